This design comes from an exercise in tuning for small area on the open sky130 flow, not from production work.
At most, simulation tests tie the RTL to the original design; equivalence was not proved.
The runs stand in the order in which they began. Some may have run side by side, so a run need not build on the results above it, and the first need not be the original design.
Some runs may be left out. An edit can pass the tests and still lose a function that they never use.
Only the layout flow was run in run 5; the RTL was not checked for function there.
No activity file was given, so power comes from the tool's default toggle rates.

===== config.mk =====
export PLATFORM = sky130hd
export DESIGN_NAME = ts4231_ctrl
export DESIGN_NICKNAME = ts4231_ctrl
export VERILOG_FILES = /design/flow/design.v
export SDC_FILE = /design/flow/constraint.sdc
export NUM_CORES = 4
export LEC_CHECK = 0
export CAP_MARGIN = 20
export CORE_MARGIN = 2
export CORE_UTILIZATION = 40
export SLEW_MARGIN = 20

===== constraint.sdc =====
create_clock -name core_clock -period 10.0 [get_ports {clk}]
set_input_delay 2.0000 -clock core_clock [delete_from_list [all_inputs] [get_ports {clk}]]
set_output_delay 2.0000 -clock core_clock [all_outputs]
set_load 0.01 [all_outputs]

===== design.v =====
module ts4231_ctrl (
    input  wire        clk,
    input  wire        rst,
    input  wire        tick_us,
    input  wire        tick_ms,
    input  wire        cmd_valid,
    input  wire [18:0] cmd,
    input  wire        e_in,
    input  wire        d_in,
    output reg         e_oe,
    output reg         e_out,
    output reg         d_oe,
    output reg         d_out,
    output reg         busy,
    output reg         res_valid,
    output reg         res_ok,
    output reg  [2:0]  res_status,
    output reg  [2:0]  res_bus,
    output reg  [15:0] res_data,
    output reg         configured
);
    localparam [2:0] OP_SAMPLE = 3'd0, OP_WAIT  = 3'd1, OP_WRITE = 3'd2,
                     OP_READ   = 3'd3, OP_CONF  = 3'd4, OP_WATCH = 3'd5,
                     OP_SLEEP  = 3'd6;
    localparam [2:0] BS_IDLE = 3'd0, BS_SLEEP = 3'd1, BS_WATCH = 3'd2,
                     BS_CONFIG = 3'd3, BS_UNKNOWN = 3'd4;
    localparam [2:0] ST_BUS_FAIL = 3'd1, ST_VERIFY_FAIL = 3'd2,
                     ST_WATCH_FAIL = 3'd3, ST_CONFIG_PASS = 3'd4;
    localparam [8:0] T_VOTE = 9'd500, T_DRV = 9'd1, T_RECOVER = 9'd100;
    localparam [3:0] U_SETE  = 4'd0,   
                     U_SETD  = 4'd1,   
                     U_OEE   = 4'd2,   
                     U_OED   = 4'd3,   
                     U_DLY1  = 4'd4,   
                     U_DLY100= 4'd5,   
                     U_SHIFT = 4'd6,   
                     U_SAMP  = 4'd7,   
                     U_LOOP  = 4'd8,   
                     U_LDCNT = 4'd9,   
                     U_CLRRD = 4'd10,  
                     U_END   = 4'd11;
    localparam [6:0] W_HS     = 7'd0,
                     W_WRITE  = 7'd19,
                     W_READ   = 7'd45,
                     W_WAKE_S = 7'd80,
                     W_WAKE_C = 7'd90,
                     W_SLEEP  = 7'd101;
    localparam [4:0] S_IDLE     = 5'd0,
                     S_VOTE     = 5'd1,    
                     S_VOTE_DLY = 5'd2,    
                     S_VOTE_END = 5'd3,    
                     S_WAVE     = 5'd4,    
                     S_WAVE_DLY = 5'd5,    
                     S_WFL_CHK  = 5'd6,
                     S_WFL_RISE = 5'd7,
                     S_WFL_FALL = 5'd8,
                     S_CFG_CHK  = 5'd9,
                     S_CFG_RD   = 5'd10,
                     S_CFG_CMP  = 5'd11,
                     S_EW_START = 5'd12,
                     S_EW_CHK1  = 5'd13,
                     S_EW_VOTE2 = 5'd14,
                     S_EW_CHK2  = 5'd15,
                     S_ES_START = 5'd16,
                     S_ES_CHK1  = 5'd17,
                     S_ES_VOTE2 = 5'd18,
                     S_ES_CHK2  = 5'd19,
                     S_RD_DONE  = 5'd20,
                     S_SB_DONE  = 5'd21,
                     S_FINISH   = 5'd22,
                     S_CFG_VOTE = 5'd23;
    reg [4:0]  state;
    reg [4:0]  ret_state;      
    reg [15:0] arg;
    reg [15:0] shreg;
    reg [15:0] rdata;
    reg [6:0]  upc;
    reg [3:0]  loop_cnt;
    reg [8:0]  dly_cnt;        
    reg [1:0]  vote_n;         
    reg [1:0]  cnt0, cnt1, cnt2, cnt3;
    reg [2:0]  vote;           
    reg [16:0] elapsed_ms;     
    reg [11:0] uinst;
    always @(*) begin
        case (upc)
            7'd0:  uinst = {U_OED,   1'b0, 7'd0};
            7'd1:  uinst = {U_OEE,   1'b0, 7'd0};
            7'd2:  uinst = {U_SETD,  1'b0, 7'd0};
            7'd3:  uinst = {U_SETE,  1'b0, 7'd0};
            7'd4:  uinst = {U_OEE,   1'b1, 7'd0};
            7'd5:  uinst = {U_DLY1,  1'b0, 7'd0};
            7'd6:  uinst = {U_SETE,  1'b1, 7'd0};
            7'd7:  uinst = {U_DLY1,  1'b0, 7'd0};
            7'd8:  uinst = {U_SETE,  1'b0, 7'd0};
            7'd9:  uinst = {U_DLY1,  1'b0, 7'd0};
            7'd10: uinst = {U_SETE,  1'b1, 7'd0};
            7'd11: uinst = {U_DLY1,  1'b0, 7'd0};
            7'd12: uinst = {U_OED,   1'b1, 7'd0};
            7'd13: uinst = {U_DLY1,  1'b0, 7'd0};
            7'd14: uinst = {U_SETD,  1'b1, 7'd0};
            7'd15: uinst = {U_DLY1,  1'b0, 7'd0};
            7'd16: uinst = {U_OEE,   1'b0, 7'd0};
            7'd17: uinst = {U_OED,   1'b0, 7'd0};
            7'd18: uinst = {U_END,   1'b0, 7'd0};
            7'd19: uinst = {U_SETE,  1'b1, 7'd0};
            7'd20: uinst = {U_SETD,  1'b1, 7'd0};
            7'd21: uinst = {U_OEE,   1'b1, 7'd0};
            7'd22: uinst = {U_OED,   1'b1, 7'd0};
            7'd23: uinst = {U_DLY1,  1'b0, 7'd0};
            7'd24: uinst = {U_SETD,  1'b0, 7'd0};
            7'd25: uinst = {U_DLY1,  1'b0, 7'd0};
            7'd26: uinst = {U_SETE,  1'b0, 7'd0};
            7'd27: uinst = {U_DLY1,  1'b0, 7'd0};
            7'd28: uinst = {U_LDCNT, 1'b0, 7'd15};
            7'd29: uinst = {U_SHIFT, 1'b0, 7'd0};    
            7'd30: uinst = {U_DLY1,  1'b0, 7'd0};
            7'd31: uinst = {U_SETE,  1'b1, 7'd0};
            7'd32: uinst = {U_DLY1,  1'b0, 7'd0};
            7'd33: uinst = {U_SETE,  1'b0, 7'd0};
            7'd34: uinst = {U_DLY1,  1'b0, 7'd0};
            7'd35: uinst = {U_LOOP,  1'b0, 7'd29};
            7'd36: uinst = {U_SETD,  1'b0, 7'd0};    
            7'd37: uinst = {U_DLY1,  1'b0, 7'd0};
            7'd38: uinst = {U_SETE,  1'b1, 7'd0};
            7'd39: uinst = {U_DLY1,  1'b0, 7'd0};
            7'd40: uinst = {U_SETD,  1'b1, 7'd0};
            7'd41: uinst = {U_DLY1,  1'b0, 7'd0};
            7'd42: uinst = {U_OEE,   1'b0, 7'd0};
            7'd43: uinst = {U_OED,   1'b0, 7'd0};
            7'd44: uinst = {U_END,   1'b0, 7'd0};
            7'd45: uinst = {U_CLRRD, 1'b0, 7'd0};
            7'd46: uinst = {U_SETE,  1'b1, 7'd0};
            7'd47: uinst = {U_SETD,  1'b1, 7'd0};
            7'd48: uinst = {U_OEE,   1'b1, 7'd0};
            7'd49: uinst = {U_OED,   1'b1, 7'd0};
            7'd50: uinst = {U_DLY1,  1'b0, 7'd0};
            7'd51: uinst = {U_SETD,  1'b0, 7'd0};
            7'd52: uinst = {U_DLY1,  1'b0, 7'd0};
            7'd53: uinst = {U_SETE,  1'b0, 7'd0};
            7'd54: uinst = {U_DLY1,  1'b0, 7'd0};
            7'd55: uinst = {U_SETD,  1'b1, 7'd0};
            7'd56: uinst = {U_DLY1,  1'b0, 7'd0};
            7'd57: uinst = {U_SETE,  1'b1, 7'd0};
            7'd58: uinst = {U_DLY1,  1'b0, 7'd0};
            7'd59: uinst = {U_OED,   1'b0, 7'd0};
            7'd60: uinst = {U_DLY1,  1'b0, 7'd0};
            7'd61: uinst = {U_SETE,  1'b0, 7'd0};
            7'd62: uinst = {U_DLY1,  1'b0, 7'd0};
            7'd63: uinst = {U_LDCNT, 1'b0, 7'd14};
            7'd64: uinst = {U_SETE,  1'b1, 7'd0};    
            7'd65: uinst = {U_DLY1,  1'b0, 7'd0};
            7'd66: uinst = {U_SAMP,  1'b0, 7'd0};
            7'd67: uinst = {U_SETE,  1'b0, 7'd0};
            7'd68: uinst = {U_DLY1,  1'b0, 7'd0};
            7'd69: uinst = {U_LOOP,  1'b0, 7'd64};
            7'd70: uinst = {U_SETD,  1'b0, 7'd0};    
            7'd71: uinst = {U_OED,   1'b1, 7'd0};
            7'd72: uinst = {U_DLY1,  1'b0, 7'd0};
            7'd73: uinst = {U_SETE,  1'b1, 7'd0};
            7'd74: uinst = {U_DLY1,  1'b0, 7'd0};
            7'd75: uinst = {U_SETD,  1'b1, 7'd0};
            7'd76: uinst = {U_DLY1,  1'b0, 7'd0};
            7'd77: uinst = {U_OEE,   1'b0, 7'd0};
            7'd78: uinst = {U_OED,   1'b0, 7'd0};
            7'd79: uinst = {U_END,   1'b0, 7'd0};
            7'd80: uinst = {U_SETD,  1'b1, 7'd0};
            7'd81: uinst = {U_OED,   1'b1, 7'd0};
            7'd82: uinst = {U_SETE,  1'b0, 7'd0};
            7'd83: uinst = {U_OEE,   1'b1, 7'd0};
            7'd84: uinst = {U_SETD,  1'b0, 7'd0};
            7'd85: uinst = {U_OED,   1'b0, 7'd0};
            7'd86: uinst = {U_SETE,  1'b1, 7'd0};
            7'd87: uinst = {U_OEE,   1'b0, 7'd0};
            7'd88: uinst = {U_DLY100,1'b0, 7'd0};
            7'd89: uinst = {U_END,   1'b0, 7'd0};
            7'd90: uinst = {U_SETE,  1'b1, 7'd0};
            7'd91: uinst = {U_OEE,   1'b1, 7'd0};
            7'd92: uinst = {U_SETD,  1'b1, 7'd0};
            7'd93: uinst = {U_OED,   1'b1, 7'd0};
            7'd94: uinst = {U_SETE,  1'b0, 7'd0};
            7'd95: uinst = {U_SETD,  1'b0, 7'd0};
            7'd96: uinst = {U_OED,   1'b0, 7'd0};
            7'd97: uinst = {U_SETE,  1'b1, 7'd0};
            7'd98: uinst = {U_OEE,   1'b0, 7'd0};
            7'd99: uinst = {U_DLY100,1'b0, 7'd0};
            7'd100: uinst = {U_END,   1'b0, 7'd0};
            7'd101: uinst = {U_SETE,  1'b0, 7'd0};
            7'd102: uinst = {U_OEE,   1'b1, 7'd0};
            7'd103: uinst = {U_DLY1,  1'b0, 7'd0};
            7'd104: uinst = {U_OEE,   1'b0, 7'd0};
            7'd105: uinst = {U_DLY1,  1'b0, 7'd0};
            7'd106: uinst = {U_END,   1'b0, 7'd0};
            default: uinst = {U_END, 1'b0, 7'd0};
        endcase
    end
    wire [3:0]  ukind  = uinst[11:8];
    wire        uval   = uinst[7];
    wire [6:0]  uarg   = uinst[6:0];
    wire [1:0]  bucket = {e_in, d_in};
    reg [2:0] vote_class;
    always @(*) begin
        if      (cnt0 >= 2'd2) vote_class = BS_IDLE;
        else if (cnt1 >= 2'd2) vote_class = BS_SLEEP;
        else if (cnt2 >= 2'd2) vote_class = BS_WATCH;
        else if (cnt3 >= 2'd2) vote_class = BS_CONFIG;
        else                   vote_class = BS_UNKNOWN;
    end
    wire timed_out = (elapsed_ms > {1'b0, arg});
    always @(posedge clk) begin
        if (rst) begin
            state      <= S_IDLE;
            ret_state  <= S_IDLE;
            busy       <= 1'b0;
            res_valid  <= 1'b0;
            configured <= 1'b0;
            e_oe       <= 1'b0;
            d_oe       <= 1'b0;
        end else begin
            case (state)
            S_IDLE: begin
                if (cmd_valid && cmd[18:16] != 3'd7) begin
                    arg       <= cmd[15:0];
                    busy      <= 1'b1;
                    res_valid <= 1'b0;
                    case (cmd[18:16])
                        OP_SAMPLE: begin
                            state <= S_VOTE; vote_n <= 2'd0;
                            cnt0 <= 0; cnt1 <= 0; cnt2 <= 0; cnt3 <= 0;
                            ret_state <= S_SB_DONE;
                        end
                        OP_WAIT: begin
                            state <= S_VOTE; vote_n <= 2'd0;
                            cnt0 <= 0; cnt1 <= 0; cnt2 <= 0; cnt3 <= 0;
                            ret_state <= S_WFL_CHK;
                        end
                        OP_WRITE: begin
                            shreg <= cmd[15:0];
                            upc   <= W_WRITE;
                            state <= S_WAVE;
                            ret_state <= S_FINISH;
                        end
                        OP_READ: begin
                            upc   <= W_READ;
                            state <= S_WAVE;
                            ret_state <= S_RD_DONE;
                        end
                        OP_CONF: begin
                            configured <= 1'b0;
                            upc   <= W_HS;
                            state <= S_WAVE;
                            ret_state <= S_CFG_VOTE;
                        end
                        OP_WATCH: state <= S_EW_START;
                        default:  state <= S_ES_START;    
                    endcase
                end
            end
            S_VOTE: begin
                case (bucket)
                    2'd0: cnt0 <= cnt0 + 2'd1;
                    2'd1: cnt1 <= cnt1 + 2'd1;
                    2'd2: cnt2 <= cnt2 + 2'd1;
                    default: cnt3 <= cnt3 + 2'd1;
                endcase
                dly_cnt <= 9'd0;
                state   <= S_VOTE_DLY;
            end
            S_VOTE_DLY: begin
                if (tick_us) begin
                    if (dly_cnt == T_VOTE) begin
                        if (vote_n == 2'd2) begin
                            state <= S_VOTE_END;
                        end else begin
                            vote_n <= vote_n + 2'd1;
                            state  <= S_VOTE;
                        end
                    end else begin
                        dly_cnt <= dly_cnt + 9'd1;
                    end
                end
            end
            S_VOTE_END: begin
                vote  <= vote_class;
                state <= ret_state;
            end
            S_WAVE: begin
                upc <= upc + 7'd1;
                case (ukind)
                    U_SETE:  e_out <= uval;
                    U_SETD:  d_out <= uval;
                    U_OEE:   e_oe  <= uval;
                    U_OED:   d_oe  <= uval;
                    U_DLY1, U_DLY100: begin
                        dly_cnt <= 9'd0;
                        upc     <= upc;
                        state   <= S_WAVE_DLY;
                    end
                    U_SHIFT: begin
                        shreg <= {shreg[14:0], 1'b0};
                        d_out <= shreg[14];
                    end
                    U_SAMP:  rdata <= {rdata[14:0], d_in};
                    U_LOOP: begin
                        loop_cnt <= loop_cnt - 4'd1;
                        if (loop_cnt != 4'd1) upc <= uarg;
                    end
                    U_LDCNT: loop_cnt <= uarg[3:0];
                    U_CLRRD: rdata <= 16'd0;
                    default: state <= ret_state;    
                endcase
            end
            S_WAVE_DLY: begin
                if (tick_us) begin
                    if (dly_cnt == ((ukind == U_DLY100) ? T_RECOVER : T_DRV)) begin
                        upc   <= upc + 7'd1;
                        state <= S_WAVE;
                    end else begin
                        dly_cnt <= dly_cnt + 9'd1;
                    end
                end
            end
            S_SB_DONE: begin
                res_bus <= vote;
                state   <= S_FINISH;
            end
            S_RD_DONE: begin
                res_data <= rdata;
                state    <= S_FINISH;
            end
            S_WFL_CHK: begin
                elapsed_ms <= 17'd0;
                if (vote != BS_IDLE) begin
                    res_ok <= 1'b1;
                    state  <= S_FINISH;
                end else begin
                    state <= S_WFL_RISE;
                end
            end
            S_WFL_RISE: begin
                if (tick_ms) elapsed_ms <= elapsed_ms + 17'd1;
                if (d_in) begin
                    state <= S_WFL_FALL;
                end else if (timed_out) begin
                    res_ok <= 1'b0;
                    state  <= S_FINISH;
                end
            end
            S_WFL_FALL: begin
                if (tick_ms) elapsed_ms <= elapsed_ms + 17'd1;
                if (!d_in) begin
                    res_ok <= 1'b1;
                    state  <= S_FINISH;
                end else if (timed_out) begin
                    res_ok <= 1'b0;
                    state  <= S_FINISH;
                end
            end
            S_CFG_VOTE: begin
                state <= S_VOTE; vote_n <= 2'd0;
                cnt0 <= 0; cnt1 <= 0; cnt2 <= 0; cnt3 <= 0;
                ret_state <= S_CFG_CHK;
            end
            S_CFG_CHK: begin
                if (vote != BS_CONFIG) begin
                    res_status <= ST_BUS_FAIL;
                    state      <= S_FINISH;
                end else begin
                    shreg     <= arg;
                    upc       <= W_WRITE;
                    state     <= S_WAVE;
                    ret_state <= S_CFG_RD;
                end
            end
            S_CFG_RD: begin
                upc       <= W_READ;
                state     <= S_WAVE;
                ret_state <= S_CFG_CMP;
            end
            S_CFG_CMP: begin
                if (rdata != arg) begin
                    res_status <= ST_VERIFY_FAIL;
                    state      <= S_FINISH;
                end else begin
                    configured <= 1'b1;
                    state      <= S_EW_START;
                end
            end
            S_EW_START: begin
                if (!configured) begin
                    res_ok <= 1'b0;
                    state  <= S_FINISH;
                end else begin
                    state <= S_VOTE; vote_n <= 2'd0;
                    cnt0 <= 0; cnt1 <= 0; cnt2 <= 0; cnt3 <= 0;
                    ret_state <= S_EW_CHK1;
                end
            end
            S_EW_CHK1: begin
                case (vote)
                    BS_SLEEP: begin
                        upc <= W_WAKE_S; state <= S_WAVE; ret_state <= S_EW_VOTE2;
                    end
                    BS_CONFIG: begin
                        upc <= W_WAKE_C; state <= S_WAVE; ret_state <= S_EW_VOTE2;
                    end
                    BS_WATCH: begin
                        res_ok     <= 1'b1;
                        res_status <= ST_CONFIG_PASS;
                        state      <= S_FINISH;
                    end
                    default: begin
                        res_ok     <= 1'b0;
                        res_status <= ST_WATCH_FAIL;
                        state      <= S_FINISH;
                    end
                endcase
            end
            S_EW_VOTE2: begin
                state <= S_VOTE; vote_n <= 2'd0;
                cnt0 <= 0; cnt1 <= 0; cnt2 <= 0; cnt3 <= 0;
                ret_state <= S_EW_CHK2;
            end
            S_EW_CHK2: begin
                res_ok     <= (vote == BS_WATCH);
                res_status <= (vote == BS_WATCH) ? ST_CONFIG_PASS : ST_WATCH_FAIL;
                state      <= S_FINISH;
            end
            S_ES_START: begin
                if (!configured) begin
                    res_ok <= 1'b0;
                    state  <= S_FINISH;
                end else begin
                    state <= S_VOTE; vote_n <= 2'd0;
                    cnt0 <= 0; cnt1 <= 0; cnt2 <= 0; cnt3 <= 0;
                    ret_state <= S_ES_CHK1;
                end
            end
            S_ES_CHK1: begin
                case (vote)
                    BS_WATCH: begin
                        upc <= W_SLEEP; state <= S_WAVE; ret_state <= S_ES_VOTE2;
                    end
                    BS_SLEEP: begin
                        res_ok <= 1'b1;
                        state  <= S_FINISH;
                    end
                    default: begin
                        res_ok <= 1'b0;
                        state  <= S_FINISH;
                    end
                endcase
            end
            S_ES_VOTE2: begin
                state <= S_VOTE; vote_n <= 2'd0;
                cnt0 <= 0; cnt1 <= 0; cnt2 <= 0; cnt3 <= 0;
                ret_state <= S_ES_CHK2;
            end
            S_ES_CHK2: begin
                res_ok <= (vote == BS_SLEEP);
                state  <= S_FINISH;
            end
            S_FINISH: begin
                busy      <= 1'b0;
                res_valid <= 1'b1;
                state     <= S_IDLE;
            end
            default: state <= S_IDLE;
            endcase
        end
    end
endmodule

===== run.sh =====
#!/bin/bash
# synth_recipe.tcl (not shown) runs the flow's synth.tcl, then flattens the netlist and writes it again
# the make line also repeats each setting of config.mk as NAME=value (left out here)
make -C /OpenROAD-flow-scripts/flow DESIGN_CONFIG=/design/flow/config.mk WORK_HOME=/design/flow/orfs CLKGATE_MAP_FILE= SYNTH_SCRIPT=/design/flow/synth_recipe.tcl finish

==> metrics.md, run 1 <==
| Metric | Value |
|---|---|
| Core Util, Final | 0.4753 |
| Startpoint Class | primary input |
| Setup-failing EPs final | 0 |
| Die Ht | 156.7 µm |
| Worst Setup End Kind | flip-flop |
| Setup ws final | 4.258 ns |
| Fmax | 174.1 MHz |
| Area after DPL | 0.01017 mm² |
| Post-CTS Resized | 0 |
| Pre-CTS WS | 3.897 ns |
| Routed length on met2 | 11.48 mm |
| #FFs+latches synth | 147 |
| CP Max Fanout | 23 |
| Area contributors post-synth | edfxtp_1 (39%), ha_1 (5.5%), dfxtp_1 (5.4%) |
| FP Rows | 55 |
| Core box area | 0.02278 mm² |
| Post-synth top area cell | edfxtp_1 |
| H-tree depth | 4 |
| Pleak | 0.003945 µW |
| Clk_skew | 0.009421 ns |
| Share of cells above drive strength 1 | 0.09668 |
| Top layer reached by signal wires | met4 |
| CTS buffer count | 17 |
| CP required | 10.30 ns |
| # IOs | 56 |
| CP top delay family | compound AO/OA/AOI/OAI gates |
| CP Cell Sequence | clkdlybuf4s50_1, nor2b_1, a21oi_1, a221o_1, a211oi_4, nand2_4, clkinv_4, mux2i_2, inv_2, ha_1, mux2i_1, nor2_1, a2111oi_2, a221oi_2 |
| Final global-route overflow total | 0 |
| Met3 Wirelength | 1.480 mm |
| Pwr/cell area | 269.3 mW/mm² |
| WL met1 | 11.40 mm |
| Critical setup path kind | in -> reg |
| Post-Layout Inst Area | 0.01083 mm² |
| Layout net count | 1,078 |
| Via count | 7,578 |
| Area growth from synthesis to layout | 16.02% |
| Initial DRC Count | 629 |
| Post-CTS setup buffer count | 0 |
| ANT nets after route | 0 |
| Die area | 0.02457 mm² |
| Routed WL | 25.19 mm |
| Netlist Area Pre-Place | 0.009331 mm² |
| CTS sink count | 147 |
| Top_reg_cell synth | edfxtp_1 |
| Initial DRT Pass Iterations | 5 |
| Slew of the pin with the lowest slew margin | 0.9435 ns |
| Crit path time final | 5.742 ns |
| First-pass GRT wire length | 39.55 mm |
| Final cell count without fillers | 1,337 |
| Synth unique cells | 93 |
| Placed insts | 1,305 |
| Hold crit path type | reg -> reg |
| N_diodes | 0 |
| Final Max Slew Viols | 0 |
| YS warnings | 1 |
| Initial core utilization | 0.4097 |
| Crit path DAT | 6.05 ns |
| Crit path largest cell delay | 0.72 ns |
| Initial antenna violation count | 0 |
| Setup TNS | 0 ns |
| Vias in the first global route | 7,243 |
| Run status | no timing/DRC/antenna violations |
| RSZ-0062 raised after global routing | no |
| Largest net degree at the start of global routing | 39 |
| CTS max path bufs | 2 |
| CP max-delay cell | clkdlybuf4s50_1 |
| Fin crit share | 0.5742 |
| Routed wire per std cell | 18.84 µm |
| Final GP Congestion | 0.9622 |
| Area share of the largest cell type after synthesis | 0.3926 |
| Post-DP HPWL | 17.97 mm |
| Commonest non-fill, non-tap cell in the layout | edfxtp_1 |
| Vias/cell | 5.668 |
| Hold Fails Final Rpt | 0 |
| Clock root cell | clkbuf_16 |
| Global Route Usage Sum | 0.2080 |
| Avg Cell Area, Syn | 9.610 µm² |
| VDD IR max | 0.0001536 V |
| Number of remaining DRC errors | 0 |
| Post-CTS Hold Fix Bufs | 0 |
| Async set-or-reset flop fraction in the synthesized netlist | 0 |
| Die Wd | 156.7 µm |
| Mapped Cells | 971 |
| EDFF count, synth | 122 |
| CTS tree | done |
| Slew headroom | 0.3703 |
| Worst Path Buf+Inv | 3 |
| Clock latency (worst-skew pair) | 0.43 ns |
| Clk slew on worst S/H paths | 0.07 ns |
| Most frequent cells in the layout | edfxtp_1 (122), nor2_1 (114), nand2_1 (107), clkdlybuf4s50_1 (55), a21oi_1 (54) |
| Sequential fraction of the synthesis area | 0.4462 |
| Port Buffer Count | 55 |
| Max_cap viols | 0 |
stage by stage:
stage	power, µW	hold WS (ns)
2_1_floorplan	1872	0.4327
3_3_place_gp	2191	0.4492
3_5_place_dp	2176	0.4504
4_1_cts	2903	0.4593
5_1_grt	3083	0.4765
6_report	2916	0.4546
power by group:
part / switching [µW] / total, µW / internal, µW
clock: 273 / 721 / 448
combinational: 837 / 1290 / 457
sequential: 106 / 901 / 795
worst paths after layout:
path,start,to,slack [ns],cells after the start
worst min register to register,busy,busy,0.45,2
worst max register to register,state[2],uinst[8],5.53,15
worst min-delay path,busy,busy,0.45,2
worst max-delay path,cmd[17],uinst[8],4.26,14
sequential cells by signal, summed over array words and instances, names as in the netlist, 3 cells and up:
name / count
ret_state: 5
state: 5
vote: 3
rdata: 16
upc: 7
shreg: 15
uinst: 10
res_data: 16
res_bus: 3
elapsed_ms: 17
res_status: 3
loop_cnt: 4
dly_cnt: 9
arg: 16
worst register-to-register path: cells and delay by family, from the launching register on:
kind,cells,cell delay [ns]
AND/OR/NAND/NOR,5,1.25
multiplexers,1,0.28
AO/OA/AOI/OAI,4,0.98
buffers and inverters,4,1.09
flip-flops,1,0.31
adder cells (fa/ha/maj),1,0.48
cell usage after synthesis, types with 13 or more instances:
cell type / instances
inv_1: 36
nand2_1: 107
nor2b_1: 28
edfxtp_1: 122
nand3_1: 24
a21o_1: 13
o21ai_0: 29
xor2_1: 31
a21oi_1: 54
ha_1: 41
nor2_1: 115
xnor2_1: 16
and3_1: 13
nor3_1: 33
a22oi_1: 18
clkbuf_1: 25
a211oi_1: 15
dfxtp_1: 25
per-layer routing:
| metal | vias to the layer above | global-route usage |
|---|---|---|
| met3 | 61 | 0.03628 |
| met5 | - | 0 |
| met1 | 3564 | 0.2825 |
| met4 | 0 | 0.09349 |
| li1 | 3651 | - |
| met2 | 302 | 0.3246 |
logic make-up after synthesis:
kind of cell | Yosys count | share of synthesized area
AOI/OAI and AO/OA | 224 | 0.1708
xor gates and xnor gates | 47 | 0.04411
adders and majority gates | 41 | 0.05497
buffers and inverters | 92 | 0.04438
DFF | 147 | 0.4462
muxes | 18 | 0.02226
and+or+nand+nor | 402 | 0.2172
cell type report:
cell class / instances / area [µm²]
Sequential cell: 147 / 4164
Timing Repair Buffer: 71 / 670.6
Tap cell: 313 / 391.6
Multi-Input combinational cell: 732 / 4777
Clock inverter: 14 / 226.5
Fill cell: 2156 / 11950
Inverter: 42 / 167.7
Clock buffer: 18 / 429.2
==> inputs of run 2 (changes only) <==
==> design.v (replaced) <==
module ts4231_ctrl (
    input  wire        clk,
    input  wire        rst,
    input  wire        tick_us,
    input  wire        tick_ms,
    input  wire        cmd_valid,
    input  wire [18:0] cmd,
    input  wire        e_in,
    input  wire        d_in,
    output reg         e_oe,
    output reg         e_out,
    output reg         d_oe,
    output reg         d_out,
    output wire        busy,
    output wire        res_valid,
    output wire        res_ok,
    output wire [2:0]  res_status,
    output wire [2:0]  res_bus,
    output wire [15:0] res_data,
    output reg         configured
);
    localparam [5:0]
        S_IDLE0 = 6'd0,  S_IDLE1 = 6'd1,  S_FIN  = 6'd2,
        S_VS    = 6'd3,  S_VD    = 6'd4,  S_GAPV = 6'd5,  S_GAPR = 6'd6,
        S_H0 = 6'd7,  S_H1 = 6'd8,  S_H2 = 6'd9,  S_H3 = 6'd10,
        S_H4 = 6'd11, S_H5 = 6'd12, S_H6 = 6'd13,
        S_F0 = 6'd14, S_F1 = 6'd15, S_F2 = 6'd16, S_F3 = 6'd17,
        S_WA = 6'd18, S_WB = 6'd19, S_WC = 6'd20,
        S_R4 = 6'd21, S_R5 = 6'd22, S_R6 = 6'd23, S_R7 = 6'd24,
        S_RA = 6'd25, S_RS = 6'd26, S_RB = 6'd27,
        S_T0 = 6'd28, S_T1 = 6'd29, S_T2 = 6'd30, S_T3 = 6'd31,
        S_K0 = 6'd32, S_C0 = 6'd33, S_C1 = 6'd34,
        S_K2 = 6'd35, S_K3 = 6'd36, S_K4 = 6'd37, S_K5 = 6'd38,
        S_REC = 6'd39, S_P0 = 6'd40, S_PZ = 6'd41,
        S_P1 = 6'd42, S_P2 = 6'd43;
    reg [5:0]  state, nstate;
    reg [15:0] sr;           
    reg [8:0]  dc;           
    reg [1:0]  vn;           
    reg [1:0]  va, vb;       
    reg [1:0]  op;           
    reg        fl;           
    reg        mis;          
    reg [1:0]  q;            
    assign busy       = (state != S_IDLE0) && (state != S_IDLE1);
    assign res_valid  = (state == S_IDLE1);
    assign res_ok     = (q == 2'd0);
    assign res_status = {q == 2'd0, q};
    wire   veq        = (va == vb);
    assign res_bus    = veq ? {1'b0, va} : 3'd4;
    assign res_data   = {2'b00, sr[13:0]};
    wire d1done = tick_us && dc[0];
    wire vdone  = tick_us && dc[8] && dc[7] && dc[6] && dc[5] && dc[4] && dc[2];
    wire rdone  = tick_us && dc[6] && dc[5] && dc[2];
    wire lpend  = ({va, vb} == 4'd0);
    wire v_idle   = veq && (va == 2'd0);
    wire v_sleep  = veq && (va == 2'd1);
    wire v_watch  = veq && (va == 2'd2);
    wire v_config = veq && (va == 2'd3);
    always @(*) begin
        {e_oe, e_out, d_oe, d_out} = 4'b0000;
        case (state)
            S_H0, S_H2, S_R7, S_RB, S_K4, S_P0: {e_oe, e_out, d_oe, d_out} = 4'b1000;
            S_H1, S_H3, S_F0, S_R6, S_RA, S_RS, S_C0, S_K5:
                                                {e_oe, e_out, d_oe, d_out} = 4'b1100;
            S_H4, S_F2, S_T1:                   {e_oe, e_out, d_oe, d_out} = 4'b1110;
            S_H5, S_F1, S_R5, S_T2, S_C1:       {e_oe, e_out, d_oe, d_out} = 4'b1111;
            S_H6, S_T3, S_K0:                   {e_oe, e_out, d_oe, d_out} = 4'b0011;
            S_F3, S_T0, S_K3:                   {e_oe, e_out, d_oe, d_out} = 4'b1010;
            S_R4, S_K2:                         {e_oe, e_out, d_oe, d_out} = 4'b1011;
            S_WA, S_WC:                         {e_oe, e_out, d_oe, d_out} = {3'b101, sr[14]};
            S_WB:                               {e_oe, e_out, d_oe, d_out} = {3'b111, sr[14]};
            default: ;
        endcase
    end
    always @(*) begin
        nstate = state;
        case (state)
            S_IDLE0, S_IDLE1: ;
            S_FIN:  nstate = S_IDLE1;
            S_VS:   nstate = S_VD;
            S_VD:   if (vdone) nstate = S_VS;
            S_GAPV: nstate = S_VS;
            S_GAPR: nstate = S_F0;
            S_H0:   if (d1done) nstate = S_H1;
            S_H1:   if (d1done) nstate = S_H2;
            S_H2:   if (d1done) nstate = S_H3;
            S_H3:   if (d1done) nstate = S_H4;
            S_H4:   if (d1done) nstate = S_H5;
            S_H5:   if (d1done) nstate = S_H6;
            S_H6:   nstate = S_GAPV;
            S_F0:   nstate = S_F1;
            S_F1:   if (d1done) nstate = S_F2;
            S_F2:   if (d1done) nstate = S_F3;
            S_F3:   if (d1done) nstate = fl ? S_R4 : S_WA;
            S_WA:   if (d1done) nstate = S_WB;
            S_WB:   if (d1done) nstate = S_WC;
            S_WC:   if (d1done) nstate = lpend ? S_T0 : S_WA;
            S_R4:   if (d1done) nstate = S_R5;
            S_R5:   if (d1done) nstate = S_R6;
            S_R6:   if (d1done) nstate = S_R7;
            S_R7:   if (d1done) nstate = S_RA;
            S_RA:   if (d1done) nstate = S_RS;
            S_RS:   nstate = S_RB;
            S_RB:   if (d1done) nstate = lpend ? S_T0 : S_RA;
            S_T0:   if (d1done) nstate = S_T1;
            S_T1:   if (d1done) nstate = S_T2;
            S_T2:   if (d1done) nstate = S_T3;
            S_T3:   nstate = (op != 2'd2) ? S_IDLE1 : (!fl ? S_GAPR : (mis ? S_IDLE1 : S_GAPV));
            S_K0:   nstate = S_K2;
            S_C0:   nstate = S_C1;
            S_C1:   nstate = S_K2;
            S_K2:   nstate = S_K3;
            S_K3:   nstate = S_K4;
            S_K4:   nstate = S_K5;
            S_K5:   nstate = S_REC;
            S_REC:  if (rdone) nstate = S_GAPV;
            S_P0:   if (d1done) nstate = S_PZ;
            S_PZ:   if (d1done) nstate = S_GAPV;
            S_P1:   if (d_in) nstate = S_P2; else if (mis) nstate = S_IDLE1;
            S_P2:   if (!d_in || mis) nstate = S_IDLE1;
            default: nstate = S_IDLE0;
        endcase
        if (state == S_VD && vdone && vn == 2'd2) begin
            case (op)
                2'd0: nstate = S_IDLE1;
                2'd1: nstate = v_idle ? S_P1 : S_IDLE1;
                2'd2: if (!configured) nstate = v_config ? S_F0 : S_IDLE1;
                      else if (!fl && v_sleep) nstate = S_K0;
                      else if (!fl && v_config) nstate = S_C0;
                      else nstate = S_IDLE1;
                default: nstate = (!fl && v_watch) ? S_P0 : S_IDLE1;
            endcase
        end
        if ((state == S_IDLE0 || state == S_IDLE1) && cmd_valid && cmd[18:16] != 3'd7) begin
            case (cmd[18:16])
                3'd0, 3'd1: nstate = S_VS;
                3'd2, 3'd3: nstate = S_F0;
                3'd4:       nstate = S_H0;
                default:    nstate = configured ? S_VS : S_FIN;
            endcase
        end
    end
    always @(posedge clk) begin
        state <= rst ? S_IDLE0 : nstate;
        dc    <= (nstate != state) ? 9'd0 : dc + {8'd0, tick_us};
        if (rst) vn <= 2'd0;
        else if (state == S_VD && vdone) vn <= (vn == 2'd2) ? 2'd0 : vn + 2'd1;
        if (rst) configured <= 1'b0;
        else if ((state == S_IDLE0 || state == S_IDLE1) && cmd_valid && cmd[18:16] == 3'd4)
            configured <= 1'b0;
        else if (state == S_T3 && op == 2'd2 && fl && !mis)
            configured <= 1'b1;
        case (state)
            S_IDLE0, S_IDLE1: if (cmd_valid && cmd[18:16] != 3'd7) begin
                sr  <= cmd[15:0];
                mis <= cmd[15] | cmd[14];
                fl  <= (cmd[18:16] == 3'd3);
                op  <= {cmd[18], (cmd[18:16] == 3'd1) || (cmd[18:16] == 3'd6)};
                q   <= 2'd3;
            end
            S_VS: case (vn)
                2'd0, 2'd1: begin va <= vb; vb <= {e_in, d_in}; end
                default: if (!veq) begin
                    if ({e_in, d_in} == va) vb <= va;
                    else                    va <= {e_in, d_in};
                end
            endcase
            S_VD: if (vdone && vn == 2'd2) begin
                case (op)
                    2'd1: begin mis <= 1'b0; q <= v_idle ? 2'd3 : 2'd0; end
                    2'd2: if (!configured) q <= 2'd1;
                          else begin
                              q <= v_watch ? 2'd0 : 2'd3;
                              fl <= 1'b1;
                          end
                    2'd3: begin q <= v_sleep ? 2'd0 : 2'd3; fl <= 1'b1; end
                    default: ;
                endcase
            end
            S_F3: if (d1done) {va, vb} <= fl ? 4'd13 : 4'd14;
            S_WC: if (d1done) begin
                {va, vb} <= {va, vb} - 4'd1;
                sr <= {sr[14:0], sr[14]};
            end
            S_RS: begin
                sr  <= {sr[14:0], d_in};
                mis <= mis | (d_in ^ sr[13]);
            end
            S_RB: if (d1done) {va, vb} <= {va, vb} - 4'd1;
            S_T3: begin
                if (!fl) fl <= 1'b1;
                else begin
                    fl <= 1'b0;
                    q  <= mis ? 2'd2 : 2'd3;
                end
            end
            S_P1, S_P2: begin
                if (tick_ms) begin
                    if (sr == 16'd0) mis <= 1'b1;
                    else             sr  <= sr - 16'd1;
                end
                if (state == S_P1 ? (!d_in && mis) : (d_in && mis)) q <= 2'd3;
                else q <= 2'd0;
            end
            default: ;
        endcase
    end
endmodule
==> run 2 against run 1 <==
Against the previous run: final cell count fell by 47%; critical endpoint is now dc[0]; synthesized cell count down 41%; area after synthesis shrank 54%; flip-flop and latch count is 103 lower; clock skew rose by 0.0055 ns; combinational power shrank 65%; via count down 40%; die area shrank 53%; wire length decreased by 45%; critical path depth down 4.
==> metrics.md, run 2 <==
| Metric | Value |
|---|---|
| Setup-failing EPs final | 0 (unchanged) |
| Post-CTS setup buffer count | 0 (unchanged) |
| Met3 Track Usage GR | 0.04280 (was 0.03628) |
| CP Max Fanout | 22 (was 23) |
| Worst Setup End Kind | flip-flop (unchanged) |
| Vias in the first global route | 4,207 (was 7,243) |
| Crit path largest cell delay | 0.71 ns (was 0.72 ns) |
| Setup TNS | 0 ns (unchanged) |
| FP Rows | 37 (was 55) |
| Top_reg_cell synth | edfxtp_1 (unchanged) |
| Slew of the pin with the lowest slew margin | 1.037 ns (was 0.9435 ns) |
| Initial antenna violation count | 0 (unchanged) |
| GR Util met1 | 0.3490 (was 0.2825) |
| First-pass GRT wire length | 22.07 mm (was 39.55 mm) |
| Core Util, Final | 0.4692 (was 0.4753) |
| CTS buffer count | 5 (was 17) |
| Largest net degree at the start of global routing | 43 (was 39) |
| Reg power frac | 0.309 (about the same) |
| Post-DP HPWL | 9.756 mm (was 17.97 mm) |
| Routing usage on met2 | 0.3594 (was 0.3246) |
| Hold Fails Final Rpt | 0 (unchanged) |
| CTS tree | done (unchanged) |
| CP Cell Sequence | clkdlybuf4s50_1, ha_1, nor2_1, a31oi_1, o21ai_0, a2111oi_1, mux2i_1, a211oi_1, nand4_2, nor2_1 (was clkdlybuf4s50_1, nor2b_1, a21oi_1, a221o_1, a211oi_4, nand2_4, clkinv_4, mux2i_2, inv_2, ha_1, mux2i_1, nor2_1, a2111oi_2, a221oi_2) |
| EDFF count, synth | 26 (was 122) |
| Max FFs per register | 16 (was 17) |
| Pleak | 0.001670 µW (was 0.003945 µW) |
| Post-synth top area cell | edfxtp_1 (unchanged) |
| N_diodes | 0 (unchanged) |
| Vias/cell | 6.390 (was 5.668) |
| Fmax | 196.3 MHz (was 174.1 MHz) |
| RSZ-0062 raised after global routing | no (unchanged) |
| ANT nets after route | 0 (unchanged) |
| Routed WL | 13.86 mm (was 25.19 mm) |
| CP max-delay cell | ha_1 (was clkdlybuf4s50_1) |
| Clock latency (worst-skew pair) | 0.32 ns (was 0.43 ns) |
| Hold crit path type | reg -> reg (unchanged) |
| Pwr/cell area | 177.4 mW/mm² (was 269.3 mW/mm²) |
| YS warnings | 1 (unchanged) |
| Final GP Congestion | 0.9637 (was 0.9622) |
| Routed wire per std cell | 19.39 µm (was 18.84 µm) |
| Biggest registers after layout | sr (16), dc (9), state (6) |
| Layout net count | 609 (was 1,078) |
| CTS max path bufs | 2 (unchanged) |
| Initial DRT Pass Iterations | 6 (was 5) |
| Die Ht | 108.0 µm (was 156.7 µm) |
| Area contributors post-synth | edfxtp_1 (18%), dfxtp_1 (8.3%), nor2_1 (6.2%) (was edfxtp_1 (39%), ha_1 (5.5%), dfxtp_1 (5.4%)) |
| Run status | no timing/DRC/antenna violations (unchanged) |
| Largest reg by FF count | sr (was elapsed_ms) |
| Post-CTS Hold Fix Bufs | 0 (unchanged) |
| Commonest non-fill, non-tap cell in the layout | nor2_1 (was edfxtp_1) |
| Via count | 4,569 (was 7,578) |
| Most used cell along the critical path | nor2_1 |
| Clock root cell | clkbuf_8 (was clkbuf_16) |
| Count leader, synth | nor2_1 (was edfxtp_1) |
| Initial DRC Count | 800 (was 629) |
| Critical setup path kind | in -> reg (unchanged) |
| Reg2Reg Depth | 9 (was 15) |
| Top Usage Layer GRT | met2 (unchanged) |
| Number of remaining DRC errors | 0 (unchanged) |
| Die area | 0.01166 mm² (was 0.02457 mm²) |
| Final global-route overflow total | 0 (unchanged) |
| Netlist Area Pre-Place | 0.004325 mm² (was 0.009331 mm²) |
| Port Buffer Count | 53 (was 55) |
| Async set-or-reset flop fraction in the synthesized netlist | 0 (unchanged) |
| Clk slew on worst S/H paths | 0.11 ns (was 0.07 ns) |
| Final Max Slew Viols | 0 (unchanged) |
| Global Route Usage Sum | 0.2378 (was 0.2080) |
| Mapped Cells | 570 (was 971) |
| Most frequent cells in the layout | nor2_1 (72), clkdlybuf4s50_1 (53), nand2_1 (37), o21ai_0 (34), a21oi_1 (31) (was edfxtp_1 (122), nor2_1 (114), nand2_1 (107), clkdlybuf4s50_1 (55), a21oi_1 (54)) |
| Sw Share | 0.4499 (was 0.4170) |
| Gate power share | 0.517 (was 0.444) |
| Core box area | 0.01042 mm² (was 0.02278 mm²) |
| Clk_skew | 0.01492 ns (was 0.009421 ns) |
| Area share of the largest cell type after synthesis | 0.1805 (was 0.3926) |
| Share of cells above drive strength 1 | 0.04836 (was 0.09668) |
| Startpoint Class | primary input (unchanged) |
| CTS sink count | 44 (was 147) |
| Clock power frac | 0.174 (was 0.247) |
| Avg Cell Area, Syn | 7.588 µm² (was 9.610 µm²) |
| Fillers | 1,069 (was 2,156) |
| #FFs+latches synth | 44 (was 147) |
| Initial core utilization | 0.4153 (was 0.4097) |
| Post-CTS Resized | 0 (unchanged) |
| Sequential fraction of the synthesis area | 0.2638 (was 0.4462) |
| Register area | 0.001141 mm² (was 0.004164 mm²) |
| # IOs | 56 (unchanged) |
| Fin crit share | 0.5094 (was 0.5742) |
| Area growth from synthesis to layout | 12.99% (was 16.02%) |
| Crit path DAT | 5.33 ns (was 6.05 ns) |
| CP required | 10.24 ns (was 10.30 ns) |
| Die Wd | 108.0 µm (was 156.7 µm) |
| Min-Delay Path Depth | 2 (unchanged) |
| Slew headroom | 0.3061 (was 0.3703) |
| Max_cap viols | 0 (unchanged) |
| P_sw | 390.2 µW (was 1216 µW) |
| Crit path time final | 5.094 ns (was 5.742 ns) |
| VDD IR max | 0.0001311 V (was 0.0001536 V) |
| Post-synth top cells | nor2_1 (72), nand2_1 (37), o21ai_0 (34), a21oi_1 (31), edfxtp_1 (26) (was edfxtp_1 (122), nor2_1 (115), nand2_1 (107), a21oi_1 (54), ha_1 (41)) |
| Synth unique cells | 71 (was 93) |
| P_int | 477.0 µW (was 1700 µW) |
| Multi-input gate area | 0.002818 mm² (was 0.004777 mm²) |
| H-tree depth | 2 (was 4) |
run 2: cell types whose count changed after synthesis, moves of 9 or more:
cell / previous run / this run
a21o_1: 13 / 4
a21oi_1: 54 / 31
buf_4: 4 / 18
edfxtp_1: 122 / 26
ha_1: 41 / 5
inv_1: 36 / 16
nand2_1: 107 / 37
nand4_1: 12 / 3
nor2_1: 115 / 72
nor2b_1: 28 / 16
nor3_1: 33 / 15
or3_1: 2 / 14
xor2_1: 31 / 11
run 2: per-layer routing:
metal  wire, µm  up-vias  part of all wire
met5          0        -                 0
met4        407        0             0.029
met3       1471       40              0.11
met2       6074      273              0.44
met1       5909     2126              0.43
li1           -     2130                 -
run 2: cell families after synthesis:
logic type               Yosys count  synth area share
AO/OA/AOI/OAI                    169            0.2679
XOR/XNOR                          26           0.05265
adder cells (fa/ha/maj)            5           0.01446
buffers and inverters             76           0.08707
flip-flops                        44            0.2638
multiplexers                       7           0.01649
other                              1         0.0008670
AND/OR/NAND/NOR                  242            0.2968
run 2: final cells by class:
| type | instances | share of cell area |
|---|---|---|
| repair buffers | 60 | 0.1193 |
| multi-input cells | 451 | 0.5765 |
| clock inverters | 3 | 0.009473 |
| inverters | 16 | 0.01229 |
| clock buffers | 5 | 0.01408 |
| well taps | 136 | 0.03482 |
| flip-flops and latches | 44 | 0.2335 |
run 2: worst max-delay path, delay by kind of cell:
kind	cells	cell delay (ns)
and+or+nand+nor	3	0.71
adders and majority gates	1	0.71
AOI/OAI and AO/OA	4	1.28
muxes	1	0.15
buffers and inverters	1	0.48
run 2: metrics by stage:
step                std cells  total power [µW]  setup WS (ns)  instance area [µm²]  hold WS [ns]
global route              715             919.1          4.762                 4887        0.5784
floorplan                 571             577.4          5.908                 4329        0.4722
CTS                       715             857.0          4.951                 4887        0.5348
detailed placement        707             705.9          4.634                 4772        0.5083
finish                    715             867.2          4.906                 4887        0.5324
global placement          707             708.8          4.722                 4772        0.4926
run 2: power groups by stage:
| stage | combinational [µW] | sequential [µW] | clock [µW] |
|---|---|---|---|
| after floorplan | 319 | 258 | 0 |
| after global placement | 439 | 270 | 0 |
| after detailed placement | 435 | 271 | 0 |
| after CTS | 437 | 267 | 152 |
| after global routing | 484 | 273 | 162 |
| final | 448 | 268 | 151 |
run 2: final timing paths:
kind | startpoint | endpoint | slack [ns]
worst max-delay path | tick_us | dc[0] | 4.91
worst max register to register | state[3] | dc[0] | 6.49
worst min register to register | dc[8] | dc[8] | 0.53
worst min-delay path | dc[8] | dc[8] | 0.53
==> inputs of run 3 (changes only) <==
==> design.v (replaced) <==
module ts4231_ctrl (
    input  wire        clk,
    input  wire        rst,
    input  wire        tick_us,
    input  wire        tick_ms,
    input  wire        cmd_valid,
    input  wire [18:0] cmd,
    input  wire        e_in,
    input  wire        d_in,
    output reg         e_oe,
    output reg         e_out,
    output reg         d_oe,
    output reg         d_out,
    output wire        busy,
    output wire        res_valid,
    output wire        res_ok,
    output wire [2:0]  res_status,
    output wire [2:0]  res_bus,
    output wire [15:0] res_data,
    output reg         configured
);
    localparam [5:0]
        S_IDLE0 = 6'd0,  S_IOK = 6'd1,  S_FIN  = 6'd2, S_IBUS = 6'd48, S_IVER = 6'd49, S_IFAIL = 6'd50,
        S_VS0   = 6'd3,  S_VD0   = 6'd4,  S_GAPV = 6'd5,  S_GAPR = 6'd6,
        S_H0 = 6'd7,  S_H1 = 6'd8,  S_H2 = 6'd9,  S_H3 = 6'd10,
        S_H4 = 6'd11, S_H5 = 6'd12, S_H6 = 6'd13,
        S_F0 = 6'd14, S_F1 = 6'd15, S_F2 = 6'd16, S_F3 = 6'd17,
        S_WA = 6'd18, S_WB = 6'd19, S_WC = 6'd20,
        S_R4 = 6'd21, S_R5 = 6'd22, S_R6 = 6'd23, S_R7 = 6'd24,
        S_RA = 6'd25, S_RS = 6'd26, S_RB = 6'd27,
        S_T0 = 6'd28, S_T1 = 6'd29, S_T2 = 6'd30, S_T3 = 6'd31,
        S_K0 = 6'd32, S_C0 = 6'd33, S_C1 = 6'd34,
        S_K2 = 6'd35, S_K3 = 6'd36, S_K4 = 6'd37, S_K5 = 6'd38,
        S_REC = 6'd39, S_P0 = 6'd40, S_PZ = 6'd41,
        S_P1 = 6'd42, S_P2 = 6'd43,
        S_VS1 = 6'd44, S_VD1 = 6'd45, S_VS2 = 6'd46, S_VD2 = 6'd47;
    reg [5:0]  state, nstate;
    reg [15:0] sr;           
    reg [8:0]  dc;           
    reg [1:0]  va, vb;       
    reg [1:0]  op;           
    reg        fl;           
    reg        mis;          
    wire idle = (state == S_IDLE0) || (state == S_IOK) || (state == S_IBUS) ||
                (state == S_IVER) || (state == S_IFAIL);
    wire acc  = idle && cmd_valid && (cmd[18:16] != 3'd7);
    assign busy       = !idle;
    assign res_valid  = idle && (state != S_IDLE0);
    assign res_ok     = (state == S_IOK);
    assign res_status = {state == S_IOK, (state == S_IVER) || (state == S_IFAIL),
                         (state == S_IBUS) || (state == S_IFAIL)};
    wire   veq        = (va == vb);
    assign res_bus    = veq ? {1'b0, va} : 3'd4;
    assign res_data   = {2'b00, sr[13:0]};
    wire d1done = tick_us && dc[0];
    wire vdone  = tick_us && dc[8] && dc[7] && dc[6] && dc[5] && dc[4] && dc[2];
    wire rdone  = tick_us && dc[6] && dc[5] && dc[2];
    wire lpend  = ({va, vb} == 4'd0);
    wire v_idle   = veq && (va == 2'd0);
    wire v_sleep  = veq && (va == 2'd1);
    wire v_watch  = veq && (va == 2'd2);
    wire v_config = veq && (va == 2'd3);
    reg isd1;
    always @(*) begin
        case (state)
            S_H0, S_H1, S_H2, S_H3, S_H4, S_H5, S_F1, S_F2, S_F3, S_WA, S_WB, S_WC,
            S_R4, S_R5, S_R6, S_R7, S_RA, S_RB, S_T0, S_T1, S_T2, S_P0, S_PZ: isd1 = 1'b1;
            default: isd1 = 1'b0;
        endcase
    end
    wire isvd = (state == S_VD0) || (state == S_VD1) || (state == S_VD2);
    wire dclr = isvd ? vdone : (state == S_REC) ? rdone : (!isd1 || d1done);
    always @(*) begin
        {e_oe, e_out, d_oe, d_out} = 4'b0000;
        case (state)
            S_H0, S_H2, S_R7, S_RB, S_K4, S_P0: {e_oe, e_out, d_oe, d_out} = 4'b1000;
            S_H1, S_H3, S_F0, S_R6, S_RA, S_RS, S_C0, S_K5:
                                                {e_oe, e_out, d_oe, d_out} = 4'b1100;
            S_H4, S_F2, S_T1:                   {e_oe, e_out, d_oe, d_out} = 4'b1110;
            S_H5, S_F1, S_R5, S_T2, S_C1:       {e_oe, e_out, d_oe, d_out} = 4'b1111;
            S_H6, S_T3, S_K0:                   {e_oe, e_out, d_oe, d_out} = 4'b0011;
            S_F3, S_T0, S_K3:                   {e_oe, e_out, d_oe, d_out} = 4'b1010;
            S_R4, S_K2:                         {e_oe, e_out, d_oe, d_out} = 4'b1011;
            S_WA, S_WC:                         {e_oe, e_out, d_oe, d_out} = {3'b101, sr[14]};
            S_WB:                               {e_oe, e_out, d_oe, d_out} = {3'b111, sr[14]};
            default: ;
        endcase
    end
    always @(*) begin
        nstate = state;
        case (state)
            S_IDLE0, S_IOK, S_IBUS, S_IVER, S_IFAIL:
                if (acc) case (cmd[18:16])
                    3'd0, 3'd1: nstate = S_VS0;
                    3'd2, 3'd3: nstate = S_F0;
                    3'd4:       nstate = S_H0;
                    default:    nstate = configured ? S_VS0 : S_FIN;
                endcase
            S_FIN:  nstate = S_IFAIL;
            S_VS0:  nstate = S_VD0;
            S_VD0:  if (vdone) nstate = S_VS1;
            S_VS1:  nstate = S_VD1;
            S_VD1:  if (vdone) nstate = S_VS2;
            S_VS2:  nstate = S_VD2;
            S_VD2:  if (vdone) case (op)
                        2'd0: nstate = S_IOK;
                        2'd1: nstate = v_idle ? S_P1 : S_IOK;
                        2'd2: if (!configured) nstate = v_config ? S_F0 : S_IBUS;
                              else if (!fl && v_sleep) nstate = S_K0;
                              else if (!fl && v_config) nstate = S_C0;
                              else nstate = v_watch ? S_IOK : S_IFAIL;
                        default: nstate = v_sleep ? S_IOK : (!fl && v_watch) ? S_P0 : S_IFAIL;
                    endcase
            S_GAPV: nstate = S_VS0;
            S_GAPR: nstate = S_F0;
            S_H0:   if (d1done) nstate = S_H1;
            S_H1:   if (d1done) nstate = S_H2;
            S_H2:   if (d1done) nstate = S_H3;
            S_H3:   if (d1done) nstate = S_H4;
            S_H4:   if (d1done) nstate = S_H5;
            S_H5:   if (d1done) nstate = S_H6;
            S_H6:   nstate = S_GAPV;
            S_F0:   nstate = S_F1;
            S_F1:   if (d1done) nstate = S_F2;
            S_F2:   if (d1done) nstate = S_F3;
            S_F3:   if (d1done) nstate = fl ? S_R4 : S_WA;
            S_WA:   if (d1done) nstate = S_WB;
            S_WB:   if (d1done) nstate = S_WC;
            S_WC:   if (d1done) nstate = lpend ? S_T0 : S_WA;
            S_R4:   if (d1done) nstate = S_R5;
            S_R5:   if (d1done) nstate = S_R6;
            S_R6:   if (d1done) nstate = S_R7;
            S_R7:   if (d1done) nstate = S_RA;
            S_RA:   if (d1done) nstate = S_RS;
            S_RS:   nstate = S_RB;
            S_RB:   if (d1done) nstate = lpend ? S_T0 : S_RA;
            S_T0:   if (d1done) nstate = S_T1;
            S_T1:   if (d1done) nstate = S_T2;
            S_T2:   if (d1done) nstate = S_T3;
            S_T3:   nstate = (op != 2'd2) ? S_IOK : (!fl ? S_GAPR : (mis ? S_IVER : S_GAPV));
            S_K0:   nstate = S_K2;
            S_C0:   nstate = S_C1;
            S_C1:   nstate = S_K2;
            S_K2:   nstate = S_K3;
            S_K3:   nstate = S_K4;
            S_K4:   nstate = S_K5;
            S_K5:   nstate = S_REC;
            S_REC:  if (rdone) nstate = S_GAPV;
            S_P0:   if (d1done) nstate = S_PZ;
            S_PZ:   if (d1done) nstate = S_GAPV;
            S_P1:   if (d_in) nstate = S_P2; else if (mis) nstate = S_IFAIL;
            S_P2:   if (!d_in) nstate = S_IOK; else if (mis) nstate = S_IFAIL;
            default: nstate = S_IDLE0;
        endcase
    end
    always @(posedge clk) begin
        state <= rst ? S_IDLE0 : nstate;
        dc    <= dclr ? 9'd0 : dc + {8'd0, tick_us};
        if (rst) configured <= 1'b0;
        else if (acc && cmd[18:16] == 3'd4)
            configured <= 1'b0;
        else if (state == S_T3 && op == 2'd2 && fl && !mis)
            configured <= 1'b1;
        if (idle) begin
            mis <= cmd[15] | cmd[14];
            fl  <= (cmd[18:16] == 3'd3);
            op  <= {cmd[18], (cmd[18:16] == 3'd1) || (cmd[18:16] == 3'd6)};
        end
        if (acc) sr <= cmd[15:0];
        case (state)
            S_VS0, S_VS1: begin va <= vb; vb <= {e_in, d_in}; end
            S_VS2: if (!veq) begin
                    if ({e_in, d_in} == va) vb <= va;
                    else                    va <= {e_in, d_in};
                end
            S_VD2: if (vdone) begin
                if (!op[1])    mis <= 1'b0;
                if (configured) fl <= 1'b1;
            end
            S_F3: if (d1done) {va, vb} <= fl ? 4'd13 : 4'd14;
            S_WC: if (d1done) begin
                {va, vb} <= {va, vb} - 4'd1;
                sr <= {sr[14:0], sr[14]};
            end
            S_RS: begin
                sr  <= {sr[14:0], d_in};
                mis <= mis | (d_in ^ sr[13]);
            end
            S_RB: if (d1done) {va, vb} <= {va, vb} - 4'd1;
            S_T3: fl <= !fl;
            S_P1, S_P2: begin
                if (tick_ms) begin
                    if (sr == 16'd0) mis <= 1'b1;
                    else             sr  <= sr - 16'd1;
                end
            end
            default: ;
        endcase
    end
endmodule
==> run 3 against run 2 <==
Against the previous run: sequential power increased by 24%; non-clock buffer count decreased by 1; sequential share of layout area decreased by 4.8 points; power increased by 58%; core utilization decreased by 0.88 points; via count decreased by 2.6%; flip-flop and latch count decreased by 3; cell area decreased by 2.7%; synthesized cell count increased by 3.5%.
==> metrics.md, run 3 <==
| Metric | Value |
|---|---|
| Reg2Reg Depth | 10 (was 9) |
| Area growth from synthesis to layout | 12.20% (was 12.99%) |
| Via count | 4,452 (was 4,569) |
| Sequential fraction of the synthesis area | 0.2079 (was 0.2638) |
| CP Max Fanout | 31 (was 22) |
| Mapped Cells | 590 (was 570) |
| Routed wire per std cell | 17.97 µm (was 19.39 µm) |
| Clock latency (worst-skew pair) | 0.30 ns (was 0.32 ns) |
| #FFs+latches synth | 41 (was 44) |
| CTS buffer count | 5 (unchanged) |
| Top_reg_cell synth | dfxtp_1 (was edfxtp_1) |
| Final GP Congestion | 1.018 (was 0.9637) |
| Hold Path Sink | dc[8] (unchanged) |
| Port Buffer Count | 53 (unchanged) |
| ANT nets after route | 0 (unchanged) |
| Post-CTS setup buffer count | 0 (unchanged) |
| RR Endpoint | isd1 (was dc[0]) |
| Die Wd | 106.9 µm (was 108.0 µm) |
| Crit path time final | 4.832 ns (was 5.094 ns) |
| Critical setup path kind | reg -> out (was in -> reg) |
| Share of cells above drive strength 1 | 0.05351 (was 0.04836) |
| GR Util met1 | 0.3345 (was 0.3490) |
| Core box area | 0.01032 mm² (was 0.01042 mm²) |
| Routed WL | 13.19 mm (was 13.86 mm) |
| Clk slew on worst S/H paths | 0.08 ns (was 0.11 ns) |
| Avg Cell Area, Syn | 7.181 µm² (was 7.588 µm²) |
| Final global-route overflow total | 0 (unchanged) |
| Layout net count | 629 (was 609) |
| FF-to-FF setup slack | 6.38 ns (was 6.49 ns) |
| Worst Setup End Kind | primary output (was flip-flop) |
| Number of remaining DRC errors | 0 (unchanged) |
| N_diodes | 0 (unchanged) |
| Routing usage on met2 | 0.3335 (was 0.3594) |
| VDD IR max | 0.0001946 V (was 0.0001311 V) |
| Post-CTS Resized | 0 (unchanged) |
| Max FFs per register | 16 (unchanged) |
| Async set-or-reset flop fraction in the synthesized netlist | 0 (unchanged) |
| EDFF count, synth | 6 (was 26) |
| Setup-failing EPs final | 0 (unchanged) |
| Commonest non-fill, non-tap cell in the layout | nor2_1 (unchanged) |
| Post-synth top cells | nor2_1 (55), nand2_1 (53), a21oi_1 (44), o21ai_0 (43), dfxtp_1 (35) (was nor2_1 (72), nand2_1 (37), o21ai_0 (34), a21oi_1 (31), edfxtp_1 (26)) |
| Biggest registers after layout | sr (16), dc (9), state (6) (unchanged) |
| Fmax | 206.9 MHz (was 196.3 MHz) |
| Die area | 0.01143 mm² (was 0.01166 mm²) |
| Count leader, synth | nor2_1 (unchanged) |
| RSZ-0062 raised after global routing | no (unchanged) |
| Setup ws final | 5.168 ns (was 4.906 ns) |
| Largest reg by FF count | sr (unchanged) |
| Hold Fails Final Rpt | 0 (unchanged) |
| Slew headroom | 0.3169 (was 0.3061) |
| Run status | no timing/DRC/antenna violations (unchanged) |
| Area after DPL | 0.004651 mm² (was 0.004772 mm²) |
| Hold crit path type | reg -> reg (unchanged) |
| FP Rows | 37 (unchanged) |
| Area share of the largest cell type after synthesis | 0.1654 (was 0.1805) |
| Post-Layout Inst Area | 0.004753 mm² (was 0.004887 mm²) |
| Clock root cell | clkbuf_8 (unchanged) |
| Die Ht | 106.9 µm (was 108.0 µm) |
| Initial antenna violation count | 0 (unchanged) |
| Crit Reg-Reg Startpoint | state[2] (was state[3]) |
| CTS tree | done (unchanged) |
| Initial DRT Pass Iterations | 5 (was 6) |
| Crit path DAT | 2.83 ns (was 5.33 ns) |
| Initial DRC Count | 400 (was 800) |
| Pre-CTS WS | 5.161 ns (was 4.634 ns) |
| CP required | 8.00 ns (was 10.24 ns) |
| First-pass GRT wire length | 20.51 mm (was 22.07 mm) |
| Top Usage Layer GRT | met1 (was met2) |
| Setup TNS | 0 ns (unchanged) |
| Vias/cell | 6.065 (was 6.390) |
| Clk_skew | 0.01491 ns (was 0.01492 ns) |
| Post-CTS Hold Fix Bufs | 0 (unchanged) |
| Most frequent cells in the layout | nor2_1 (55), nand2_1 (53), clkdlybuf4s50_1 (53), a21oi_1 (44), o21ai_0 (43) (was nor2_1 (72), clkdlybuf4s50_1 (53), nand2_1 (37), o21ai_0 (34), a21oi_1 (31)) |
| Vias in the first global route | 3,796 (was 4,207) |
| H-tree depth | 2 (unchanged) |
| Core Util, Final | 0.4604 (was 0.4692) |
| Netlist Area Pre-Place | 0.004237 mm² (was 0.004325 mm²) |
| Pwr/cell area | 288.1 mW/mm² (was 177.4 mW/mm²) |
| Largest net degree at the start of global routing | 42 (was 43) |
| Slew of the pin with the lowest slew margin | 1.023 ns (was 1.037 ns) |
| Post-DP HPWL | 9.256 mm (was 9.756 mm) |
| # IOs | 56 (unchanged) |
| Pleak | 0.001653 µW (was 0.001670 µW) |
| Fin crit share | 0.4832 (was 0.5094) |
| Max_cap viols | 0 (unchanged) |
| YS warnings | 1 (unchanged) |
| CTS max path bufs | 2 (unchanged) |
| CTS sink count | 41 (was 44) |
| Min-Delay Path Depth | 2 (unchanged) |
| Synth unique cells | 78 (was 71) |
| Initial core utilization | 0.4104 (was 0.4153) |
| Final Max Slew Viols | 0 (unchanged) |
| Post-synth top area cell | dfxtp_1 (was edfxtp_1) |
| Global Route Usage Sum | 0.2240 (was 0.2378) |
| Met3 Track Usage GR | 0.03769 (was 0.04280) |
| Area contributors post-synth | dfxtp_1 (17%), a21oi_1 (5.2%), o21ai_0 (5.1%) (was edfxtp_1 (18%), dfxtp_1 (8.3%), nor2_1 (6.2%)) |
| Worst hold start | dc[8] (unchanged) |
| Startpoint Class | flip-flop (was primary input) |
run 3: cell types whose count changed in the layout (fill, tap and decap cells not counted), sizes merged, moves of 5 or more:
cell,change
a21oi,+15
a22oi,-11
dfxtp,+17
edfxtp,-20
mux2i,+15
nand2,+17
nor2,-15
o21a,+5
o21ai,+9
o221ai,+6
or3,-12
run 3: how the worst max path moves through the flow:
stage,from,endpoint,slack [ns],cells after the start
floorplan,state[5],e_oe,5.95,9
global placement,d_in,isd1,5.25,12
detailed placement,d_in,isd1,5.16,12
CTS,state[2],e_oe,5.19,7
global route,state[2],e_oe,4.97,7
finish,state[2],e_oe,5.17,7
run 3: kinds of logic after synthesis:
family,after synthesis,share of synthesized area
simple gates,223,0.2652
compound gates,192,0.3069
buf+inv,81,0.09775
flops,41,0.2079
xor+xnor,24,0.04962
mux,22,0.05404
fa+ha+maj,6,0.01772
other cells,1,0.0008852
run 3: worst max-delay path, stage by stage (launching register included):
cell and delay (ns):
dfxtp_1 1.00, nor2_1 0.28, a2bb2oi_1 0.23, nor2_1 0.06
a211oi_1 0.21, a21oi_1 0.07, a21oi_1 0.14, clkdlybuf4s50_1 0.55
run 3: layer usage:
metal  share of wire  wire length, µm
met1            0.47             6195
met2            0.45             5988
met3           0.065              862
met4           0.011              140
met5               0                0
run 3: through the flow:
| stage | cells | total power (µW) | hold WS, ns |
|---|---|---|---|
| 6_report | 734 | 1370 | 0.5476 |
| 5_1_grt | 734 | 1475 | 0.6071 |
| 4_1_cts | 734 | 1362 | 0.5541 |
| 3_5_place_dp | 726 | 1232 | 0.5325 |
| 3_3_place_gp | 726 | 1223 | 0.5196 |
| 2_1_floorplan | 591 | 1019 | 0.4936 |
run 3: layout make-up:
type | count | area [µm²]
clock buffers | 7 | 97.59
inverters | 21 | 78.83
clock inverters | 1 | 5.005
well taps | 136 | 170.2
flip-flops and latches | 41 | 880.8
repair buffers | 59 | 575.6
multi-input cells | 469 | 2945
fillers | 1083 | 5570
run 3: power breakdown:
part           total, µW  switching, µW  internal, µW
clock network        126           62.1          64.2
logic                911            518           393
registers            332            104           228
total               1370            684           686
==> inputs of run 4 (changes only) <==
==> flow/run.sh (new file) <==
#!/bin/bash
set -euo pipefail
export BUFFER_PORTS_ARGS="-buffer_cell sky130_fd_sc_hd__buf_1"
export CTS_ARGS="-sink_clustering_enable -repair_clock_nets -dont_use_dummy_load"
bash standard.sh > orfs_make.log 2>&1
==> standard.sh (new file) <==
#!/bin/bash
# synth_recipe.tcl (not shown) runs the flow's synth.tcl, then flattens the netlist and writes it again
# the make line also repeats each setting of config.mk as NAME=value (left out here)
make -C /OpenROAD-flow-scripts/flow DESIGN_CONFIG=/design/flow/config.mk WORK_HOME=/design/flow/orfs CLKGATE_MAP_FILE= SYNTH_SCRIPT=/design/flow/synth_recipe.tcl "${@:-finish}"
removed: run.sh
==> run 4 against run 3 <==
Against the previous run: non-clock buffer count increased by 1; clock power decreased by 19%; die area unchanged; area after synthesis unchanged; sequential power decreased by 2%; critical path type unchanged; critical endpoint unchanged; highest routed layer unchanged.
==> metrics.md, run 4 <==
| Metric | Value |
|---|---|
| Commonest non-fill, non-tap cell in the layout | nor2_1 (unchanged) |
| Die Wd | 106.9 µm (unchanged) |
| Post-CTS setup buffer count | 0 (unchanged) |
| Avg Cell Area, Syn | 7.181 µm² (unchanged) |
| First-pass GRT wire length | 20.11 mm (was 20.51 mm) |
| Clk_skew | 0.02402 ns (was 0.01491 ns) |
| Worst hold start | dc[6] (was dc[8]) |
| Crit Reg-Reg Startpoint | state[0] (was state[2]) |
| #FFs+latches synth | 41 (unchanged) |
| ANT nets after route | 0 (unchanged) |
| Mapped Cells | 590 (unchanged) |
| Area contributors post-synth | dfxtp_1 (17%), a21oi_1 (5.2%), o21ai_0 (5.1%) (unchanged) |
| Pleak | 0.001501 µW (was 0.001653 µW) |
| Final GP Congestion | 0.9787 (was 1.018) |
| Die area | 0.01143 mm² (unchanged) |
| CP Cell Sequence | buf_4, inv_1, a2bb2oi_1, nor2_1, a211oi_1, a21oi_1, a21oi_1, buf_1 (was nor2_1, a2bb2oi_1, nor2_1, a211oi_1, a21oi_1, a21oi_1, clkdlybuf4s50_1) |
| Clock root cell | clkbuf_8 (unchanged) |
| CTS sink count | 41 (unchanged) |
| Run status | no timing/DRC/antenna violations (unchanged) |
| Fin crit share | 0.4339 (was 0.4832) |
| Most frequent cells in the layout | nor2_1 (55), nand2_1 (53), buf_1 (53), a21oi_1 (44), o21ai_0 (43) (was nor2_1 (55), nand2_1 (53), clkdlybuf4s50_1 (53), a21oi_1 (44), o21ai_0 (43)) |
| CP startpoint | state[0] (was state[2]) |
| Post-Layout Inst Area | 0.004400 mm² (was 0.004753 mm²) |
| YS warnings | 1 (unchanged) |
| Area share of the largest cell type after synthesis | 0.1654 (unchanged) |
| Clock latency (worst-skew pair) | 0.30 ns (about the same) |
| Top_reg_cell synth | dfxtp_1 (unchanged) |
| Routed wire per std cell | 17.12 µm (was 17.97 µm) |
| Count leader, synth | nor2_1 (unchanged) |
| Final hold slack | 0.5468 ns (was 0.5476 ns) |
| Fmax | 230.5 MHz (was 206.9 MHz) |
| Setup TNS | 0 ns (unchanged) |
| Vias/cell | 6.052 (was 6.065) |
| Max_cap viols | 0 (unchanged) |
| Startpoint Class | flip-flop (unchanged) |
| Port Buffer Count | 53 (unchanged) |
| Worst Setup End Kind | primary output (unchanged) |
| Slew headroom | 0.3443 (was 0.3169) |
| Crit path largest cell delay | 0.61 ns (was 1.00 ns) |
| Largest reg by FF count | sr (unchanged) |
| Async set-or-reset flop fraction in the synthesized netlist | 0 (unchanged) |
| CP Max Fanout | 24 (was 31) |
| Area after DPL | 0.004327 mm² (was 0.004651 mm²) |
| Area growth from synthesis to layout | 3.869% (was 12.20%) |
| Final cell count without fillers | 732 (was 734) |
| Routing usage on met2 | 0.3321 (was 0.3335) |
| # IOs | 56 (unchanged) |
| Final global-route overflow total | 0 (unchanged) |
| Via count | 4,430 (was 4,452) |
| Placed insts | 727 (was 726) |
| H-tree depth | 2 (unchanged) |
| Most used cell along the critical path | a21oi_1 |
| Initial core utilization | 0.4104 (unchanged) |
| Post-CTS Hold Fix Bufs | 0 (unchanged) |
| Post-synth top area cell | dfxtp_1 (unchanged) |
| Number of remaining DRC errors | 0 (unchanged) |
| Post-DP HPWL | 8.945 mm (was 9.256 mm) |
| EDFF count, synth | 6 (unchanged) |
| CTS tree | done (unchanged) |
| Top Usage Layer GRT | met2 (was met1) |
| Power after layout | 1270 µW (was 1370 µW) |
| Met3 Track Usage GR | 0.02736 (was 0.03769) |
| Share of cells above drive strength 1 | 0.05201 (was 0.05351) |
| Synth unique cells | 78 (unchanged) |
| Max FFs per register | 16 (unchanged) |
| Routed WL | 12.53 mm (was 13.19 mm) |
| Setup-failing EPs final | 0 (unchanged) |
| Crit path time final | 4.339 ns (was 4.832 ns) |
| Largest net degree at the start of global routing | 42 (unchanged) |
| N_diodes | 0 (unchanged) |
| Initial DRT Pass Iterations | 7 (was 5) |
| CTS buffer count | 5 (unchanged) |
| Post-synth top cells | nor2_1 (55), nand2_1 (53), a21oi_1 (44), o21ai_0 (43), dfxtp_1 (35) (unchanged) |
| CP required | 8.00 ns (about the same) |
| CP max-delay cell | dfxtp_1 (unchanged) |
| Crit path DAT | 2.34 ns (was 2.83 ns) |
| Vias in the first global route | 3,918 (was 3,796) |
| Hold Fails Final Rpt | 0 (unchanged) |
| FP Rows | 37 (unchanged) |
| RSZ-0062 raised after global routing | no (unchanged) |
| Initial antenna violation count | 0 (unchanged) |
| Layout net count | 630 (was 629) |
| CTS max path bufs | 2 (unchanged) |
| Initial DRC Count | 416 (was 400) |
| Global Route Usage Sum | 0.2167 (was 0.2240) |
| Final Max Slew Viols | 0 (unchanged) |
| Die Ht | 106.9 µm (unchanged) |
| Biggest registers after layout | sr (16), dc (9), state (6) (unchanged) |
| Slew of the pin with the lowest slew margin | 0.9761 ns (was 1.023 ns) |
| Hold crit path type | reg -> reg (unchanged) |
| VDD IR max | 0.0001155 V (was 0.0001946 V) |
| Sequential fraction of the synthesis area | 0.2079 (unchanged) |
| Netlist Area Pre-Place | 0.004237 mm² (unchanged) |
| Core box area | 0.01032 mm² (unchanged) |
| Clk slew on worst S/H paths | 0.08 ns (about the same) |
| Critical setup path kind | reg -> out (unchanged) |
| Post-CTS Resized | 0 (unchanged) |
| GR Util met1 | 0.3152 (was 0.3345) |
| Pwr/cell area | 288.6 mW/mm² (was 288.1 mW/mm²) |
==> run 4: cell count changes in the layout (fill, tap and decap cells not counted), sizes merged <==
cell	before	now
buf	6	60
clkdlybuf4s50	53	0
clkbuf	7	5
clkinv	2	1
==> run 4: worst max-delay path, delay by kind of cell (launching register included) <==
family / cells / cell delay [ns]
DFF: 1 / 0.61
and+or+nand+nor: 1 / 0.06
AOI/OAI and AO/OA: 4 / 0.62
buffers and inverters: 3 / 0.77
==> run 4: metal layers <==
layer / routed length (µm) / share of wire
met1: 5832 / 0.47
met2: 5695 / 0.45
met3: 756 / 0.060
met4: 249 / 0.020
met5: 0 / 0
==> run 4: path summary, 6_finish.rpt <==
check | slack (ns) | end | cells after the start
worst max-delay path | 5.66 | e_oe | 8
worst min-delay path | 0.55 | dc[6] | 2
worst max register to register | 6.46 | isd1 | 12
worst min register to register | 0.55 | dc[6] | 2
==> run 4: cell families after synthesis <==
group / share of synthesized area
AND/OR/NAND/NOR: 0.2652
AO/OA/AOI/OAI: 0.3069
buffers and inverters: 0.09775
flip-flops: 0.2079
XOR/XNOR: 0.04962
multiplexers: 0.05404
adder cells (fa/ha/maj): 0.01772
other: 0.0008852
==> run 4: report_power, final <==
part,internal [µW],switching (µW),leakage (µW)
logic,330,512,0.00112
registers,229,97.6,0.000346
clock network,45.2,56.7,0.0000359
==> run 4: metrics by stage <==
stage               utilization  worst slack, ns
floorplan                     -            5.947
global placement         0.4191            5.647
detailed placement       0.4191            5.514
CTS                      0.4258            5.704
global route             0.4263            5.541
finish                   0.4263            5.661
==> run 4: final cells by class <==
| cell class | instances | area, µm² |
|---|---|---|
| Fill cell | 1071 | 5923 |
| Multi-Input combinational cell | 469 | 2950 |
| Sequential cell | 41 | 880.8 |
| Timing Repair Buffer | 60 | 251.5 |
| Tap cell | 136 | 170.2 |
| Inverter | 21 | 78.83 |
| Clock buffer | 5 | 68.82 |
==> inputs of run 5 (changes only) <==
--- a/design.v
+++ b/design.v
@@ -53,23 +53,24 @@
     assign res_bus    = veq ? {1'b0, va} : 3'd4;
     assign res_data   = {2'b00, sr[13:0]};
     wire d1done = tick_us && dc[0];
-    wire vdone  = tick_us && dc[8] && dc[7] && dc[6] && dc[5] && dc[4] && dc[2];
+    wire vdone  = tick_us && dc[8] && dc[7] && dc[6] && dc[5] && dc[4] && dc[2] && dc[0];
     wire rdone  = tick_us && dc[6] && dc[5] && dc[2];
-    wire lpend  = ({va, vb} == 4'd0);
+    wire wlast  = dc[6] && dc[4] && dc[3] && dc[2];
+    wire rlast  = dc[6] && dc[2];
     wire v_idle   = veq && (va == 2'd0);
     wire v_sleep  = veq && (va == 2'd1);
     wire v_watch  = veq && (va == 2'd2);
     wire v_config = veq && (va == 2'd3);
-    reg isd1;
+    reg dcnt;
     always @(*) begin
         case (state)
             S_H0, S_H1, S_H2, S_H3, S_H4, S_H5, S_F1, S_F2, S_F3, S_WA, S_WB, S_WC,
-            S_R4, S_R5, S_R6, S_R7, S_RA, S_RB, S_T0, S_T1, S_T2, S_P0, S_PZ: isd1 = 1'b1;
-            default: isd1 = 1'b0;
+            S_R4, S_R5, S_R6, S_R7, S_RA, S_RS, S_RB, S_T0, S_T1, S_T2, S_P0, S_PZ,
+            S_VD0, S_VD1, S_VD2, S_REC: dcnt = 1'b1;
+            default: dcnt = 1'b0;
         endcase
     end
-    wire isvd = (state == S_VD0) || (state == S_VD1) || (state == S_VD2);
-    wire dclr = isvd ? vdone : (state == S_REC) ? rdone : (!isd1 || d1done);
+    wire dclr = !dcnt;
     always @(*) begin
         {e_oe, e_out, d_oe, d_out} = 4'b0000;
         case (state)
@@ -126,14 +127,14 @@
             S_F3:   if (d1done) nstate = fl ? S_R4 : S_WA;
             S_WA:   if (d1done) nstate = S_WB;
             S_WB:   if (d1done) nstate = S_WC;
-            S_WC:   if (d1done) nstate = lpend ? S_T0 : S_WA;
+            S_WC:   if (d1done) nstate = wlast ? S_T0 : S_WA;
             S_R4:   if (d1done) nstate = S_R5;
             S_R5:   if (d1done) nstate = S_R6;
             S_R6:   if (d1done) nstate = S_R7;
             S_R7:   if (d1done) nstate = S_RA;
             S_RA:   if (d1done) nstate = S_RS;
             S_RS:   nstate = S_RB;
-            S_RB:   if (d1done) nstate = lpend ? S_T0 : S_RA;
+            S_RB:   if (d1done) nstate = rlast ? S_T0 : S_RA;
             S_T0:   if (d1done) nstate = S_T1;
             S_T1:   if (d1done) nstate = S_T2;
             S_T2:   if (d1done) nstate = S_T3;
@@ -177,16 +178,11 @@
                 if (!op[1])    mis <= 1'b0;
                 if (configured) fl <= 1'b1;
             end
-            S_F3: if (d1done) {va, vb} <= fl ? 4'd13 : 4'd14;
-            S_WC: if (d1done) begin
-                {va, vb} <= {va, vb} - 4'd1;
-                sr <= {sr[14:0], sr[14]};
-            end
+            S_WC: if (d1done) sr <= {sr[14:0], sr[14]};
             S_RS: begin
                 sr  <= {sr[14:0], d_in};
                 mis <= mis | (d_in ^ sr[13]);
             end
-            S_RB: if (d1done) {va, vb} <= {va, vb} - 4'd1;
             S_T3: fl <= !fl;
             S_P1, S_P2: begin
                 if (tick_ms) begin
==> flow/run.sh (replaced) <==
#!/bin/bash
set -euo pipefail
export BUFFER_PORTS_ARGS="-buffer_cell sky130_fd_sc_hd__buf_1"
export GPL_KEEP_OVERFLOW=0
export CTS_ARGS="-sink_clustering_enable -repair_clock_nets -dont_use_dummy_load -buf_list sky130_fd_sc_hd__clkbuf_8 -root_buf sky130_fd_sc_hd__clkbuf_8"
bash standard.sh > orfs_make.log 2>&1
--- a/config.mk
+++ b/config.mk
@@ -5,7 +5,7 @@
 export SDC_FILE = /design/flow/constraint.sdc
 export NUM_CORES = 4
 export LEC_CHECK = 0
-export CAP_MARGIN = 20
+export CAP_MARGIN = 5
 export CORE_MARGIN = 2
-export CORE_UTILIZATION = 40
-export SLEW_MARGIN = 20
+export CORE_UTILIZATION = 65
+export SLEW_MARGIN = 5
==> run 5 against run 4 <==
Against the previous run: first-iteration DRC count fell by 3.1%; via count shrank 1.5%; synthesized cell count decreased by 3.1%; setup slack lost 0.74 ns; area after synthesis is 1.2% higher; critical endpoint is now d_out.
==> metrics.md, run 5 <==
| Metric | Value |
|---|---|
| Startpoint Class | flip-flop (unchanged) |
| Post-CTS Resized | 0 (unchanged) |
| Post-CTS Hold Fix Bufs | 0 (unchanged) |
| Final GP Congestion | 0.9606 (was 0.9787) |
| FF-to-FF setup slack | 5.50 ns (was 6.46 ns) |
| Sw Share | 0.5317 (was 0.5248) |
| Reg2Reg Depth | 12 (unchanged) |
| # IOs | 56 (unchanged) |
| Core Util, Final | 0.6650 (was 0.4263) |
| Fmax | 196.8 MHz (was 230.5 MHz) |
| Area contributors post-synth | dfxtp_1 (16%), a21oi_1 (4.9%), mux2i_1 (4.4%) (was dfxtp_1 (17%), a21oi_1 (5.2%), o21ai_0 (5.1%)) |
| CTS max path bufs | 2 (unchanged) |
| Fin crit share | 0.5082 (was 0.4339) |
| Vias in the first global route | 3,664 (was 3,918) |
| Most frequent cells in the layout | buf_1 (53), nor2_1 (49), nand2_1 (44), a21oi_1 (42), o21ai_0 (36) (was nor2_1 (55), nand2_1 (53), buf_1 (53), a21oi_1 (44), o21ai_0 (43)) |
| N_diodes | 0 (unchanged) |
| First-pass GRT wire length | 18.64 mm (was 20.11 mm) |
| Slew headroom | 0.1170 (was 0.3443) |
| CTS tree | done (unchanged) |
| Post-DP HPWL | 8.281 mm (was 8.945 mm) |
| VDD IR max | 0.0002262 V (was 0.0001155 V) |
| Async set-or-reset flop fraction in the synthesized netlist | 0 (unchanged) |
| YS warnings | 1 (unchanged) |
| Setup TNS | 0 ns (unchanged) |
| Clk slew on worst S/H paths | 0.09 ns (was 0.08 ns) |
| Largest reg by FF count | sr (unchanged) |
| Vias/cell | 6.775 (was 6.052) |
| Core box area | 0.006350 mm² (was 0.01032 mm²) |
| Routed wire per std cell | 18.21 µm (was 17.12 µm) |
| ANT nets after route | 0 (unchanged) |
| Layout net count | 600 (was 630) |
| Avg Cell Area, Syn | 7.498 µm² (was 7.181 µm²) |
| Crit path time final | 5.082 ns (was 4.339 ns) |
| Crit Reg-Reg Startpoint | state[4] (was state[0]) |
| Commonest non-fill, non-tap cell in the layout | buf_1 (was nor2_1) |
| Sequential fraction of the synthesis area | 0.2054 (was 0.2079) |
| Post-synth top area cell | dfxtp_1 (unchanged) |
| Routed WL | 11.73 mm (was 12.53 mm) |
| Netlist Area Pre-Place | 0.004289 mm² (was 0.004237 mm²) |
| P_sw | 714.3 µW (was 666.6 µW) |
| Hold Fails Final Rpt | 0 (unchanged) |
| Clock power frac | 0.074 (was 0.080) |
| Max_cap viols | 0 (unchanged) |
| FP Rows | 29 (was 37) |
| Run status | no timing/DRC/antenna violations (unchanged) |
| Count leader, synth | nor2_1 (unchanged) |
| Largest net degree at the start of global routing | 50 (was 42) |
| Mapped Cells | 572 (was 590) |
| Crit path DAT | 3.08 ns (was 2.34 ns) |
| Worst Setup End Kind | primary output (unchanged) |
| Port Buffer Count | 53 (unchanged) |
| RR Endpoint | dcnt (was isd1) |
| Clk_skew | 0.01908 ns (was 0.02402 ns) |
| Final Max Slew Viols | 0 (unchanged) |
| P_int | 629.1 µW (was 603.6 µW) |
| Share of cells above drive strength 1 | 0.05644 (was 0.05201) |
| Max FFs per register | 16 (unchanged) |
| CTS sink count | 41 (unchanged) |
| Worst hold start | sr[11] (was dc[6]) |
| Clock root cell | clkbuf_8 (unchanged) |
| Number of remaining DRC errors | 0 (unchanged) |
| Initial antenna violation count | 0 (unchanged) |
| Slew of the pin with the lowest slew margin | 1.323 ns (was 0.9761 ns) |
| Final hold slack | 0.5620 ns (was 0.5468 ns) |
| Setup-failing EPs final | 0 (unchanged) |
| Initial core utilization | 0.6755 (was 0.4104) |
| Die Ht | 85.23 µm (was 106.9 µm) |
| Die area | 0.007264 mm² (was 0.01143 mm²) |
| EDFF count, synth | 6 (unchanged) |
| Post-synth top cells | nor2_1 (49), nand2_1 (44), a21oi_1 (42), o21ai_0 (36), dfxtp_1 (35) (was nor2_1 (55), nand2_1 (53), a21oi_1 (44), o21ai_0 (43), dfxtp_1 (35)) |
| Hold Path Sink | sr[12] (was dc[6]) |
| Gate power share | 0.600 (was 0.663) |
| RSZ-0062 raised after global routing | no (unchanged) |
| Hold crit path type | reg -> reg (unchanged) |
| Post-CTS setup buffer count | 0 (unchanged) |
| Pleak | 0.001451 µW (was 0.001501 µW) |
| Min-Delay Path Depth | 2 (unchanged) |
| H-tree depth | 2 (unchanged) |
| Area share of the largest cell type after synthesis | 0.1634 (was 0.1654) |
| Reg power frac | 0.326 (was 0.257) |
| Biggest registers after layout | sr (16), dc (9), state (6) (unchanged) |
| #FFs+latches synth | 41 (unchanged) |
| Initial DRT Pass Iterations | 5 (was 7) |
| Final global-route overflow total | 0 (unchanged) |
| Via count | 4,363 (was 4,430) |
| CP required | 8.00 ns (about the same) |
| Initial DRC Count | 403 (was 416) |
| Synth unique cells | 80 (was 78) |
| Fillers | 613 (was 1,071) |
| Die Wd | 85.23 µm (was 106.9 µm) |
| Top_reg_cell synth | dfxtp_1 (unchanged) |
| CP Max Fanout | 41 (was 24) |
| CTS buffer count | 5 (unchanged) |
| Clock latency (worst-skew pair) | 0.30 ns (about the same) |
| Critical setup path kind | reg -> out (unchanged) |
| Pwr/cell area | 318.1 mW/mm² (was 288.6 mW/mm²) |
| Global Route Usage Sum | 0.3148 (was 0.2167) |
| Area growth from synthesis to layout | -1.546% (was 3.869%) |
## run 5: worst max path at each step
stage,cells past startpoint,from,slack [ns],to
detailed placement,13,d_in,5.17,dcnt
global route,6,state[4],4.75,d_out
finish,6,state[4],4.92,d_out
global placement,6,state[4],5.26,d_out
floorplan,13,d_in,5.58,dcnt
CTS,6,state[4],5.00,d_out
## run 5: power groups by stage
stage / Combinational [µW] / Sequential (µW) / Clock, µW
floorplan: 834 / 285 / 0
global placement: 774 / 425 / 0
detailed placement: 790 / 430 / 0
CTS: 794 / 427 / 100
global route: 893 / 454 / 104
finish: 807 / 437 / 99.4
## run 5: logic make-up (layout without fill, tap and decap cells)
kind of cell,Yosys count,after routing,share of synthesized area
and+or+nand+nor,216,216,0.2614
AOI/OAI and AO/OA,181,181,0.2923
buffers and inverters,80,74,0.1178
DFF,41,41,0.2054
muxes,26,26,0.06272
xor gates and xnor gates,22,22,0.04493
adders and majority gates,5,5,0.01459
other,1,2,0.0008743
## run 5: layout make-up
type / count / area (µm²) / area share
multi-input cells: 452 / 2913 / 0.6898
flip-flops and latches: 41 / 885.9 / 0.2098
repair buffers: 53 / 198.9 / 0.04711
well taps: 77 / 96.34 / 0.02281
clock buffers: 5 / 68.82 / 0.01630
inverters: 16 / 60.06 / 0.01422
## run 5: per-stage QoR
stage	instances	setup slack [ns]	total power [µW]	cell area, µm²
after floorplan	573	5.577	1119	4293
after global placement	639	5.257	1199	4143
after detailed placement	639	5.173	1221	4144
after CTS	644	4.997	1321	4213
after global routing	644	4.749	1451	4223
final	644	4.918	1343	4223
## run 5: critical path: stages (launching register included)
cell and delay (ns):
dfxtp_1 1.21, inv_1 0.39, nor2_1 0.42, a21oi_1 0.13, o32a_1 0.30, o22ai_1 0.17, buf_1 0.17
## run 5: routing by layer
metal	vias to the layer above	wire length (µm)	GRT usage
li1	2096	-	-
met1	2015	5299	0.4604
met2	237	5252	0.4766
met3	15	1060	0.05350
met4	0	117	0.08802
met5	-	0	0
==> inputs of run 6 (changes only) <==
==> design.v (replaced) <==
module ts4231_ctrl(clk, rst, tick_us, tick_ms, cmd_valid, cmd, e_in, d_in, e_oe, e_out, d_oe, d_out, busy, res_valid, res_ok, res_status, res_bus, res_data, configured);
  input clk;
  wire clk;
  input rst;
  wire rst;
  input tick_us;
  wire tick_us;
  input tick_ms;
  wire tick_ms;
  input cmd_valid;
  wire cmd_valid;
  input [18:0] cmd;
  wire [18:0] cmd;
  input e_in;
  wire e_in;
  input d_in;
  wire d_in;
  output e_oe;
  wire e_oe;
  output e_out;
  wire e_out;
  output d_oe;
  wire d_oe;
  output d_out;
  wire d_out;
  output busy;
  wire busy;
  output res_valid;
  wire res_valid;
  output res_ok;
  wire res_ok;
  output [2:0] res_status;
  wire [2:0] res_status;
  output [2:0] res_bus;
  wire [2:0] res_bus;
  output [15:0] res_data;
  wire [15:0] res_data;
  output configured;
  reg configured;
  wire pn000;
  wire [1:0] pn001;
  wire [1:0] pn002;
  wire pn003;
  wire pn004;
  wire pn005;
  wire pn006;
  wire pn007;
  wire pn008;
  wire pn009;
  wire pn010;
  wire pn011;
  wire pn012;
  wire pn013;
  wire pn014;
  wire pn015;
  wire pn016;
  wire pn017;
  wire pn018;
  wire pn019;
  wire pn020;
  wire pn021;
  wire pn022;
  wire pn023;
  wire pn024;
  wire pn025;
  wire pn026;
  wire pn027;
  wire pn028;
  wire pn029;
  wire pn030;
  wire pn031;
  wire pn032;
  wire pn033;
  wire pn034;
  wire pn035;
  wire pn036;
  wire pn037;
  wire pn038;
  wire pn039;
  wire pn040;
  wire pn041;
  wire pn042;
  wire pn043;
  wire pn044;
  wire pn045;
  wire pn046;
  wire pn047;
  wire pn048;
  wire pn049;
  wire pn050;
  wire pn051;
  wire pn052;
  wire pn053;
  wire pn054;
  wire pn055;
  wire pn056;
  wire pn057;
  wire pn058;
  wire pn059;
  wire pn060;
  wire pn061;
  wire pn062;
  wire pn063;
  wire pn064;
  wire pn065;
  wire pn066;
  wire pn067;
  wire pn068;
  wire pn069;
  wire pn070;
  wire pn071;
  wire pn072;
  wire pn073;
  wire pn074;
  wire pn075;
  wire pn076;
  wire pn077;
  wire pn078;
  wire pn079;
  wire pn080;
  wire pn081;
  wire pn082;
  wire pn083;
  wire pn084;
  wire pn085;
  wire pn086;
  wire pn087;
  wire pn088;
  wire pn089;
  wire pn090;
  wire pn091;
  wire pn092;
  wire pn093;
  wire pn094;
  wire pn095;
  wire pn096;
  wire pn097;
  wire pn098;
  wire pn099;
  wire pn100;
  wire pn101;
  wire pn102;
  wire pn103;
  wire pn104;
  wire pn105;
  wire pn106;
  wire pn107;
  wire pn108;
  wire pn109;
  wire pn110;
  wire pn111;
  wire pn112;
  wire pn113;
  wire pn114;
  wire pn115;
  wire pn116;
  wire pn117;
  wire pn118;
  wire pn119;
  wire pn120;
  wire pn121;
  wire pn122;
  wire pn123;
  wire pn124;
  wire pn125;
  wire pn126;
  wire pn127;
  wire pn128;
  wire pn129;
  wire pn130;
  wire pn131;
  wire pn132;
  wire pn133;
  wire pn134;
  wire pn135;
  wire pn136;
  wire pn137;
  wire pn138;
  wire pn139;
  wire pn140;
  wire pn141;
  wire pn142;
  wire pn143;
  wire pn144;
  wire pn145;
  wire pn146;
  wire pn147;
  wire pn148;
  wire pn149;
  wire pn150;
  wire pn151;
  wire pn152;
  wire pn153;
  wire pn154;
  wire pn155;
  wire pn156;
  wire pn157;
  wire pn158;
  wire pn159;
  wire pn160;
  wire pn161;
  wire pn162;
  wire pn163;
  wire pn164;
  wire pn165;
  wire pn166;
  wire pn167;
  wire pn168;
  wire pn169;
  wire pn170;
  wire pn171;
  wire pn172;
  wire pn173;
  wire pn174;
  wire pn175;
  wire pn176;
  wire pn177;
  wire pn178;
  wire pn179;
  wire pn180;
  wire pn181;
  wire pn182;
  wire pn183;
  wire pn184;
  wire pn185;
  wire pn186;
  wire pn187;
  wire pn188;
  wire pn189;
  wire pn190;
  wire pn191;
  wire pn192;
  wire pn193;
  wire pn194;
  wire pn195;
  wire pn196;
  wire pn197;
  wire pn198;
  wire pn199;
  wire pn200;
  wire pn201;
  wire pn202;
  wire pn203;
  wire pn204;
  wire pn205;
  wire pn206;
  wire pn207;
  wire pn208;
  wire pn209;
  wire pn210;
  wire pn211;
  wire pn212;
  wire pn213;
  wire pn214;
  wire pn215;
  wire pn216;
  wire pn217;
  wire pn218;
  wire pn219;
  wire pn220;
  wire pn221;
  wire pn222;
  wire pn223;
  wire pn224;
  wire pn225;
  wire pn226;
  wire pn227;
  wire pn228;
  wire pn229;
  wire pn230;
  wire pn231;
  wire pn232;
  wire pn233;
  wire pn234;
  wire pn235;
  wire pn236;
  wire pn237;
  wire pn238;
  wire pn239;
  wire pn240;
  wire pn241;
  wire pn242;
  wire pn243;
  wire pn244;
  wire pn245;
  wire pn246;
  wire pn247;
  wire pn248;
  wire pn249;
  wire pn250;
  wire pn251;
  wire pn252;
  wire pn253;
  wire pn254;
  wire pn255;
  wire pn256;
  wire pn257;
  wire pn258;
  wire pn259;
  wire pn260;
  wire pn261;
  wire pn262;
  wire pn263;
  wire pn264;
  wire pn265;
  wire pn266;
  wire pn267;
  wire pn268;
  wire pn269;
  wire pn270;
  wire pn271;
  wire pn272;
  wire pn273;
  wire pn274;
  wire pn275;
  wire pn276;
  wire pn277;
  wire pn278;
  wire pn279;
  wire pn280;
  wire pn281;
  wire pn282;
  wire pn283;
  wire pn284;
  wire pn285;
  wire pn286;
  wire pn287;
  wire pn288;
  wire pn289;
  wire pn290;
  wire pn291;
  wire pn292;
  wire pn293;
  wire pn294;
  wire pn295;
  wire pn296;
  wire pn297;
  wire pn298;
  wire pn299;
  wire pn300;
  wire pn301;
  wire pn302;
  wire [8:0] pn303;
  wire [8:0] pn304;
  wire [0:0] pn305;
  wire [0:0] pn306;
  wire [15:0] pn307;
  reg [8:0] dc;
  reg dcnt;
  reg fl;
  reg mis;
  wire [5:0] nstate;
  reg [1:0] op;
  wire [15:0] sr;
  reg [5:0] state;
  reg [1:0] va;
  reg [1:0] vb;
  assign pn009 = 4'h1 >> { state[1], state[2] };
  assign pn010 = 4'h4 >> { state[2], state[4] };
  assign pn011 = 4'h4 >> { pn010, state[5] };
  assign pn012 = 4'h8 >> { state[1], state[2] };
  assign pn013 = 4'h1 >> { pn009, pn012 };
  assign pn014 = 4'h4 >> { pn013, pn011 };
  assign pn015 = 4'h1 >> { state[3], state[5] };
  assign pn016 = 4'h4 >> { state[0], state[1] };
  assign pn017 = 4'h1 >> { pn016, sr[14] };
  assign pn018 = 4'h4 >> { pn015, pn017 };
  assign pn019 = 4'h4 >> state[5:4];
  assign pn020 = 4'h4 >> { pn019, state[3] };
  assign pn021 = 4'hb >> { pn020, pn012 };
  assign pn022 = 4'h1 >> { pn021, pn016 };
  assign pn023 = 4'h8 >> { state[0], state[1] };
  assign pn024 = 4'h8 >> { state[2], pn023 };
  assign pn025 = 4'hb >> state[3:2];
  assign pn026 = 4'h4 >> { pn025, state[5] };
  assign pn027 = 4'h4 >> { pn026, pn024 };
  assign pn028 = 4'h4 >> { state[1], state[4] };
  assign pn029 = 4'he >> { state[2], pn028 };
  assign pn030 = 4'hb >> { state[3], state[5] };
  assign pn031 = 4'h4 >> state[1:0];
  assign pn032 = 4'h1 >> { pn030, pn031 };
  assign pn033 = 16'h0777 >> { pn029, pn032, state[4], pn027 };
  assign d_oe = 4'hb >> { pn033, pn022 };
  assign pn034 = 8'h4f >> { d_oe, pn014, pn018 };
  assign pn035 = 4'h1 >> { state[2], state[3] };
  assign pn036 = 4'h7 >> { pn022, pn035 };
  assign d_out = 8'h1f >> { pn036, pn034, pn009 };
  assign pn037 = 4'h8 >> { dc[0], tick_us };
  assign pn038 = 4'h8 >> { dc[1], pn037 };
  assign pn039 = 4'h8 >> { dc[2], pn038 };
  assign pn040 = 4'h8 >> { dc[3], pn039 };
  assign pn041 = 4'h8 >> { dc[4], pn040 };
  assign pn042 = 4'h8 >> { dc[5], pn041 };
  assign pn304[6] = 4'h6 >> { dc[6], pn042 };
  assign pn043 = 4'h8 >> { vb[1], va[1] };
  assign pn044 = 4'h8 >> { va[0], vb[0] };
  assign pn045 = 4'h1 >> { vb[1], va[1] };
  assign pn046 = 4'h1 >> { va[0], vb[0] };
  assign res_bus[2] = 16'h111f >> { pn044, pn046, pn043, pn045 };
  assign pn047 = 4'h4 >> { pn015, state[4] };
  assign pn048 = 4'h4 >> { pn016, state[2] };
  assign res_ok = 4'h8 >> { pn047, pn048 };
  assign pn049 = 4'h4 >> { state[4], state[5] };
  assign pn050 = 4'h4 >> { pn035, pn049 };
  assign pn051 = 4'h1 >> { pn019, pn028 };
  assign pn052 = 4'h7 >> { pn050, pn051 };
  assign pn053 = 4'h1 >> { pn052, pn023 };
  assign pn054 = 4'h4 >> { cmd[17], cmd[18] };
  assign pn055 = 4'h7 >> { pn053, pn054 };
  assign pn056 = 4'h8 >> { state[4], pn015 };
  assign pn057 = 4'h8 >> { state[4], state[5] };
  assign pn058 = 4'h4 >> { state[2], pn016 };
  assign pn059 = 4'h4 >> { pn058, state[1] };
  assign pn060 = 8'h07 >> { pn059, pn057, state[2] };
  assign pn061 = 4'h4 >> { pn056, pn060 };
  assign pn062 = 4'h8 >> { dc[6], dc[2] };
  assign pn063 = 4'h7 >> { dc[4], pn062 };
  assign pn064 = 4'h4 >> { dc[3], pn063 };
  assign pn065 = 4'h8 >> { state[3], pn019 };
  assign pn066 = 4'h8 >> { state[2], pn065 };
  assign pn067 = 4'h4 >> op;
  assign pn068 = 4'h8 >> { pn043, pn044 };
  assign pn069 = 4'h4 >> { pn068, configured };
  assign pn070 = 8'h70 >> { pn023, pn069, pn067 };
  assign pn071 = 16'h8f88 >> { pn066, pn070, pn061, pn064 };
  assign pn072 = 4'hb >> { pn055, pn071 };
  assign pn073 = 4'h7 >> { state[3], pn024 };
  assign pn074 = 4'h4 >> { pn049, pn073 };
  assign pn075 = 4'h8 >> { pn067, pn074 };
  assign pn076 = 8'h70 >> { pn075, fl, mis };
  assign pn077 = 4'he >> { state[3], pn023 };
  assign pn078 = 8'h07 >> { pn076, pn077, pn027 };
  assign pn079 = 8'h07 >> { cmd[17], cmd[18], cmd[16] };
  assign pn080 = 4'h7 >> { cmd[18], pn079 };
  assign pn081 = 4'hb >> { pn053, pn080 };
  assign pn082 = 8'h07 >> { pn065, pn056, fl };
  assign pn083 = 16'h7077 >> { pn048, pn082, pn020, pn058 };
  assign pn084 = 4'h8 >> { pn081, pn083 };
  assign pn085 = 4'h7 >> { pn078, pn084 };
  assign pn086 = 4'h1 >> { pn072, pn085 };
  assign pn087 = 4'he >> { state[0], pn010 };
  assign pn088 = 4'h8 >> { state[2], pn031 };
  assign pn089 = 8'h07 >> { pn088, pn087, pn013 };
  assign pn090 = 4'he >> { pn057, pn074 };
  assign pn091 = 4'he >> { state[3], pn024 };
  assign pn092 = 4'h4 >> { pn009, state[0] };
  assign pn093 = 4'h4 >> { state[5], pn092 };
  assign pn094 = 8'h07 >> { pn090, pn093, pn091 };
  assign pn095 = 4'h4 >> { pn049, pn025 };
  assign pn096 = 4'h7 >> { state[1], pn095 };
  assign pn097 = 16'h888f >> { pn062, pn096, pn011, pn016 };
  assign pn098 = 4'hb >> { pn094, pn097 };
  assign nstate[2] = 8'h1f >> { pn086, pn098, pn089 };
  assign pn099 = 4'h8 >> { dc[6], pn042 };
  assign pn304[7] = 4'h6 >> { dc[7], pn099 };
  assign pn303[0] = 4'h6 >> { dc[0], tick_us };
  assign pn304[4] = 4'h6 >> { dc[4], pn040 };
  assign pn100 = 4'h8 >> { dc[7], pn099 };
  assign pn304[8] = 4'h6 >> { dc[8], pn100 };
  assign pn304[1] = 4'h6 >> { dc[1], pn037 };
  assign pn101 = 4'hb >> { pn047, state[2] };
  assign pn102 = 4'h4 >> { state[1], pn101 };
  assign pn103 = 4'he >> { pn075, pn102 };
  assign pn104 = 4'h4 >> { state[5], pn025 };
  assign pn105 = 4'h8 >> { pn028, pn104 };
  assign pn106 = 4'h4 >> { state[1], d_in };
  assign pn107 = 4'h4 >> { pn065, pn106 };
  assign pn108 = 4'he >> { pn011, pn107 };
  assign pn109 = 8'hd0 >> { pn105, pn108, state[0] };
  assign pn110 = 8'h07 >> { pn109, pn103, pn078 };
  assign pn111 = 4'h8 >> { pn045, pn046 };
  assign pn112 = 4'h8 >> { pn044, pn045 };
  assign pn113 = 4'h4 >> { op[1], pn112 };
  assign pn114 = 8'h1f >> { op[0], pn113, pn111 };
  assign pn115 = 4'h8 >> { pn019, pn024 };
  assign pn116 = 4'h7 >> { pn114, pn115 };
  assign pn117 = 4'h8 >> { pn043, pn046 };
  assign pn118 = 4'h8 >> { configured, pn117 };
  assign pn119 = 4'hb >> { pn067, pn118 };
  assign pn120 = 4'h1 >> { pn069, pn119 };
  assign pn121 = 4'h1 >> { pn047, state[0] };
  assign pn122 = 8'hf1 >> { pn121, pn066, pn059 };
  assign pn123 = 8'h4f >> { pn021, pn019, state[0] };
  assign pn124 = 16'h1f11 >> { pn122, pn123, pn116, pn120 };
  assign pn125 = 4'h8 >> { pn110, pn124 };
  assign nstate[5] = 2'h1 >> pn125;
  assign pn126 = 8'h07 >> { pn031, pn016, state[4] };
  assign pn127 = 4'he >> { state[5], pn126 };
  assign pn128 = 8'h0b >> { fl, pn127, pn075 };
  assign pn129 = 4'he >> { pn109, pn128 };
  assign res_bus[0] = 4'he >> { pn068, pn112 };
  assign pn130 = 4'hb >> { configured, fl };
  assign pn131 = 4'h4 >> { res_bus[0], pn130 };
  assign pn132 = 4'h1 >> { pn119, pn131 };
  assign pn133 = 4'h1 >> { pn068, configured };
  assign pn134 = 4'h4 >> { pn132, pn133 };
  assign pn135 = 8'h0b >> { pn114, pn117, fl };
  assign pn136 = 4'h8 >> { pn024, pn065 };
  assign pn137 = 8'h1f >> { pn136, pn135, pn134 };
  assign pn138 = 4'h4 >> { pn060, pn104 };
  assign pn139 = 8'h4f >> { state[3], state[0], pn011 };
  assign pn140 = 4'h1 >> { state[1], pn139 };
  assign pn141 = 8'h07 >> { pn023, pn056, pn009 };
  assign pn142 = 4'h4 >> { pn141, pn140 };
  assign pn143 = 16'h0bbb >> { pn138, pn142, pn061, pn064 };
  assign pn144 = 4'h7 >> { pn137, pn143 };
  assign pn145 = 4'h1 >> { pn129, pn144 };
  assign nstate[1] = 2'h1 >> pn145;
  assign pn304[2] = 4'h6 >> { dc[2], pn038 };
  assign pn304[3] = 4'h6 >> { dc[3], pn039 };
  assign busy = 2'h1 >> pn053;
  assign pn146 = 4'h8 >> { cmd[17], cmd[18] };
  assign pn147 = 8'h70 >> { cmd_valid, pn146, cmd[16] };
  assign pn148 = 4'h8 >> { pn053, pn147 };
  assign pn149 = 4'h4 >> { pn148, cmd[15] };
  assign pn150 = 8'hc5 >> { state[4], pn025, state[2] };
  assign pn151 = 4'hb >> { pn031, pn150 };
  assign pn152 = 4'h4 >> { pn049, pn151 };
  assign pn153 = 4'h8 >> { pn037, pn061 };
  assign pn154 = 4'h1 >> { pn152, pn153 };
  assign pn155 = 4'h4 >> { pn154, pn148 };
  assign pn156 = 4'h8 >> { tick_ms, pn105 };
  assign pn157 = 4'he >> { res_data[12], res_data[13] };
  assign pn158 = 4'he >> { res_data[8], pn157 };
  assign pn159 = 4'h1 >> res_data[10:9];
  assign pn160 = 4'h1 >> { res_data[2], res_data[11] };
  assign pn161 = 4'h7 >> { pn159, pn160 };
  assign pn162 = 4'he >> { pn158, pn161 };
  assign pn163 = 4'he >> res_data[7:6];
  assign pn164 = 4'he >> { res_data[5], pn163 };
  assign pn165 = 4'he >> { res_data[0], res_data[1] };
  assign pn166 = 4'he >> res_data[4:3];
  assign pn167 = 4'he >> { pn165, pn166 };
  assign pn168 = 4'he >> { pn164, pn167 };
  assign pn169 = 4'he >> { pn162, pn168 };
  assign pn170 = 4'h4 >> { pn156, pn169 };
  assign pn171 = 4'h4 >> { pn170, sr[14] };
  assign pn172 = 8'h0e >> { pn171, pn154, sr[14] };
  assign pn173 = 8'h4f >> { pn172, pn155, sr[15] };
  assign pn307[15] = 4'h1 >> { pn149, pn173 };
  assign pn174 = 4'h8 >> { pn065, pn088 };
  assign pn001[0] = 8'hac >> { pn174, vb[0], d_in };
  assign pn002[0] = 8'hac >> { pn174, d_in, va[0] };
  assign pn175 = 4'h9 >> { fl, pn074 };
  assign pn176 = 4'h4 >> { cmd[16], pn055 };
  assign pn177 = 4'h8 >> { dc[5], dc[7] };
  assign pn178 = 4'h7 >> { dc[8], pn177 };
  assign pn179 = 4'hb >> { pn037, pn178 };
  assign pn180 = 4'he >> { pn063, pn179 };
  assign pn181 = 4'h4 >> { pn136, pn180 };
  assign pn182 = 8'h07 >> { pn176, pn181, configured };
  assign pn306 = 8'h1f >> { pn182, pn175, pn053 };
  assign pn183 = 4'h4 >> { pn171, sr[15] };
  assign pn184 = 4'h4 >> { pn181, op[1] };
  assign pn185 = 4'h1 >> cmd[15:14];
  assign pn186 = 8'ha3 >> { pn053, mis, pn185 };
  assign pn187 = 4'h9 >> { d_in, res_data[13] };
  assign pn188 = 16'h1f11 >> { pn152, pn187, pn184, pn186 };
  assign pn305 = 4'he >> { pn183, pn188 };
  assign res_bus[1] = 4'he >> { pn068, pn117 };
  assign pn189 = 4'hb >> { pn155, pn170 };
  assign pn190 = 4'h4 >> { res_data[13], pn154 };
  assign pn191 = 16'h0777 >> { sr[15], pn171, cmd[14], pn148 };
  assign pn192 = 4'h4 >> { pn191, pn190 };
  assign pn307[14] = 8'h4f >> { pn192, sr[14], pn189 };
  assign pn193 = 8'hac >> { pn148, res_data[3], cmd[3] };
  assign pn194 = 4'hb >> { pn154, pn193 };
  assign pn195 = 4'hb >> { pn156, pn183 };
  assign pn196 = 4'h1 >> { pn165, pn195 };
  assign pn197 = 8'h0d >> { res_data[2], pn196, pn154 };
  assign pn198 = 4'hb >> { pn220, pn164 };
  assign pn199 = 4'h1 >> { pn198, res_data[8] };
  assign pn200 = 4'h8 >> { pn159, pn199 };
  assign pn201 = 4'h4 >> { pn200, res_data[11] };
  assign pn202 = 8'hf4 >> { res_data[12], pn154, pn201 };
  assign pn203 = 8'hac >> { pn148, res_data[13], cmd[13] };
  assign pn204 = 4'h4 >> { pn154, pn203 };
  assign pn307[13] = 4'h6 >> { pn202, pn204 };
  assign pn205 = 16'h444f >> { res_data[11], pn154, pn148, cmd[12] };
  assign pn206 = 8'h0b >> { pn205, pn155, res_data[12] };
  assign pn307[12] = 4'h6 >> { pn201, pn206 };
  assign pn207 = 4'h9 >> { res_data[11], pn200 };
  assign pn208 = 16'h7077 >> { res_data[10], pn154, cmd[11], pn148 };
  assign pn307[11] = 8'h4f >> { pn208, pn155, pn207 };
  assign pn209 = 8'h53 >> { pn199, pn155, res_data[9] };
  assign pn210 = 4'h4 >> { res_data[10], pn209 };
  assign pn211 = 16'h7077 >> { res_data[9], pn154, cmd[10], pn148 };
  assign pn212 = 4'h4 >> { pn211, pn200 };
  assign pn307[10] = 4'hb >> { pn212, pn210 };
  assign pn213 = 4'h8 >> { res_data[9], pn199 };
  assign pn214 = 16'h444f >> { res_data[8], pn154, pn148, cmd[9] };
  assign pn215 = 4'he >> { pn213, pn214 };
  assign pn307[9] = 8'h32 >> { pn209, pn215, res_data[9] };
  assign pn216 = 8'h9d >> { pn155, pn198, res_data[8] };
  assign pn217 = 16'h444f >> { res_data[7], pn154, pn148, cmd[8] };
  assign pn307[8] = 4'h4 >> { pn216, pn217 };
  assign pn218 = 4'h4 >> { pn196, res_data[2] };
  assign pn219 = 4'hb >> { pn218, pn194 };
  assign pn220 = 4'h1 >> { res_data[4], pn219 };
  assign pn221 = 4'hb >> { pn220, res_data[5] };
  assign pn222 = 4'h1 >> { res_data[6], pn221 };
  assign pn223 = 8'h98 >> { pn155, pn222, res_data[7] };
  assign pn224 = 16'h444f >> { res_data[6], pn154, pn148, cmd[7] };
  assign pn307[7] = 4'h1 >> { pn223, pn224 };
  assign pn225 = 4'h7 >> { res_data[6], pn221 };
  assign pn226 = 16'h7077 >> { res_data[5], pn154, cmd[6], pn148 };
  assign pn227 = 4'h4 >> { pn226, pn222 };
  assign pn307[6] = 8'h4f >> { pn227, pn155, pn225 };
  assign pn228 = 8'h67 >> { pn155, pn220, res_data[5] };
  assign pn229 = 16'h444f >> { res_data[4], pn154, pn148, cmd[5] };
  assign pn307[5] = 4'h4 >> { pn228, pn229 };
  assign pn230 = 4'h4 >> { res_data[3], pn154 };
  assign pn231 = 16'h0777 >> { res_data[4], pn155, cmd[4], pn148 };
  assign pn232 = 4'h4 >> { pn231, pn230 };
  assign pn307[4] = 4'h6 >> { pn219, pn232 };
  assign pn307[3] = 4'h6 >> { pn194, pn197 };
  assign pn233 = 4'h7 >> { res_data[2], pn155 };
  assign pn234 = 16'h7077 >> { res_data[1], pn154, cmd[2], pn148 };
  assign pn235 = 8'h1f >> { pn234, pn233, pn196 };
  assign pn307[2] = 4'he >> { pn218, pn235 };
  assign pn236 = 4'h1 >> { pn195, res_data[0] };
  assign pn237 = 8'h98 >> { pn155, pn236, res_data[1] };
  assign pn238 = 16'h444f >> { res_data[0], pn154, pn148, cmd[1] };
  assign pn307[1] = 4'h1 >> { pn237, pn238 };
  assign pn239 = 16'h0777 >> { cmd[0], pn148, state[3], d_in };
  assign pn240 = 4'h7 >> { pn034, pn239 };
  assign pn241 = 8'hac >> { pn155, pn240, res_data[0] };
  assign pn307[0] = 4'h9 >> { pn195, pn241 };
  assign pn242 = 4'hb >> { op[0], pn135 };
  assign pn243 = 4'h7 >> { op[1], pn136 };
  assign pn244 = 4'h4 >> { pn242, pn243 };
  assign pn245 = 4'hb >> { pn066, pn114 };
  assign pn246 = 16'h4f44 >> { pn109, mis, pn108, state[0] };
  assign pn247 = 4'h1 >> { pn010, pn030 };
  assign pn248 = 8'hac >> { pn024, pn247, pn015 };
  assign pn249 = 4'he >> { pn072, pn248 };
  assign pn250 = 4'h1 >> { pn246, pn249 };
  assign nstate[3] = 8'h1f >> { pn250, pn245, pn244 };
  assign pn251 = 4'hb >> { pn109, d_in };
  assign pn252 = 4'h8 >> { mis, d_in };
  assign pn253 = 16'hb0bb >> { pn104, pn252, pn121, pn061 };
  assign pn254 = 4'h1 >> { pn057, pn253 };
  assign pn255 = 8'h07 >> { pn097, pn079, pn053 };
  assign pn256 = 4'h7 >> { configured, cmd[18] };
  assign pn257 = 8'h4f >> { pn083, pn053, pn256 };
  assign pn258 = 4'hb >> { pn255, pn257 };
  assign pn259 = 8'h07 >> { pn258, pn254, pn251 };
  assign pn260 = 8'h07 >> { pn119, pn131, va[1] };
  assign pn261 = 16'h444f >> { pn116, pn260, pn074, pn128 };
  assign nstate[0] = 4'hb >> { pn259, pn261 };
  assign pn262 = 8'hca >> { configured, pn117, pn068 };
  assign pn263 = 8'hf1 >> { op[0], pn262, pn131 };
  assign pn264 = 4'h4 >> { pn073, state[4] };
  assign pn265 = 4'h4 >> { pn094, pn264 };
  assign pn266 = 8'h07 >> { pn265, pn263, pn244 };
  assign nstate[4] = 8'h1f >> { pn266, pn246, pn110 };
  assign pn267 = 4'h8 >> { dc[5], tick_us };
  assign pn268 = 4'h7 >> { pn062, pn267 };
  assign pn269 = 4'h8 >> { pn016, pn011 };
  assign pn270 = 4'h4 >> { state[5], pn009 };
  assign pn271 = 4'he >> { pn037, pn050 };
  assign pn272 = 4'he >> { pn270, pn271 };
  assign pn273 = 4'he >> { pn269, pn272 };
  assign pn274 = 4'hb >> { pn151, pn273 };
  assign pn275 = 8'h1f >> { pn122, pn274, pn090 };
  assign pn276 = 16'h0777 >> { pn180, pn275, pn115, pn268 };
  assign pn008 = 8'h4f >> { pn276, pn053, pn147 };
  assign pn304[5] = 4'h6 >> { dc[5], pn041 };
  assign pn277 = 8'h1f >> { nstate[3], pn145, pn125 };
  assign pn278 = 8'h0b >> { pn086, pn145, pn125 };
  assign pn279 = 4'h4 >> { pn277, pn278 };
  assign pn280 = 8'h1f >> { pn265, pn279, state[0] };
  assign pn281 = 4'he >> { pn259, pn265 };
  assign pn282 = 8'h5c >> { pn145, pn281, pn014 };
  assign pn283 = 8'h07 >> { pn279, pn282, nstate[2] };
  assign pn284 = 4'h4 >> { pn276, pn283 };
  assign pn285 = 8'hf4 >> { rst, pn053, cmd_valid };
  assign pn000 = 8'h07 >> { pn285, pn284, pn280 };
  assign pn286 = 4'he >> { state[4], pn016 };
  assign pn287 = 8'h07 >> { pn030, pn286, pn126 };
  assign pn288 = 8'h1f >> { pn020, pn048, pn031 };
  assign pn289 = 8'hac >> { state[0], pn009, state[1] };
  assign pn290 = 8'h1f >> { pn056, pn289, pn088 };
  assign pn291 = 4'h7 >> { pn288, pn290 };
  assign e_out = 4'he >> { pn287, pn291 };
  assign pn292 = 4'he >> { state[0], state[3] };
  assign pn293 = 4'he >> { state[4], pn292 };
  assign pn294 = 8'h07 >> { pn270, pn293, pn101 };
  assign pn295 = 4'he >> { pn269, pn294 };
  assign e_oe = 4'h4 >> { pn094, pn295 };
  assign pn296 = 4'h4 >> { pn066, state[0] };
  assign pn297 = 8'hf1 >> { pn031, pn296, pn102 };
  assign pn298 = 4'h7 >> { res_bus[2], pn296 };
  assign pn299 = 4'h6 >> { d_in, va[0] };
  assign pn300 = 4'h6 >> { va[1], e_in };
  assign pn301 = 4'h1 >> { pn299, pn300 };
  assign pn004 = 8'h1f >> { pn297, pn301, pn298 };
  assign pn001[1] = 8'hac >> { pn174, vb[1], e_in };
  assign pn002[1] = 8'hac >> { pn174, e_in, va[1] };
  assign pn007 = 8'hac >> { cmd[16], pn146, pn079 };
  assign pn006 = 4'h8 >> { fl, pn076 };
  assign pn005 = 8'hf4 >> { rst, cmd_valid, pn081 };
  assign pn003 = 8'h4f >> { pn297, pn301, pn298 };
  assign res_status[1] = 4'h1 >> { pn052, pn126 };
  assign pn302 = 4'hb >> { pn035, state[0] };
  assign res_status[0] = 4'h4 >> { pn057, pn302 };
  assign res_valid = 4'h8 >> { pn286, pn053 };
  always @(posedge clk)
    if (pn005) configured <= 1'h0;
    else if (pn006) configured <= 1'h1;
  always @(posedge clk)
    if (rst) state[0] <= 1'h0;
    else if (!pn008) state[0] <= nstate[0];
  always @(posedge clk)
    if (rst) state[1] <= 1'h0;
    else if (!pn008) state[1] <= nstate[1];
  always @(posedge clk)
    if (rst) state[2] <= 1'h0;
    else if (!pn008) state[2] <= nstate[2];
  always @(posedge clk)
    if (rst) state[3] <= 1'h0;
    else if (!pn008) state[3] <= nstate[3];
  always @(posedge clk)
    if (rst) state[4] <= 1'h0;
    else if (!pn008) state[4] <= nstate[4];
  always @(posedge clk)
    if (rst) state[5] <= 1'h0;
    else if (!pn008) state[5] <= nstate[5];
  always @(posedge clk)
    if (!dcnt) dc[0] <= 1'h0;
    else dc[0] <= pn303[0];
  always @(posedge clk)
    if (!dcnt) dc[1] <= 1'h0;
    else dc[1] <= pn304[1];
  always @(posedge clk)
    if (!dcnt) dc[2] <= 1'h0;
    else dc[2] <= pn304[2];
  always @(posedge clk)
    if (!dcnt) dc[3] <= 1'h0;
    else dc[3] <= pn304[3];
  always @(posedge clk)
    if (!dcnt) dc[4] <= 1'h0;
    else dc[4] <= pn304[4];
  always @(posedge clk)
    if (!dcnt) dc[5] <= 1'h0;
    else dc[5] <= pn304[5];
  always @(posedge clk)
    if (!dcnt) dc[6] <= 1'h0;
    else dc[6] <= pn304[6];
  always @(posedge clk)
    if (!dcnt) dc[7] <= 1'h0;
    else dc[7] <= pn304[7];
  always @(posedge clk)
    if (!dcnt) dc[8] <= 1'h0;
    else dc[8] <= pn304[8];
  always @(posedge clk)
    if (pn004) va[0] <= pn001[0];
  always @(posedge clk)
    if (pn004) va[1] <= pn001[1];
  always @(posedge clk)
    if (pn003) vb[0] <= pn002[0];
  always @(posedge clk)
    if (pn003) vb[1] <= pn002[1];
  always @(posedge clk)
    if (!busy) op[0] <= pn007;
  always @(posedge clk)
    if (!busy) op[1] <= cmd[18];
  always @(posedge clk)
    dcnt <= pn000;
  reg res_data_reg_0 ;
  always @(posedge clk)
    res_data_reg_0  <= pn307[0];
  assign res_data[0] = res_data_reg_0 ;
  reg res_data_reg_1 ;
  always @(posedge clk)
    res_data_reg_1  <= pn307[1];
  assign res_data[1] = res_data_reg_1 ;
  reg res_data_reg_2 ;
  always @(posedge clk)
    res_data_reg_2  <= pn307[2];
  assign res_data[2] = res_data_reg_2 ;
  reg res_data_reg_3 ;
  always @(posedge clk)
    res_data_reg_3  <= pn307[3];
  assign res_data[3] = res_data_reg_3 ;
  reg res_data_reg_4 ;
  always @(posedge clk)
    res_data_reg_4  <= pn307[4];
  assign res_data[4] = res_data_reg_4 ;
  reg res_data_reg_5 ;
  always @(posedge clk)
    res_data_reg_5  <= pn307[5];
  assign res_data[5] = res_data_reg_5 ;
  reg res_data_reg_6 ;
  always @(posedge clk)
    res_data_reg_6  <= pn307[6];
  assign res_data[6] = res_data_reg_6 ;
  reg res_data_reg_7 ;
  always @(posedge clk)
    res_data_reg_7  <= pn307[7];
  assign res_data[7] = res_data_reg_7 ;
  reg res_data_reg_8 ;
  always @(posedge clk)
    res_data_reg_8  <= pn307[8];
  assign res_data[8] = res_data_reg_8 ;
  reg res_data_reg_9 ;
  always @(posedge clk)
    res_data_reg_9  <= pn307[9];
  assign res_data[9] = res_data_reg_9 ;
  reg res_data_reg_10 ;
  always @(posedge clk)
    res_data_reg_10  <= pn307[10];
  assign res_data[10] = res_data_reg_10 ;
  reg res_data_reg_11 ;
  always @(posedge clk)
    res_data_reg_11  <= pn307[11];
  assign res_data[11] = res_data_reg_11 ;
  reg res_data_reg_12 ;
  always @(posedge clk)
    res_data_reg_12  <= pn307[12];
  assign res_data[12] = res_data_reg_12 ;
  reg res_data_reg_13 ;
  always @(posedge clk)
    res_data_reg_13  <= pn307[13];
  assign res_data[13] = res_data_reg_13 ;
  reg sr_reg_14 ;
  always @(posedge clk)
    sr_reg_14  <= pn307[14];
  assign sr[14] = sr_reg_14 ;
  reg sr_reg_15 ;
  always @(posedge clk)
    sr_reg_15  <= pn307[15];
  assign sr[15] = sr_reg_15 ;
  always @(posedge clk)
    fl <= pn306;
  always @(posedge clk)
    mis <= pn305;
  assign pn304[0] = pn303[0];
  assign pn303[8:1] = dc[8:1];
  assign sr[13:0] = res_data[13:0];
  assign res_data[15:14] = 2'h0;
  assign res_status[2] = res_ok;
endmodule
==> run 6 against run 5 <==
Against the previous run: still clean; first-iteration DRC count down 31%; global-route usage down 0.16 points; core utilization up 3.1 points; final cell count down 17%; wire length down 20%; largest cell class unchanged.
==> metrics.md, run 6 <==
| Metric | Value |
|---|---|
| Fmax | 203.0 MHz (was 196.8 MHz) |
| Post-DP HPWL | 7.115 mm (was 8.281 mm) |
| Sequential fraction of the synthesis area | 0.2556 (was 0.2054) |
| Crit path time final | 4.926 ns (was 5.082 ns) |
| CTS buffer count | 5 (unchanged) |
| Multi-input gate area | 0.002267 mm² (was 0.002913 mm²) |
| Final GP Congestion | 0.9848 (was 0.9606) |
| Final Max Slew Viols | 0 (unchanged) |
| Final global-route overflow total | 0 (unchanged) |
| Critical setup path kind | reg -> out (unchanged) |
| Most used cell along the critical path | o21ai_0 |
| Startpoint Class | flip-flop (unchanged) |
| Hold crit path type | reg -> reg (unchanged) |
| #FFs+latches synth | 41 (unchanged) |
| Run status | no timing/DRC/antenna violations (unchanged) |
| Global Route Usage Sum | 0.3132 (was 0.3148) |
| Clk slew on worst S/H paths | 0.08 ns (was 0.09 ns) |
| Routed WL | 9.399 mm (was 11.73 mm) |
| Register area | 890.9 µm² (was 885.9 µm²) |
| Number of remaining DRC errors | 0 (unchanged) |
| CP Cell Sequence | nand2b_1, o21ai_0, nor2_1, a21oi_1, o32ai_1, o21ai_0, o22ai_1, buf_1 (was inv_1, nor2_1, a21oi_1, o32a_1, o22ai_1, buf_1) |
| Post-CTS setup buffer count | 0 (unchanged) |
| Routed wire per std cell | 17.57 µm (was 18.21 µm) |
| Placed insts | 530 (was 639) |
| Fin crit share | 0.4926 (was 0.5082) |
| Most frequent cells in the layout | buf_1 (53), nor2_1 (45), nand2_1 (34), dfxtp_1 (34), o21ai_0 (25) (was buf_1 (53), nor2_1 (49), nand2_1 (44), a21oi_1 (42), o21ai_0 (36)) |
| Vias in the first global route | 3,220 (was 3,664) |
| ANT nets after route | 0 (unchanged) |
| Vias/cell | 6.555 (was 6.775) |
| Area share of the largest cell type after synthesis | 0.1953 (was 0.1634) |
| First-pass GRT wire length | 15.13 mm (was 18.64 mm) |
| Share of cells above drive strength 1 | 0.03871 (was 0.05644) |
| Final cell count without fillers | 535 (was 644) |
| Post-synth top cells | nor2_1 (45), dfxtp_1 (34), nand2_1 (34), o21ai_0 (25), a21oi_1 (22) (was nor2_1 (49), nand2_1 (44), a21oi_1 (42), o21ai_0 (36), dfxtp_1 (35)) |
| CTS max path bufs | 2 (unchanged) |
| Count leader, synth | nor2_1 (unchanged) |
| Mapped Cells | 449 (was 572) |
| FP Rows | 26 (was 29) |
| CP required | 8.00 ns (about the same) |
| Synth unique cells | 69 (was 80) |
| Largest net degree at the start of global routing | 30 (was 50) |
| Area contributors post-synth | dfxtp_1 (20%), ha_1 (6.8%), edfxtp_1 (6.0%) (was dfxtp_1 (16%), a21oi_1 (4.9%), mux2i_1 (4.4%)) |
| Fillers | 468 (was 613) |
| Power after layout | 945.0 µW (was 1343 µW) |
| Die area | 0.005964 mm² (was 0.007264 mm²) |
| CTS tree | done (unchanged) |
| Initial core utilization | 0.6782 (was 0.6755) |
| N_diodes | 0 (unchanged) |
| Pwr/cell area | 264.2 mW/mm² (was 318.1 mW/mm²) |
| Layout net count | 512 (was 600) |
| Largest reg by FF count | dc (was sr) |
| Clock root cell | clkbuf_8 (unchanged) |
| Avg Cell Area, Syn | 7.764 µm² (was 7.498 µm²) |
| Crit path largest cell delay | 0.90 ns (was 1.21 ns) |
| Worst Path Buf+Inv | 1 (was 2) |
| Post-CTS Resized | 0 (unchanged) |
| # IOs | 56 (unchanged) |
| Clk_skew | 0.01225 ns (was 0.01908 ns) |
| Hold Fails Final Rpt | 0 (unchanged) |
| Slew of the pin with the lowest slew margin | 1.042 ns (was 1.323 ns) |
| Crit path DAT | 2.93 ns (was 3.08 ns) |
| Post-CTS Hold Fix Bufs | 0 (unchanged) |
| Commonest non-fill, non-tap cell in the layout | buf_1 (unchanged) |
| Netlist Area Pre-Place | 0.003486 mm² (was 0.004289 mm²) |
| Via count | 3,507 (was 4,363) |
| Die Wd | 77.23 µm (was 85.23 µm) |
| H-tree depth | 2 (unchanged) |
| Slew headroom | 0.3025 (was 0.1170) |
| Async set-or-reset flop fraction in the synthesized netlist | 0 (unchanged) |
| EDFF count, synth | 7 (was 6) |
| Max FFs per register | 9 (was 16) |
| Worst Setup End Kind | primary output (unchanged) |
| Post-synth top area cell | dfxtp_1 (unchanged) |
| Die Ht | 77.23 µm (was 85.23 µm) |
| Initial antenna violation count | 0 (unchanged) |
| Initial DRC Count | 280 (was 403) |
| Setup-failing EPs final | 0 (unchanged) |
| CP top delay family | compound AO/OA/AOI/OAI gates (was flip-flops) |
| CP max-delay cell | dfxtp_1 (unchanged) |
| Top_reg_cell synth | dfxtp_1 (unchanged) |
| Biggest registers after layout | dc (9), state (6) (was sr (16), dc (9), state (6)) |
| VDD IR max | 0.0001563 V (was 0.0002262 V) |
| Area growth from synthesis to layout | 2.620% (was -1.546%) |
| Core box area | 0.005140 mm² (was 0.006350 mm²) |
| Pleak | 0.001354 µW (was 0.001451 µW) |
| YS warnings | 1 (unchanged) |
| CTS sink count | 41 (unchanged) |
| Initial DRT Pass Iterations | 6 (was 5) |
| Setup TNS | 0 ns (unchanged) |
| Port Buffer Count | 53 (unchanged) |
| RSZ-0062 raised after global routing | no (unchanged) |
| CP Max Fanout | 27 (was 41) |
| Clock latency (worst-skew pair) | 0.30 ns (about the same) |
| Max_cap viols | 0 (unchanged) |
[run 6: changes by cell type after synthesis, sizes merged, moves of 6 or more]
| cell | previous run | this run |
|---|---|---|
| or4 | 8 | 0 |
| mux2i | 19 | 4 |
| nand2 | 45 | 34 |
| xnor2 | 13 | 5 |
| a311oi | 0 | 6 |
| a21oi | 42 | 22 |
| buf | 46 | 38 |
| nand3 | 22 | 11 |
| o21ai | 40 | 26 |
| a221o | 8 | 1 |
| clkbuf | 18 | 5 |
| ha | 5 | 19 |
| o221ai | 11 | 2 |
[run 6: where the power goes]
| group | switching, µW | internal [µW] | total (µW) | leakage (µW) |
|---|---|---|---|---|
| clock network | 54.8 | 45.1 | 99.9 | 0.0000359 |
| registers | 115 | 225 | 339 | 0.000347 |
| logic | 299 | 207 | 506 | 0.000971 |
| total | 468 | 477 | 945 | 0.00135 |
[run 6: area by class of cell]
class,instances,area share
multi-input combinational,349,0.6338
inverter,17,0.01784
sequential,41,0.2490
clock buffer,5,0.01924
tap,70,0.02448
timing repair buffer,53,0.05561
[run 6: final timing paths]
path	start	endpoint	slack (ns)	cells after the start
setup reg to reg	state[5]	res_data_reg_13	5.50	12
setup / recovery	state[0]	d_out	5.07	8
hold / removal	res_data_reg_10	res_data_reg_10	0.51	2
hold reg to reg	res_data_reg_10	res_data_reg_10	0.51	2
[run 6: tightest hold or removal path: stages (launching register included)]
cell and delay (ns):
dfxtp_1 0.35, nand2_1 0.07, nand2_1 0.04
[run 6: logic make-up (layout without fill, tap and decap cells)]
group                      count (synthesis)  in the layout  synth area share
and+or+nand+nor                          180            180            0.2674
AOI/OAI and AO/OA                        129            129            0.2606
buffers and inverters                     60             75           0.09511
DFF                                       41             41            0.2556
adders and majority gates                 19             19           0.06820
xor gates and xnor gates                  11             11           0.02764
muxes                                      8              8           0.02441
other                                      1              2          0.001076
[run 6: through the flow]
stage / instance area, µm² / worst slack, ns / util / hold slack, ns
floorplan: 3490 / 5.852 / - / 0.4611
global placement: 3508 / 5.023 / 0.6826 / 0.4872
detailed placement: 3508 / 4.885 / 0.6826 / 0.4883
CTS: 3577 / 5.184 / 0.6960 / 0.5001
global route: 3577 / 4.885 / 0.6960 / 0.5276
finish: 3577 / 5.074 / 0.6960 / 0.5066
[run 6: per-layer routing]
| layer | share of wire | track usage | wire length, µm |
|---|---|---|---|
| met1 | 0.43 | 0.3933 | 4077 |
| met2 | 0.48 | 0.5400 | 4478 |
| met3 | 0.067 | 0.04824 | 633 |
| met4 | 0.022 | 0.1161 | 209 |
| met5 | 0 | 0 | 0 |
==> inputs of run 7 (changes only) <==
==> flow/run.sh (replaced) <==
#!/bin/bash
set -euo pipefail
export BUFFER_PORTS_ARGS="-buffer_cell sky130_fd_sc_hd__buf_1"
export GPL_KEEP_OVERFLOW=0
export CTS_ARGS="-sink_clustering_enable -repair_clock_nets -dont_use_dummy_load -buf_list sky130_fd_sc_hd__clkbuf_16 -root_buf sky130_fd_sc_hd__clkbuf_16 -sink_clustering_size 50 -sink_clustering_max_diameter 500"
bash standard.sh > orfs_make.log 2>&1
==> run 7 against run 6 <==
Against the previous run: still clean; combinational power about the same; synthesized cell count unchanged; cell area up 1.6%; maximum frequency rose by 0.88%; non-clock buffer count is the same; via count rose by 1.2%; setup slack better by 0.043 ns; wire length up 0.20%; core utilization increased by 1.1 points; power grew 5.1%; critical path type unchanged; critical endpoint unchanged; largest power group unchanged; highest routed layer unchanged.
==> metrics.md, run 7 <==
| Metric | Value |
|---|---|
| Count leader, synth | nor2_1 (unchanged) |
| FP Rows | 26 (unchanged) |
| Hold crit path type | reg -> reg (unchanged) |
| Largest net degree at the start of global routing | 30 (unchanged) |
| Clk slew on worst S/H paths | 0.06 ns (was 0.08 ns) |
| Core Util, Final | 0.7069 (was 0.6960) |
| Fmax | 204.8 MHz (was 203.0 MHz) |
| # IOs | 56 (unchanged) |
| Area contributors post-synth | dfxtp_1 (20%), ha_1 (6.8%), edfxtp_1 (6.0%) (unchanged) |
| Routed WL | 9.418 mm (was 9.399 mm) |
| Core box area | 0.005140 mm² (unchanged) |
| Avg Cell Area, Syn | 7.764 µm² (unchanged) |
| Slew headroom | 0.2908 (was 0.3025) |
| Startpoint Class | flip-flop (unchanged) |
| First-pass GRT wire length | 15.26 mm (was 15.13 mm) |
| Max FFs per register | 9 (unchanged) |
| Post-synth top cells | nor2_1 (45), dfxtp_1 (34), nand2_1 (34), o21ai_0 (25), a21oi_1 (22) (unchanged) |
| Setup-failing EPs final | 0 (unchanged) |
| Largest reg by FF count | dc (unchanged) |
| Sequential fraction of the synthesis area | 0.2556 (unchanged) |
| Clock latency (worst-skew pair) | 0.28 ns (was 0.30 ns) |
| Final cell count without fillers | 535 (unchanged) |
| Port Buffer Count | 53 (unchanged) |
| Async set-or-reset flop fraction in the synthesized netlist | 0 (unchanged) |
| Vias in the first global route | 3,254 (was 3,220) |
| Area after DPL | 0.003508 mm² (unchanged) |
| Die Wd | 77.23 µm (unchanged) |
| Mapped Cells | 449 (unchanged) |
| ANT nets after route | 0 (unchanged) |
| Synth unique cells | 69 (unchanged) |
| Worst Setup End Kind | primary output (unchanged) |
| Crit path DAT | 2.88 ns (was 2.93 ns) |
| Most frequent cells in the layout | buf_1 (53), nor2_1 (45), nand2_1 (34), dfxtp_1 (34), o21ai_0 (25) (unchanged) |
| RSZ-0062 raised after global routing | no (unchanged) |
| Hold Fails Final Rpt | 0 (unchanged) |
| Initial DRT Pass Iterations | 5 (was 6) |
| Biggest registers after layout | dc (9), state (6) (unchanged) |
| Global Route Usage Sum | 0.3149 (was 0.3132) |
| Commonest non-fill, non-tap cell in the layout | buf_1 (unchanged) |
| Via count | 3,550 (was 3,507) |
| Post-CTS setup buffer count | 0 (unchanged) |
| CTS buffer count | 5 (unchanged) |
| Routed wire per std cell | 17.60 µm (was 17.57 µm) |
| Die Ht | 77.23 µm (unchanged) |
| Number of remaining DRC errors | 0 (unchanged) |
| Pleak | 0.001379 µW (was 0.001354 µW) |
| CTS sink count | 41 (unchanged) |
| Initial core utilization | 0.6782 (unchanged) |
| Area growth from synthesis to layout | 4.235% (was 2.620%) |
| Initial antenna violation count | 0 (unchanged) |
| Pre-CTS WS | 4.885 ns (unchanged) |
| Post-CTS Hold Fix Bufs | 0 (unchanged) |
| Run status | no timing/DRC/antenna violations (unchanged) |
| CTS max path bufs | 2 (unchanged) |
| #FFs+latches synth | 41 (unchanged) |
| Max_cap viols | 0 (unchanged) |
| Die area | 0.005964 mm² (unchanged) |
| Pwr/cell area | 273.3 mW/mm² (was 264.2 mW/mm²) |
| N_diodes | 0 (unchanged) |
| Vias/cell | 6.636 (was 6.555) |
| Post-synth top area cell | dfxtp_1 (unchanged) |
| H-tree depth | 2 (unchanged) |
| CP Max Fanout | 27 (unchanged) |
| Final global-route overflow total | 0 (unchanged) |
| Layout net count | 512 (unchanged) |
| Placed insts | 530 (unchanged) |
| EDFF count, synth | 7 (unchanged) |
| Clock root cell | clkbuf_16 (was clkbuf_8) |
| Post-CTS Resized | 0 (unchanged) |
| CP required | 8.00 ns (about the same) |
| Area share of the largest cell type after synthesis | 0.1953 (unchanged) |
| Share of cells above drive strength 1 | 0.03871 (unchanged) |
| Critical setup path kind | reg -> out (unchanged) |
| Fin crit share | 0.4883 (was 0.4926) |
| Slew of the pin with the lowest slew margin | 1.060 ns (was 1.042 ns) |
| VDD IR max | 0.0001563 V (about the same) |
| Post-DP HPWL | 7.115 mm (unchanged) |
| Crit path time final | 4.883 ns (was 4.926 ns) |
| Post-Layout Inst Area | 0.003633 mm² (was 0.003577 mm²) |
| Top_reg_cell synth | dfxtp_1 (unchanged) |
| CTS tree | done (unchanged) |
| Clk_skew | 0.009640 ns (was 0.01225 ns) |
| Final Max Slew Viols | 0 (unchanged) |
| Initial DRC Count | 333 (was 280) |
| YS warnings | 1 (unchanged) |
| Setup ws final | 5.117 ns (was 5.074 ns) |
| Netlist Area Pre-Place | 0.003486 mm² (unchanged) |
| Setup TNS | 0 ns (unchanged) |
| Final GP Congestion | 0.9848 (unchanged) |
==> run 7: cell counts after synthesis <==
Identical to the previous run, type by type.
==> run 7: layout make-up <==
class                           count  area (µm²)
Clock buffer                        5       125.1
Inverter                           17       63.81
Sequential cell                    41       890.9
Multi-Input combinational cell    349        2267
Fill cell                         458        1506
Tap cell                           70       87.58
Timing Repair Buffer               53       198.9
==> run 7: layer usage <==
metal	global-route usage	share of wire	vias to the layer above	wire length [µm]
li1	-	-	1669	-
met1	0.3940	0.41	1630	3862
met2	0.5470	0.47	217	4445
met3	0.04471	0.092	34	870
met4	0.1179	0.025	0	240
met5	0	0	-	0
==> run 7: final timing paths <==
kind,cells past startpoint,from,end,slack [ns]
max,8,state[0],d_out,5.12
max reg2reg,12,state[5],res_data_reg_13,5.50
min reg2reg,2,res_data_reg_10,res_data_reg_10,0.50
min,2,res_data_reg_10,res_data_reg_10,0.50
==> run 7: critical path: stages (launching register included) <==
cell and delay (ns):
dfxtp_1 0.89, nand2b_1 0.40, o21ai_0 0.14, nor2_1 0.12
a21oi_1 0.05, o32ai_1 0.37, o21ai_0 0.27, o22ai_1 0.19
buf_1 0.17
==> run 7: through the flow <==
stage                     hold WS, ns  power (µW)
after detailed placement       0.4883       831.8
after floorplan                0.4611       741.4
after CTS                      0.4971       981.4
after global placement         0.4872       819.9
after global routing           0.5246        1059
final                          0.5046       992.9
==> run 7: cell families (layout without fill, tap and decap cells) <==
family	after synthesis	in the layout	share of synthesized area
AOI/OAI and AO/OA	129	129	0.2606
xor gates and xnor gates	11	11	0.02764
adders and majority gates	19	19	0.06820
buffers and inverters	60	75	0.09511
DFF	41	41	0.2556
muxes	8	8	0.02441
other	1	2	0.001076
and+or+nand+nor	180	180	0.2674
==> run 7: power by group <==
part           leakage [µW]  internal [µW]  switching (µW)
clock network     0.0000616           88.2            60.9
registers          0.000347            225             115
logic              0.000971            207             297
==> inputs of run 8 (changes only) <==
==> design.v (replaced) <==
module ts4231_ctrl(clk, rst, tick_us, tick_ms, cmd_valid, cmd, e_in, d_in, e_oe, e_out, d_oe, d_out, busy, res_valid, res_ok, res_status, res_bus, res_data, configured);
  input clk;
  wire clk;
  input rst;
  wire rst;
  input tick_us;
  wire tick_us;
  input tick_ms;
  wire tick_ms;
  input cmd_valid;
  wire cmd_valid;
  input [18:0] cmd;
  wire [18:0] cmd;
  input e_in;
  wire e_in;
  input d_in;
  wire d_in;
  output e_oe;
  wire e_oe;
  output e_out;
  wire e_out;
  output d_oe;
  wire d_oe;
  output d_out;
  wire d_out;
  output busy;
  wire busy;
  output res_valid;
  wire res_valid;
  output res_ok;
  wire res_ok;
  output [2:0] res_status;
  wire [2:0] res_status;
  output [2:0] res_bus;
  wire [2:0] res_bus;
  output [15:0] res_data;
  wire [15:0] res_data;
  output configured;
  reg configured;
  wire [1:0] pn000;
  wire [1:0] pn001;
  wire pn002;
  wire pn003;
  wire pn004;
  wire pn005;
  wire pn006;
  wire pn007;
  wire pn008;
  wire pn009;
  wire pn010;
  wire pn011;
  wire pn012;
  wire pn013;
  wire pn014;
  wire pn015;
  wire pn016;
  wire pn017;
  wire pn018;
  wire pn019;
  wire pn020;
  wire pn021;
  wire pn022;
  wire pn023;
  wire pn024;
  wire pn025;
  wire pn026;
  wire pn027;
  wire pn028;
  wire pn029;
  wire pn030;
  wire pn031;
  wire pn032;
  wire pn033;
  wire pn034;
  wire pn035;
  wire pn036;
  wire pn037;
  wire pn038;
  wire pn039;
  wire pn040;
  wire pn041;
  wire pn042;
  wire pn043;
  wire pn044;
  wire pn045;
  wire pn046;
  wire pn047;
  wire pn048;
  wire pn049;
  wire pn050;
  wire pn051;
  wire pn052;
  wire pn053;
  wire pn054;
  wire pn055;
  wire pn056;
  wire pn057;
  wire pn058;
  wire pn059;
  wire pn060;
  wire pn061;
  wire pn062;
  wire pn063;
  wire pn064;
  wire pn065;
  wire pn066;
  wire pn067;
  wire pn068;
  wire pn069;
  wire pn070;
  wire pn071;
  wire pn072;
  wire pn073;
  wire pn074;
  wire pn075;
  wire pn076;
  wire pn077;
  wire pn078;
  wire pn079;
  wire pn080;
  wire pn081;
  wire pn082;
  wire pn083;
  wire pn084;
  wire pn085;
  wire pn086;
  wire pn087;
  wire pn088;
  wire pn089;
  wire pn090;
  wire pn091;
  wire pn092;
  wire pn093;
  wire pn094;
  wire pn095;
  wire pn096;
  wire pn097;
  wire pn098;
  wire pn099;
  wire pn100;
  wire pn101;
  wire pn102;
  wire pn103;
  wire pn104;
  wire pn105;
  wire pn106;
  wire pn107;
  wire pn108;
  wire pn109;
  wire pn110;
  wire pn111;
  wire pn112;
  wire pn113;
  wire pn114;
  wire pn115;
  wire pn116;
  wire pn117;
  wire pn118;
  wire pn119;
  wire pn120;
  wire pn121;
  wire pn122;
  wire pn123;
  wire pn124;
  wire pn125;
  wire pn126;
  wire pn127;
  wire pn128;
  wire pn129;
  wire pn130;
  wire pn131;
  wire pn132;
  wire pn133;
  wire pn134;
  wire pn135;
  wire pn136;
  wire pn137;
  wire pn138;
  wire pn139;
  wire pn140;
  wire pn141;
  wire pn142;
  wire pn143;
  wire pn144;
  wire pn145;
  wire pn146;
  wire pn147;
  wire pn148;
  wire pn149;
  wire pn150;
  wire pn151;
  wire pn152;
  wire pn153;
  wire pn154;
  wire pn155;
  wire pn156;
  wire pn157;
  wire pn158;
  wire pn159;
  wire pn160;
  wire pn161;
  wire pn162;
  wire pn163;
  wire pn164;
  wire pn165;
  wire pn166;
  wire pn167;
  wire pn168;
  wire pn169;
  wire pn170;
  wire pn171;
  wire pn172;
  wire pn173;
  wire pn174;
  wire pn175;
  wire pn176;
  wire pn177;
  wire pn178;
  wire pn179;
  wire pn180;
  wire pn181;
  wire pn182;
  wire pn183;
  wire pn184;
  wire pn185;
  wire pn186;
  wire pn187;
  wire pn188;
  wire pn189;
  wire pn190;
  wire pn191;
  wire pn192;
  wire pn193;
  wire pn194;
  wire pn195;
  wire pn196;
  wire pn197;
  wire pn198;
  wire pn199;
  wire pn200;
  wire pn201;
  wire pn202;
  wire pn203;
  wire pn204;
  wire pn205;
  wire pn206;
  wire pn207;
  wire pn208;
  wire pn209;
  wire pn210;
  wire pn211;
  wire pn212;
  wire pn213;
  wire pn214;
  wire pn215;
  wire pn216;
  wire pn217;
  wire pn218;
  wire pn219;
  wire pn220;
  wire pn221;
  wire pn222;
  wire pn223;
  wire pn224;
  wire pn225;
  wire pn226;
  wire pn227;
  wire pn228;
  wire pn229;
  wire pn230;
  wire pn231;
  wire pn232;
  wire pn233;
  wire pn234;
  wire pn235;
  wire pn236;
  wire pn237;
  wire pn238;
  wire pn239;
  wire pn240;
  wire pn241;
  wire pn242;
  wire pn243;
  wire pn244;
  wire pn245;
  wire pn246;
  wire pn247;
  wire pn248;
  wire pn249;
  wire pn250;
  wire pn251;
  wire pn252;
  wire pn253;
  wire pn254;
  wire pn255;
  wire pn256;
  wire pn257;
  wire pn258;
  wire pn259;
  wire pn260;
  wire pn261;
  wire pn262;
  wire pn263;
  wire pn264;
  wire pn265;
  wire pn266;
  wire pn267;
  wire pn268;
  wire pn269;
  wire pn270;
  wire pn271;
  wire pn272;
  wire pn273;
  wire pn274;
  wire pn275;
  wire pn276;
  wire pn277;
  wire pn278;
  wire pn279;
  wire pn280;
  wire pn281;
  wire pn282;
  wire pn283;
  wire pn284;
  wire pn285;
  wire pn286;
  wire pn287;
  wire pn288;
  wire pn289;
  wire pn290;
  wire pn291;
  wire pn292;
  wire [8:0] pn293;
  wire [8:0] pn294;
  wire [0:0] pn295;
  wire [0:0] pn296;
  wire [15:0] pn297;
  reg [8:0] dc;
  wire dcnt;
  reg fl;
  reg mis;
  wire [5:0] nstate;
  reg [1:0] op;
  wire [15:0] sr;
  reg [5:0] state;
  reg [1:0] va;
  reg [1:0] vb;
  assign pn008 = 4'h8 >> { state[0], state[1] };
  assign pn009 = 4'h1 >> state[3:2];
  assign pn010 = 4'h8 >> { state[4], state[5] };
  assign pn011 = 4'h7 >> { pn009, pn010 };
  assign pn012 = 4'h1 >> { pn011, pn008 };
  assign pn013 = 4'he >> { state[4], state[5] };
  assign pn014 = 4'h4 >> { pn009, pn013 };
  assign busy = 8'h0b >> { pn012, pn014, state[1] };
  assign pn015 = 4'h4 >> { state[0], state[1] };
  assign res_ok = 4'h8 >> { pn015, pn014 };
  assign pn016 = 4'h4 >> { state[4], state[5] };
  assign pn017 = 4'h4 >> state[3:2];
  assign pn018 = 4'h8 >> { state[1], pn017 };
  assign pn019 = 4'h7 >> { pn016, pn018 };
  assign pn020 = 4'h1 >> { pn019, state[0] };
  assign pn021 = 4'hb >> { state[2], state[3] };
  assign pn022 = 4'h4 >> { pn016, pn021 };
  assign pn023 = 4'h8 >> { dc[0], tick_us };
  assign pn024 = 4'h1 >> { state[0], state[1] };
  assign pn025 = 4'h7 >> { pn023, pn024 };
  assign pn026 = 4'h4 >> { pn022, pn025 };
  assign pn027 = 4'h1 >> { pn020, pn026 };
  assign pn028 = 4'h4 >> state[5:4];
  assign pn029 = 4'h8 >> { tick_ms, pn028 };
  assign pn030 = 4'h7 >> { pn018, pn029 };
  assign pn031 = 4'he >> { res_data[2], res_data[0] };
  assign pn032 = 4'he >> { res_data[1], pn031 };
  assign pn033 = 4'he >> { pn030, pn032 };
  assign pn034 = 4'he >> { res_data[6], res_data[4] };
  assign pn035 = 4'he >> { res_data[5], res_data[3] };
  assign pn036 = 4'he >> { pn034, pn035 };
  assign pn037 = 4'he >> { res_data[7], res_data[8] };
  assign pn038 = 4'he >> { pn036, pn037 };
  assign pn039 = 4'he >> { pn033, pn038 };
  assign pn040 = 4'he >> { res_data[9], pn039 };
  assign pn041 = 4'he >> res_data[11:10];
  assign pn042 = 4'he >> { res_data[12], pn041 };
  assign pn043 = 4'h1 >> { pn040, pn042 };
  assign pn044 = 4'h4 >> { pn027, pn043 };
  assign pn045 = 4'he >> { res_data[13], pn044 };
  assign pn046 = 4'h8 >> { cmd[16], cmd[18] };
  assign pn047 = 4'h8 >> { cmd[17], pn046 };
  assign pn048 = 4'hb >> { cmd_valid, pn047 };
  assign pn049 = 4'h1 >> { busy, pn048 };
  assign pn050 = 4'h4 >> { pn027, pn049 };
  assign pn051 = 16'h4f44 >> { pn050, sr[14], pn049, cmd[14] };
  assign pn297[14] = 8'h62 >> { sr[15], pn051, pn045 };
  assign pn052 = 4'he >> { sr[14], res_data[13] };
  assign pn053 = 4'h4 >> { pn043, pn052 };
  assign pn054 = 4'h4 >> { pn053, sr[15] };
  assign pn055 = 4'h1 >> { pn030, pn054 };
  assign pn056 = 4'hb >> { pn055, res_data[13] };
  assign pn057 = 4'h1 >> { pn044, res_data[12] };
  assign pn058 = 16'h4744 >> { pn044, res_data[13], pn049, cmd[13] };
  assign pn297[13] = 8'h07 >> { pn058, pn057, pn056 };
  assign pn059 = 8'h0b >> { pn049, pn027, res_data[12] };
  assign pn060 = 4'h1 >> { pn040, pn054 };
  assign pn061 = 8'hb0 >> { pn027, pn060, res_data[10] };
  assign pn062 = 4'he >> { res_data[11], pn061 };
  assign pn063 = 4'h7 >> { cmd[12], pn049 };
  assign pn297[12] = 8'h9b >> { pn063, pn059, pn062 };
  assign pn064 = 8'hac >> { pn049, res_data[11], cmd[11] };
  assign pn065 = 8'hf4 >> { res_data[10], pn027, pn064 };
  assign pn297[11] = 8'hac >> { pn061, pn065, pn064 };
  assign pn066 = 4'h9 >> { res_data[10], pn060 };
  assign pn067 = 16'h1f11 >> { pn049, cmd[10], res_data[9], pn027 };
  assign pn297[10] = 8'h07 >> { pn067, pn066, pn050 };
  assign pn068 = 4'h8 >> { dc[1], pn023 };
  assign pn069 = 4'h8 >> { dc[2], pn068 };
  assign pn070 = 4'h8 >> dc[4:3];
  assign pn071 = 4'h7 >> { pn069, pn070 };
  assign pn072 = 4'h4 >> { dc[5], pn071 };
  assign pn073 = 4'h8 >> { dc[6], pn072 };
  assign pn074 = 4'h8 >> { dc[7], pn073 };
  assign pn294[8] = 4'h6 >> { dc[8], pn074 };
  assign pn075 = 4'h7 >> { res_data[9], pn039 };
  assign pn076 = 4'h4 >> { pn050, pn060 };
  assign pn077 = 16'h1f11 >> { pn049, cmd[9], res_data[8], pn027 };
  assign pn297[9] = 8'h07 >> { pn077, pn076, pn075 };
  assign pn078 = 4'he >> { pn033, pn054 };
  assign pn079 = 4'h1 >> { pn036, pn078 };
  assign pn080 = 8'h70 >> { pn027, pn079, res_data[8] };
  assign pn081 = 4'he >> { res_data[7], pn080 };
  assign pn082 = 8'h53 >> { pn079, pn050, res_data[7] };
  assign pn083 = 16'h444f >> { res_data[8], pn082, pn049, cmd[8] };
  assign pn297[8] = 4'h4 >> { pn081, pn083 };
  assign pn084 = 4'hb >> { pn050, pn079 };
  assign pn085 = 4'he >> { res_data[7], pn084 };
  assign pn086 = 4'h8 >> { res_data[7], pn079 };
  assign pn087 = 16'h1f11 >> { pn049, cmd[7], res_data[6], pn027 };
  assign pn088 = 4'he >> { pn086, pn087 };
  assign pn297[7] = 4'h4 >> { pn085, pn088 };
  assign pn089 = 4'he >> { res_data[3], pn078 };
  assign pn090 = 4'he >> { res_data[4], pn089 };
  assign pn091 = 8'h4f >> { pn027, res_data[6], pn090 };
  assign pn092 = 16'h444f >> { res_data[6], pn084, pn049, cmd[6] };
  assign pn297[6] = 8'h0b >> { pn092, pn091, res_data[5] };
  assign pn093 = 4'hb >> { res_data[5], pn090 };
  assign pn094 = 4'hb >> { pn050, res_data[5] };
  assign pn095 = 4'h4 >> { pn090, pn094 };
  assign pn096 = 16'h1f11 >> { pn049, cmd[5], res_data[4], pn027 };
  assign pn097 = 4'he >> { pn095, pn096 };
  assign pn297[5] = 4'h4 >> { pn093, pn097 };
  assign pn098 = 4'h8 >> { res_data[4], pn089 };
  assign pn099 = 8'hac >> { pn016, cmd[4], res_data[3] };
  assign pn100 = 8'hca >> { pn050, pn098, pn099 };
  assign pn297[4] = 4'hb >> { pn090, pn100 };
  assign pn101 = 8'h62 >> { pn050, pn078, res_data[3] };
  assign pn102 = 16'h1f11 >> { pn049, cmd[3], res_data[2], pn027 };
  assign pn297[3] = 4'h1 >> { pn101, pn102 };
  assign pn103 = 4'h4 >> { pn050, res_data[1] };
  assign pn104 = 4'h4 >> { pn050, pn055 };
  assign pn105 = 8'hac >> { pn049, res_data[0], cmd[1] };
  assign pn106 = 4'h1 >> { pn104, pn105 };
  assign pn107 = 4'h8 >> { pn103, pn106 };
  assign pn108 = 4'h7 >> { res_data[2], pn050 };
  assign pn109 = 16'h0bbb >> { cmd[2], pn049, res_data[1], pn027 };
  assign pn297[2] = 8'h9f >> { pn109, pn108, pn107 };
  assign pn297[1] = 4'h9 >> { pn103, pn106 };
  assign pn110 = 4'h4 >> { pn021, state[1] };
  assign pn111 = 8'h35 >> { state[1], state[2], state[0] };
  assign pn112 = 8'h0b >> { pn110, pn111, sr[14] };
  assign pn113 = 4'hb >> state[1:0];
  assign pn114 = 4'h4 >> { state[3], state[5] };
  assign pn115 = 16'h0bbb >> { pn113, pn114, pn016, pn008 };
  assign pn116 = 4'hb >> { pn028, state[3] };
  assign pn117 = 4'h4 >> { pn111, pn116 };
  assign pn118 = 4'h8 >> { pn009, pn016 };
  assign pn119 = 4'hb >> { state[3], pn013 };
  assign pn120 = 4'h4 >> { pn008, pn119 };
  assign pn121 = 4'he >> { pn118, pn120 };
  assign pn122 = 4'h1 >> { pn117, pn121 };
  assign d_oe = 8'h4f >> { pn122, state[2], pn115 };
  assign pn123 = 8'h4f >> { d_oe, state[4], pn112 };
  assign pn124 = 4'h8 >> { state[1], d_in };
  assign pn125 = 4'h1 >> { pn027, pn124 };
  assign pn126 = 16'h0bbb >> { pn123, pn125, pn049, cmd[0] };
  assign pn127 = 8'hac >> { res_data[0], pn104, pn055 };
  assign pn297[0] = 4'h4 >> { pn126, pn127 };
  assign pn128 = 4'h4 >> { state[5], pn021 };
  assign pn129 = 4'he >> { pn017, pn128 };
  assign d_out = 4'h1 >> { pn123, pn129 };
  assign pn294[2] = 4'h6 >> { dc[2], pn068 };
  assign pn294[1] = 4'h6 >> { dc[1], pn023 };
  assign pn294[7] = 4'h6 >> { dc[7], pn073 };
  assign pn130 = 4'h1 >> { vb[1], va[1] };
  assign pn131 = 4'he >> { va[0], vb[0] };
  assign pn132 = 4'h4 >> { pn130, pn131 };
  assign pn133 = 4'h7 >> { vb[1], va[1] };
  assign pn134 = 4'h7 >> { va[0], vb[0] };
  assign pn135 = 4'h1 >> { pn133, pn134 };
  assign pn136 = 4'h4 >> { pn130, pn134 };
  assign res_bus[0] = 4'he >> { pn135, pn136 };
  assign pn137 = 4'h1 >> { pn131, pn133 };
  assign pn138 = 4'h1 >> { res_bus[0], pn137 };
  assign res_bus[2] = 4'h4 >> { pn138, pn132 };
  assign pn139 = 4'h4 >> { op[1], pn136 };
  assign pn140 = 8'h1f >> { op[0], pn139, pn132 };
  assign pn141 = 4'hb >> op;
  assign pn142 = 4'h4 >> { configured, pn141 };
  assign pn143 = 4'hb >> { pn142, pn137 };
  assign pn144 = 4'h8 >> { pn140, pn143 };
  assign pn145 = 8'hf4 >> { fl, op[0], pn137 };
  assign pn146 = 8'h1f >> { op[1], pn145, pn138 };
  assign pn147 = 4'h1 >> { pn144, pn146 };
  assign pn148 = 4'h1 >> { configured, pn141 };
  assign pn149 = 4'hb >> { pn140, pn148 };
  assign pn150 = 4'h1 >> { pn147, pn149 };
  assign pn151 = 4'h8 >> { state[2], pn028 };
  assign pn152 = 4'h8 >> { state[3], pn151 };
  assign pn153 = 4'h8 >> { state[1], pn152 };
  assign pn154 = 4'h4 >> { pn148, pn135 };
  assign pn155 = 8'h0b >> { pn154, pn137, fl };
  assign pn156 = 4'h7 >> { pn153, pn155 };
  assign pn157 = 4'h4 >> { state[2], pn013 };
  assign pn158 = 8'h1f >> { pn110, pn157, pn118 };
  assign pn159 = 4'h4 >> { state[2], state[4] };
  assign pn160 = 4'h4 >> { state[5], pn159 };
  assign pn161 = 4'h1 >> { pn160, pn024 };
  assign pn162 = 8'hf1 >> { pn008, pn161, pn009 };
  assign pn163 = 4'h4 >> { pn158, pn162 };
  assign pn164 = 4'hb >> { pn022, state[1] };
  assign pn165 = 4'h8 >> { dc[6], dc[2] };
  assign pn166 = 4'h8 >> { pn070, pn165 };
  assign pn167 = 4'h1 >> { pn164, pn166 };
  assign pn168 = 4'he >> { pn163, pn167 };
  assign pn169 = 4'h7 >> { pn009, pn015 };
  assign pn170 = 4'h8 >> { state[2], pn008 };
  assign pn171 = 4'h8 >> { state[3], pn170 };
  assign pn172 = 4'h7 >> { pn016, pn171 };
  assign pn173 = 4'he >> { pn141, pn172 };
  assign pn174 = 8'h07 >> { fl, pn173, pn169 };
  assign pn175 = 4'h8 >> { state[0], pn017 };
  assign pn176 = 4'h4 >> { pn175, pn124 };
  assign pn177 = 4'hb >> { pn028, pn176 };
  assign pn178 = 4'h4 >> { pn018, pn177 };
  assign pn179 = 4'h1 >> { pn174, pn178 };
  assign pn180 = 4'h4 >> { pn179, pn168 };
  assign nstate[1] = 8'h1f >> { pn180, pn156, pn150 };
  assign pn293[0] = 4'h6 >> { dc[0], tick_us };
  assign pn181 = 4'hb >> { pn159, state[3] };
  assign pn182 = 4'h4 >> { pn144, pn154 };
  assign pn183 = 4'hb >> { state[3], pn182 };
  assign pn184 = 8'h07 >> { pn177, pn183, pn170 };
  assign pn185 = 4'h8 >> { mis, fl };
  assign pn186 = 16'h4f44 >> { pn185, pn173, pn014, pn113 };
  assign pn187 = 4'h1 >> { pn184, pn186 };
  assign nstate[5] = 8'h4f >> { pn187, pn024, pn181 };
  assign pn294[5] = 4'h9 >> { dc[5], pn071 };
  assign pn188 = 4'h8 >> { dc[3], pn069 };
  assign pn294[4] = 4'h6 >> { dc[4], pn188 };
  assign pn294[3] = 4'h6 >> { dc[3], pn069 };
  assign pn294[6] = 4'h6 >> { dc[6], pn072 };
  assign pn189 = 4'h7 >> { sr[15], pn050 };
  assign pn190 = 16'h0bbb >> { cmd[15], pn049, sr[14], pn027 };
  assign pn297[15] = 8'h1f >> { pn190, pn189, pn053 };
  assign pn191 = 4'h4 >> { pn152, pn113 };
  assign pn192 = 4'h4 >> { vb[0], pn191 };
  assign pn193 = 4'h4 >> { d_in, state[0] };
  assign pn194 = 4'h7 >> { pn153, pn193 };
  assign pn000[0] = 4'hb >> { pn194, pn192 };
  assign pn001[0] = 8'hac >> { pn191, d_in, va[0] };
  assign pn195 = 4'hb >> { cmd[17], cmd[18] };
  assign pn196 = 4'h1 >> { busy, pn195 };
  assign pn197 = 4'h8 >> { cmd[16], pn196 };
  assign pn198 = 4'h7 >> { tick_us, dc[5] };
  assign pn199 = 4'h4 >> { pn165, pn198 };
  assign pn200 = 4'h7 >> { dc[0], dc[7] };
  assign pn201 = 4'h7 >> { dc[4], dc[8] };
  assign pn202 = 4'he >> { pn200, pn201 };
  assign pn203 = 4'hb >> { pn199, pn202 };
  assign pn204 = 4'h7 >> { pn028, pn170 };
  assign pn205 = 4'hb >> { state[3], pn204 };
  assign pn206 = 4'h1 >> { pn203, pn205 };
  assign pn207 = 4'h7 >> { configured, pn206 };
  assign pn208 = 8'h6e >> { busy, fl, pn172 };
  assign pn209 = 4'h7 >> { pn207, pn208 };
  assign pn296 = 4'he >> { pn197, pn209 };
  assign pn210 = 4'he >> { cmd[14], cmd[15] };
  assign pn211 = 4'he >> { busy, pn210 };
  assign pn212 = 16'hb0bb >> { pn206, op[1], busy, mis };
  assign pn213 = 4'h6 >> { res_data[13], d_in };
  assign pn214 = 16'h0777 >> { pn020, pn213, pn211, pn212 };
  assign pn295 = 4'hb >> { pn214, pn054 };
  assign res_bus[1] = 4'he >> { pn135, pn137 };
  assign pn215 = 4'h8 >> { state[4], pn168 };
  assign pn216 = 4'he >> { state[5], state[0] };
  assign pn217 = 4'hb >> { state[2], pn216 };
  assign pn218 = 8'h70 >> { pn008, pn148, pn135 };
  assign pn219 = 4'hb >> { pn152, pn218 };
  assign pn220 = 4'h4 >> { pn219, pn196 };
  assign pn221 = 8'h1f >> { pn220, pn217, pn215 };
  assign pn222 = 4'hb >> { pn024, state[2] };
  assign pn223 = 8'h4f >> { state[5], state[3], pn222 };
  assign pn224 = 4'h1 >> { pn170, state[3] };
  assign pn225 = 8'h07 >> { pn223, pn224, pn222 };
  assign pn226 = 4'h8 >> { pn015, pn157 };
  assign pn227 = 4'h1 >> { pn010, pn226 };
  assign pn228 = 4'h7 >> { pn172, pn227 };
  assign pn229 = 4'h1 >> { pn225, pn228 };
  assign pn230 = 4'he >> { pn019, pn165 };
  assign pn231 = 8'h46 >> { pn024, pn008, state[2] };
  assign pn232 = 4'h7 >> { pn230, pn231 };
  assign pn233 = 8'hf1 >> { state[4], pn128, pn015 };
  assign pn234 = 4'h4 >> { fl, pn169 };
  assign pn235 = 4'h4 >> { pn233, pn234 };
  assign pn236 = 4'h1 >> { pn163, pn235 };
  assign pn237 = 4'h1 >> { pn173, pn185 };
  assign pn238 = 4'hb >> { cmd[18], cmd[16] };
  assign pn239 = 4'he >> { cmd[17], pn238 };
  assign pn240 = 4'h1 >> { busy, pn239 };
  assign pn241 = 4'h1 >> { pn237, pn240 };
  assign pn242 = 4'h4 >> { pn241, pn236 };
  assign pn243 = 8'h4f >> { pn242, pn229, pn232 };
  assign nstate[2] = 4'he >> { pn221, pn243 };
  assign pn244 = 4'h4 >> { pn152, pn140 };
  assign pn245 = 4'h8 >> { pn146, pn244 };
  assign pn246 = 4'he >> { pn171, pn224 };
  assign pn247 = 4'h4 >> { mis, pn193 };
  assign pn248 = 16'h4f44 >> { pn178, pn247, pn229, pn246 };
  assign pn249 = 4'he >> { pn245, pn248 };
  assign nstate[3] = 4'he >> { pn221, pn249 };
  assign pn250 = 8'h1f >> { pn153, res_bus[1], pn141 };
  assign pn251 = 4'h4 >> { pn150, pn250 };
  assign pn252 = 4'h1 >> { pn013, state[3] };
  assign pn253 = 4'h1 >> { pn010, state[0] };
  assign pn254 = 4'hb >> { pn253, pn252 };
  assign pn255 = 8'h0b >> { pn254, pn178, d_in };
  assign pn256 = 4'h1 >> { pn046, cmd[17] };
  assign pn257 = 8'h07 >> { pn256, configured, cmd[18] };
  assign pn258 = 4'he >> { busy, pn257 };
  assign pn259 = 8'h70 >> { pn028, mis, d_in };
  assign pn260 = 8'h07 >> { pn226, pn259, pn175 };
  assign pn261 = 4'h7 >> { pn230, pn260 };
  assign pn262 = 4'hb >> { pn258, pn261 };
  assign pn263 = 4'he >> { pn236, pn262 };
  assign pn264 = 8'h07 >> { pn263, pn255, pn164 };
  assign pn265 = 8'h1f >> { pn264, pn174, pn172 };
  assign nstate[0] = 4'he >> { pn251, pn265 };
  assign pn266 = 4'h6 >> { d_in, va[0] };
  assign pn267 = 4'h6 >> { va[1], e_in };
  assign pn268 = 4'h1 >> { pn266, pn267 };
  assign pn269 = 4'h4 >> { pn152, state[0] };
  assign pn270 = 4'h7 >> { res_bus[2], pn269 };
  assign pn271 = 16'h0777 >> { pn024, pn152, pn008, pn014 };
  assign pn002 = 8'h4f >> { pn271, pn268, pn270 };
  assign pn003 = 8'h1f >> { pn271, pn270, pn268 };
  assign pn272 = 4'h4 >> { pn252, pn170 };
  assign e_oe = 4'h4 >> { pn229, pn272 };
  assign pn273 = 4'h8 >> { cmd_valid, pn240 };
  assign pn005 = 4'he >> { rst, pn273 };
  assign pn000[1] = 8'hac >> { pn191, vb[1], e_in };
  assign pn001[1] = 8'hac >> { pn191, e_in, va[1] };
  assign pn274 = 4'h4 >> { state[5], pn154 };
  assign pn275 = 4'h4 >> { pn274, pn147 };
  assign pn276 = 8'ha3 >> { pn171, pn016, state[4] };
  assign pn277 = 8'h07 >> { pn186, pn247, pn178 };
  assign nstate[4] = 8'h1f >> { pn277, pn276, pn275 };
  assign pn007 = 8'hd1 >> { cmd[16], pn256, pn238 };
  assign pn278 = 8'h07 >> { pn015, pn158, pn119 };
  assign pn279 = 8'h1f >> { state[1], state[2], state[0] };
  assign pn280 = 8'h5c >> { state[3], pn279, pn015 };
  assign pn281 = 4'h4 >> { pn116, pn114 };
  assign pn282 = 16'h444f >> { pn113, pn281, pn016, pn280 };
  assign pn283 = 4'h1 >> { pn278, pn282 };
  assign e_out = 8'h4f >> { pn283, pn028, pn169 };
  assign pn006 = 4'h8 >> { fl, pn237 };
  assign pn284 = 16'hf888 >> { state[3], pn015, state[2], pn008 };
  assign pn285 = 8'hca >> { state[2], pn113, state[3] };
  assign pn286 = 16'h111f >> { state[4], pn285, pn223, pn284 };
  assign dcnt = 4'h1 >> { pn228, pn286 };
  assign pn287 = 4'h4 >> { pn252, state[1] };
  assign pn288 = 8'h1f >> { pn203, pn152, pn287 };
  assign pn289 = 4'he >> { pn023, pn151 };
  assign pn290 = 8'h1f >> { pn288, pn289, pn020 };
  assign pn291 = 4'hb >> { pn048, busy };
  assign pn292 = 8'h1f >> { pn291, pn204, pn199 };
  assign pn004 = 8'h07 >> { pn292, pn290, dcnt };
  assign res_status[1] = 4'h4 >> { pn012, pn024 };
  assign res_status[0] = 4'h1 >> { pn011, state[0] };
  assign res_valid = 4'he >> { pn012, res_ok };
  always @(posedge clk)
    if (rst) state[0] <= 1'h0;
    else if (pn004) state[0] <= nstate[0];
  always @(posedge clk)
    if (rst) state[1] <= 1'h0;
    else if (pn004) state[1] <= nstate[1];
  always @(posedge clk)
    if (rst) state[2] <= 1'h0;
    else if (pn004) state[2] <= nstate[2];
  always @(posedge clk)
    if (rst) state[3] <= 1'h0;
    else if (pn004) state[3] <= nstate[3];
  always @(posedge clk)
    if (rst) state[4] <= 1'h0;
    else if (pn004) state[4] <= nstate[4];
  always @(posedge clk)
    if (rst) state[5] <= 1'h0;
    else if (pn004) state[5] <= nstate[5];
  always @(posedge clk)
    if (pn005) configured <= 1'h0;
    else if (pn006) configured <= 1'h1;
  always @(posedge clk)
    if (!dcnt) dc[0] <= 1'h0;
    else dc[0] <= pn293[0];
  always @(posedge clk)
    if (!dcnt) dc[1] <= 1'h0;
    else dc[1] <= pn294[1];
  always @(posedge clk)
    if (!dcnt) dc[2] <= 1'h0;
    else dc[2] <= pn294[2];
  always @(posedge clk)
    if (!dcnt) dc[3] <= 1'h0;
    else dc[3] <= pn294[3];
  always @(posedge clk)
    if (!dcnt) dc[4] <= 1'h0;
    else dc[4] <= pn294[4];
  always @(posedge clk)
    if (!dcnt) dc[5] <= 1'h0;
    else dc[5] <= pn294[5];
  always @(posedge clk)
    if (!dcnt) dc[6] <= 1'h0;
    else dc[6] <= pn294[6];
  always @(posedge clk)
    if (!dcnt) dc[7] <= 1'h0;
    else dc[7] <= pn294[7];
  always @(posedge clk)
    if (!dcnt) dc[8] <= 1'h0;
    else dc[8] <= pn294[8];
  always @(posedge clk)
    if (pn003) va[0] <= pn000[0];
  always @(posedge clk)
    if (pn003) va[1] <= pn000[1];
  always @(posedge clk)
    if (pn002) vb[0] <= pn001[0];
  always @(posedge clk)
    if (pn002) vb[1] <= pn001[1];
  always @(posedge clk)
    if (!busy) op[0] <= pn007;
  always @(posedge clk)
    if (!busy) op[1] <= cmd[18];
  reg res_data_reg_0 ;
  always @(posedge clk)
    res_data_reg_0  <= pn297[0];
  assign res_data[0] = res_data_reg_0 ;
  reg res_data_reg_1 ;
  always @(posedge clk)
    res_data_reg_1  <= pn297[1];
  assign res_data[1] = res_data_reg_1 ;
  reg res_data_reg_2 ;
  always @(posedge clk)
    res_data_reg_2  <= pn297[2];
  assign res_data[2] = res_data_reg_2 ;
  reg res_data_reg_3 ;
  always @(posedge clk)
    res_data_reg_3  <= pn297[3];
  assign res_data[3] = res_data_reg_3 ;
  reg res_data_reg_4 ;
  always @(posedge clk)
    res_data_reg_4  <= pn297[4];
  assign res_data[4] = res_data_reg_4 ;
  reg res_data_reg_5 ;
  always @(posedge clk)
    res_data_reg_5  <= pn297[5];
  assign res_data[5] = res_data_reg_5 ;
  reg res_data_reg_6 ;
  always @(posedge clk)
    res_data_reg_6  <= pn297[6];
  assign res_data[6] = res_data_reg_6 ;
  reg res_data_reg_7 ;
  always @(posedge clk)
    res_data_reg_7  <= pn297[7];
  assign res_data[7] = res_data_reg_7 ;
  reg res_data_reg_8 ;
  always @(posedge clk)
    res_data_reg_8  <= pn297[8];
  assign res_data[8] = res_data_reg_8 ;
  reg res_data_reg_9 ;
  always @(posedge clk)
    res_data_reg_9  <= pn297[9];
  assign res_data[9] = res_data_reg_9 ;
  reg res_data_reg_10 ;
  always @(posedge clk)
    res_data_reg_10  <= pn297[10];
  assign res_data[10] = res_data_reg_10 ;
  reg res_data_reg_11 ;
  always @(posedge clk)
    res_data_reg_11  <= pn297[11];
  assign res_data[11] = res_data_reg_11 ;
  reg res_data_reg_12 ;
  always @(posedge clk)
    res_data_reg_12  <= pn297[12];
  assign res_data[12] = res_data_reg_12 ;
  reg res_data_reg_13 ;
  always @(posedge clk)
    res_data_reg_13  <= pn297[13];
  assign res_data[13] = res_data_reg_13 ;
  reg sr_reg_14 ;
  always @(posedge clk)
    sr_reg_14  <= pn297[14];
  assign sr[14] = sr_reg_14 ;
  reg sr_reg_15 ;
  always @(posedge clk)
    sr_reg_15  <= pn297[15];
  assign sr[15] = sr_reg_15 ;
  always @(posedge clk)
    fl <= pn296;
  always @(posedge clk)
    mis <= pn295;
  assign pn294[0] = pn293[0];
  assign pn293[8:1] = dc[8:1];
  assign sr[13:0] = res_data[13:0];
  assign res_data[15:14] = 2'h0;
  assign res_status[2] = res_ok;
endmodule
==> flow/run.sh (replaced) <==
#!/bin/bash
set -euo pipefail
export BUFFER_PORTS_ARGS="-buffer_cell sky130_fd_sc_hd__buf_1"
export GPL_KEEP_OVERFLOW=0
export CTS_ARGS="-sink_clustering_enable -repair_clock_nets -dont_use_dummy_load -buf_list sky130_fd_sc_hd__clkbuf_8 -root_buf sky130_fd_sc_hd__clkbuf_8"
bash standard.sh > orfs_make.log 2>&1
==> run 8 against run 7 <==
Against the previous run: critical path type unchanged; first-iteration DRC count down 22%; die area down 5.7%; critical path depth unchanged; combinational power down 6.9%; critical endpoint is now e_oe; largest cell class unchanged; power down 8.8%; non-clock buffer count up 1; sequential share of layout area up 0.73 points; area after synthesis down 6.0%.
==> metrics.md, run 8 <==
| Metric | Value |
|---|---|
| Clock root cell | clkbuf_8 (was clkbuf_16) |
| CP endpoint | e_oe (was d_out) |
| Fillers | 440 (was 458) |
| Clk slew on worst S/H paths | 0.09 ns (was 0.06 ns) |
| CTS buffer count | 5 (unchanged) |
| Max FFs per register | 9 (unchanged) |
| Port Buffer Count | 53 (unchanged) |
| Slew of the pin with the lowest slew margin | 0.9781 ns (was 1.060 ns) |
| YS warnings | 1 (unchanged) |
| Most frequent cells in the layout | buf_1 (53), nor2_1 (38), dfxtp_1 (34), a21oi_1 (26), nand2_1 (23) (was buf_1 (53), nor2_1 (45), nand2_1 (34), dfxtp_1 (34), o21ai_0 (25)) |
| RR Endpoint | state[2] (was res_data_reg_13) |
| Netlist Area Pre-Place | 0.003276 mm² (was 0.003486 mm²) |
| Final global-route overflow total | 0 (unchanged) |
| Worst Setup End Kind | primary output (unchanged) |
| Crit path DAT | 2.92 ns (was 2.88 ns) |
| Critical setup path kind | reg -> out (unchanged) |
| Routed WL | 8.863 mm (was 9.418 mm) |
| RSZ-0062 raised after global routing | no (unchanged) |
| Max_cap viols | 0 (unchanged) |
| Fin crit share | 0.4918 (was 0.4883) |
| Count leader, synth | nor2_1 (unchanged) |
| # IOs | 56 (unchanged) |
| CTS tree | done (unchanged) |
| Clk_skew | 0.02365 ns (was 0.009640 ns) |
| Post-synth top cells | nor2_1 (38), dfxtp_1 (34), a21oi_1 (26), nand2_1 (23), inv_1 (19) (was nor2_1 (45), dfxtp_1 (34), nand2_1 (34), o21ai_0 (25), a21oi_1 (22)) |
| CP startpoint | state[1] (was state[0]) |
| Routed length on met2 | 3.972 mm (was 4.445 mm) |
| Layout net count | 474 (was 512) |
| FF-to-FF setup slack | 6.08 ns (was 5.50 ns) |
| Initial antenna violation count | 0 (unchanged) |
| Pwr/cell area | 265.5 mW/mm² (was 273.3 mW/mm²) |
| Biggest registers after layout | dc (9), state (6) (unchanged) |
| Die area | 0.005624 mm² (was 0.005964 mm²) |
| Synth unique cells | 76 (was 69) |
| Area contributors post-synth | dfxtp_1 (21%), ha_1 (6.9%), edfxtp_1 (5.5%) (was dfxtp_1 (20%), ha_1 (6.8%), edfxtp_1 (6.0%)) |
| Largest reg by FF count | dc (unchanged) |
| Area share of the largest cell type after synthesis | 0.2078 (was 0.1953) |
| Async set-or-reset flop fraction in the synthesized netlist | 0 (unchanged) |
| Post-DP HPWL | 6.544 mm (was 7.115 mm) |
| Core box area | 0.004786 mm² (was 0.005140 mm²) |
| Top_reg_cell synth | dfxtp_1 (unchanged) |
| CP Max Fanout | 24 (was 27) |
| Pleak | 0.001252 µW (was 0.001379 µW) |
| Top layer reached by signal wires | met4 (unchanged) |
| Slew headroom | 0.3470 (was 0.2908) |
| Post-CTS Hold Fix Bufs | 0 (unchanged) |
| Pre-CTS WS | 5.518 ns (was 4.885 ns) |
| CTS max path bufs | 2 (unchanged) |
| Register area | 860.8 µm² (was 890.9 µm²) |
| CTS sink count | 40 (was 41) |
| Post-CTS Resized | 0 (unchanged) |
| Final GP Congestion | 0.9198 (was 0.9848) |
| Via count | 3,308 (was 3,550) |
| Initial DRC Count | 261 (was 333) |
| Post-Layout Inst Area | 0.003410 mm² (was 0.003633 mm²) |
| Area after DPL | 0.003336 mm² (was 0.003508 mm²) |
| Sequential fraction of the synthesis area | 0.2628 (was 0.2556) |
| Area growth from synthesis to layout | 4.087% (was 4.235%) |
| EDFF count, synth | 6 (was 7) |
| CP required | 8.00 ns (about the same) |
| Initial core utilization | 0.6844 (was 0.6782) |
| Share of cells above drive strength 1 | 0.06776 (was 0.03871) |
| Post-synth top area cell | dfxtp_1 (unchanged) |
| Power after layout | 905.1 µW (was 992.9 µW) |
| H-tree depth | 2 (unchanged) |
| Reg2Reg Depth | 10 (was 12) |
| #FFs+latches synth | 40 (was 41) |
| ANT nets after route | 0 (unchanged) |
| First-pass GRT wire length | 13.77 mm (was 15.26 mm) |
| Vias in the first global route | 2,883 (was 3,254) |
| FP Rows | 25 (was 26) |
| Hold crit path type | reg -> reg (unchanged) |
| Vias/cell | 6.683 (was 6.636) |
| Routed wire per std cell | 17.91 µm (was 17.60 µm) |
| Largest net degree at the start of global routing | 29 (was 30) |
| Fmax | 203.3 MHz (was 204.8 MHz) |
| Crit path time final | 4.918 ns (was 4.883 ns) |
| Post-CTS setup buffer count | 0 (unchanged) |
| Commonest non-fill, non-tap cell in the layout | buf_1 (unchanged) |
| Met3 Wirelength | 777 µm (was 870 µm) |
| Run status | no timing/DRC/antenna violations (unchanged) |
| WL met1 | 3.962 mm (was 3.862 mm) |
| Setup TNS | 0 ns (unchanged) |
| Die Wd | 74.99 µm (was 77.23 µm) |
| Startpoint Class | flip-flop (unchanged) |
| Multi-input gate area | 0.002121 mm² (was 0.002267 mm²) |
| Global Route Usage Sum | 0.3179 (was 0.3149) |
| Setup ws final | 5.082 ns (was 5.117 ns) |
| Die Ht | 74.99 µm (was 77.23 µm) |
| Avg Cell Area, Syn | 8.009 µm² (was 7.764 µm²) |
| Mapped Cells | 409 (was 449) |
| VDD IR max | 0.0001465 V (was 0.0001563 V) |
| N_diodes | 0 (unchanged) |
| Clock latency (worst-skew pair) | 0.30 ns (was 0.28 ns) |
| Setup-failing EPs final | 0 (unchanged) |
| Number of remaining DRC errors | 0 (unchanged) |
| Crit Reg-Reg Startpoint | state[1] (was state[5]) |
| Initial DRT Pass Iterations | 5 (unchanged) |
| Final Max Slew Viols | 0 (unchanged) |
| Hold Fails Final Rpt | 0 (unchanged) |
## run 8: cell families after synthesis
kind of cell	after synthesis	synth area share
AND/OR/NAND/NOR	151	0.2597
buffers and inverters	60	0.09091
multiplexers	7	0.02292
adder cells (fa/ha/maj)	19	0.07181
AO/OA/AOI/OAI	122	0.2666
other	1	0.001145
XOR/XNOR	9	0.02407
flip-flops	40	0.2628
## run 8: critical path, stage by stage, from the launching register on
cell,delay (ns)
dfxtp_1,0.85
nand2_1,0.21
inv_1,0.24
ha_1,0.31
ha_1,0.33
o22a_1,0.28
a21oi_1,0.10
o31a_1,0.16
buf_1,0.13
## run 8: worst min-delay path by stage
stage	start	to	slack, ns	depth (start not counted)
6_report	sr_reg_15	sr_reg_14	0.50	1
3_3_place_gp	sr_reg_15	sr_reg_14	0.46	1
2_1_floorplan	sr_reg_15	sr_reg_14	0.44	1
3_5_place_dp	sr_reg_15	sr_reg_14	0.48	1
4_1_cts	sr_reg_15	sr_reg_14	0.49	1
5_1_grt	sr_reg_15	sr_reg_14	0.55	1
## run 8: through the flow
| step | hold WS (ns) | cells | util |
|---|---|---|---|
| 5_1_grt | 0.5487 | 495 | 0.7124 |
| 3_5_place_dp | 0.4827 | 489 | 0.6970 |
| 2_1_floorplan | 0.4424 | 410 | - |
| 6_report | 0.4995 | 495 | 0.7124 |
| 4_1_cts | 0.4949 | 494 | 0.7114 |
| 3_3_place_gp | 0.4591 | 489 | 0.6970 |
## run 8: cell type report
type | count | share of cell area
multi-input cells | 310 | 0.6220
flip-flops and latches | 40 | 0.2525
repair buffers | 54 | 0.05982
well taps | 67 | 0.02459
inverters | 19 | 0.02092
clock buffers | 5 | 0.02018
## run 8: metal layers
layer | vias up | track usage
li1 | 1576 | -
met3 | 16 | 0.05890
met4 | 0 | 0.09524
met1 | 1528 | 0.4473
met2 | 188 | 0.4961
met5 | - | 0
## run 8: where the power goes
part | switching [µW] | total, µW | internal (µW) | leakage (µW)
Sequential | 117 | 338 | 221 | 0.000337
Combinational | 283 | 469 | 186 | 0.000879
Clock | 53.1 | 98.1 | 45.0 | 0.0000359
==> inputs of run 9 (changes only) <==
==> design.v (replaced) <==
module ts4231_ctrl(clk, rst, tick_us, tick_ms, cmd_valid, cmd, e_in, d_in, e_oe, e_out, d_oe, d_out, busy, res_valid, res_ok, res_status, res_bus, res_data, configured);
  input clk;
  wire clk;
  input rst;
  wire rst;
  input tick_us;
  wire tick_us;
  input tick_ms;
  wire tick_ms;
  input cmd_valid;
  wire cmd_valid;
  input [18:0] cmd;
  wire [18:0] cmd;
  input e_in;
  wire e_in;
  input d_in;
  wire d_in;
  output e_oe;
  wire e_oe;
  output e_out;
  wire e_out;
  output d_oe;
  wire d_oe;
  output d_out;
  wire d_out;
  output busy;
  wire busy;
  output res_valid;
  wire res_valid;
  output res_ok;
  wire res_ok;
  output [2:0] res_status;
  wire [2:0] res_status;
  output [2:0] res_bus;
  wire [2:0] res_bus;
  output [15:0] res_data;
  wire [15:0] res_data;
  output configured;
  reg configured;
  wire [1:0] pn000;
  wire [1:0] pn001;
  wire pn002;
  wire pn003;
  wire pn004;
  wire pn005;
  wire pn006;
  wire pn007;
  wire pn008;
  wire pn009;
  wire pn010;
  wire pn011;
  wire pn012;
  wire pn013;
  wire pn014;
  wire pn015;
  wire pn016;
  wire pn017;
  wire pn018;
  wire pn019;
  wire pn020;
  wire pn021;
  wire pn022;
  wire pn023;
  wire pn024;
  wire pn025;
  wire pn026;
  wire pn027;
  wire pn028;
  wire pn029;
  wire pn030;
  wire pn031;
  wire pn032;
  wire pn033;
  wire pn034;
  wire pn035;
  wire pn036;
  wire pn037;
  wire pn038;
  wire pn039;
  wire pn040;
  wire pn041;
  wire pn042;
  wire pn043;
  wire pn044;
  wire pn045;
  wire pn046;
  wire pn047;
  wire pn048;
  wire pn049;
  wire pn050;
  wire pn051;
  wire pn052;
  wire pn053;
  wire pn054;
  wire pn055;
  wire pn056;
  wire pn057;
  wire pn058;
  wire pn059;
  wire pn060;
  wire pn061;
  wire pn062;
  wire pn063;
  wire pn064;
  wire pn065;
  wire pn066;
  wire pn067;
  wire pn068;
  wire pn069;
  wire pn070;
  wire pn071;
  wire pn072;
  wire pn073;
  wire pn074;
  wire pn075;
  wire pn076;
  wire pn077;
  wire pn078;
  wire pn079;
  wire pn080;
  wire pn081;
  wire pn082;
  wire pn083;
  wire pn084;
  wire pn085;
  wire pn086;
  wire pn087;
  wire pn088;
  wire pn089;
  wire pn090;
  wire pn091;
  wire pn092;
  wire pn093;
  wire pn094;
  wire pn095;
  wire pn096;
  wire pn097;
  wire pn098;
  wire pn099;
  wire pn100;
  wire pn101;
  wire pn102;
  wire pn103;
  wire pn104;
  wire pn105;
  wire pn106;
  wire pn107;
  wire pn108;
  wire pn109;
  wire pn110;
  wire pn111;
  wire pn112;
  wire pn113;
  wire pn114;
  wire pn115;
  wire pn116;
  wire pn117;
  wire pn118;
  wire pn119;
  wire pn120;
  wire pn121;
  wire pn122;
  wire pn123;
  wire pn124;
  wire pn125;
  wire pn126;
  wire pn127;
  wire pn128;
  wire pn129;
  wire pn130;
  wire pn131;
  wire pn132;
  wire pn133;
  wire pn134;
  wire pn135;
  wire pn136;
  wire pn137;
  wire pn138;
  wire pn139;
  wire pn140;
  wire pn141;
  wire pn142;
  wire pn143;
  wire pn144;
  wire pn145;
  wire pn146;
  wire pn147;
  wire pn148;
  wire pn149;
  wire pn150;
  wire pn151;
  wire pn152;
  wire pn153;
  wire pn154;
  wire pn155;
  wire pn156;
  wire pn157;
  wire pn158;
  wire pn159;
  wire pn160;
  wire pn161;
  wire pn162;
  wire pn163;
  wire pn164;
  wire pn165;
  wire pn166;
  wire pn167;
  wire pn168;
  wire pn169;
  wire pn170;
  wire pn171;
  wire pn172;
  wire pn173;
  wire pn174;
  wire pn175;
  wire pn176;
  wire pn177;
  wire pn178;
  wire pn179;
  wire pn180;
  wire pn181;
  wire pn182;
  wire pn183;
  wire pn184;
  wire pn185;
  wire pn186;
  wire pn187;
  wire pn188;
  wire pn189;
  wire pn190;
  wire pn191;
  wire pn192;
  wire pn193;
  wire pn194;
  wire pn195;
  wire pn196;
  wire pn197;
  wire pn198;
  wire pn199;
  wire pn200;
  wire pn201;
  wire pn202;
  wire pn203;
  wire pn204;
  wire pn205;
  wire pn206;
  wire pn207;
  wire pn208;
  wire pn209;
  wire pn210;
  wire pn211;
  wire pn212;
  wire pn213;
  wire pn214;
  wire pn215;
  wire pn216;
  wire pn217;
  wire pn218;
  wire pn219;
  wire pn220;
  wire pn221;
  wire pn222;
  wire pn223;
  wire pn224;
  wire pn225;
  wire pn226;
  wire pn227;
  wire pn228;
  wire pn229;
  wire pn230;
  wire pn231;
  wire pn232;
  wire pn233;
  wire pn234;
  wire pn235;
  wire pn236;
  wire pn237;
  wire pn238;
  wire pn239;
  wire pn240;
  wire pn241;
  wire pn242;
  wire pn243;
  wire pn244;
  wire pn245;
  wire pn246;
  wire pn247;
  wire pn248;
  wire pn249;
  wire pn250;
  wire pn251;
  wire pn252;
  wire pn253;
  wire pn254;
  wire pn255;
  wire pn256;
  wire pn257;
  wire pn258;
  wire pn259;
  wire pn260;
  wire pn261;
  wire pn262;
  wire pn263;
  wire pn264;
  wire pn265;
  wire pn266;
  wire pn267;
  wire pn268;
  wire pn269;
  wire pn270;
  wire pn271;
  wire pn272;
  wire pn273;
  wire pn274;
  wire pn275;
  wire pn276;
  wire pn277;
  wire pn278;
  wire pn279;
  wire pn280;
  wire pn281;
  wire pn282;
  wire pn283;
  wire pn284;
  wire pn285;
  wire pn286;
  wire pn287;
  wire pn288;
  wire pn289;
  wire pn290;
  wire pn291;
  wire pn292;
  wire pn293;
  wire pn294;
  wire pn295;
  wire pn296;
  wire pn297;
  wire pn298;
  wire pn299;
  wire pn300;
  wire pn301;
  wire pn302;
  wire pn303;
  wire pn304;
  wire pn305;
  wire pn306;
  wire pn307;
  wire pn308;
  wire pn309;
  wire pn310;
  wire pn311;
  wire pn312;
  wire pn313;
  wire pn314;
  wire pn315;
  wire pn316;
  wire pn317;
  wire pn318;
  wire pn319;
  wire pn320;
  wire pn321;
  wire pn322;
  wire pn323;
  wire pn324;
  wire pn325;
  wire pn326;
  wire pn327;
  wire pn328;
  wire pn329;
  wire pn330;
  wire pn331;
  wire pn332;
  wire pn333;
  wire pn334;
  wire pn335;
  wire pn336;
  wire pn337;
  wire pn338;
  wire pn339;
  wire pn340;
  wire pn341;
  wire pn342;
  wire pn343;
  wire pn344;
  wire pn345;
  wire pn346;
  wire pn347;
  wire pn348;
  wire pn349;
  wire pn350;
  wire pn351;
  wire pn352;
  wire pn353;
  wire pn354;
  wire pn355;
  wire pn356;
  wire pn357;
  wire pn358;
  wire pn359;
  wire pn360;
  wire pn361;
  wire pn362;
  wire pn363;
  wire pn364;
  wire pn365;
  wire pn366;
  wire pn367;
  wire pn368;
  wire pn369;
  wire pn370;
  wire pn371;
  wire pn372;
  wire pn373;
  wire pn374;
  wire pn375;
  wire pn376;
  wire pn377;
  wire pn378;
  wire pn379;
  wire pn380;
  wire pn381;
  wire pn382;
  wire pn383;
  wire pn384;
  wire pn385;
  wire pn386;
  wire pn387;
  wire pn388;
  wire pn389;
  wire pn390;
  wire pn391;
  wire pn392;
  wire pn393;
  wire pn394;
  wire pn395;
  wire pn396;
  wire pn397;
  wire pn398;
  wire pn399;
  wire pn400;
  wire pn401;
  wire pn402;
  wire pn403;
  wire pn404;
  wire pn405;
  wire pn406;
  wire pn407;
  wire pn408;
  wire pn409;
  wire pn410;
  wire pn411;
  wire pn412;
  wire pn413;
  wire pn414;
  wire pn415;
  wire pn416;
  wire pn417;
  wire pn418;
  wire pn419;
  wire pn420;
  wire pn421;
  wire pn422;
  wire pn423;
  wire pn424;
  wire pn425;
  wire pn426;
  wire pn427;
  wire pn428;
  wire pn429;
  wire pn430;
  wire pn431;
  wire pn432;
  wire pn433;
  wire pn434;
  wire pn435;
  wire pn436;
  wire pn437;
  wire pn438;
  wire pn439;
  wire pn440;
  wire [8:0] pn441;
  wire [8:0] pn442;
  wire [0:0] pn443;
  wire [0:0] pn444;
  wire [15:0] pn445;
  reg [8:0] dc;
  wire dcnt;
  reg fl;
  reg mis;
  wire [5:0] nstate;
  reg [1:0] op;
  wire [15:0] sr;
  reg [5:0] state;
  reg [1:0] va;
  reg [1:0] vb;
  assign pn008 = 4'h8 >> { state[4], state[5] };
  assign pn009 = 4'h1 >> state[3:2];
  assign pn010 = 4'h8 >> { pn008, pn009 };
  assign pn011 = 4'h4 >> state[1:0];
  assign pn012 = 4'h4 >> { state[5], state[2] };
  assign pn013 = 4'h1 >> { state[4], state[5] };
  assign pn014 = 4'h8 >> { state[2], pn013 };
  assign pn015 = 4'h1 >> { pn012, pn014 };
  assign pn016 = 4'h4 >> { state[3], pn015 };
  assign pn017 = 4'h4 >> { state[4], state[5] };
  assign pn018 = 4'h8 >> { pn009, pn017 };
  assign pn019 = 4'h1 >> { state[1], pn018 };
  assign pn020 = 4'h4 >> { pn019, pn016 };
  assign pn021 = 4'h1 >> { pn011, pn020 };
  assign pn022 = 4'h4 >> { pn010, pn021 };
  assign pn023 = 4'h8 >> { pn009, pn013 };
  assign pn024 = 4'h4 >> { pn023, state[1] };
  assign busy = 4'h1 >> { pn022, pn024 };
  assign pn025 = 4'h4 >> { state[0], state[1] };
  assign res_ok = 4'h8 >> { pn023, pn025 };
  assign pn026 = 4'h1 >> res_data[13:12];
  assign pn027 = 4'h1 >> { res_data[6], res_data[7] };
  assign pn028 = 4'h8 >> { cmd[17], cmd[18] };
  assign pn029 = 4'h8 >> { cmd[16], pn028 };
  assign pn030 = 4'h4 >> { cmd_valid, pn029 };
  assign pn031 = 4'h4 >> { pn030, busy };
  assign pn032 = 4'h4 >> state[3:2];
  assign pn033 = 4'h8 >> { state[1], pn032 };
  assign pn034 = 4'h8 >> { pn017, pn033 };
  assign pn035 = 4'h4 >> { pn034, state[0] };
  assign pn036 = 4'h8 >> { dc[0], tick_us };
  assign pn037 = 4'h4 >> { state[2], state[3] };
  assign pn038 = 4'h1 >> { state[0], state[1] };
  assign pn039 = 4'h8 >> { pn017, pn038 };
  assign pn040 = 4'h8 >> { pn037, pn039 };
  assign pn041 = 4'h8 >> { pn036, pn040 };
  assign pn042 = 4'h1 >> { pn035, pn041 };
  assign pn043 = 4'h4 >> { pn042, pn031 };
  assign pn044 = 4'h1 >> { res_data[4], res_data[5] };
  assign pn045 = 4'h1 >> res_data[3:2];
  assign pn046 = 4'h4 >> { pn045, res_data[1] };
  assign pn047 = 4'h8 >> { pn044, pn046 };
  assign pn048 = 4'h1 >> { res_data[8], res_data[9] };
  assign pn049 = 4'h4 >> { pn048, sr[15] };
  assign pn050 = 4'h1 >> { sr[14], res_data[0] };
  assign pn051 = 4'h1 >> res_data[11:10];
  assign pn052 = 4'h8 >> { pn050, pn051 };
  assign pn053 = 4'h8 >> { pn026, pn027 };
  assign pn054 = 4'h8 >> { pn052, pn053 };
  assign pn055 = 4'h8 >> { pn049, pn054 };
  assign pn056 = 4'h8 >> { pn047, pn055 };
  assign pn057 = 4'h4 >> state[5:4];
  assign pn058 = 4'h8 >> { pn033, pn057 };
  assign pn059 = 4'h8 >> { tick_ms, pn058 };
  assign pn060 = 4'h4 >> { pn059, res_data[0] };
  assign pn061 = 4'h4 >> { pn060, pn056 };
  assign pn062 = 4'h8 >> { pn047, pn061 };
  assign pn063 = 4'h4 >> { pn043, pn062 };
  assign pn064 = 4'h4 >> { pn027, pn063 };
  assign pn065 = 4'h4 >> { pn064, res_data[8] };
  assign pn066 = 4'h4 >> { pn065, res_data[9] };
  assign pn067 = 4'h4 >> { pn066, res_data[10] };
  assign pn068 = 4'h4 >> { pn067, res_data[11] };
  assign pn069 = 4'h8 >> { pn026, pn068 };
  assign pn070 = 4'h4 >> { sr[14], pn069 };
  assign pn071 = 4'h4 >> { pn069, sr[14] };
  assign pn072 = 4'h4 >> { pn043, pn071 };
  assign pn073 = 4'h4 >> { pn072, pn070 };
  assign pn074 = 4'h4 >> { pn031, cmd[14] };
  assign pn075 = 4'h1 >> { res_data[13], pn042 };
  assign pn076 = 4'h1 >> { pn074, pn075 };
  assign pn445[14] = 4'h4 >> { pn076, pn073 };
  assign pn077 = 4'h4 >> { pn068, res_data[12] };
  assign pn078 = 4'h4 >> { pn042, res_data[13] };
  assign pn079 = 4'h1 >> { pn077, pn078 };
  assign pn080 = 4'h1 >> { pn031, pn069 };
  assign pn081 = 4'h4 >> { pn080, pn079 };
  assign pn082 = 4'h1 >> { res_data[12], pn042 };
  assign pn083 = 4'h4 >> { pn031, cmd[13] };
  assign pn084 = 4'h1 >> { pn082, pn083 };
  assign pn445[13] = 4'h4 >> { pn084, pn081 };
  assign pn085 = 4'h4 >> { res_data[12], pn068 };
  assign pn086 = 4'h1 >> { pn077, pn085 };
  assign pn087 = 4'h4 >> { pn043, pn086 };
  assign pn088 = 4'h8 >> { cmd[12], pn031 };
  assign pn089 = 4'h4 >> { res_data[11], pn042 };
  assign pn090 = 4'h1 >> { pn088, pn089 };
  assign pn445[12] = 4'hb >> { pn090, pn087 };
  assign pn091 = 4'h4 >> { pn042, res_data[11] };
  assign pn092 = 4'h1 >> { pn067, pn091 };
  assign pn093 = 4'h1 >> { pn031, pn068 };
  assign pn094 = 4'h4 >> { pn093, pn092 };
  assign pn095 = 4'h4 >> { pn031, cmd[11] };
  assign pn096 = 4'h1 >> { res_data[10], pn042 };
  assign pn097 = 4'h1 >> { pn095, pn096 };
  assign pn445[11] = 4'h4 >> { pn097, pn094 };
  assign pn098 = 4'h4 >> { res_data[10], pn066 };
  assign pn099 = 4'h4 >> { pn043, pn067 };
  assign pn100 = 4'h4 >> { pn099, pn098 };
  assign pn101 = 4'h1 >> { res_data[9], pn042 };
  assign pn102 = 4'h4 >> { pn031, cmd[10] };
  assign pn103 = 4'h1 >> { pn101, pn102 };
  assign pn445[10] = 4'h4 >> { pn103, pn100 };
  assign pn104 = 4'h8 >> { dc[1], pn036 };
  assign pn105 = 4'h8 >> { dc[2], pn104 };
  assign pn106 = 4'h8 >> dc[4:3];
  assign pn107 = 4'h8 >> { pn105, pn106 };
  assign pn108 = 4'h8 >> { dc[5], pn107 };
  assign pn109 = 4'h8 >> { dc[6], pn108 };
  assign pn110 = 4'h8 >> { dc[7], pn109 };
  assign pn111 = 4'h1 >> { dc[8], pn110 };
  assign pn112 = 4'h8 >> { dc[8], pn110 };
  assign pn442[8] = 4'h1 >> { pn111, pn112 };
  assign pn113 = 4'h4 >> { res_data[9], pn065 };
  assign pn114 = 4'h4 >> { pn043, pn066 };
  assign pn115 = 4'h4 >> { pn114, pn113 };
  assign pn116 = 4'h1 >> { res_data[8], pn042 };
  assign pn117 = 4'h4 >> { pn031, cmd[9] };
  assign pn118 = 4'h1 >> { pn116, pn117 };
  assign pn445[9] = 4'h4 >> { pn118, pn115 };
  assign pn119 = 4'h4 >> { res_data[8], pn064 };
  assign pn120 = 4'h1 >> { pn065, pn119 };
  assign pn121 = 4'h4 >> { pn043, pn120 };
  assign pn122 = 4'h8 >> { cmd[8], pn031 };
  assign pn123 = 4'h4 >> { res_data[7], pn042 };
  assign pn124 = 4'h1 >> { pn122, pn123 };
  assign pn445[8] = 4'hb >> { pn124, pn121 };
  assign pn125 = 4'h1 >> { res_data[6], pn063 };
  assign pn126 = 4'h4 >> { res_data[7], pn031 };
  assign pn127 = 4'h4 >> { pn042, pn126 };
  assign pn128 = 4'h1 >> { pn125, pn127 };
  assign pn129 = 4'h8 >> { pn043, pn064 };
  assign pn130 = 4'h8 >> { cmd[7], pn031 };
  assign pn131 = 4'h1 >> { pn129, pn130 };
  assign pn445[7] = 4'hb >> { pn131, pn128 };
  assign pn132 = 4'h4 >> { res_data[6], pn062 };
  assign pn133 = 4'h1 >> { pn125, pn132 };
  assign pn134 = 4'h4 >> { pn031, cmd[6] };
  assign pn135 = 4'h1 >> { res_data[5], pn042 };
  assign pn136 = 4'h1 >> { pn134, pn135 };
  assign pn445[6] = 4'h4 >> { pn136, pn133 };
  assign pn137 = 4'h4 >> { res_data[5], res_data[3] };
  assign pn138 = 4'h4 >> { pn043, pn061 };
  assign pn139 = 4'h1 >> { res_data[1], pn138 };
  assign pn140 = 4'h8 >> { pn043, pn139 };
  assign pn141 = 4'h4 >> { pn140, res_data[2] };
  assign pn142 = 4'h8 >> { pn137, pn141 };
  assign pn143 = 4'h4 >> { pn042, pn142 };
  assign pn144 = 4'h1 >> { res_data[4], pn143 };
  assign pn145 = 4'h4 >> { pn063, res_data[5] };
  assign pn146 = 4'h4 >> { pn031, cmd[5] };
  assign pn147 = 4'h1 >> { pn145, pn146 };
  assign pn445[5] = 4'h4 >> { pn147, pn144 };
  assign pn148 = 4'h4 >> { pn043, res_data[4] };
  assign pn149 = 4'h4 >> { pn139, res_data[2] };
  assign pn150 = 4'h4 >> { pn043, pn149 };
  assign pn151 = 4'h8 >> { res_data[3], busy };
  assign pn152 = 4'h4 >> { cmd[4], busy };
  assign pn153 = 4'h1 >> { pn151, pn152 };
  assign pn154 = 4'h4 >> { pn153, pn150 };
  assign pn155 = 4'h4 >> { pn154, pn148 };
  assign pn156 = 4'h4 >> { pn148, pn154 };
  assign pn445[4] = 4'h1 >> { pn155, pn156 };
  assign pn157 = 4'h4 >> { res_data[2], pn031 };
  assign pn158 = 4'h1 >> { pn043, pn157 };
  assign pn159 = 4'h8 >> { res_data[3], pn149 };
  assign pn160 = 4'h1 >> { pn158, pn159 };
  assign pn161 = 4'h8 >> { cmd[3], pn031 };
  assign pn162 = 4'h1 >> { pn160, pn161 };
  assign pn163 = 4'h4 >> { pn150, res_data[3] };
  assign pn445[3] = 4'h1 >> { pn162, pn163 };
  assign pn164 = 4'h8 >> { cmd[2], pn031 };
  assign pn165 = 4'h4 >> { pn042, pn157 };
  assign pn166 = 4'h1 >> { pn139, pn165 };
  assign pn167 = 4'h1 >> { pn164, pn166 };
  assign pn445[2] = 4'hb >> { pn167, pn141 };
  assign pn168 = 4'h8 >> { res_data[1], pn138 };
  assign pn169 = 4'h8 >> { cmd[1], pn031 };
  assign pn170 = 4'h4 >> { res_data[0], pn042 };
  assign pn171 = 4'h1 >> { pn169, pn170 };
  assign pn172 = 4'h4 >> { pn171, pn168 };
  assign pn445[1] = 4'hb >> { pn172, pn140 };
  assign pn173 = 4'h8 >> { cmd[0], pn031 };
  assign pn174 = 4'h4 >> { res_data[0], pn059 };
  assign pn175 = 4'h4 >> { pn138, pn174 };
  assign pn176 = 4'h8 >> { d_in, pn035 };
  assign pn177 = 4'h4 >> { pn057, state[3] };
  assign pn178 = 4'h8 >> { state[1], pn037 };
  assign pn179 = 4'h8 >> { pn057, pn178 };
  assign pn180 = 4'h1 >> { pn025, pn179 };
  assign pn181 = 4'h8 >> { pn177, pn180 };
  assign pn182 = 4'h8 >> { state[0], state[1] };
  assign pn183 = 4'h8 >> { state[2], pn182 };
  assign pn184 = 4'h1 >> { pn032, pn183 };
  assign pn185 = 4'h8 >> { pn017, pn184 };
  assign pn186 = 4'h4 >> { state[3], state[5] };
  assign pn187 = 4'h4 >> { state[2], pn011 };
  assign pn188 = 4'h4 >> { pn182, state[4] };
  assign pn189 = 4'h1 >> { pn187, pn188 };
  assign pn190 = 4'h4 >> { pn186, pn189 };
  assign pn191 = 4'h1 >> { pn185, pn190 };
  assign pn192 = 4'h4 >> { pn191, pn181 };
  assign d_oe = 2'h1 >> pn192;
  assign pn193 = 4'h4 >> { state[2], pn038 };
  assign pn194 = 4'h1 >> { sr[14], pn193 };
  assign pn195 = 4'h1 >> { state[1], pn037 };
  assign pn196 = 4'h4 >> { state[4], pn195 };
  assign pn197 = 4'h4 >> { pn196, pn194 };
  assign pn198 = 4'h4 >> { pn015, pn197 };
  assign d_out = 4'h1 >> { pn192, pn198 };
  assign pn199 = 4'h1 >> { pn176, d_out };
  assign pn200 = 4'h4 >> { pn199, pn043 };
  assign pn201 = 4'h1 >> { pn175, pn200 };
  assign pn445[0] = 4'he >> { pn173, pn201 };
  assign pn202 = 4'h1 >> { dc[2], pn104 };
  assign pn442[2] = 4'h1 >> { pn105, pn202 };
  assign pn203 = 4'h1 >> { dc[1], pn036 };
  assign pn442[1] = 4'h1 >> { pn104, pn203 };
  assign pn204 = 4'h1 >> { dc[7], pn109 };
  assign pn442[7] = 4'h1 >> { pn110, pn204 };
  assign pn205 = 4'h8 >> { vb[1], va[1] };
  assign pn206 = 4'h1 >> { vb[1], va[1] };
  assign pn207 = 4'h1 >> { pn205, pn206 };
  assign pn208 = 4'h8 >> { va[0], vb[0] };
  assign pn209 = 4'h1 >> { va[0], vb[0] };
  assign pn210 = 4'h1 >> { pn208, pn209 };
  assign pn211 = 4'h1 >> { pn207, pn210 };
  assign res_bus[2] = 2'h1 >> pn211;
  assign pn212 = 4'h8 >> { pn205, pn208 };
  assign pn213 = 4'h4 >> op;
  assign pn214 = 4'h4 >> { pn213, configured };
  assign pn215 = 4'h4 >> { pn214, pn212 };
  assign pn216 = 4'h8 >> { pn205, pn209 };
  assign pn217 = 4'h4 >> { pn216, fl };
  assign pn218 = 4'h8 >> { pn206, pn208 };
  assign pn219 = 4'h8 >> { op[0], op[1] };
  assign pn220 = 4'h4 >> { pn219, pn218 };
  assign pn221 = 4'h4 >> { pn220, pn217 };
  assign pn222 = 4'h8 >> { configured, pn213 };
  assign pn223 = 4'h4 >> { pn222, pn216 };
  assign pn224 = 4'h1 >> { pn215, pn223 };
  assign res_bus[0] = 4'h4 >> { pn208, pn207 };
  assign pn225 = 4'h4 >> { configured, fl };
  assign pn226 = 4'h8 >> { res_bus[0], pn225 };
  assign pn227 = 4'h1 >> { pn224, pn226 };
  assign pn228 = 4'h1 >> { pn221, pn227 };
  assign pn229 = 4'h4 >> { pn228, pn214 };
  assign pn230 = 4'h1 >> { pn215, pn229 };
  assign pn231 = 4'h8 >> { op[0], pn206 };
  assign pn232 = 4'h8 >> { pn209, pn231 };
  assign pn233 = 4'h1 >> { pn230, pn232 };
  assign pn234 = 4'h8 >> state[3:2];
  assign pn235 = 4'h8 >> { pn182, pn234 };
  assign pn236 = 4'h8 >> { pn057, pn235 };
  assign pn237 = 4'h4 >> { pn236, pn233 };
  assign pn238 = 4'h1 >> { pn008, pn038 };
  assign pn239 = 4'h1 >> { pn009, pn238 };
  assign pn240 = 4'h1 >> { pn021, pn239 };
  assign pn241 = 4'h8 >> { pn009, pn025 };
  assign pn242 = 4'h8 >> { pn017, pn235 };
  assign pn243 = 4'h8 >> { pn213, pn242 };
  assign pn244 = 4'h1 >> { pn241, pn243 };
  assign pn245 = 4'h1 >> { fl, pn244 };
  assign pn246 = 4'h8 >> { d_in, pn058 };
  assign pn247 = 4'h8 >> { dc[6], dc[2] };
  assign pn248 = 4'h8 >> { pn106, pn247 };
  assign pn249 = 4'h4 >> { pn040, pn248 };
  assign pn250 = 4'h1 >> { pn246, pn249 };
  assign pn251 = 4'h4 >> { pn250, pn245 };
  assign pn252 = 4'h4 >> { pn251, pn240 };
  assign nstate[1] = 4'hb >> { pn252, pn237 };
  assign pn253 = 4'h1 >> { dc[0], tick_us };
  assign pn441[0] = 4'h1 >> { pn036, pn253 };
  assign pn254 = 4'h1 >> { state[1], state[3] };
  assign pn255 = 4'h4 >> { pn254, state[4] };
  assign pn256 = 4'h1 >> { state[2], pn182 };
  assign pn257 = 4'h1 >> { pn193, pn256 };
  assign pn258 = 4'h1 >> { pn011, pn257 };
  assign pn259 = 4'h4 >> { pn255, pn258 };
  assign pn260 = 4'h4 >> { state[0], pn184 };
  assign pn261 = 4'h4 >> { pn057, pn260 };
  assign pn262 = 4'h1 >> { pn246, pn261 };
  assign pn263 = 4'h4 >> { pn262, pn259 };
  assign pn264 = 4'h1 >> { pn220, pn232 };
  assign pn265 = 4'h8 >> { pn224, pn264 };
  assign pn266 = 4'h4 >> { pn236, pn265 };
  assign pn267 = 4'h8 >> { mis, fl };
  assign pn268 = 4'h8 >> { pn243, pn267 };
  assign pn269 = 4'h8 >> { pn011, pn023 };
  assign pn270 = 4'h1 >> { pn268, pn269 };
  assign pn271 = 4'h4 >> { pn270, pn266 };
  assign nstate[5] = 4'h7 >> { pn263, pn271 };
  assign pn272 = 4'h1 >> { dc[5], pn107 };
  assign pn442[5] = 4'h1 >> { pn108, pn272 };
  assign pn273 = 4'h8 >> { dc[3], pn105 };
  assign pn274 = 4'h1 >> { dc[4], pn273 };
  assign pn442[4] = 4'h1 >> { pn107, pn274 };
  assign pn275 = 4'h1 >> { dc[3], pn105 };
  assign pn442[3] = 4'h1 >> { pn273, pn275 };
  assign pn276 = 4'h1 >> { dc[6], pn108 };
  assign pn442[6] = 4'h1 >> { pn109, pn276 };
  assign pn277 = 4'h4 >> { pn071, pn031 };
  assign pn278 = 4'h4 >> { pn043, sr[15] };
  assign pn279 = 4'h4 >> { pn031, cmd[15] };
  assign pn280 = 4'h1 >> { sr[14], pn042 };
  assign pn281 = 4'h1 >> { pn279, pn280 };
  assign pn282 = 4'h4 >> { pn281, pn278 };
  assign pn445[15] = 4'h4 >> { pn282, pn277 };
  assign pn283 = 4'h8 >> { pn057, pn234 };
  assign pn284 = 4'h8 >> { pn011, pn283 };
  assign pn285 = 4'h1 >> { vb[0], pn284 };
  assign pn286 = 4'h4 >> { pn284, d_in };
  assign pn000[0] = 4'h1 >> { pn285, pn286 };
  assign pn287 = 4'h1 >> { d_in, pn284 };
  assign pn288 = 4'h4 >> { pn284, va[0] };
  assign pn001[0] = 4'h1 >> { pn287, pn288 };
  assign pn289 = 4'h4 >> { cmd[17], cmd[18] };
  assign pn290 = 4'h4 >> { pn289, busy };
  assign pn291 = 4'h8 >> { cmd[16], pn290 };
  assign pn292 = 4'h1 >> { fl, pn242 };
  assign pn293 = 4'h8 >> { fl, pn242 };
  assign pn294 = 4'h1 >> { pn292, pn293 };
  assign pn295 = 4'h8 >> { busy, pn294 };
  assign pn296 = 4'h8 >> { tick_us, dc[5] };
  assign pn297 = 4'h8 >> { pn247, pn296 };
  assign pn298 = 4'h8 >> { dc[0], dc[7] };
  assign pn299 = 4'h8 >> { dc[4], dc[8] };
  assign pn300 = 4'h8 >> { pn298, pn299 };
  assign pn301 = 4'h8 >> { pn297, pn300 };
  assign pn302 = 4'h8 >> { pn236, pn301 };
  assign pn303 = 4'h8 >> { configured, pn302 };
  assign pn304 = 4'h1 >> { pn295, pn303 };
  assign pn444 = 4'hb >> { pn304, pn291 };
  assign pn305 = 4'h1 >> { cmd[14], cmd[15] };
  assign pn306 = 4'h4 >> { pn305, busy };
  assign pn307 = 4'h4 >> { pn302, op[1] };
  assign pn308 = 4'h4 >> { busy, mis };
  assign pn309 = 4'h1 >> { pn307, pn308 };
  assign pn310 = 4'h4 >> { pn309, pn306 };
  assign pn311 = 4'h8 >> { pn056, pn059 };
  assign pn312 = 4'h1 >> { res_data[13], d_in };
  assign pn313 = 4'h8 >> { res_data[13], d_in };
  assign pn314 = 4'h1 >> { pn312, pn313 };
  assign pn315 = 4'h8 >> { pn035, pn314 };
  assign pn316 = 4'h1 >> { pn311, pn315 };
  assign pn443 = 4'hb >> { pn316, pn310 };
  assign res_bus[1] = 4'h4 >> { pn205, pn210 };
  assign pn317 = 4'h8 >> { pn214, pn237 };
  assign pn318 = 4'h8 >> { pn040, pn248 };
  assign pn319 = 4'h1 >> { pn290, pn318 };
  assign pn320 = 4'h4 >> { pn319, pn317 };
  assign pn321 = 4'h8 >> { cmd[16], cmd[18] };
  assign pn322 = 4'h1 >> { cmd[17], pn321 };
  assign pn323 = 4'h4 >> { pn322, busy };
  assign pn324 = 4'h8 >> { cmd[18], pn323 };
  assign pn325 = 4'h4 >> { pn016, state[4] };
  assign pn326 = 4'h8 >> { fl, pn018 };
  assign pn327 = 4'h1 >> { pn179, pn326 };
  assign pn328 = 4'h4 >> { pn327, pn325 };
  assign pn329 = 4'h1 >> { pn180, pn328 };
  assign pn330 = 4'h8 >> { pn014, pn025 };
  assign pn331 = 4'h4 >> { pn034, pn247 };
  assign pn332 = 4'h1 >> { pn330, pn331 };
  assign pn333 = 4'h1 >> { state[4], pn032 };
  assign pn334 = 4'h4 >> { pn038, state[3] };
  assign pn335 = 4'h1 >> { state[5], pn334 };
  assign pn336 = 4'h1 >> { pn333, pn335 };
  assign pn337 = 4'h1 >> { pn183, pn256 };
  assign pn338 = 4'h4 >> { pn337, pn336 };
  assign pn339 = 4'h8 >> { pn332, pn338 };
  assign pn340 = 4'h4 >> { pn243, pn267 };
  assign pn341 = 4'h1 >> { pn339, pn340 };
  assign pn342 = 4'h4 >> { pn341, pn329 };
  assign pn343 = 4'h4 >> { pn342, pn324 };
  assign nstate[2] = 4'h7 >> { pn320, pn343 };
  assign pn344 = 4'h1 >> { pn406, pn262 };
  assign pn345 = 4'h4 >> { state[3], pn025 };
  assign pn346 = 4'h8 >> { pn013, pn345 };
  assign pn347 = 4'h4 >> { pn234, pn017 };
  assign pn348 = 4'h4 >> { pn347, pn346 };
  assign pn349 = 4'h1 >> { pn008, pn242 };
  assign pn350 = 4'h4 >> { pn349, pn348 };
  assign pn351 = 4'h4 >> { pn013, state[3] };
  assign pn352 = 4'h4 >> { pn351, pn183 };
  assign pn353 = 4'h8 >> { pn012, pn334 };
  assign pn354 = 4'h1 >> { pn352, pn353 };
  assign pn355 = 4'h1 >> { state[3], pn183 };
  assign pn356 = 4'h4 >> { state[5], pn038 };
  assign pn357 = 4'h4 >> { pn356, pn355 };
  assign pn358 = 4'h4 >> { pn354, pn357 };
  assign e_oe = 4'h8 >> { pn350, pn358 };
  assign pn359 = 4'h1 >> { pn344, e_oe };
  assign pn360 = 4'h1 >> { pn235, pn355 };
  assign pn361 = 4'h4 >> { pn360, pn359 };
  assign pn362 = 4'h1 >> { pn014, pn246 };
  assign pn363 = 4'h1 >> { state[0], pn362 };
  assign pn364 = 4'h4 >> { pn283, pn221 };
  assign pn365 = 4'h4 >> { pn364, pn264 };
  assign pn366 = 4'h1 >> { pn363, pn365 };
  assign pn367 = 4'h4 >> { pn366, pn361 };
  assign nstate[3] = 4'h7 >> { pn320, pn367 };
  assign pn368 = 4'h8 >> { cmd[18], configured };
  assign pn369 = 4'h4 >> { pn368, busy };
  assign pn370 = 4'h4 >> { pn242, pn245 };
  assign pn371 = 4'h4 >> { pn332, pn329 };
  assign pn372 = 4'h4 >> { pn371, pn370 };
  assign pn373 = 4'h1 >> { pn212, pn265 };
  assign pn374 = 4'h4 >> { pn236, pn373 };
  assign pn375 = 4'h4 >> { pn374, pn230 };
  assign pn376 = 4'h4 >> { pn372, pn375 };
  assign pn377 = 4'h4 >> { pn376, pn369 };
  assign pn378 = 4'h4 >> { pn058, d_in };
  assign pn379 = 4'h1 >> { pn344, pn378 };
  assign pn380 = 4'h4 >> { pn260, pn379 };
  assign pn381 = 4'h1 >> { state[0], pn008 };
  assign pn382 = 4'h4 >> { pn381, pn351 };
  assign pn383 = 4'h4 >> { pn382, pn040 };
  assign pn384 = 4'h4 >> { pn383, pn378 };
  assign pn385 = 4'h1 >> { pn380, pn384 };
  assign pn386 = 4'h4 >> { pn385, pn323 };
  assign nstate[0] = 4'h7 >> { pn377, pn386 };
  assign pn387 = 4'h4 >> { pn283, state[0] };
  assign pn388 = 4'h4 >> { pn387, pn211 };
  assign pn389 = 4'h4 >> { d_in, va[0] };
  assign pn390 = 4'h4 >> { va[0], d_in };
  assign pn391 = 4'h1 >> { pn389, pn390 };
  assign pn392 = 4'h4 >> { e_in, va[1] };
  assign pn393 = 4'h4 >> { va[1], e_in };
  assign pn394 = 4'h1 >> { pn392, pn393 };
  assign pn395 = 4'h8 >> { pn391, pn394 };
  assign pn396 = 4'h8 >> { pn388, pn395 };
  assign pn397 = 4'h8 >> { pn023, pn182 };
  assign pn398 = 4'h8 >> { pn038, pn283 };
  assign pn399 = 4'h1 >> { pn397, pn398 };
  assign pn002 = 4'hb >> { pn399, pn396 };
  assign pn400 = 4'h4 >> { pn388, pn395 };
  assign pn003 = 4'hb >> { pn399, pn400 };
  assign pn401 = 4'h8 >> { cmd_valid, pn324 };
  assign pn005 = 4'he >> { rst, pn401 };
  assign pn402 = 4'h1 >> { vb[1], pn284 };
  assign pn403 = 4'h4 >> { pn284, e_in };
  assign pn000[1] = 4'h1 >> { pn402, pn403 };
  assign pn404 = 4'h1 >> { e_in, pn284 };
  assign pn405 = 4'h4 >> { pn284, va[1] };
  assign pn001[1] = 4'h1 >> { pn404, pn405 };
  assign pn406 = 4'h8 >> { mis, pn058 };
  assign pn407 = 4'h8 >> { pn385, pn406 };
  assign pn408 = 4'h8 >> { state[5], pn228 };
  assign pn409 = 4'h1 >> { state[4], pn235 };
  assign pn410 = 4'h4 >> { pn349, pn409 };
  assign pn411 = 4'h4 >> { pn410, pn408 };
  assign pn412 = 4'h4 >> { pn270, pn411 };
  assign nstate[4] = 4'hb >> { pn412, pn407 };
  assign pn413 = 4'h4 >> { cmd[16], pn322 };
  assign pn414 = 4'h1 >> { cmd[16], pn028 };
  assign pn007 = 4'h1 >> { pn413, pn414 };
  assign pn415 = 4'h1 >> { state[3], pn182 };
  assign pn416 = 4'h1 >> { pn415, pn345 };
  assign pn417 = 4'h8 >> { pn009, pn038 };
  assign pn418 = 4'h1 >> { pn178, pn417 };
  assign pn419 = 4'h4 >> { pn418, pn416 };
  assign pn420 = 4'h4 >> { pn017, pn419 };
  assign pn421 = 4'h1 >> { pn177, pn186 };
  assign pn422 = 4'h4 >> { pn011, pn421 };
  assign pn423 = 4'h8 >> { pn241, pn057 };
  assign pn424 = 4'h1 >> { pn346, pn423 };
  assign pn425 = 4'h4 >> { pn424, pn422 };
  assign e_out = 4'hb >> { pn425, pn420 };
  assign pn006 = 4'h8 >> { fl, pn340 };
  assign pn426 = 4'h4 >> { pn258, pn254 };
  assign pn427 = 4'h4 >> { state[5], pn426 };
  assign pn428 = 4'h4 >> { pn333, pn187 };
  assign pn429 = 4'h1 >> { pn330, pn428 };
  assign pn430 = 4'h8 >> { pn349, pn429 };
  assign dcnt = 4'h4 >> { pn430, pn427 };
  assign pn431 = 4'h8 >> { state[5], state[2] };
  assign pn432 = 4'h4 >> { pn431, pn297 };
  assign pn433 = 4'h1 >> { pn283, pn255 };
  assign pn434 = 4'h1 >> { pn301, pn433 };
  assign pn435 = 4'h1 >> { pn432, pn434 };
  assign pn436 = 4'h1 >> { pn036, pn431 };
  assign pn437 = 4'h4 >> { pn436, pn035 };
  assign pn438 = 4'h4 >> { pn435, pn437 };
  assign pn439 = 4'h4 >> { dcnt, pn438 };
  assign pn440 = 4'h1 >> { busy, pn030 };
  assign pn004 = 4'h1 >> { pn439, pn440 };
  assign res_status[1] = 4'h4 >> { pn022, pn038 };
  assign res_status[0] = 4'h4 >> { pn010, state[0] };
  assign res_valid = 4'he >> { pn022, res_ok };
  always @(posedge clk)
    if (rst) state[0] <= 1'h0;
    else if (pn004) state[0] <= nstate[0];
  always @(posedge clk)
    if (rst) state[1] <= 1'h0;
    else if (pn004) state[1] <= nstate[1];
  always @(posedge clk)
    if (rst) state[2] <= 1'h0;
    else if (pn004) state[2] <= nstate[2];
  always @(posedge clk)
    if (rst) state[3] <= 1'h0;
    else if (pn004) state[3] <= nstate[3];
  always @(posedge clk)
    if (rst) state[4] <= 1'h0;
    else if (pn004) state[4] <= nstate[4];
  always @(posedge clk)
    if (rst) state[5] <= 1'h0;
    else if (pn004) state[5] <= nstate[5];
  always @(posedge clk)
    if (pn005) configured <= 1'h0;
    else if (pn006) configured <= 1'h1;
  always @(posedge clk)
    if (!dcnt) dc[0] <= 1'h0;
    else dc[0] <= pn441[0];
  always @(posedge clk)
    if (!dcnt) dc[1] <= 1'h0;
    else dc[1] <= pn442[1];
  always @(posedge clk)
    if (!dcnt) dc[2] <= 1'h0;
    else dc[2] <= pn442[2];
  always @(posedge clk)
    if (!dcnt) dc[3] <= 1'h0;
    else dc[3] <= pn442[3];
  always @(posedge clk)
    if (!dcnt) dc[4] <= 1'h0;
    else dc[4] <= pn442[4];
  always @(posedge clk)
    if (!dcnt) dc[5] <= 1'h0;
    else dc[5] <= pn442[5];
  always @(posedge clk)
    if (!dcnt) dc[6] <= 1'h0;
    else dc[6] <= pn442[6];
  always @(posedge clk)
    if (!dcnt) dc[7] <= 1'h0;
    else dc[7] <= pn442[7];
  always @(posedge clk)
    if (!dcnt) dc[8] <= 1'h0;
    else dc[8] <= pn442[8];
  always @(posedge clk)
    if (pn003) va[0] <= pn000[0];
  always @(posedge clk)
    if (pn003) va[1] <= pn000[1];
  always @(posedge clk)
    if (pn002) vb[0] <= pn001[0];
  always @(posedge clk)
    if (pn002) vb[1] <= pn001[1];
  always @(posedge clk)
    if (!busy) op[0] <= pn007;
  always @(posedge clk)
    if (!busy) op[1] <= cmd[18];
  reg res_data_reg_0 ;
  always @(posedge clk)
    res_data_reg_0  <= pn445[0];
  assign res_data[0] = res_data_reg_0 ;
  reg res_data_reg_1 ;
  always @(posedge clk)
    res_data_reg_1  <= pn445[1];
  assign res_data[1] = res_data_reg_1 ;
  reg res_data_reg_2 ;
  always @(posedge clk)
    res_data_reg_2  <= pn445[2];
  assign res_data[2] = res_data_reg_2 ;
  reg res_data_reg_3 ;
  always @(posedge clk)
    res_data_reg_3  <= pn445[3];
  assign res_data[3] = res_data_reg_3 ;
  reg res_data_reg_4 ;
  always @(posedge clk)
    res_data_reg_4  <= pn445[4];
  assign res_data[4] = res_data_reg_4 ;
  reg res_data_reg_5 ;
  always @(posedge clk)
    res_data_reg_5  <= pn445[5];
  assign res_data[5] = res_data_reg_5 ;
  reg res_data_reg_6 ;
  always @(posedge clk)
    res_data_reg_6  <= pn445[6];
  assign res_data[6] = res_data_reg_6 ;
  reg res_data_reg_7 ;
  always @(posedge clk)
    res_data_reg_7  <= pn445[7];
  assign res_data[7] = res_data_reg_7 ;
  reg res_data_reg_8 ;
  always @(posedge clk)
    res_data_reg_8  <= pn445[8];
  assign res_data[8] = res_data_reg_8 ;
  reg res_data_reg_9 ;
  always @(posedge clk)
    res_data_reg_9  <= pn445[9];
  assign res_data[9] = res_data_reg_9 ;
  reg res_data_reg_10 ;
  always @(posedge clk)
    res_data_reg_10  <= pn445[10];
  assign res_data[10] = res_data_reg_10 ;
  reg res_data_reg_11 ;
  always @(posedge clk)
    res_data_reg_11  <= pn445[11];
  assign res_data[11] = res_data_reg_11 ;
  reg res_data_reg_12 ;
  always @(posedge clk)
    res_data_reg_12  <= pn445[12];
  assign res_data[12] = res_data_reg_12 ;
  reg res_data_reg_13 ;
  always @(posedge clk)
    res_data_reg_13  <= pn445[13];
  assign res_data[13] = res_data_reg_13 ;
  reg sr_reg_14 ;
  always @(posedge clk)
    sr_reg_14  <= pn445[14];
  assign sr[14] = sr_reg_14 ;
  reg sr_reg_15 ;
  always @(posedge clk)
    sr_reg_15  <= pn445[15];
  assign sr[15] = sr_reg_15 ;
  always @(posedge clk)
    fl <= pn444;
  always @(posedge clk)
    mis <= pn443;
  assign pn442[0] = pn441[0];
  assign pn441[8:1] = dc[8:1];
  assign sr[13:0] = res_data[13:0];
  assign res_data[15:14] = 2'h0;
  assign res_status[2] = res_ok;
endmodule
==> run 9 against run 8 <==
Against the previous run: highest routed layer unchanged; flip-flop and latch count did not move; maximum frequency is 12% higher; largest power group unchanged; cell area decreased by 3.0%; largest cell class unchanged; still clean on timing, DRC and antenna; global-route usage about the same; hold slack improved by 0.017 ns; die area shrank 2.4%; critical path depth did not move; register-to-register slack gained 0.42 ns; clock-buffer cell count did not move; clock skew decreased by 0.0011 ns; core utilization decreased by 1.2 points; via count increased by 0.97%.
==> metrics.md, run 9 <==
| Metric | Value |
|---|---|
| Run status | no timing/DRC/antenna violations (unchanged) |
| Final GP Congestion | 0.9615 (was 0.9198) |
| Area share of the largest cell type after synthesis | 0.2132 (was 0.2078) |
| Via count | 3,340 (was 3,308) |
| CTS max path bufs | 2 (unchanged) |
| Fin crit share | 0.4410 (was 0.4918) |
| Avg Cell Area, Syn | 7.584 µm² (was 8.009 µm²) |
| Vias/cell | 6.601 (was 6.683) |
| CP Cell Sequence | and2_4, ha_1, nor2_1, a21oi_1, a31oi_1, a31oi_1, a31oi_1, buf_1 (was nand2_1, inv_1, ha_1, ha_1, o22a_1, a21oi_1, o31a_1, buf_1) |
| YS warnings | 1 (unchanged) |
| Number of remaining DRC errors | 0 (unchanged) |
| Post-DP HPWL | 6.238 mm (was 6.544 mm) |
| Initial core utilization | 0.6760 (was 0.6844) |
| Initial antenna violation count | 0 (unchanged) |
| Worst hold start | sr_reg_15 (unchanged) |
| CTS tree | done (unchanged) |
| Clock latency (worst-skew pair) | 0.30 ns (about the same) |
| Hold crit path type | reg -> reg (unchanged) |
| RSZ-0062 raised after global routing | no (unchanged) |
| Post-CTS Hold Fix Bufs | 0 (unchanged) |
| Die Wd | 74.09 µm (was 74.99 µm) |
| Slew of the pin with the lowest slew margin | 1.074 ns (was 0.9781 ns) |
| Crit path DAT | 2.41 ns (was 2.92 ns) |
| Share of cells above drive strength 1 | 0.04100 (was 0.06776) |
| Core box area | 0.004723 mm² (was 0.004786 mm²) |
| Top_reg_cell synth | dfxtp_1 (unchanged) |
| FF-to-FF setup slack | 6.50 ns (was 6.08 ns) |
| CTS sink count | 40 (unchanged) |
| CP max-delay cell | dfxtp_1 (unchanged) |
| Startpoint Class | flip-flop (unchanged) |
| Min-Delay Path Depth | 2 (was 1) |
| Reg2Reg Depth | 11 (was 10) |
| Max FFs per register | 9 (unchanged) |
| Hold Fails Final Rpt | 0 (unchanged) |
| Clk slew on worst S/H paths | 0.08 ns (was 0.09 ns) |
| Area growth from synthesis to layout | 3.566% (was 4.087%) |
| Clk_skew | 0.02253 ns (was 0.02365 ns) |
| Mapped Cells | 421 (was 409) |
| Clock root cell | clkbuf_8 (unchanged) |
| Vias in the first global route | 2,781 (was 2,883) |
| Most frequent cells in the layout | buf_1 (53), nor2_1 (39), nand2_1 (35), dfxtp_1 (34) (was buf_1 (53), nor2_1 (38), dfxtp_1 (34), a21oi_1 (26), nand2_1 (23)) |
| Crit path time final | 4.410 ns (was 4.918 ns) |
| CP Max Fanout | 20 (was 24) |
| Worst Setup End Kind | primary output (unchanged) |
| Setup TNS | 0 ns (unchanged) |
| Crit path largest cell delay | 0.77 ns (was 0.85 ns) |
| ANT nets after route | 0 (unchanged) |
| Largest reg by FF count | dc (unchanged) |
| Port Buffer Count | 53 (unchanged) |
| Layout net count | 474 (unchanged) |
| Synth unique cells | 69 (was 76) |
| Final Max Slew Viols | 0 (unchanged) |
| Critical setup path kind | reg -> out (unchanged) |
| FP Rows | 25 (unchanged) |
| Sequential fraction of the synthesis area | 0.2696 (was 0.2628) |
| Most used cell along the critical path | a31oi_1 (was ha_1) |
| Post-synth top cells | nor2_1 (39), nand2_1 (35), dfxtp_1 (34), a21oi_1 (28), o21ai_0 (28) (was nor2_1 (38), dfxtp_1 (34), a21oi_1 (26), nand2_1 (23), inv_1 (19)) |
| N_diodes | 0 (unchanged) |
| First-pass GRT wire length | 13.66 mm (was 13.77 mm) |
| CP top delay family | flip-flops (unchanged) |
| RR Endpoint | res_data_reg_13 (was state[2]) |
| Post-CTS Resized | 0 (unchanged) |
| Setup-failing EPs final | 0 (unchanged) |
| VDD IR max | 0.0001521 V (was 0.0001465 V) |
| Post-CTS setup buffer count | 0 (unchanged) |
| Netlist Area Pre-Place | 0.003193 mm² (was 0.003276 mm²) |
| Crit Reg-Reg Startpoint | state[4] (was state[1]) |
| Final global-route overflow total | 0 (unchanged) |
| Cell depth of the worst setup path | 8 (unchanged) |
| Routed WL | 8.512 mm (was 8.863 mm) |
| EDFF count, synth | 6 (unchanged) |
| Async set-or-reset flop fraction in the synthesized netlist | 0 (unchanged) |
| Fmax | 226.8 MHz (was 203.3 MHz) |
| Die area | 0.005489 mm² (was 0.005624 mm²) |
| #FFs+latches synth | 40 (unchanged) |
| # IOs | 56 (unchanged) |
| Initial DRT Pass Iterations | 5 (unchanged) |
| Count leader, synth | nor2_1 (unchanged) |
| H-tree depth | 2 (unchanged) |
| Routed wire per std cell | 16.82 µm (was 17.91 µm) |
| Max_cap viols | 0 (unchanged) |
| Commonest non-fill, non-tap cell in the layout | buf_1 (unchanged) |
| Global Route Usage Sum | 0.3181 (was 0.3179) |
| Pleak | 0.001157 µW (was 0.001252 µW) |
| Biggest registers after layout | dc (9), state (6) (unchanged) |
| Post-synth top area cell | dfxtp_1 (unchanged) |
| Die Ht | 74.09 µm (was 74.99 µm) |
| CTS buffer count | 5 (unchanged) |
| Core Util, Final | 0.7001 (was 0.7124) |
| Worst Path Buf+Inv | 1 (was 2) |
| Area contributors post-synth | dfxtp_1 (21%), edfxtp_1 (5.6%), nor2_1 (4.6%) (was dfxtp_1 (21%), ha_1 (6.9%), edfxtp_1 (5.5%)) |
| Initial DRC Count | 444 (was 261) |
| CP required | 8.00 ns (about the same) |
| Slew headroom | 0.2835 (was 0.3470) |
| Pwr/cell area | 263.5 mW/mm² (was 265.5 mW/mm²) |
| Largest net degree at the start of global routing | 30 (was 29) |
| Hold Path Sink | sr_reg_15 (was sr_reg_14) |
[run 9: changes by cell type after synthesis, sizes merged, moves of 4 or more]
cell	delta
ha	-11
nand2	+12
and2	-6
nand2b	+4
o21ai	+12
xor2	+5
nand3	+6
nor2b	+10
inv	-4
[run 9: logic make-up (layout without fill, tap and decap cells)]
logic type / after synthesis / count (layout) / synth area share
flip-flops: 40 / 40 / 0.2696
AND/OR/NAND/NOR: 164 / 164 / 0.2700
XOR/XNOR: 16 / 16 / 0.04389
other: 1 / 2 / 0.001174
multiplexers: 5 / 5 / 0.01724
buffers and inverters: 56 / 73 / 0.09326
AO/OA/AOI/OAI: 132 / 132 / 0.2774
adder cells (fa/ha/maj): 7 / 7 / 0.02743
[run 9: layer usage]
| layer | vias to the layer above | track usage | wire length (µm) |
|---|---|---|---|
| li1 | 1588 | - | - |
| met1 | 1552 | 0.4419 | 3623 |
| met2 | 185 | 0.5020 | 4066 |
| met3 | 15 | 0.05962 | 676 |
| met4 | 0 | 0.09899 | 145 |
| met5 | - | 0 | 0 |
[run 9: where the power goes]
group          internal (µW)  total [µW]  switching (µW)
Clock                   45.0        98.1            53.1
Combinational            175         438             263
Sequential               220         335             115
Total                    440         871             431
[run 9: worst max-delay path by stage]
stage,to,startpoint
after floorplan,res_data_reg_13,cmd[18]
after global placement,res_data_reg_13,cmd[18]
after detailed placement,res_data_reg_13,cmd[18]
after CTS,d_out,state[0]
after global routing,d_out,state[0]
final,d_out,state[0]
[run 9: per-stage QoR]
step                hold WS (ns)  cell area [µm²]  cells  total power (µW)  worst slack (ns)
floorplan                 0.4782             3197    422             682.8             6.227
global placement          0.4971             3238    501             756.2             5.675
detailed placement        0.5036             3238    501             764.1             5.613
CTS                       0.5138             3307    506             861.3             5.639
global route              0.5454             3307    506             937.0             5.421
finish                    0.5166             3307    506             871.4             5.590
[run 9: final cells by class]
type                    instances  area (µm²)
flip-flops and latches         40       860.8
repair buffers                 53       198.9
clock buffers                   5       68.82
well taps                      67       83.83
multi-input cells             326        2038
fillers                       424        1416
inverters                      15       56.30
[run 9: tightest hold or removal path, stage by stage (launching register included)]
cell	delay [ns]
dfxtp_1	0.31
o22ai_1	0.11
a21oi_1	0.05
==> inputs of run 10 (changes only) <==
==> flow/run.sh (replaced) <==
#!/bin/bash
set -euo pipefail
export BUFFER_PORTS_ARGS="-buffer_cell sky130_fd_sc_hd__buf_1"
export GPL_KEEP_OVERFLOW=0
export CTS_ARGS="-sink_clustering_enable -repair_clock_nets -dont_use_dummy_load -buf_list \"sky130_fd_sc_hd__clkbuf_4 sky130_fd_sc_hd__clkbuf_8\" -root_buf sky130_fd_sc_hd__clkbuf_8"
bash standard.sh > orfs_make.log 2>&1
==> run 10 against run 9 <==
Against the previous run: global-route usage did not move; cell area unchanged; flip-flop and latch count unchanged; sequential share of layout area unchanged; hold slack stayed put; critical path type unchanged; largest cell class unchanged; largest power group unchanged.
==> metrics.md, run 10 <==
| Metric | Value |
|---|---|
| Routing usage on met2 | 0.5020 (unchanged) |
| Clock latency (worst-skew pair) | 0.30 ns (about the same) |
| EDFF count, synth | 6 (unchanged) |
| Async set-or-reset flop fraction in the synthesized netlist | 0 (unchanged) |
| CTS buffer count | 5 (unchanged) |
| Worst Setup End Kind | primary output (unchanged) |
| Reg power frac | 0.384 (about the same) |
| CP Max Fanout | 20 (unchanged) |
| Final GP Congestion | 0.9615 (unchanged) |
| Gate power share | 0.503 (about the same) |
| Netlist Area Pre-Place | 0.003193 mm² (unchanged) |
| Setup-failing EPs final | 0 (unchanged) |
| CP required | 8.00 ns (about the same) |
| Multi-input gate area | 0.002038 mm² (unchanged) |
| Crit path largest cell delay | 0.77 ns (about the same) |
| # IOs | 56 (unchanged) |
| Run status | no timing/DRC/antenna violations (unchanged) |
| Initial core utilization | 0.6760 (unchanged) |
| GR Util met1 | 0.4419 (unchanged) |
| Commonest non-fill, non-tap cell in the layout | buf_1 (unchanged) |
| N_diodes | 0 (unchanged) |
| Clk slew on worst S/H paths | 0.08 ns (about the same) |
| Fin crit share | 0.4410 (unchanged) |
| Post-CTS Hold Fix Bufs | 0 (unchanged) |
| Setup ws final | 5.590 ns (unchanged) |
| Register area | 860.8 µm² (unchanged) |
| H-tree depth | 2 (unchanged) |
| Pwr/cell area | 263.5 mW/mm² (unchanged) |
| Max FFs per register | 9 (unchanged) |
| P_sw | 431.5 µW (unchanged) |
| FP Rows | 25 (unchanged) |
| Sw Share | 0.4952 (unchanged) |
| Core box area | 0.004723 mm² (unchanged) |
| Crit path DAT | 2.41 ns (about the same) |
| Initial antenna violation count | 0 (unchanged) |
| Pleak | 0.001157 µW (unchanged) |
| Adder-Cell Fraction of Synth Area | 0.02743 (unchanged) |
| Largest family of logic cells by synthesized area | compound AO/OA/AOI/OAI gates (unchanged) |
| Mux cell area share after synthesis | 0.01724 (unchanged) |
| Met3 Track Usage GR | 0.05962 (unchanged) |
| RSZ-0062 raised after global routing | no (unchanged) |
| Most frequent cells in the layout | buf_1 (53), nor2_1 (39), nand2_1 (35), dfxtp_1 (34) (unchanged) |
| Vias/cell | 6.601 (unchanged) |
| Fillers | 424 (unchanged) |
| Most used cell along the critical path | a31oi_1 (unchanged) |
| P_int | 439.9 µW (unchanged) |
| Die Ht | 74.09 µm (unchanged) |
| Slew of the pin with the lowest slew margin | 1.074 ns (unchanged) |
| Avg Cell Area, Syn | 7.584 µm² (unchanged) |
| Post-synth top area cell | dfxtp_1 (unchanged) |
| Crit path time final | 4.410 ns (unchanged) |
| Area contributors post-synth | dfxtp_1 (21%), edfxtp_1 (5.6%), nor2_1 (4.6%) (unchanged) |
| Startpoint Class | flip-flop (unchanged) |
| Die area | 0.005489 mm² (unchanged) |
| Top Usage Layer GRT | met2 (unchanged) |
| Post-CTS setup buffer count | 0 (unchanged) |
| CP max-delay cell | dfxtp_1 (unchanged) |
| CTS max path bufs | 2 (unchanged) |
| Final Max Slew Viols | 0 (unchanged) |
| Number of remaining DRC errors | 0 (unchanged) |
| FF-to-FF setup slack | 6.50 ns (about the same) |
| Layout net count | 474 (unchanged) |
| Vias in the first global route | 2,781 (unchanged) |
| Pre-CTS WS | 5.613 ns (unchanged) |
| Biggest registers after layout | dc (9), state (6) (unchanged) |
| Fmax | 226.8 MHz (unchanged) |
| CTS tree | done (unchanged) |
| Area share of the largest cell type after synthesis | 0.2132 (unchanged) |
| Simple-gate area share of the yosys netlist | 0.2700 (unchanged) |
| First-pass GRT wire length | 13.66 mm (unchanged) |
| Post-DP HPWL | 6.238 mm (unchanged) |
| Post-synth top cells | nor2_1 (39), nand2_1 (35), dfxtp_1 (34), a21oi_1 (28), o21ai_0 (28) (unchanged) |
| Post-CTS Resized | 0 (unchanged) |
| Global Route Usage Sum | 0.3181 (unchanged) |
| Hold Fails Final Rpt | 0 (unchanged) |
| Max_cap viols | 0 (unchanged) |
| Synth unique cells | 69 (unchanged) |
| Via count | 3,340 (unchanged) |
| Count leader, synth | nor2_1 (unchanged) |
| Initial DRC Count | 444 (unchanged) |
| Top_reg_cell synth | dfxtp_1 (unchanged) |
| Clock power frac | 0.113 (about the same) |
| Clock root cell | clkbuf_8 (unchanged) |
| Post-synthesis xor/xnor area fraction | 0.04389 (unchanged) |
| CP startpoint | state[0] (unchanged) |
| RR Endpoint | res_data_reg_13 (unchanged) |
| VDD IR max | 0.0001521 V (unchanged) |
| CP Cell Sequence | and2_4, ha_1, nor2_1, a21oi_1, a31oi_1, a31oi_1, a31oi_1, buf_1 (unchanged) |
| ANT nets after route | 0 (unchanged) |
| Share of cells above drive strength 1 | 0.04100 (unchanged) |
| YS warnings | 1 (unchanged) |
| Placed insts | 501 (unchanged) |
| Die Wd | 74.09 µm (unchanged) |
| Hold crit path type | reg -> reg (unchanged) |
| Slew headroom | 0.2835 (unchanged) |
| Final cell count without fillers | 506 (unchanged) |
| Initial DRT Pass Iterations | 5 (unchanged) |
| Compound-Gate Fraction of Synth Area | 0.2774 (unchanged) |
| Routed wire per std cell | 16.82 µm (unchanged) |
| Critical setup path kind | reg -> out (unchanged) |
| Largest net degree at the start of global routing | 30 (unchanged) |
| Final global-route overflow total | 0 (unchanged) |
| Routed WL | 8.512 mm (unchanged) |
| Reg2Reg Depth | 11 (unchanged) |
| Setup TNS | 0 ns (unchanged) |
| CTS sink count | 40 (unchanged) |
| CP endpoint | d_out (unchanged) |
| Sequential fraction of the synthesis area | 0.2696 (unchanged) |
| #FFs+latches synth | 40 (unchanged) |
| Port Buffer Count | 53 (unchanged) |
| Clk_skew | 0.02253 ns (unchanged) |
| Area growth from synthesis to layout | 3.566% (unchanged) |
| Mapped Cells | 421 (unchanged) |
| Largest reg by FF count | dc (unchanged) |
| Crit Reg-Reg Startpoint | state[4] (unchanged) |
[run 10: cell counts in the layout (fill, tap and decap cells not counted)]
No cell type changed its count.
[run 10: metrics by stage]
step / area [µm²] / hold WS [ns] / util / power, µW
3_5_place_dp: 3238 / 0.5036 / 0.6856 / 764.1
5_1_grt: 3307 / 0.5454 / 0.7001 / 937.0
2_1_floorplan: 3197 / 0.4782 / - / 682.8
3_3_place_gp: 3238 / 0.4971 / 0.6856 / 756.2
6_report: 3307 / 0.5166 / 0.7001 / 871.4
4_1_cts: 3307 / 0.5138 / 0.7001 / 861.3
[run 10: per-layer routing]
| metal | share of wire | routed length [µm] | vias up |
|---|---|---|---|
| met3 | 0.079 | 676 | 15 |
| met1 | 0.43 | 3623 | 1552 |
| met5 | 0 | 0 | - |
| li1 | - | - | 1588 |
| met2 | 0.48 | 4066 | 185 |
| met4 | 0.017 | 145 | 0 |
[run 10: final cells by class]
| type | instances | area share |
|---|---|---|
| Clock buffer | 5 | 0.02081 |
| Inverter | 15 | 0.01703 |
| Multi-Input combinational cell | 326 | 0.6163 |
| Sequential cell | 40 | 0.2603 |
| Tap cell | 67 | 0.02535 |
| Timing Repair Buffer | 53 | 0.06016 |
[run 10: critical path, delay by kind of cell (launching register included)]
family	cells	cell delay, ns
flops	1	0.77
compound gates	4	0.56
simple gates	2	0.38
fa+ha+maj	1	0.25
buf+inv	1	0.15
[run 10: worst min-delay path by stage]
stage	cells after the start	slack (ns)	from	endpoint
after floorplan	2	0.48	sr_reg_14	sr_reg_15
final	2	0.52	sr_reg_15	sr_reg_15
after detailed placement	2	0.50	sr_reg_15	sr_reg_15
after CTS	2	0.51	sr_reg_15	sr_reg_15
after global routing	2	0.55	sr_reg_15	sr_reg_15
after global placement	2	0.50	dc[8]	dc[8]
[run 10: power groups by stage]
stage | logic (µW) | clock network, µW | registers (µW)
2_1_floorplan | 421 | 0 | 262
3_3_place_gp | 423 | 0 | 333
3_5_place_dp | 430 | 0 | 334
4_1_cts | 432 | 98.8 | 331
5_1_grt | 485 | 105 | 347
6_report | 438 | 98.1 | 335
[run 10: logic make-up after synthesis]
family | Yosys count
multiplexers | 5
AO/OA/AOI/OAI | 132
AND/OR/NAND/NOR | 164
adder cells (fa/ha/maj) | 7
other | 1
flip-flops | 40
buffers and inverters | 56
XOR/XNOR | 16

## re-timing with driven ports
The flow's constraints put no driver on any port. The routed layouts listed below were extracted and timed again, unchanged, in two steps. Step 1 assumes that a clkbuf_16 drives the clock port and a buf_2 every other input. Step 2, shift: input delay + t, output delay - t, t = (earliest + latest rising clock arrival at the registers) / 2. This alone moves slack from input paths to output paths. Three values: ideal, step 1, step 2; two values: the first two.
run | t, ns | setup WS [ns] | worst setup path after step 2
run 1 | 0.476 | 4.258 / 4.238 / 3.762 | input to register
run 2 | 0.344 | 4.906 / 4.918 / 4.574 | input to register
run 3 | 0.326 | 5.168 / 5.134 / 5.120 | input to register
run 4 | 0.320 | 5.661 / 5.628 / 5.398 | input to register
run 5 | 0.323 | 4.918 / 4.884 / 5.122 | input to register
run 6 | 0.321 | 5.074 / 5.045 / 4.873 | input to register
run 7 | 0.312 | 5.117 / 5.083 / 4.858 | input to register
run 8 | 0.318 | 5.082 / 5.051 / 5.369 | register to output
run 9 | 0.316 | 5.590 / 5.564 / 5.591 | input to register
run 10 | 0.316 | 5.590 / 5.564 / 5.591 | input to register
After both steps setup and hold are still met in every run listed. The setup slack of run 1, which loses most, moves by -0.020 ns with the drivers and by -0.496 ns with both steps.
